What follows belongs to an exercise in optimizing a design on an open flow for a short achievable clock period; a production flow would make more cautious choices. Function was checked by simulation only, so behaviour that the tests miss may differ from the original. The runs stand in the order in which they began. Some may have run side by side, so a run need not build on the results above it, and the first need not be the original design. Not every run is shown, and edits may drop behaviour that the tests do not exercise. Power and IR drop assume default switching activity.

File: flow/config.mk
export PLATFORM = sky130hd
export DESIGN_NAME = fbw_lcb
export DESIGN_NICKNAME = fbw_lcb
export VERILOG_FILES = /design/flow/design.v
export SDC_FILE = /design/flow/constraint.sdc
export NUM_CORES = 4
export LEC_CHECK = 0
export CAP_MARGIN = 20
export CORE_MARGIN = 2
export CORE_UTILIZATION = 40
export SLEW_MARGIN = 20
File: flow/constraint.sdc
create_clock -name core_clock -period 22.0 [get_ports {clk}]
set_input_delay 4.4000 -clock core_clock [delete_from_list [all_inputs] [get_ports {clk}]]
set_output_delay 4.4000 -clock core_clock [all_outputs]
set_load 0.01 [all_outputs]
File: flow/design.v
module fbw_fsync (
    input  wire        clk,
    input  wire        rst,
    input  wire        rx_valid,
    input  wire [7:0]  rx_data,
    output reg         pkt_valid,
    output wire [15:0] pkt_axisX,
    output wire [15:0] pkt_axisY,
    output wire [7:0]  pkt_button,
    output reg  [1:0]  fs_diag
);
    localparam [7:0] SENTINEL = 8'hAA;
    reg       in_frame;
    reg [2:0] fill;
    reg [7:0] buf1, buf2, buf3, buf4, buf5;    
    wire [7:0] chk = buf1 + buf2 + buf3 + buf4 + buf5;
    assign pkt_axisX  = {buf2, buf1};
    assign pkt_axisY  = {buf4, buf3};
    assign pkt_button = buf5;
    always @(*) begin
        pkt_valid = 1'b0;
        fs_diag   = 2'd0;
        if (!rst && rx_valid) begin
            if (!in_frame) begin
                if (rx_data != SENTINEL)
                    fs_diag = 2'd1;                
            end else if (fill == 3'd6) begin
                if (chk == rx_data)
                    pkt_valid = 1'b1;              
                else
                    fs_diag = 2'd2;                
            end
        end
    end
    always @(posedge clk) begin
        if (rst) begin
            in_frame <= 1'b0;
            fill     <= 3'd0;
        end else if (rx_valid) begin
            if (!in_frame) begin
                if (rx_data == SENTINEL) begin
                    in_frame <= 1'b1;
                    fill     <= 3'd1;
                end
            end else if (fill == 3'd6) begin
                in_frame <= 1'b0;
                fill     <= 3'd0;
            end else begin
                fill <= fill + 3'd1;
            end
        end
    end
    always @(posedge clk) begin
        if (!rst && rx_valid && in_frame) begin
            case (fill)
                3'd1: buf1 <= rx_data;
                3'd2: buf2 <= rx_data;
                3'd3: buf3 <= rx_data;
                3'd4: buf4 <= rx_data;
                3'd5: buf5 <= rx_data;
                default: ;
            endcase
        end
    end
endmodule
module fbw_unpack (
    input  wire        rst,
    input  wire        pl_valid,
    input  wire [7:0]  pl_len,
    input  wire [39:0] pl_data,
    output wire        upk_valid,
    output wire [15:0] upk_axisX,
    output wire [15:0] upk_axisY,
    output wire [7:0]  upk_button,
    output wire [1:0]  pl_diag
);
    localparam [7:0] PAYLOAD_LEN = 8'd5;
    wire take = !rst && pl_valid;
    assign upk_valid  = take && (pl_len == PAYLOAD_LEN);
    assign pl_diag    = (take && (pl_len != PAYLOAD_LEN)) ? 2'd3 : 2'd0;
    assign upk_axisX  = pl_data[15:0];
    assign upk_axisY  = pl_data[31:16];
    assign upk_button = pl_data[39:32];
endmodule
module fbw_axmap #(
    parameter integer TRAVEL = 45
) (
    input  wire [15:0] raw,
    output wire [7:0]  angle
);
    localparam integer CENTER   = 90;
    localparam integer AXIS_DIV = 32767;
    wire signed [15:0] raw_s = raw;
    wire signed [16:0] r     = (raw == 16'h8000) ? -17'sd32767 : raw_s;
    wire signed [25:0] prod  = r * TRAVEL;
    wire signed [25:0] delta = prod / AXIS_DIV;         
    wire signed [25:0] cent  = CENTER + delta;
    assign angle = (cent < 0)   ? 8'd0 :
                   (cent > 180) ? 8'd180 :
                                  cent[7:0];
endmodule
module fbw_fsafe #(
    parameter integer TRAVEL     = 45,
    parameter integer TIMEOUT_MS = 800
) (
    input  wire        clk,
    input  wire        rst,
    input  wire        pkt_valid,
    input  wire [15:0] pkt_axisX,
    input  wire [15:0] pkt_axisY,
    input  wire        poll,
    input  wire [31:0] now,
    output wire [39:0] servo_angle,
    output reg         servo_upd,
    output reg         failsafe
);
    localparam [7:0] CENTER = 8'd90;
    reg        link_state;       
    reg        ts_valid;
    reg [31:0] last_ts;
    reg        fresh;
    reg [7:0]  angle0, angle1, angle2, angle3, angle4;
    wire [7:0] ax, ay;
    fbw_axmap #(.TRAVEL(TRAVEL)) u_mapx (.raw(pkt_axisX), .angle(ax));
    fbw_axmap #(.TRAVEL(TRAVEL)) u_mapy (.raw(pkt_axisY), .angle(ay));
    wire [7:0] mix0 = ax;
    wire [7:0] mix1 = 8'd180 - ax;
    wire [7:0] mix2 = ay;
    wire [7:0] mix3 = ay;
    wire [7:0] mix4 = ay;
    wire [31:0] elapsed = now - last_ts;
    wire        expired = !ts_valid || (elapsed > TIMEOUT_MS);
    wire        force_n = poll && !pkt_valid && !fresh && expired;
    always @(*) begin
        servo_upd = 1'b0;
        failsafe  = link_state;
        if (rst) begin
            failsafe = 1'b1;
        end else if (pkt_valid) begin
            servo_upd = 1'b1;
            failsafe  = 1'b0;
        end else if (force_n) begin
            servo_upd = 1'b1;
            failsafe  = 1'b1;
        end
    end
    always @(posedge clk) begin
        if (rst) begin
            link_state <= 1'b1;
            ts_valid   <= 1'b0;
            fresh      <= 1'b0;
            angle0 <= CENTER;
            angle1 <= CENTER;
            angle2 <= CENTER;
            angle3 <= CENTER;
            angle4 <= CENTER;
        end else if (pkt_valid) begin
            link_state <= 1'b0;
            ts_valid   <= 1'b1;
            fresh      <= !poll;
            angle0 <= mix0;
            angle1 <= mix1;
            angle2 <= mix2;
            angle3 <= mix3;
            angle4 <= mix4;
        end else if (poll) begin
            fresh <= 1'b0;
            if (force_n) begin
                link_state <= 1'b1;
                angle0 <= CENTER;
                angle1 <= CENTER;
                angle2 <= CENTER;
                angle3 <= CENTER;
                angle4 <= CENTER;
            end
        end
    end
    always @(posedge clk) begin
        if (!rst && pkt_valid)
            last_ts <= now;
    end
    assign servo_angle = {angle4, angle3, angle2, angle1, angle0};
endmodule
module fbw_lcb (
    input  wire        clk,
    input  wire        rst,
    input  wire        rx_valid,
    input  wire [7:0]  rx_data,
    output wire        pkt_valid,
    output wire [15:0] pkt_axisX,
    output wire [15:0] pkt_axisY,
    output wire [7:0]  pkt_button,
    output wire [1:0]  fs_diag,
    input  wire        pl_valid,
    input  wire [7:0]  pl_len,
    input  wire [39:0] pl_data,
    output wire        upk_valid,
    output wire [15:0] upk_axisX,
    output wire [15:0] upk_axisY,
    output wire [7:0]  upk_button,
    output wire [1:0]  pl_diag,
    input  wire        poll,
    input  wire [31:0] now,
    output wire [39:0] servo_angle,
    output wire        servo_upd,
    output wire        failsafe
);
    fbw_fsync u_fsync (
        .clk(clk), .rst(rst),
        .rx_valid(rx_valid), .rx_data(rx_data),
        .pkt_valid(pkt_valid), .pkt_axisX(pkt_axisX), .pkt_axisY(pkt_axisY),
        .pkt_button(pkt_button), .fs_diag(fs_diag)
    );
    fbw_unpack u_unpack (
        .rst(rst),
        .pl_valid(pl_valid), .pl_len(pl_len), .pl_data(pl_data),
        .upk_valid(upk_valid), .upk_axisX(upk_axisX), .upk_axisY(upk_axisY),
        .upk_button(upk_button), .pl_diag(pl_diag)
    );
    fbw_fsafe #(.TRAVEL(45), .TIMEOUT_MS(800)) u_fsafe (
        .clk(clk), .rst(rst),
        .pkt_valid(upk_valid), .pkt_axisX(upk_axisX), .pkt_axisY(upk_axisY),
        .poll(poll), .now(now),
        .servo_angle(servo_angle), .servo_upd(servo_upd), .failsafe(failsafe)
    );
endmodule
File: flow/run.sh
#!/bin/bash
# synth_recipe.tcl (not shown) runs the flow's synth.tcl, then flattens the netlist and writes it again
# the make line also repeats each setting of config.mk as NAME=value (left out here)
make -C /OpenROAD-flow-scripts/flow DESIGN_CONFIG=/design/flow/config.mk WORK_HOME=/design/flow/orfs CLKGATE_MAP_FILE= SYNTH_SCRIPT=/design/flow/synth_recipe.tcl finish
==> impl_results.md, run 1 <==
* Asr flop ratio synth at 0
* Synthesized area at 21400 um^2
* Non-Filler Instances at approximately 3700
* Reg clk slew, reported paths at 0.07 ns
* Core Util, Final at 0.479
* Routed WL at 66.8 mm
* Vias post-DR at between 20000 and 25000
* DR pass1 iterations at 6
* Yosys warnings at 2
* Status: no timing/DRC/antenna violations
* CP max FO at 11
* Die width at 235 um
* Initial drt markers at 1577
* Layout net count at 3363
* First-pass GRT wire length at 108 mm
* Fin. Hold Viols at 0
* HPWL after DPL at around 56 mm
* Mapped Cells at 2808
* Final min period at 21.02 ns
* Max-cap viol count at 0
* # rows at 84
* Final hold slack at 0.458 ns
* H-tree depth at 3
* Seq/Total Area, Yosys at 0.129
* Layout Skew at approximately 0.0067 ns
* Final Setup Violations at 0
* Slowest CP cell: or4_4
* Vias in the first global route at 21100
* Detail Route Antenna Nets at 0
* Top post-synthesis cells by area: edfxtp_1 (10%), ha_1 (9.7%), fa_1 (7.2%)
* Worst-case clock buffer depth at 2
* EDFF count, synth at about 70
* Crit path required time at 22.25 ns
* DP Cell Count at 3685
* Ports at 221
* Largest net degree at the start of global routing at 33
* Syn avg cell area at 7.62 um^2
* Die Area at 55400 um^2
* Ys flop type: edfxtp_1
* CP Launch Type: input pin
* Final Max Tran Viols at 0
* Vias per cell at 5.89
* HP Class: flop to flop
* Worst skew pair latency at 0.35 ns
* Max incr delay on CP at 0.56 ns
* Crit path DAT at 21.26 ns
* Yosys reg bits at 102
* CTS Hold Bufs at 0
* Num CTS Buffers at 9
* GRT Total Usage at 0.232
* Leading area contributor after synthesis: edfxtp_1
* Die H at 235 um
* Slew headroom at 0.329
* Core Region at about 53000 um^2
* Crit path capture type: flop
* Fin crit share at 0.955
* Post-Place Setup Slack at -0.375 ns
* # diodes at 0
* Yosys top cell area share at 0.101
* Yosys cell types at 125
* Share of layout cells above drive strength 1 at 0.107
* CTS tree: done
* Sink Count at just over 100
* # DRC at 0
* Post-Syn Nets at 3144
* Critical path class: input pin to flop
* GR Overflow Total at 0
* Clk root buf: clkbuf_16
* Final Wtd Congestion at 0.930
* Initial antenna violation count at 0
* IO buf count at around 200
* Worst-margin pin slew at 1.00 ns
* Area Growth Syn to Fin at 18.0%
* Routed WL per cell at between 15 and 20 um
* Achievable frequency at 0.0476 GHz
* Final worst setup slack at 0.981 ns
* Starting Density at 0.406
-- worst paths after layout --
path                      startpoint            endpoint  slack, ns  cells after the start
setup / recovery         pl_data[14]   u_fsafe.angle1[6]       0.98                     73
hold / removal    u_fsafe.link_state  u_fsafe.link_state       0.46                      1
setup reg to reg  u_fsafe.last_ts[1]   u_fsafe.angle1[6]      14.20                     42
hold reg to reg   u_fsafe.link_state  u_fsafe.link_state       0.46                      1
-- layout make-up --
cell class                      count  area (um^2)
Inverter                          267         1000
Clock buffer                       10          229
Sequential cell                   102         2760
Multi-Input combinational cell   2304        17200
Tap cell                          688          861
Clock inverter                      6         91.3
Timing Repair Buffer              343         3100
Fill cell                        5210        27500
-- state kept, by name, indices dropped and copies added (netlist names), 8 cells and up --
| signal | count |
|---|---|
| u_fsafe.angle1 | 8 |
| u_fsafe.angle2 | 8 |
| u_fsafe.last_ts | 32 |
| u_fsync.buf1 | 8 |
| u_fsync.buf2 | 8 |
| u_fsync.buf3 | 8 |
| u_fsync.buf4 | 8 |
| u_fsync.buf5 | 8 |
-- cells by family after synthesis --
| family | count (synthesis) | share of synthesized area |
|---|---|---|
| compound gates | 762 | 0.259 |
| xor+xnor | 215 | 0.0883 |
| fa+ha+maj | 244 | 0.170 |
| buf+inv | 402 | 0.0818 |
| flops | 102 | 0.129 |
| mux | 37 | 0.0182 |
| simple gates | 1046 | 0.254 |
-- synth_stat cells, types with 33 or more instances --
library cell,number
inv_1,266
nor2_1,231
nand2_1,227
ha_1,166
xnor2_1,144
a21oi_1,139
o21ai_0,130
nand3_1,112
nor3_1,98
fa_1,77
edfxtp_1,72
xor2_1,70
clkbuf_1,61
buf_4,58
a21o_1,47
nand4_1,46
or3_1,43
and3_1,41
a31oi_1,36
and2_1,36
o211ai_1,35
nor4_1,34
a211oi_1,33
-- critical path, delay by kind of cell --
family / cells / cell delay, ns
xor gates and xnor gates: 2 / 0.37
AOI/OAI and AO/OA: 23 / 5.26
and+or+nand+nor: 25 / 6.21
buffers and inverters: 13 / 1.75
adders and majority gates: 10 / 3.26
-- placed cells by master (no fill, tap or decap), types with 28 or more instances in the layout --
| cell | instances |
|---|---|
| nor4_1 | 31 |
| ha_1 | 164 |
| nand2_1 | 227 |
| a31oi_1 | 36 |
| or3_1 | 38 |
| a21oi_1 | 137 |
| inv_1 | 266 |
| xnor2_1 | 140 |
| o21ai_0 | 124 |
| xor2_1 | 70 |
| a21o_1 | 45 |
| nand4_1 | 46 |
| and3_1 | 41 |
| edfxtp_1 | 72 |
| or2_2 | 28 |
| nand3_1 | 111 |
| o211ai_1 | 35 |
| nor3_1 | 90 |
| clkdlybuf4s50_1 | 204 |
| buf_4 | 138 |
| and2_1 | 34 |
| a211oi_1 | 29 |
| fa_1 | 77 |
| nor2_1 | 227 |
| dfxtp_1 | 30 |
-- per-stage QoR --
step | TNS (ns) | cell area [um^2]
6_report | 0 | 25300
3_3_place_gp | -0.293 | 24500
2_1_floorplan | 0 | 21400
4_1_cts | 0 | 24800
3_5_place_dp | -0.893 | 24500
5_1_grt | -0.0842 | 25300
-- metal layers --
metal  part of all wire  track usage  vias to the layer above
met2               0.47        0.407                      673
met1               0.46        0.315                    10400
met4              0.016       0.0475                        0
met5                  0            0                        -
li1                   -            -                    10700
met3              0.047       0.0120                       82
-- what timing repair did --
action | in CTS | in global routing
setup buffers | 0 | 19
resized for setup | 1 | 69
endpoints found under the hold margin | 0 | 0
setup endpoints to repair | 2 | 23
pin swaps | 0 | 20
Power of run 1 is not shown: the default activity estimate is doubtful for this run.
==> run 2, diff against run 1 <==
==> flow/design.v (replaced) <==
module fbw_fsync (
    input  wire        clk,
    input  wire        rst,
    input  wire        rx_valid,
    input  wire [7:0]  rx_data,
    output wire        pkt_valid,
    output wire [15:0] pkt_axisX,
    output wire [15:0] pkt_axisY,
    output wire [7:0]  pkt_button,
    output wire [1:0]  fs_diag
);
    localparam [7:0] SENTINEL = 8'hAA;
    reg        idle;                           
    reg [6:1]  pos;                            
    reg [7:0]  buf1, buf2, buf3, buf4, buf5;   
    reg [7:0]  sum;                            
    assign pkt_axisX  = {buf2, buf1};
    assign pkt_axisY  = {buf4, buf3};
    assign pkt_button = buf5;
    wire take   = !rst && rx_valid;
    wire chk_eq = (rx_data == sum);
    assign pkt_valid  = take && pos[6] && chk_eq;               
    assign fs_diag[1] = take && pos[6] && !chk_eq;              
    assign fs_diag[0] = take && idle && (rx_data != SENTINEL);  
    always @(posedge clk) begin
        if (rst) begin
            idle <= 1'b1;
            pos  <= 6'd0;
        end else if (rx_valid) begin
            idle <= idle ? (rx_data != SENTINEL) : pos[6];
            pos  <= {pos[5:1], idle && (rx_data == SENTINEL)};
        end
    end
    always @(posedge clk) begin
        if (rx_valid) begin
            if (pos[1]) begin buf1 <= rx_data; sum <= rx_data; end
            if (pos[2]) begin buf2 <= rx_data; sum <= sum + rx_data; end
            if (pos[3]) begin buf3 <= rx_data; sum <= sum + rx_data; end
            if (pos[4]) begin buf4 <= rx_data; sum <= sum + rx_data; end
            if (pos[5]) begin buf5 <= rx_data; sum <= sum + rx_data; end
        end
    end
endmodule
module fbw_unpack (
    input  wire        rst,
    input  wire        pl_valid,
    input  wire [7:0]  pl_len,
    input  wire [39:0] pl_data,
    output wire        upk_valid,
    output wire [15:0] upk_axisX,
    output wire [15:0] upk_axisY,
    output wire [7:0]  upk_button,
    output wire [1:0]  pl_diag
);
    localparam [7:0] PAYLOAD_LEN = 8'd5;
    wire take = !rst && pl_valid;
    assign upk_valid  = take && (pl_len == PAYLOAD_LEN);
    assign pl_diag    = (take && (pl_len != PAYLOAD_LEN)) ? 2'd3 : 2'd0;
    assign upk_axisX  = pl_data[15:0];
    assign upk_axisY  = pl_data[31:16];
    assign upk_button = pl_data[39:32];
endmodule
module fbw_axmap (
    input  wire [15:0] raw,
    output wire [7:0]  angle,
    output wire [7:0]  angle_m
);
    wire signed [15:0] r = raw;
    wire [89:0] t;
    assign t[0] = (r >= -16'sd32766);
    assign t[1] = (r >= -16'sd32038);
    assign t[2] = (r >= -16'sd31310);
    assign t[3] = (r >= -16'sd30582);
    assign t[4] = (r >= -16'sd29854);
    assign t[5] = (r >= -16'sd29126);
    assign t[6] = (r >= -16'sd28398);
    assign t[7] = (r >= -16'sd27669);
    assign t[8] = (r >= -16'sd26941);
    assign t[9] = (r >= -16'sd26213);
    assign t[10] = (r >= -16'sd25485);
    assign t[11] = (r >= -16'sd24757);
    assign t[12] = (r >= -16'sd24029);
    assign t[13] = (r >= -16'sd23300);
    assign t[14] = (r >= -16'sd22572);
    assign t[15] = (r >= -16'sd21844);
    assign t[16] = (r >= -16'sd21116);
    assign t[17] = (r >= -16'sd20388);
    assign t[18] = (r >= -16'sd19660);
    assign t[19] = (r >= -16'sd18932);
    assign t[20] = (r >= -16'sd18203);
    assign t[21] = (r >= -16'sd17475);
    assign t[22] = (r >= -16'sd16747);
    assign t[23] = (r >= -16'sd16019);
    assign t[24] = (r >= -16'sd15291);
    assign t[25] = (r >= -16'sd14563);
    assign t[26] = (r >= -16'sd13834);
    assign t[27] = (r >= -16'sd13106);
    assign t[28] = (r >= -16'sd12378);
    assign t[29] = (r >= -16'sd11650);
    assign t[30] = (r >= -16'sd10922);
    assign t[31] = (r >= -16'sd10194);
    assign t[32] = (r >= -16'sd9466);
    assign t[33] = (r >= -16'sd8737);
    assign t[34] = (r >= -16'sd8009);
    assign t[35] = (r >= -16'sd7281);
    assign t[36] = (r >= -16'sd6553);
    assign t[37] = (r >= -16'sd5825);
    assign t[38] = (r >= -16'sd5097);
    assign t[39] = (r >= -16'sd4368);
    assign t[40] = (r >= -16'sd3640);
    assign t[41] = (r >= -16'sd2912);
    assign t[42] = (r >= -16'sd2184);
    assign t[43] = (r >= -16'sd1456);
    assign t[44] = (r >= -16'sd728);
    assign t[45] = (r >= 16'sd729);
    assign t[46] = (r >= 16'sd1457);
    assign t[47] = (r >= 16'sd2185);
    assign t[48] = (r >= 16'sd2913);
    assign t[49] = (r >= 16'sd3641);
    assign t[50] = (r >= 16'sd4369);
    assign t[51] = (r >= 16'sd5098);
    assign t[52] = (r >= 16'sd5826);
    assign t[53] = (r >= 16'sd6554);
    assign t[54] = (r >= 16'sd7282);
    assign t[55] = (r >= 16'sd8010);
    assign t[56] = (r >= 16'sd8738);
    assign t[57] = (r >= 16'sd9467);
    assign t[58] = (r >= 16'sd10195);
    assign t[59] = (r >= 16'sd10923);
    assign t[60] = (r >= 16'sd11651);
    assign t[61] = (r >= 16'sd12379);
    assign t[62] = (r >= 16'sd13107);
    assign t[63] = (r >= 16'sd13835);
    assign t[64] = (r >= 16'sd14564);
    assign t[65] = (r >= 16'sd15292);
    assign t[66] = (r >= 16'sd16020);
    assign t[67] = (r >= 16'sd16748);
    assign t[68] = (r >= 16'sd17476);
    assign t[69] = (r >= 16'sd18204);
    assign t[70] = (r >= 16'sd18933);
    assign t[71] = (r >= 16'sd19661);
    assign t[72] = (r >= 16'sd20389);
    assign t[73] = (r >= 16'sd21117);
    assign t[74] = (r >= 16'sd21845);
    assign t[75] = (r >= 16'sd22573);
    assign t[76] = (r >= 16'sd23301);
    assign t[77] = (r >= 16'sd24030);
    assign t[78] = (r >= 16'sd24758);
    assign t[79] = (r >= 16'sd25486);
    assign t[80] = (r >= 16'sd26214);
    assign t[81] = (r >= 16'sd26942);
    assign t[82] = (r >= 16'sd27670);
    assign t[83] = (r >= 16'sd28399);
    assign t[84] = (r >= 16'sd29127);
    assign t[85] = (r >= 16'sd29855);
    assign t[86] = (r >= 16'sd30583);
    assign t[87] = (r >= 16'sd31311);
    assign t[88] = (r >= 16'sd32039);
    assign t[89] = (r >= 16'sd32767);
    assign angle[0] = (!t[0]) | (t[1] & !t[2]) | (t[3] & !t[4]) | (t[5] & !t[6]) | (t[7] & !t[8]) | (t[9] & !t[10]) | (t[11] & !t[12]) | (t[13] & !t[14]) | (t[15] & !t[16]) | (t[17] & !t[18]) | (t[19] & !t[20]) | (t[21] & !t[22]) | (t[23] & !t[24]) | (t[25] & !t[26]) | (t[27] & !t[28]) | (t[29] & !t[30]) | (t[31] & !t[32]) | (t[33] & !t[34]) | (t[35] & !t[36]) | (t[37] & !t[38]) | (t[39] & !t[40]) | (t[41] & !t[42]) | (t[43] & !t[44]) | (t[45] & !t[46]) | (t[47] & !t[48]) | (t[49] & !t[50]) | (t[51] & !t[52]) | (t[53] & !t[54]) | (t[55] & !t[56]) | (t[57] & !t[58]) | (t[59] & !t[60]) | (t[61] & !t[62]) | (t[63] & !t[64]) | (t[65] & !t[66]) | (t[67] & !t[68]) | (t[69] & !t[70]) | (t[71] & !t[72]) | (t[73] & !t[74]) | (t[75] & !t[76]) | (t[77] & !t[78]) | (t[79] & !t[80]) | (t[81] & !t[82]) | (t[83] & !t[84]) | (t[85] & !t[86]) | (t[87] & !t[88]) | (t[89]);
    assign angle[1] = (t[0] & !t[2]) | (t[4] & !t[6]) | (t[8] & !t[10]) | (t[12] & !t[14]) | (t[16] & !t[18]) | (t[20] & !t[22]) | (t[24] & !t[26]) | (t[28] & !t[30]) | (t[32] & !t[34]) | (t[36] & !t[38]) | (t[40] & !t[42]) | (t[44] & !t[46]) | (t[48] & !t[50]) | (t[52] & !t[54]) | (t[56] & !t[58]) | (t[60] & !t[62]) | (t[64] & !t[66]) | (t[68] & !t[70]) | (t[72] & !t[74]) | (t[76] & !t[78]) | (t[80] & !t[82]) | (t[84] & !t[86]) | (t[88]);
    assign angle[2] = (!t[2]) | (t[6] & !t[10]) | (t[14] & !t[18]) | (t[22] & !t[26]) | (t[30] & !t[34]) | (t[38] & !t[42]) | (t[46] & !t[50]) | (t[54] & !t[58]) | (t[62] & !t[66]) | (t[70] & !t[74]) | (t[78] & !t[82]) | (t[86]);
    assign angle[3] = (!t[2]) | (t[10] & !t[18]) | (t[26] & !t[34]) | (t[42] & !t[50]) | (t[58] & !t[66]) | (t[74] & !t[82]);
    assign angle[4] = (t[2] & !t[18]) | (t[34] & !t[50]) | (t[66] & !t[82]);
    assign angle[5] = (!t[18]) | (t[50] & !t[82]);
    assign angle[6] = (t[18] & !t[82]);
    assign angle[7] = (t[82]);
    assign angle_m[0] = (!t[0]) | (t[1] & !t[2]) | (t[3] & !t[4]) | (t[5] & !t[6]) | (t[7] & !t[8]) | (t[9] & !t[10]) | (t[11] & !t[12]) | (t[13] & !t[14]) | (t[15] & !t[16]) | (t[17] & !t[18]) | (t[19] & !t[20]) | (t[21] & !t[22]) | (t[23] & !t[24]) | (t[25] & !t[26]) | (t[27] & !t[28]) | (t[29] & !t[30]) | (t[31] & !t[32]) | (t[33] & !t[34]) | (t[35] & !t[36]) | (t[37] & !t[38]) | (t[39] & !t[40]) | (t[41] & !t[42]) | (t[43] & !t[44]) | (t[45] & !t[46]) | (t[47] & !t[48]) | (t[49] & !t[50]) | (t[51] & !t[52]) | (t[53] & !t[54]) | (t[55] & !t[56]) | (t[57] & !t[58]) | (t[59] & !t[60]) | (t[61] & !t[62]) | (t[63] & !t[64]) | (t[65] & !t[66]) | (t[67] & !t[68]) | (t[69] & !t[70]) | (t[71] & !t[72]) | (t[73] & !t[74]) | (t[75] & !t[76]) | (t[77] & !t[78]) | (t[79] & !t[80]) | (t[81] & !t[82]) | (t[83] & !t[84]) | (t[85] & !t[86]) | (t[87] & !t[88]) | (t[89]);
    assign angle_m[1] = (!t[1]) | (t[3] & !t[5]) | (t[7] & !t[9]) | (t[11] & !t[13]) | (t[15] & !t[17]) | (t[19] & !t[21]) | (t[23] & !t[25]) | (t[27] & !t[29]) | (t[31] & !t[33]) | (t[35] & !t[37]) | (t[39] & !t[41]) | (t[43] & !t[45]) | (t[47] & !t[49]) | (t[51] & !t[53]) | (t[55] & !t[57]) | (t[59] & !t[61]) | (t[63] & !t[65]) | (t[67] & !t[69]) | (t[71] & !t[73]) | (t[75] & !t[77]) | (t[79] & !t[81]) | (t[83] & !t[85]) | (t[87] & !t[89]);
    assign angle_m[2] = (!t[3]) | (t[7] & !t[11]) | (t[15] & !t[19]) | (t[23] & !t[27]) | (t[31] & !t[35]) | (t[39] & !t[43]) | (t[47] & !t[51]) | (t[55] & !t[59]) | (t[63] & !t[67]) | (t[71] & !t[75]) | (t[79] & !t[83]) | (t[87]);
    assign angle_m[3] = (t[7] & !t[15]) | (t[23] & !t[31]) | (t[39] & !t[47]) | (t[55] & !t[63]) | (t[71] & !t[79]) | (t[87]);
    assign angle_m[4] = (t[7] & !t[23]) | (t[39] & !t[55]) | (t[71] & !t[87]);
    assign angle_m[5] = (t[7] & !t[39]) | (t[71]);
    assign angle_m[6] = (t[7] & !t[71]);
    assign angle_m[7] = (!t[7]);
endmodule
module fbw_fsafe #(
    parameter integer TIMEOUT_MS = 800
) (
    input  wire        clk,
    input  wire        rst,
    input  wire        pkt_valid,
    input  wire [15:0] pkt_axisX,
    input  wire [15:0] pkt_axisY,
    input  wire        poll,
    input  wire [31:0] now,
    output wire [39:0] servo_angle,
    output wire        servo_upd,
    output wire        failsafe
);
    localparam [7:0] CENTER = 8'd90;
    reg        link_state;       
    reg        ts_valid;
    reg        fresh;
    reg [31:0] win_lo;           
    reg [31:0] win_hi;           
    reg        win_wrap;         
    reg [7:0]  angle0, angle1, angleY;
    wire [7:0] ax, ax_m, ay, ay_m;
    fbw_axmap u_mapx (.raw(pkt_axisX), .angle(ax), .angle_m(ax_m));
    fbw_axmap u_mapy (.raw(pkt_axisY), .angle(ay), .angle_m(ay_m));
    wire ge_lo     = (now >= win_lo);
    wire gt_hi     = (now > win_hi);
    wire in_window = ge_lo ^ gt_hi ^ win_wrap;
    wire expired   = !ts_valid || !in_window;
    wire poll_exp  = poll && !fresh && expired;
    wire force_n   = !pkt_valid && poll_exp;
    assign servo_upd = !rst && (pkt_valid || poll_exp);
    assign failsafe  = rst || (!pkt_valid && (link_state || poll_exp));
    wire [32:0] hi_next = {1'b0, now} + TIMEOUT_MS;
    always @(posedge clk) begin
        if (rst) begin
            link_state <= 1'b1;
            ts_valid   <= 1'b0;
            fresh      <= 1'b0;
            angle0 <= CENTER;
            angle1 <= CENTER;
            angleY <= CENTER;
        end else if (pkt_valid) begin
            link_state <= 1'b0;
            ts_valid   <= 1'b1;
            fresh      <= !poll;
            angle0 <= ax;
            angle1 <= ax_m;
            angleY <= ay;
        end else if (poll) begin
            fresh <= 1'b0;
            if (force_n) begin
                link_state <= 1'b1;
                angle0 <= CENTER;
                angle1 <= CENTER;
                angleY <= CENTER;
            end
        end
    end
    always @(posedge clk) begin
        if (!rst && pkt_valid) begin
            win_lo   <= now;
            win_hi   <= hi_next[31:0];
            win_wrap <= hi_next[32];
        end
    end
    assign servo_angle = {angleY, angleY, angleY, angle1, angle0};
endmodule
module fbw_lcb (
    input  wire        clk,
    input  wire        rst,
    input  wire        rx_valid,
    input  wire [7:0]  rx_data,
    output wire        pkt_valid,
    output wire [15:0] pkt_axisX,
    output wire [15:0] pkt_axisY,
    output wire [7:0]  pkt_button,
    output wire [1:0]  fs_diag,
    input  wire        pl_valid,
    input  wire [7:0]  pl_len,
    input  wire [39:0] pl_data,
    output wire        upk_valid,
    output wire [15:0] upk_axisX,
    output wire [15:0] upk_axisY,
    output wire [7:0]  upk_button,
    output wire [1:0]  pl_diag,
    input  wire        poll,
    input  wire [31:0] now,
    output wire [39:0] servo_angle,
    output wire        servo_upd,
    output wire        failsafe
);
    fbw_fsync u_fsync (
        .clk(clk), .rst(rst),
        .rx_valid(rx_valid), .rx_data(rx_data),
        .pkt_valid(pkt_valid), .pkt_axisX(pkt_axisX), .pkt_axisY(pkt_axisY),
        .pkt_button(pkt_button), .fs_diag(fs_diag)
    );
    fbw_unpack u_unpack (
        .rst(rst),
        .pl_valid(pl_valid), .pl_len(pl_len), .pl_data(pl_data),
        .upk_valid(upk_valid), .upk_axisX(upk_axisX), .upk_axisY(upk_axisY),
        .upk_button(upk_button), .pl_diag(pl_diag)
    );
    fbw_fsafe #(.TIMEOUT_MS(800)) u_fsafe (
        .clk(clk), .rst(rst),
        .pkt_valid(upk_valid), .pkt_axisX(upk_axisX), .pkt_axisY(upk_axisY),
        .poll(poll), .now(now),
        .servo_angle(servo_angle), .servo_upd(servo_upd), .failsafe(failsafe)
    );
endmodule
==> run 2 against run 1 <==
Effect of this change: count of clock-buffer cells in the layout grew 7; critical path type is now input pin to output port; clock skew hardly changed; first-iteration DRC count is 86% higher; synthesized cell count shrank 33%; die area decreased by 30%; area after synthesis shrank 31%.
==> impl_results.md, run 2 <==
* Status: no timing/DRC/antenna violations
* CTS tree: done
* Final Max Tran Viols at 0 (unchanged)
* Setup TNS at 0 ns (unchanged)
* Detail Route Antenna Nets at 0 (unchanged)
* Largest net degree at the start of global routing at 61 (+85%)
* Seq/Total Area, Yosys at 0.263 (+0.134)
* VDD IR max at ~0.000055 V
* Vias per cell at 7.18 (+22%)
* Fin crit share at 0.553 (-0.402)
* Initial drt markers at 2927 (+86%)
* Mapped Cells at 1873 (-33%)
* R2r endpoint: u_fsafe.angle1[7]
* Slew headroom at 0.179 (-0.150)
* CTS Hold Bufs at 0 (unchanged)
* Max FFs per register at 32 (unchanged)
* Syn avg cell area at 7.93 um^2 (+4.1%)
* Layout net count at 2082 (-38%)
* Clk root buf: clkbuf_16
* Vias in the first global route at 15900 (-24%)
* DP Cell Count at 2370 (-36%)
* Ys flop type: edfxtp_1
* Max-cap viol count at 0 (unchanged)
* Largest registers: u_fsafe.win_lo: 32 flops, u_fsafe.win_hi: 27 flops
* Asr flop ratio synth at 0 (unchanged)
* Crit path required time at 17.60 ns (-4.65 ns)
* Fin. Hold Viols at 0 (unchanged)
* Largest register by flop count: u_fsafe.win_lo
* # diodes at 0 (unchanged)
* Final Setup Violations at 0 (unchanged)
* Num CTS Buffers at 17 (+8)
* Postcts setup bufs at 0 (unchanged)
* Post-Syn Nets at 2034 (-35%)
* Final Wtd Congestion at 1.11 (+19%)
* Crit path capture type: output port
* Synthesized area at 14900 um^2 (-31%)
* Achievable frequency at 0.0822 GHz (+73%)
* GR Overflow Total at 0 (unchanged)
* Worst-case clock buffer depth at 2 (unchanged)
* HPWL after DPL at 50.4 mm (-9.5%)
* Worst hold start: u_fsync.pos[1]
* IO buf count at 204 (unchanged)
* HP Class: flop to flop
* Worst-margin pin slew at 1.22 ns (+0.221 ns)
* Met1 usage at 0.462 (+0.147)
* First-pass GRT wire length at 103 mm (-4.8%)
* Die width at 197 um (-16%)
* Initial antenna violation count at 0 (unchanged)
* Commonest cells post-synth: a21oi_1 (137), nand2_1 (133), edfxtp_1 (108)
* Vias post-DR at 17300 (-21%)
* Yosys reg bits at 141 (+38%)
* Met3 GRT Util at 0.139 (+0.127)
* CP Launch Type: input pin
* # rows at 70 (-17%)
* Depth of the worst register-to-register path at 11 (-74%)
* Yosys top cell area share at 0.218 (+0.117)
* GR Util met2 at 0.505 (+0.0984)
* GR peak layer: met2
* Total power at 0.809 mW
* EDFF count, synth at 108 (+50%)
* Die H at 197 um (-16%)
* Routed WL at 70.4 mm (+5.4%)
* Count leader, synth: a21oi_1
* Ports at 221 (unchanged)
* PwrDens at roughly 47 nW/um^2
* H-tree depth at 4 (+1)
* Die Area at 38700 um^2 (-30%)
* Fillers at 3567 (-32%)
* Crit path DAT at 7.76 ns (-13.50 ns)
* Layout Skew at 0.00656 ns (-0.000100 ns)
* Share of layout cells above drive strength 1 at 0.0574 (-0.0498)
* Leading area contributor after synthesis: edfxtp_1
* RSZ-0062 raised after global routing: false
* Worst skew pair latency at 0.42 ns (+0.07 ns)
* Area Growth Syn to Fin at 16.1%
* Reg clk slew, reported paths at 0.06 ns (about the same)
* # DRC at 0 (unchanged)
* Critical path class: input pin to output port
* CP max FO at 6 (-5)
* CTS resizes at 0 (-1)
* Routed WL per cell at 29.3 um (+63%)
* Hold EP: u_fsync.pos[1]
* Reg2Reg Setup Slack at 19.07 ns (+4.87 ns)
* WHS Path Cells at 2 (+1)
* Yosys warnings at 2 (unchanged)
* Yosys cell types at 96 (-23%)
* Lkg Pwr at 6.05 nW
* Top post-synthesis cells by area: edfxtp_1 (22%), ha_1 (5.6%), a21oi_1 (4.6%)
* Sink Count at 141 (+38%)
* Core Region at 36600 um^2 (-31%)
* Starting Density at 0.406 (about the same)
* Final min period at 12.16 ns (-8.85 ns)
* Most frequent cells in the layout: clkdlybuf4s50_1 (199), a21oi_1 (137), nand2_1 (133)
* Most common cell after layout, fill and taps aside: clkdlybuf4s50_1
* GRT Total Usage at 0.350 (+0.118)
* Reg2reg start: u_fsafe.win_lo[13]
* Non-Filler Instances at 2402 (-35%)
* DR pass1 iterations at 10 (+4)
-- run 2: cell families (layout without fill, tap and decap cells) --
logic type,after synthesis,count (layout),share of synthesized area
mux,2,2,0.00143
compound gates,640,640,0.297
simple gates,667,667,0.257
buf+inv,322,383,0.104
fa+ha+maj,68,68,0.0578
xor+xnor,33,33,0.0195
flops,141,141,0.263
-- run 2: cell type report --
type / count / area (um^2) / area share
Clock buffer: 17 / 425 / 0.0247
Clock inverter: 15 / 186 / 0.0108
Inverter: 105 / 394 / 0.0229
Multi-Input combinational cell: 1410 / 9420 / 0.546
Sequential cell: 141 / 3900 / 0.226
Tap cell: 468 / 586 / 0.0339
Timing Repair Buffer: 246 / 2330 / 0.135
-- run 2: worst max-delay path by stage --
stage	endpoint	slack [ns]	startpoint	cells after the start
floorplan	servo_upd	11.34	now[19]	9
global placement	servo_upd	9.82	now[27]	11
detailed placement	servo_upd	9.83	now[27]	11
CTS	servo_upd	9.83	now[27]	11
global route	servo_upd	9.55	now[27]	11
finish	servo_upd	9.84	now[23]	11
-- run 2: power by group --
| group | leakage [nW] | internal (mW) | switching (mW) | total [mW] |
|---|---|---|---|---|
| clock | 0.294 | 0.180 | 0.119 | 0.299 |
| sequential | 1.23 | 0.286 | 0.0000776 | 0.287 |
| combinational | 4.52 | 0.0712 | 0.153 | 0.224 |
-- run 2: stage by stage --
stage / utilization / instance area, um^2 / hold WS, ns / setup WS [ns]
after floorplan: - / 14900 / 0.424 / 11.34
after global placement: 0.454 / 16600 / 0.448 / 9.82
after detailed placement: 0.454 / 16600 / 0.463 / 9.83
after CTS: 0.471 / 17200 / 0.472 / 9.83
after global routing: 0.471 / 17200 / 0.494 / 9.55
final: 0.471 / 17200 / 0.471 / 9.84
-- run 2: metal layers --
metal	up-vias	share of wire
li1	7277	-
met1	8122	0.39
met2	1492	0.40
met3	362	0.15
met4	0	0.055
met5	-	0
-- run 2: worst max-delay path: stages --
cell and delay, ns:
clkdlybuf4s50_1 0.54, ha_1 0.40, nand4_1 0.19, nor4_1 0.49, and3_1 0.27, o22ai_1 0.08, a21oi_1 0.29, xor2_1 0.22
o21ai_1 0.13, a21oi_1 0.18, clkdlybuf4s50_1 0.57
==> run 3, diff against run 2 <==
==> flow/flow/run.sh (new file) <==
#!/bin/bash
set -euo pipefail
bash standard.sh SETUP_SLACK_MARGIN=12.5 finish > flow_make.log 2>&1
==> flow/standard.sh (new file) <==
#!/bin/bash
# synth_recipe.tcl (not shown) runs the flow's synth.tcl, then flattens the netlist and writes it again
# the make line also repeats each setting of config.mk as NAME=value (left out here)
make -C /OpenROAD-flow-scripts/flow DESIGN_CONFIG=/design/flow/config.mk WORK_HOME=/design/flow/orfs CLKGATE_MAP_FILE= SYNTH_SCRIPT=/design/flow/synth_recipe.tcl "${@:-finish}"
removed: flow/run.sh
==> run 3 against run 2 <==
Effect of this change: critical path depth unchanged; routed wire length increased by 8.6%; core utilization increased by 4.7 points; critical path type unchanged; maximum frequency increased by 11%.
==> impl_results.md, run 3 <==
* Final Wtd Congestion at 1.11 (+0.30%)
* Share of layout cells above drive strength 1 at 0.172 (+0.114)
* Vias post-DR at 17700 (+2.4%)
* Critical path class: input pin to output port
* RSZ-0062 raised after global routing: true
* Num CTS Buffers at 17 (unchanged)
* Yosys warnings at 2 (unchanged)
* DP Cell Count at 2369 (-0.042%)
* HPWL after DPL at 50.3 mm (-0.34%)
* Most frequent cells in the layout: nand2_1 (133), a21oi_1 (132), edfxtp_1 (108)
* Yosys top cell area share at 0.218 (unchanged)
* Count leader, synth: a21oi_1
* Synthesized area at 14900 um^2 (unchanged)
* EDFF count, synth at 108 (unchanged)
* Mapped Cells at 1873 (unchanged)
* Final Max Tran Viols at 0 (unchanged)
* Worst skew pair latency at 0.43 ns (about the same)
* Largest register by flop count: u_fsafe.win_lo
* Syn avg cell area at 7.93 um^2 (unchanged)
* Final hold slack at 0.457 ns (-0.0139 ns)
* Sequential Power Share at 0.343 (-0.011)
* Status: no timing/DRC/antenna violations
* Switching part of the total at 0.355 (+0.0193)
* Crit path capture type: output port
* Final min period at 10.94 ns (-1.22 ns)
* CP max FO at 5 (-1)
* Worst-case clock buffer depth at 2 (unchanged)
* Asr flop ratio synth at 0 (unchanged)
* IO buf count at 204 (unchanged)
* Routed WL per cell at 31.2 um (+6.4%)
* PwrDens at 44.1 nW/um^2 (-6.1%)
* # rows at 70 (unchanged)
* Post-Syn Nets at 2034 (unchanged)
* Max FFs per register at 32 (unchanged)
* # diodes at 0 (unchanged)
* Yosys cell types at 96 (unchanged)
* Slowest CP cell: o211a_1
* Leading area contributor after synthesis: edfxtp_1
* Die Area at 38700 um^2 (unchanged)
* Clock power share at 0.348 (-0.021)
* Layout net count at 2132 (+2.4%)
* Register area at 3900 um^2 (unchanged)
* Seq/Total Area, Yosys at 0.263 (unchanged)
* CP Launch Type: input pin
* Initial drt markers at 3035 (+3.7%)
* Slew headroom at 0.275 (+0.0961)
* Most common cell after layout, fill and taps aside: nand2_1
* Achievable frequency at 0.0914 GHz (+11%)
* Crit path DAT at 6.54 ns (-1.22 ns)
* GR Overflow Total at 0 (unchanged)
* Largest registers: u_fsafe.win_lo: 32 flops, u_fsafe.win_hi: 27 flops
* Final Setup Violations at 0 (unchanged)
* Multi-input gate area at 10400 um^2 (+10%)
* Vias in the first global route at 16900 (+5.8%)
* Vias per cell at 7.20 (+0.28%)
* Net Sw Power at 0.297 mW (+9.2%)
* Ports at 221 (unchanged)
* Area Growth Syn to Fin at 27.6%
* Die width at 197 um (unchanged)
* First-pass GRT wire length at 111 mm (+7.5%)
* GRT Total Usage at 0.379 (+0.0292)
* Ys flop type: edfxtp_1
* Commonest cells post-synth: a21oi_1 (137), nand2_1 (133), edfxtp_1 (108)
* CTS tree: done
* Setup TNS at 0 ns (unchanged)
* Crit-path cells: clkbuf_4 > ha_4 > a21o_1 > a31oi_4 > o2111ai_4 > o211a_1 > a211oi_4 > xor2_2 > o21ai_2 > a21oi_2 > buf_2
* Non-Filler Instances at 2452 (+2.1%)
* HP Class: flop to flop
* Top post-synthesis cells by area: edfxtp_1 (22%), ha_1 (5.6%), a21oi_1 (4.6%)
* # DRC at 0 (unchanged)
* Sink Count at 141 (unchanged)
* H-tree depth at 4 (unchanged)
* Layout Skew at 0.00848 ns (+0.00192 ns)
* Internal at 0.539 mW (+0.20%)
* Fillers at 3368 (-5.6%)
* Detail Route Antenna Nets at 0 (unchanged)
* Largest net degree at the start of global routing at 54 (-11%)
* Starting Density at 0.406 (unchanged)
* Lkg Pwr at 6.73 nW (+11%)
* Die H at 197 um (unchanged)
* Fin. Hold Viols at 0 (unchanged)
* Clk root buf: clkbuf_16
* Worst-margin pin slew at 1.08 ns (-0.148 ns)
* Yosys reg bits at 141 (unchanged)
* Crit path required time at 17.60 ns (about the same)
* Max-cap viol count at 0 (unchanged)
* CTS Hold Bufs at 0 (unchanged)
* Reg clk slew, reported paths at 0.07 ns (about the same)
* DR pass1 iterations at 7 (-3)
* Initial antenna violation count at 2 (+2)
* Comb pwr share at 0.309 (+0.032)
* Max incr delay on CP at 0.29 ns (-0.28 ns)
* Routed WL at 76.4 mm (+8.6%)
* Fin crit share at 0.497 (-0.0555)
* Core Region at 36600 um^2 (unchanged)
* VDD IR max at 0.0000549 V (-0.48%)
[run 3: cell count changes in the layout (fill, tap and decap cells not counted), sizes merged, moves of 5 or more]
cell and change:
dlygate4sd2 +13, clkinv -6, clkdlybuf4s50 -100, clkdlybuf4s15 +17, clkbuf +5, buf +99, inv +7, bufbuf +13
[run 3: cells by family (layout without fill, tap and decap cells)]
family                   after synthesis  in the layout  synth area share
AND/OR/NAND/NOR                      667            668             0.257
AO/OA/AOI/OAI                        640            640             0.297
buffers and inverters                322            432             0.104
flip-flops                           141            141             0.263
adder cells (fa/ha/maj)               68             68            0.0578
XOR/XNOR                              33             33            0.0195
multiplexers                           2              2           0.00143
[run 3: area by class of cell]
| type | instances | area share |
|---|---|---|
| Timing Repair Buffer | 295 | 0.162 |
| Tap cell | 468 | 0.0309 |
| Inverter | 105 | 0.0218 |
| Clock inverter | 15 | 0.00884 |
| Clock buffer | 17 | 0.0224 |
| Sequential cell | 141 | 0.206 |
| Multi-Input combinational cell | 1411 | 0.548 |
[run 3: final timing paths]
path | slack (ns) | from | end | cells past startpoint
worst min-delay path | 0.46 | u_fsafe.angle1[2] | u_fsafe.angle1[2] | 2
worst min register to register | 0.46 | u_fsafe.angle1[2] | u_fsafe.angle1[2] | 2
worst max-delay path | 11.06 | now[13] | servo_upd | 11
worst max register to register | 19.08 | u_fsafe.win_lo[27] | u_fsafe.angle1[3] | 14
[run 3: metal layers]
layer	up-vias	global-route usage	wire length (um)
met5	-	0.0102	62
met4	4	0.154	4070
met3	371	0.159	11500
met2	1577	0.556	31200
met1	8328	0.490	29500
li1	7382	-	-
[run 3: power groups by stage]
stage               clock network (mW)  registers, mW  logic, mW
finish                           0.291          0.286      0.258
global route                     0.304          0.286      0.265
CTS                              0.294          0.286      0.236
detailed placement                   0          0.292      0.213
global placement                     0          0.292      0.218
floorplan                            0          0.292      0.130
[run 3: per-stage QoR]
step / area [um^2] / total power, mW / setup slack [ns] / utilization
3_5_place_dp: 16800 / 0.505 / 10.05 / 0.459
5_1_grt: 19000 / 0.856 / 10.96 / 0.518
6_report: 19000 / 0.835 / 11.06 / 0.518
3_3_place_gp: 16800 / 0.510 / 10.09 / 0.459
4_1_cts: 18700 / 0.816 / 11.14 / 0.510
2_1_floorplan: 15000 / 0.422 / 11.52 / -
[run 3: critical path: cells and delay by family]
kind / cells / cell delay, ns
AO/OA/AOI/OAI: 7 / 1.42
buffers and inverters: 2 / 0.31
adder cells (fa/ha/maj): 1 / 0.21
XOR/XNOR: 1 / 0.20
[run 3: timing repair]
item,CTS,global route
gates cloned,14,0
setup buffers,28,9
resized for setup,510,54
pin swaps,65,34
setup endpoints to repair,40,14
==> run 4, diff against run 3 <==
--- a/flow/design.v
+++ b/flow/design.v
@@ -192,22 +192,30 @@
     reg        link_state;       
     reg        ts_valid;
     reg        fresh;
-    reg [31:0] win_lo;           
-    reg [31:0] win_hi;           
-    reg        win_wrap;         
+    reg [21:0] win_h0;           
+    reg [21:0] win_h1;           
+    reg [9:0]  win_lo;           
+    reg [9:0]  win_hi;           
+    reg [9:0]  win_bo;           
+    reg        win_bo_ok;        
     reg [7:0]  angle0, angle1, angleY;
     wire [7:0] ax, ax_m, ay, ay_m;
     fbw_axmap u_mapx (.raw(pkt_axisX), .angle(ax), .angle_m(ax_m));
     fbw_axmap u_mapy (.raw(pkt_axisY), .angle(ay), .angle_m(ay_m));
-    wire ge_lo     = (now >= win_lo);
-    wire gt_hi     = (now > win_hi);
-    wire in_window = ge_lo ^ gt_hi ^ win_wrap;
+    wire [21:0] nh = now[31:10];
+    wire [9:0]  nl = now[9:0];
+    wire same_hi   = (nh == win_h0);
+    wire next_hi   = (nh == win_h1);
+    wire in_same   = (nl >= win_lo) && (nl <= win_hi);
+    wire in_next   = win_bo_ok && (nl <= win_bo);
+    wire in_window = (same_hi && in_same) || (next_hi && in_next);
     wire expired   = !ts_valid || !in_window;
     wire poll_exp  = poll && !fresh && expired;
     wire force_n   = !pkt_valid && poll_exp;
     assign servo_upd = !rst && (pkt_valid || poll_exp);
     assign failsafe  = rst || (!pkt_valid && (link_state || poll_exp));
-    wire [32:0] hi_next = {1'b0, now} + TIMEOUT_MS;
+    wire [10:0] lo_end  = {1'b0, nl} + TIMEOUT_MS;
+    wire [10:0] lo_back = {1'b0, nl} - (11'd1024 - TIMEOUT_MS);
     always @(posedge clk) begin
         if (rst) begin
             link_state <= 1'b1;
@@ -235,9 +243,12 @@
     end
     always @(posedge clk) begin
         if (!rst && pkt_valid) begin
-            win_lo   <= now;
-            win_hi   <= hi_next[31:0];
-            win_wrap <= hi_next[32];
+            win_h0    <= nh;
+            win_h1    <= nh + 22'd1;
+            win_lo    <= nl;
+            win_hi    <= lo_end[10] ? 10'd1023 : lo_end[9:0];
+            win_bo    <= lo_back[9:0];
+            win_bo_ok <= !lo_back[10];
         end
     end
     assign servo_angle = {angleY, angleY, angleY, angle1, angle0};
==> run 4 against run 3 <==
Effect of this change: via count grew 0.27%; worst hold slack better by 0.016 ns; routed wire length rose by 5.7%; cell area hardly changed; cell count down 1.0%; register-to-register slack lost 0.14 ns; power increased by 5.4%; count of clock-buffer cells in the layout rose by 5; largest power group is now sequential cells.
==> impl_results.md, run 4 <==
* Yosys warnings at 2 (unchanged)
* Reg2Reg Setup Slack at 18.94 ns (-0.14 ns)
* Die Area at 38500 um^2 (-0.41%)
* Yosys reg bits at 151 (+7.1%)
* Synthesized area at 14800 um^2 (-0.41%)
* Layout net count at 2074 (-2.7%)
* R2r endpoint: u_fsafe.angle0[1]
* Detail Route Antenna Nets at 0 (unchanged)
* Routed WL at 80.8 mm (+5.7%)
* DR pass1 iterations at 11 (+4)
* Ports at 221 (unchanged)
* Vias post-DR at 17700 (+0.27%)
* Commonest cells post-synth: nand2_1 (140), nor2_1 (134), a21oi_1 (132)
* Final Max Tran Viols at 0 (unchanged)
* Worst hold start: u_fsafe.angle0[7]
* # diodes at 0 (unchanged)
* Core Region at 36500 um^2 (-0.24%)
* Total power at 0.880 mW (+5.4%)
* RSZ-0062 raised after global routing: true
* Reg2reg start: u_fsafe.win_bo[9]
* Crit path DAT at 6.09 ns (-0.45 ns)
* Yosys top cell area share at 0.239 (+0.0212)
* Routed WL per cell at 33.3 um (+6.8%)
* EDFF count, synth at 118 (+9.3%)
* Count leader, synth: nand2_1
* IO buf count at 204 (unchanged)
* Largest delay share family, worst path: compound AO/OA/AOI/OAI gates
* Worst skew pair latency at 0.43 ns (about the same)
* Critical path class: input pin to output port
* Fin crit share at 0.477 (-0.0208)
* HP Class: flop to flop
* Achievable frequency at 0.0954 GHz (+4.4%)
* HPWL after DPL at 51.3 mm (+2.1%)
* Largest net degree at the start of global routing at 71 (+31%)
* Worst-case clock buffer depth at 2 (unchanged)
* Initial drt markers at 3212 (+5.8%)
* WHS Path Cells at 2 (unchanged)
* Hold EP: u_fsafe.angle0[7]
* Vias per cell at 7.30 (+1.3%)
* Max incr delay on CP at 0.33 ns (+0.04 ns)
* Depth of the worst register-to-register path at 12 (-2)
* Yosys cell types at 114 (+19%)
* CP Launch Type: input pin
* Core Util, Final at 0.519 (+0.000900)
* Area Growth Syn to Fin at 28.1%
* GR Overflow Total at 0 (unchanged)
* CTS tree: done
* Slew headroom at 0.160 (-0.116)
* # rows at 70 (unchanged)
* Fillers at 3420 (+1.5%)
* Status: no timing/DRC/antenna violations
* Layout Skew at 0.00663 ns (-0.00185 ns)
* First-pass GRT wire length at 117 mm (+5.7%)
* Worst-margin pin slew at 1.24 ns (+0.169 ns)
* Ys flop type: edfxtp_1
* H-tree depth at 4 (unchanged)
* Leading area contributor after synthesis: edfxtp_1
* Vias in the first global route at 17000 (+0.67%)
* Final Setup Violations at 0 (unchanged)
* Most frequent cells in the layout: nand2_1 (136), nor2_1 (131), a21oi_1 (126)
* Starting Density at 0.405 (-0.000705)
* Syn avg cell area at 8.10 um^2 (+2.0%)
* Num CTS Buffers at 17 (unchanged)
* Final Wtd Congestion at 1.09 (-2.4%)
* CP max FO at 8 (+3)
* GRT Total Usage at 0.411 (+0.0316)
* Asr flop ratio synth at 0 (unchanged)
* Fin. Hold Viols at 0 (unchanged)
* Share of layout cells above drive strength 1 at 0.177 (+0.00526)
* Most common cell after layout, fill and taps aside: nand2_1
* Die width at 196 um (-0.20%)
* Crit path required time at 17.60 ns (about the same)
* # DRC at 0 (unchanged)
* Die H at 196 um (-0.20%)
* Reg clk slew, reported paths at 0.06 ns (about the same)
* Seq/Total Area, Yosys at 0.284 (+0.0214)
* WP buf/inv at 3 (+1)
* Sink Count at 151 (+7.1%)
* Initial antenna violation count at 1 (-1)
* Max-cap viol count at 0 (unchanged)
* Post-Syn Nets at 1956 (-3.8%)
* VDD IR max at 0.0000604 V (+10%)
* Crit-path cells: buf_6 > ha_4 > a21oi_2 > nor2_1 > a2111oi_2 > a21oi_1 > o221ai_2 > nand2_2 > buf_6 > a21oi_2 > buf_2
* Clk root buf: clkbuf_16
* Setup TNS at 0 ns (unchanged)
* Final hold slack at 0.473 ns (+0.0155 ns)
* Largest registers: u_fsafe.win_h0: 22 flops, u_fsafe.win_h1: 22 flops
* Slowest CP cell: a2111oi_2
* Final min period at 10.49 ns (-0.458 ns)
* PwrDens at 46.5 nW/um^2 (+5.5%)
* Mapped Cells at 1828 (-2.4%)
* Lkg Pwr at 6.60 nW (-1.9%)
* Crit path capture type: output port
* Top post-synthesis cells by area: edfxtp_1 (24%), a21oi_1 (4.5%), dfxtp_1 (4.5%)
run 4: cells by family after synthesis:
| logic type | count (synthesis) | synth area share |
|---|---|---|
| buf+inv | 262 | 0.0919 |
| xor+xnor | 75 | 0.0444 |
| mux | 1 | 0.000761 |
| compound gates | 603 | 0.283 |
| flops | 151 | 0.284 |
| other cells | 1 | 0.000253 |
| simple gates | 700 | 0.265 |
| fa+ha+maj | 35 | 0.0301 |
run 4: layer usage:
metal  wire (um)  up-vias  part of all wire  GRT usage
met5          43        -           0.00053    0.00511
met4        7560        4             0.094      0.271
met3       10500      527              0.13      0.153
met2       34300     1619              0.43      0.630
met1       28400     8338              0.35      0.481
li1            -     7221                 -          -
run 4: repair_timing:
item	CTS	global route
hold buffers	0	0
gates cloned	20	0
pin swaps	47	21
setup buffers	28	6
resized for setup	507	48
setup endpoints to repair	39	18
run 4: tightest hold or removal path: cells and delay by family (launching register included):
family	cells	cell delay [ns]
flip-flops	1	0.31
AO/OA/AOI/OAI	1	0.06
AND/OR/NAND/NOR	1	0.05
run 4: power by group:
| group | switching, mW | internal (mW) | total (mW) |
|---|---|---|---|
| clock | 0.122 | 0.184 | 0.307 |
| sequential | 0.000123 | 0.307 | 0.307 |
| combinational | 0.173 | 0.0930 | 0.266 |
| total | 0.296 | 0.585 | 0.880 |
run 4: cell type report:
type / instances / area (um^2) / share of cell area
clock inverter: 10 / 98.8 / 0.00522
multi-input combinational: 1416 / 9910 / 0.523
timing repair buffer: 303 / 3390 / 0.179
inverter: 57 / 231 / 0.0122
tap: 468 / 586 / 0.0309
clock buffer: 22 / 529 / 0.0279
sequential: 151 / 4200 / 0.222
run 4: worst max path at each step:
stage,from,to,slack (ns),cells past startpoint
after floorplan,now[5],failsafe,11.68,10
after global placement,now[7],failsafe,10.14,11
after detailed placement,now[7],failsafe,10.10,11
after CTS,now[26],failsafe,11.49,10
after global routing,now[5],servo_upd,11.43,11
final,now[5],servo_upd,11.51,11
run 4: through the flow:
| step | setup WS, ns | std cells | area, um^2 |
|---|---|---|---|
| 2_1_floorplan | 11.68 | 1828 | 15000 |
| 3_3_place_gp | 10.14 | 2339 | 16800 |
| 3_5_place_dp | 10.10 | 2339 | 16800 |
| 4_1_cts | 11.49 | 2419 | 18800 |
| 5_1_grt | 11.43 | 2427 | 19000 |
| 6_report | 11.51 | 2427 | 19000 |
==> run 5, diff against run 4 <==
==> flow/flow/run.sh (replaced) <==
#!/bin/bash
set -euo pipefail
bash standard.sh SETUP_SLACK_MARGIN=13.6 finish > flow_make.log 2>&1
==> run 5 against run 4 <==
Effect of this change: largest cell class unchanged; via count is 1.6% lower; combinational power is 2% lower; worst hold slack better by 0.0023 ns; largest power group unchanged; power is 3.3% lower; critical endpoint is now failsafe.
==> impl_results.md, run 5 <==
* Status: no timing/DRC/antenna violations
* Fin. Hold Viols at 0 (unchanged)
* Final worst setup slack at 11.38 ns (-0.132 ns)
* Top post-synthesis cells by area: edfxtp_1 (24%), a21oi_1 (4.5%), dfxtp_1 (4.5%)
* Synthesized area at 14800 um^2 (unchanged)
* Share of layout cells above drive strength 1 at 0.189 (+0.0118)
* # DRC at 0 (unchanged)
* Seq/Total Area, Yosys at 0.284 (unchanged)
* Crit path required time at 17.60 ns (about the same)
* Yosys reg bits at 151 (unchanged)
* Crit-path cells: clkdlybuf4s15_1 > xnor2_2 > nand4_1 > nor4_4 > o221ai_2 > nand2_2 > nand2b_4 > o21a_1 > buf_2
* Post-Syn Nets at 1956 (unchanged)
* H-tree depth at 4 (unchanged)
* Ports at 221 (unchanged)
* Post-Place Setup Slack at 10.13 ns (+0.0286 ns)
* Crit path DAT at 6.22 ns (+0.13 ns)
* Metal-1 WL at 27.2 mm (-4.0%)
* Commonest cells post-synth: nand2_1 (140), nor2_1 (134), a21oi_1 (132)
* Core Region at 36500 um^2 (unchanged)
* Die H at 196 um (unchanged)
* HPWL after DPL at 50.8 mm (-1.0%)
* # rows at 70 (unchanged)
* Worst skew pair latency at 0.42 ns (about the same)
* First-pass GRT wire length at 113 mm (-3.5%)
* Initial antenna violation count at 1 (unchanged)
* RSZ-0062 raised after global routing: true
* Layout Skew at 0.00992 ns (+0.00328 ns)
* Vias post-DR at 17400 (-1.6%)
* Die Area at 38500 um^2 (unchanged)
* Most frequent cells in the layout: nand2_1 (139), nor2_1 (131), a21oi_1 (127)
* Slew headroom at 0.159 (-0.000852)
* Met3 WL at 9.93 mm (-5.2%)
* Critical path class: input pin to output port
* DP Cell Count at 2333 (-0.26%)
* CTS tree: done
* CP max FO at 7 (-1)
* Fin crit share at 0.483 (+0.00599)
* Layout net count at 2084 (+0.48%)
* PwrDens at 45.2 nW/um^2 (-2.8%)
* Slowest CP cell: nor4_4
* Yosys top cell area share at 0.239 (unchanged)
* Routed WL per cell at 31.9 um (-4.3%)
* Leading area contributor after synthesis: edfxtp_1
* Lkg Pwr at 6.61 nW (about the same)
* Core Util, Final at 0.516 (-0.00247)
* Largest delay share family, worst path: simple AND/OR/NAND/NOR gates
* Final min period at 10.62 ns (+0.132 ns)
* IO buf count at 204 (unchanged)
* DR pass1 iterations at 9 (-2)
* Worst-case clock buffer depth at 2 (unchanged)
* Top sig layer: met5
* Mapped Cells at 1828 (unchanged)
* Largest net degree at the start of global routing at 71 (unchanged)
* Die width at 196 um (unchanged)
* Initial drt markers at 2699 (-16%)
* Num CTS Buffers at 17 (unchanged)
* EDFF count, synth at 118 (unchanged)
* Asr flop ratio synth at 0 (unchanged)
* Yosys cell types at 114 (unchanged)
* HP Class: flop to flop
* Largest registers: u_fsafe.win_h0: 22 flops, u_fsafe.win_h1: 22 flops
* Final Max Tran Viols at 0 (unchanged)
* Max incr delay on CP at 0.36 ns (+0.03 ns)
* Starting Density at 0.405 (unchanged)
* Met2 routed WL at 34.0 mm (-0.92%)
* Crit path capture type: output port
* Reg clk slew, reported paths at 0.06 ns (about the same)
* WP buf/inv at 2 (-1)
* Area Growth Syn to Fin at 27.5%
* Count leader, synth: nand2_1
* Final Setup Violations at 0 (unchanged)
* Detail Route Antenna Nets at 0 (unchanged)
* Max-cap viol count at 0 (unchanged)
* Sink Count at 151 (unchanged)
* Non-Filler Instances at 2438 (+0.45%)
* Vias in the first global route at 16700 (-1.7%)
* Vias per cell at 7.15 (-2.1%)
* VDD IR max at 0.0000593 V (-1.9%)
* Yosys warnings at 2 (unchanged)
* Final Wtd Congestion at 1.11 (+1.9%)
* Routed WL at 77.7 mm (-3.8%)
* Achievable frequency at 0.0942 GHz (-1.2%)
* Ys flop type: edfxtp_1
* Worst-margin pin slew at 1.25 ns (+0.00915 ns)
* Setup TNS at 0 ns (unchanged)
* Most common cell after layout, fill and taps aside: nand2_1
* GR Overflow Total at 0 (unchanged)
* CP Launch Type: input pin
* Clk root buf: clkbuf_16
* GRT Total Usage at 0.393 (-0.0177)
* Syn avg cell area at 8.10 um^2 (unchanged)
* CTS Hold Bufs at 0 (unchanged)
## run 5: cells by family after synthesis
logic type	synth area share
AOI/OAI and AO/OA	0.283
xor gates and xnor gates	0.0444
muxes	0.000761
other	0.000253
adders and majority gates	0.0301
and+or+nand+nor	0.265
DFF	0.284
buffers and inverters	0.0919
## run 5: power breakdown
group / switching, mW / total [mW] / internal, mW
sequential: 0.000120 / 0.307 / 0.307
clock: 0.115 / 0.284 / 0.169
combinational: 0.167 / 0.261 / 0.0937
## run 5: cell type report
type                            count  area (um^2)
Sequential cell                   151         4200
Clock inverter                      6         36.3
Tap cell                          468          586
Fill cell                        3390        17700
Inverter                           57          231
Clock buffer                       26          537
Multi-Input combinational cell   1416         9820
Antenna cell                        1         2.50
Timing Repair Buffer              313         3450
## run 5: metrics by stage
step                hold slack (ns)  total power [mW]  cell area [um^2]
finish                        0.475             0.852             18900
global route                  0.490             0.872             18900
CTS                           0.476             0.833             18700
detailed placement            0.467             0.525             16800
global placement              0.454             0.530             16700
floorplan                     0.442             0.447             15200
## run 5: per-layer routing
| metal | vias up | track usage |
|---|---|---|
| met1 | 8127 | 0.463 |
| met5 | - | 0 |
| met4 | 2 | 0.254 |
| met2 | 1578 | 0.611 |
| met3 | 466 | 0.135 |
| li1 | 7247 | - |
## run 5: final timing paths
kind / startpoint / endpoint / cells after the start / slack, ns
setup reg to reg: u_fsafe.win_h0[8] / u_fsafe.angle1[1] / 9 / 19.19
hold / removal: u_fsafe.angle0[7] / u_fsafe.angle0[7] / 2 / 0.48
hold reg to reg: u_fsafe.angle0[7] / u_fsafe.angle0[7] / 2 / 0.48
setup / recovery: now[17] / failsafe / 9 / 11.38
## run 5: worst reg2reg max path, stage by stage, from the launching register on
cell and delay (ns):
edfxtp_1 0.38, xor2_1 0.17, nor4_2 0.27, nand4_1 0.20, nor4_4 0.36, o221ai_2 0.16
buf_4 0.16, a21oi_2 0.32, nand2_1 0.38, o22a_1 0.31
## run 5: what timing repair did
action,in CTS,in global routing
cloned,14,0
setup buffers,48,10
pin swaps,44,10
endpoints found under the setup margin,48,48
gates resized for setup,655,10
==> run 6, diff against run 5 <==
--- a/flow/design.v
+++ b/flow/design.v
@@ -14,11 +14,12 @@
     reg [6:1]  pos;                            
     reg [7:0]  buf1, buf2, buf3, buf4, buf5;   
     reg [7:0]  sum;                            
+    reg [7:0]  sum_n;                          
     assign pkt_axisX  = {buf2, buf1};
     assign pkt_axisY  = {buf4, buf3};
     assign pkt_button = buf5;
     wire take   = !rst && rx_valid;
-    wire chk_eq = (rx_data == sum);
+    wire chk_eq = (rx_data == ~sum_n);
     assign pkt_valid  = take && pos[6] && chk_eq;               
     assign fs_diag[1] = take && pos[6] && !chk_eq;              
     assign fs_diag[0] = take && idle && (rx_data != SENTINEL);  
@@ -33,11 +34,11 @@
     end
     always @(posedge clk) begin
         if (rx_valid) begin
-            if (pos[1]) begin buf1 <= rx_data; sum <= rx_data; end
-            if (pos[2]) begin buf2 <= rx_data; sum <= sum + rx_data; end
-            if (pos[3]) begin buf3 <= rx_data; sum <= sum + rx_data; end
-            if (pos[4]) begin buf4 <= rx_data; sum <= sum + rx_data; end
-            if (pos[5]) begin buf5 <= rx_data; sum <= sum + rx_data; end
+            if (pos[1]) begin buf1 <= rx_data; sum <= rx_data; sum_n <= ~rx_data; end
+            if (pos[2]) begin buf2 <= rx_data; sum <= sum + rx_data; sum_n <= ~(sum + rx_data); end
+            if (pos[3]) begin buf3 <= rx_data; sum <= sum + rx_data; sum_n <= ~(sum + rx_data); end
+            if (pos[4]) begin buf4 <= rx_data; sum <= sum + rx_data; sum_n <= ~(sum + rx_data); end
+            if (pos[5]) begin buf5 <= rx_data; sum <= sum + rx_data; sum_n <= ~(sum + rx_data); end
         end
     end
 endmodule
@@ -202,12 +203,22 @@
     wire [7:0] ax, ax_m, ay, ay_m;
     fbw_axmap u_mapx (.raw(pkt_axisX), .angle(ax), .angle_m(ax_m));
     fbw_axmap u_mapy (.raw(pkt_axisY), .angle(ay), .angle_m(ay_m));
+    function ge10(input [9:0] a, input [9:0] b);
+        reg r;
+        integer i;
+        begin
+            r = 1'b1;
+            for (i = 0; i < 10; i = i + 1)
+                r = (a[i] & ~b[i]) | ((a[i] | ~b[i]) & r);
+            ge10 = r;
+        end
+    endfunction
     wire [21:0] nh = now[31:10];
     wire [9:0]  nl = now[9:0];
     wire same_hi   = (nh == win_h0);
     wire next_hi   = (nh == win_h1);
-    wire in_same   = (nl >= win_lo) && (nl <= win_hi);
-    wire in_next   = win_bo_ok && (nl <= win_bo);
+    wire in_same   = ge10(nl, win_lo) && ge10(win_hi, nl);
+    wire in_next   = win_bo_ok && ge10(win_bo, nl);
     wire in_window = (same_hi && in_same) || (next_hi && in_next);
     wire expired   = !ts_valid || !in_window;
     wire poll_exp  = poll && !fresh && expired;
==> flow/flow/run.sh (replaced) <==
#!/bin/bash
# Own flow: the standard layout (standard.sh: its synthesis script and steps), with
#  - slow stacked-transistor gates (or4|nor4|a2111|o2111|or3|nor3|a311|o311|a41|o41|a32|o32|a221|o221|a222) added to DONT_USE_CELLS, so
#    synthesis and the resizer map the logic to faster gates. Flip-flop cells are not affected.
# make's full output goes to flow_make.log here; each ORFS step logs under orfs/logs/.
set -euo pipefail
echo "export DONT_USE_CELLS += sky130_fd_sc_hd__a2111o_1 sky130_fd_sc_hd__a2111o_2 sky130_fd_sc_hd__a2111o_4 sky130_fd_sc_hd__a2111oi_0 sky130_fd_sc_hd__a2111oi_1 sky130_fd_sc_hd__a2111oi_2 sky130_fd_sc_hd__a2111oi_4 sky130_fd_sc_hd__a221o_1 sky130_fd_sc_hd__a221o_2 sky130_fd_sc_hd__a221o_4 sky130_fd_sc_hd__a221oi_1 sky130_fd_sc_hd__a221oi_2 sky130_fd_sc_hd__a221oi_4 sky130_fd_sc_hd__a222oi_1 sky130_fd_sc_hd__a311o_1 sky130_fd_sc_hd__a311o_2 sky130_fd_sc_hd__a311o_4 sky130_fd_sc_hd__a311oi_1 sky130_fd_sc_hd__a311oi_2 sky130_fd_sc_hd__a311oi_4 sky130_fd_sc_hd__a32o_1 sky130_fd_sc_hd__a32o_2 sky130_fd_sc_hd__a32o_4 sky130_fd_sc_hd__a32oi_1 sky130_fd_sc_hd__a32oi_2 sky130_fd_sc_hd__a32oi_4 sky130_fd_sc_hd__a41o_1 sky130_fd_sc_hd__a41o_2 sky130_fd_sc_hd__a41o_4 sky130_fd_sc_hd__a41oi_1 sky130_fd_sc_hd__a41oi_2 sky130_fd_sc_hd__a41oi_4 sky130_fd_sc_hd__nor3_1 sky130_fd_sc_hd__nor3_2 sky130_fd_sc_hd__nor3_4 sky130_fd_sc_hd__nor3b_1 sky130_fd_sc_hd__nor3b_2 sky130_fd_sc_hd__nor3b_4 sky130_fd_sc_hd__nor4_1 sky130_fd_sc_hd__nor4_2 sky130_fd_sc_hd__nor4_4 sky130_fd_sc_hd__nor4b_1 sky130_fd_sc_hd__nor4b_2 sky130_fd_sc_hd__nor4b_4 sky130_fd_sc_hd__nor4bb_1 sky130_fd_sc_hd__nor4bb_2 sky130_fd_sc_hd__nor4bb_4 sky130_fd_sc_hd__o2111a_1 sky130_fd_sc_hd__o2111a_2 sky130_fd_sc_hd__o2111a_4 sky130_fd_sc_hd__o2111ai_1 sky130_fd_sc_hd__o2111ai_2 sky130_fd_sc_hd__o2111ai_4 sky130_fd_sc_hd__o221a_1 sky130_fd_sc_hd__o221a_2 sky130_fd_sc_hd__o221a_4 sky130_fd_sc_hd__o221ai_1 sky130_fd_sc_hd__o221ai_2 sky130_fd_sc_hd__o221ai_4 sky130_fd_sc_hd__o311a_1 sky130_fd_sc_hd__o311a_2 sky130_fd_sc_hd__o311a_4 sky130_fd_sc_hd__o311ai_0 sky130_fd_sc_hd__o311ai_1 sky130_fd_sc_hd__o311ai_2 sky130_fd_sc_hd__o311ai_4 sky130_fd_sc_hd__o32a_1 sky130_fd_sc_hd__o32a_2 sky130_fd_sc_hd__o32a_4 sky130_fd_sc_hd__o32ai_1 sky130_fd_sc_hd__o32ai_2 sky130_fd_sc_hd__o32ai_4 sky130_fd_sc_hd__o41a_1 sky130_fd_sc_hd__o41a_2 sky130_fd_sc_hd__o41a_4 sky130_fd_sc_hd__o41ai_1 sky130_fd_sc_hd__o41ai_2 sky130_fd_sc_hd__o41ai_4 sky130_fd_sc_hd__or3_1 sky130_fd_sc_hd__or3_2 sky130_fd_sc_hd__or3_4 sky130_fd_sc_hd__or3b_1 sky130_fd_sc_hd__or3b_2 sky130_fd_sc_hd__or3b_4 sky130_fd_sc_hd__or4_1 sky130_fd_sc_hd__or4_2 sky130_fd_sc_hd__or4_4 sky130_fd_sc_hd__or4b_1 sky130_fd_sc_hd__or4b_2 sky130_fd_sc_hd__or4b_4 sky130_fd_sc_hd__or4bb_1 sky130_fd_sc_hd__or4bb_2 sky130_fd_sc_hd__or4bb_4 " >> config.mk
bash standard.sh SETUP_SLACK_MARGIN=12.5 finish > flow_make.log 2>&1
--- a/flow/config.mk
+++ b/flow/config.mk
@@ -9,3 +9,4 @@
 export CORE_MARGIN = 2
 export CORE_UTILIZATION = 40
 export SLEW_MARGIN = 20
+export DONT_USE_CELLS += sky130_fd_sc_hd__a2111o_1 sky130_fd_sc_hd__a2111o_2 sky130_fd_sc_hd__a2111o_4 sky130_fd_sc_hd__a2111oi_0 sky130_fd_sc_hd__a2111oi_1 sky130_fd_sc_hd__a2111oi_2 sky130_fd_sc_hd__a2111oi_4 sky130_fd_sc_hd__a221o_1 sky130_fd_sc_hd__a221o_2 sky130_fd_sc_hd__a221o_4 sky130_fd_sc_hd__a221oi_1 sky130_fd_sc_hd__a221oi_2 sky130_fd_sc_hd__a221oi_4 sky130_fd_sc_hd__a222oi_1 sky130_fd_sc_hd__a311o_1 sky130_fd_sc_hd__a311o_2 sky130_fd_sc_hd__a311o_4 sky130_fd_sc_hd__a311oi_1 sky130_fd_sc_hd__a311oi_2 sky130_fd_sc_hd__a311oi_4 sky130_fd_sc_hd__a32o_1 sky130_fd_sc_hd__a32o_2 sky130_fd_sc_hd__a32o_4 sky130_fd_sc_hd__a32oi_1 sky130_fd_sc_hd__a32oi_2 sky130_fd_sc_hd__a32oi_4 sky130_fd_sc_hd__a41o_1 sky130_fd_sc_hd__a41o_2 sky130_fd_sc_hd__a41o_4 sky130_fd_sc_hd__a41oi_1 sky130_fd_sc_hd__a41oi_2 sky130_fd_sc_hd__a41oi_4 sky130_fd_sc_hd__nor3_1 sky130_fd_sc_hd__nor3_2 sky130_fd_sc_hd__nor3_4 sky130_fd_sc_hd__nor3b_1 sky130_fd_sc_hd__nor3b_2 sky130_fd_sc_hd__nor3b_4 sky130_fd_sc_hd__nor4_1 sky130_fd_sc_hd__nor4_2 sky130_fd_sc_hd__nor4_4 sky130_fd_sc_hd__nor4b_1 sky130_fd_sc_hd__nor4b_2 sky130_fd_sc_hd__nor4b_4 sky130_fd_sc_hd__nor4bb_1 sky130_fd_sc_hd__nor4bb_2 sky130_fd_sc_hd__nor4bb_4 sky130_fd_sc_hd__o2111a_1 sky130_fd_sc_hd__o2111a_2 sky130_fd_sc_hd__o2111a_4 sky130_fd_sc_hd__o2111ai_1 sky130_fd_sc_hd__o2111ai_2 sky130_fd_sc_hd__o2111ai_4 sky130_fd_sc_hd__o221a_1 sky130_fd_sc_hd__o221a_2 sky130_fd_sc_hd__o221a_4 sky130_fd_sc_hd__o221ai_1 sky130_fd_sc_hd__o221ai_2 sky130_fd_sc_hd__o221ai_4 sky130_fd_sc_hd__o311a_1 sky130_fd_sc_hd__o311a_2 sky130_fd_sc_hd__o311a_4 sky130_fd_sc_hd__o311ai_0 sky130_fd_sc_hd__o311ai_1 sky130_fd_sc_hd__o311ai_2 sky130_fd_sc_hd__o311ai_4 sky130_fd_sc_hd__o32a_1 sky130_fd_sc_hd__o32a_2 sky130_fd_sc_hd__o32a_4 sky130_fd_sc_hd__o32ai_1 sky130_fd_sc_hd__o32ai_2 sky130_fd_sc_hd__o32ai_4 sky130_fd_sc_hd__o41a_1 sky130_fd_sc_hd__o41a_2 sky130_fd_sc_hd__o41a_4 sky130_fd_sc_hd__o41ai_1 sky130_fd_sc_hd__o41ai_2 sky130_fd_sc_hd__o41ai_4 sky130_fd_sc_hd__or3_1 sky130_fd_sc_hd__or3_2 sky130_fd_sc_hd__or3_4 sky130_fd_sc_hd__or3b_1 sky130_fd_sc_hd__or3b_2 sky130_fd_sc_hd__or3b_4 sky130_fd_sc_hd__or4_1 sky130_fd_sc_hd__or4_2 sky130_fd_sc_hd__or4_4 sky130_fd_sc_hd__or4b_1 sky130_fd_sc_hd__or4b_2 sky130_fd_sc_hd__or4b_4 sky130_fd_sc_hd__or4bb_1 sky130_fd_sc_hd__or4bb_2 sky130_fd_sc_hd__or4bb_4 
==> run 6 against run 5 <==
Effect of this change: sequential cell count increased by 8; critical path depth increased by 2; sequential share of layout area increased by 1.0 points; largest cell class unchanged; largest power group is now the clock network.
==> impl_results.md, run 6 <==
* Final Max Tran Viols at 0 (unchanged)
* Initial drt markers at 2859 (+5.9%)
* Crit path DAT at 6.20 ns (-0.02 ns)
* Die Area at 40400 um^2 (+4.8%)
* Mapped Cells at 1971 (+7.8%)
* Initial antenna violation count at 1 (unchanged)
* Fillers at 3640 (+7.4%)
* Num CTS Buffers at 17 (unchanged)
* Final Wtd Congestion at 1.06 (-4.5%)
* CP Launch Type: input pin
* Reg2reg start: u_fsafe.win_h1[13]
* Seq/Total Area, Yosys at 0.286 (+0.00226)
* Yosys warnings at 2 (unchanged)
* Vias in the first global route at 17300 (+3.8%)
* Crit path capture type: output port
* Ports at 221 (unchanged)
* Depth of the worst register-to-register path at 11 (+2)
* # rows at 72 (+2.9%)
* Top post-synthesis cells by area: edfxtp_1 (24%), a21oi_1 (4.6%), nor2_1 (4.6%)
* Synthesized area at 15500 um^2 (+4.9%)
* Total power at 0.913 mW (+7.2%)
* Fin crit share at 0.482 (-0.000950)
* Sink Count at 159 (+5.3%)
* Die H at 201 um (+2.4%)
* Most frequent cells in the layout: nor2_1 (181), nand2_1 (150), a21oi_1 (140)
* Achievable frequency at 0.0944 GHz (+0.20%)
* Lkg Pwr at 6.89 nW (+4.4%)
* Syn avg cell area at 7.87 um^2 (-2.7%)
* Clk root buf: clkbuf_16
* Vias per cell at 7.06 (-1.2%)
* DR pass1 iterations at 8 (-1)
* Detail Route Antenna Nets at 0 (unchanged)
* H-tree depth at 4 (unchanged)
* Starting Density at 0.403 (-0.00171)
* Yosys reg bits at 159 (+5.3%)
* Leading area contributor after synthesis: edfxtp_1
* GR Overflow Total at 0 (unchanged)
* Layout Skew at 0.0136 ns (+0.00367 ns)
* Share of layout cells above drive strength 1 at 0.158 (-0.0310)
* Routed WL per cell at 33.0 um (+3.6%)
* RSZ-0062 raised after global routing: true
* Hold EP: u_fsafe.angle0[2]
* HP Class: flop to flop
* Status: no timing/DRC/antenna violations
* Placed cell area at 17200 um^2 (+2.9%)
* Core Util, Final at 0.495 (-0.0212)
* Ys flop type: edfxtp_1
* Critical path class: input pin to output port
* Core Region at 38500 um^2 (+5.3%)
* Yosys top cell area share at 0.244 (+0.00434)
* Area Growth Syn to Fin at 22.8%
* Reg2Reg Setup Slack at 19.00 ns (-0.19 ns)
* Worst skew pair latency at 0.43 ns (about the same)
* Final min period at 10.60 ns (-0.0209 ns)
* Asr flop ratio synth at 0 (unchanged)
* Most common cell after layout, fill and taps aside: nor2_1
* HPWL after DPL at 56.8 mm (+12%)
* Design area at 19100 um^2 (+1.0%)
* Post-Syn Nets at 2074 (+6.0%)
* CTS Hold Bufs at 0 (unchanged)
* WHS Path Cells at 2 (unchanged)
* GRT Total Usage at 0.407 (+0.0139)
* Die width at 201 um (+2.4%)
* Final Setup Violations at 0 (unchanged)
* Commonest cells post-synth: nor2_1 (189), nand2_1 (150), a21oi_1 (142)
* Routed WL at 86.1 mm (+11%)
* Largest registers: u_fsafe.win_h0: 22 flops, u_fsafe.win_h1: 22 flops
* IO buf count at 204 (unchanged)
* Yosys cell types at 75 (-34%)
* First-pass GRT wire length at 122 mm (+8.3%)
* Vias post-DR at 18400 (+5.7%)
* Crit path required time at 17.60 ns (about the same)
* PwrDens at 47.9 nW/um^2 (+6.1%)
* Layout net count at 2179 (+4.6%)
* Worst-case clock buffer depth at 2 (unchanged)
* R2r endpoint: u_fsafe.angle1[4]
* # DRC at 0 (unchanged)
* CP max FO at 6 (-1)
* Slew headroom at 0.255 (+0.0958)
* Worst hold start: u_fsafe.angle0[2]
* Count leader, synth: nor2_1
* CTS tree: done
* VDD IR max at 0.0000680 V (+15%)
* Reg clk slew, reported paths at 0.08 ns (+0.02 ns)
* Setup TNS at 0 ns (unchanged)
* Worst-margin pin slew at 1.11 ns (-0.145 ns)
* Largest net degree at the start of global routing at 71 (unchanged)
* Max-cap viol count at 0 (unchanged)
* Fin. Hold Viols at 0 (unchanged)
* EDFF count, synth at 126 (+6.8%)
## run 6: cell types whose count changed in the layout (fill, tap and decap cells not counted), sizes merged, moves of 31 or more
cell | previous run | this run
o21ai | 111 | 143
nor2 | 136 | 198
nor4 | 33 | 0
a31oi | 31 | 70
buf | 201 | 156
nor3 | 60 | 0
nand4 | 46 | 77
## run 6: cell type report
cell class | count | area [um^2] | share of cell area
Multi-Input combinational cell | 1549 | 9960 | 0.523
Clock inverter | 14 | 218 | 0.0114
Sequential cell | 159 | 4440 | 0.233
Tap cell | 518 | 648 | 0.0340
Timing Repair Buffer | 300 | 3160 | 0.166
Inverter | 49 | 191 | 0.0100
Clock buffer | 18 | 429 | 0.0225
Antenna cell | 1 | 2.50 | 0.000131
## run 6: kinds of logic after synthesis
logic type / after synthesis / synth area share
AO/OA/AOI/OAI: 633 / 0.265
buffers and inverters: 263 / 0.0921
flip-flops: 159 / 0.286
adder cells (fa/ha/maj): 16 / 0.0124
multiplexers: 7 / 0.00468
XOR/XNOR: 83 / 0.0468
other: 1 / 0.000242
AND/OR/NAND/NOR: 809 / 0.293
## run 6: layer usage
layer,track usage,part of all wire,vias to the layer above
met5,0,0,-
met4,0.272,0.088,0
met3,0.0990,0.12,445
met1,0.494,0.35,8703
li1,-,-,7558
met2,0.641,0.45,1713
## run 6: worst max path at each step
stage,start,end
detailed placement,now[24],failsafe
CTS,now[24],failsafe
global placement,now[12],failsafe
finish,now[25],failsafe
floorplan,now[24],failsafe
global route,now[1],failsafe
## run 6: critical path, cell delays in order
cell	delay, ns
buf_6	0.11
xnor2_2	0.13
and4_4	0.25
nand4b_1	0.17
o31ai_2	0.32
o211ai_1	0.15
buf_4	0.17
a21oi_4	0.16
buf_6	0.15
a21oi_4	0.06
buf_6	0.12
## run 6: per-stage QoR
| step | hold slack (ns) | worst slack [ns] | std cells |
|---|---|---|---|
| finish | 0.464 | 11.40 | 2608 |
| global route | 0.495 | 11.40 | 2607 |
| CTS | 0.468 | 11.49 | 2589 |
| detailed placement | 0.456 | 10.45 | 2517 |
| global placement | 0.448 | 10.48 | 2517 |
| floorplan | 0.441 | 11.92 | 1971 |
## run 6: repair_timing
| action | 4_1_cts | 5_1_grt |
|---|---|---|
| cloned | 12 | 0 |
| setup buffers | 28 | 18 |
| resized for setup | 485 | 39 |
| pin swaps | 57 | 24 |
| setup endpoints to repair | 37 | 16 |
## run 6: report_power, final
| part | total [mW] | internal, mW | leakage, nW | switching [mW] |
|---|---|---|---|---|
| clock | 0.328 | 0.195 | 0.318 | 0.133 |
| combinational | 0.261 | 0.0867 | 5.16 | 0.174 |
| sequential | 0.324 | 0.324 | 1.42 | 0.000150 |
==> run 7, diff against run 6 <==
==> flow/flow/run.sh (replaced) <==
#!/bin/bash
# Own flow: the standard layout (standard.sh: its synthesis script and steps), with
#  - MATCH_CELL_FOOTPRINT=0, so the resizer may change a gate to any size, not only to
#    sizes with the same footprint;
#  - slow stacked-transistor gates (4-input OR/NOR, 3-input OR/NOR and the larger
#    AOI/OAI forms) added to DONT_USE_CELLS, so synthesis and the resizer map the logic
#    to faster gates (flip-flop cells are not affected);
#  - pin regions (flow/io.tcl, ORFS's IO_CONSTRAINTS) that keep the ports of each
#    input-to-output path together on one edge.
# make's full output goes to flow_make.log here; each ORFS step logs under orfs/logs/.
set -euo pipefail
echo "export DONT_USE_CELLS += sky130_fd_sc_hd__a2111o_1 sky130_fd_sc_hd__a2111o_2 sky130_fd_sc_hd__a2111o_4 sky130_fd_sc_hd__a2111oi_0 sky130_fd_sc_hd__a2111oi_1 sky130_fd_sc_hd__a2111oi_2 sky130_fd_sc_hd__a2111oi_4 sky130_fd_sc_hd__a221o_1 sky130_fd_sc_hd__a221o_2 sky130_fd_sc_hd__a221o_4 sky130_fd_sc_hd__a221oi_1 sky130_fd_sc_hd__a221oi_2 sky130_fd_sc_hd__a221oi_4 sky130_fd_sc_hd__a222oi_1 sky130_fd_sc_hd__a311o_1 sky130_fd_sc_hd__a311o_2 sky130_fd_sc_hd__a311o_4 sky130_fd_sc_hd__a311oi_1 sky130_fd_sc_hd__a311oi_2 sky130_fd_sc_hd__a311oi_4 sky130_fd_sc_hd__a32o_1 sky130_fd_sc_hd__a32o_2 sky130_fd_sc_hd__a32o_4 sky130_fd_sc_hd__a32oi_1 sky130_fd_sc_hd__a32oi_2 sky130_fd_sc_hd__a32oi_4 sky130_fd_sc_hd__a41o_1 sky130_fd_sc_hd__a41o_2 sky130_fd_sc_hd__a41o_4 sky130_fd_sc_hd__a41oi_1 sky130_fd_sc_hd__a41oi_2 sky130_fd_sc_hd__a41oi_4 sky130_fd_sc_hd__nor3_1 sky130_fd_sc_hd__nor3_2 sky130_fd_sc_hd__nor3_4 sky130_fd_sc_hd__nor3b_1 sky130_fd_sc_hd__nor3b_2 sky130_fd_sc_hd__nor3b_4 sky130_fd_sc_hd__nor4_1 sky130_fd_sc_hd__nor4_2 sky130_fd_sc_hd__nor4_4 sky130_fd_sc_hd__nor4b_1 sky130_fd_sc_hd__nor4b_2 sky130_fd_sc_hd__nor4b_4 sky130_fd_sc_hd__nor4bb_1 sky130_fd_sc_hd__nor4bb_2 sky130_fd_sc_hd__nor4bb_4 sky130_fd_sc_hd__o2111a_1 sky130_fd_sc_hd__o2111a_2 sky130_fd_sc_hd__o2111a_4 sky130_fd_sc_hd__o2111ai_1 sky130_fd_sc_hd__o2111ai_2 sky130_fd_sc_hd__o2111ai_4 sky130_fd_sc_hd__o221a_1 sky130_fd_sc_hd__o221a_2 sky130_fd_sc_hd__o221a_4 sky130_fd_sc_hd__o221ai_1 sky130_fd_sc_hd__o221ai_2 sky130_fd_sc_hd__o221ai_4 sky130_fd_sc_hd__o311a_1 sky130_fd_sc_hd__o311a_2 sky130_fd_sc_hd__o311a_4 sky130_fd_sc_hd__o311ai_0 sky130_fd_sc_hd__o311ai_1 sky130_fd_sc_hd__o311ai_2 sky130_fd_sc_hd__o311ai_4 sky130_fd_sc_hd__o32a_1 sky130_fd_sc_hd__o32a_2 sky130_fd_sc_hd__o32a_4 sky130_fd_sc_hd__o32ai_1 sky130_fd_sc_hd__o32ai_2 sky130_fd_sc_hd__o32ai_4 sky130_fd_sc_hd__o41a_1 sky130_fd_sc_hd__o41a_2 sky130_fd_sc_hd__o41a_4 sky130_fd_sc_hd__o41ai_1 sky130_fd_sc_hd__o41ai_2 sky130_fd_sc_hd__o41ai_4 sky130_fd_sc_hd__or3_1 sky130_fd_sc_hd__or3_2 sky130_fd_sc_hd__or3_4 sky130_fd_sc_hd__or3b_1 sky130_fd_sc_hd__or3b_2 sky130_fd_sc_hd__or3b_4 sky130_fd_sc_hd__or4_1 sky130_fd_sc_hd__or4_2 sky130_fd_sc_hd__or4_4 sky130_fd_sc_hd__or4b_1 sky130_fd_sc_hd__or4b_2 sky130_fd_sc_hd__or4b_4 sky130_fd_sc_hd__or4bb_1 sky130_fd_sc_hd__or4bb_2 sky130_fd_sc_hd__or4bb_4" >> config.mk
bash standard.sh SETUP_SLACK_MARGIN=12.5 MATCH_CELL_FOOTPRINT=0 IO_CONSTRAINTS=$PWD/flow/io.tcl finish > flow_make.log 2>&1
==> flow/flow/io.tcl (new file) <==
# Pin regions: the ports on the paths from inputs to outputs sit together, so those
# paths need no long wires. Each port is still one pin on the die's edge.
set_io_pin_constraint -pin_names {now* poll rst pl_valid pl_len* failsafe servo_upd upk_valid pl_diag*} -region top:60-136
set_io_pin_constraint -pin_names {rx_data* rx_valid pkt_valid fs_diag*} -region left:80-120
set_io_pin_constraint -pin_names {pl_data* upk_axisX* upk_axisY* upk_button*} -region bottom:10-186
==> flow/config.mk (replaced) <==
export PLATFORM = sky130hd
export DESIGN_NAME = fbw_lcb
export DESIGN_NICKNAME = fbw_lcb
export VERILOG_FILES = /design/flow/design.v
export SDC_FILE = /design/flow/constraint.sdc
export NUM_CORES = 4
export LEC_CHECK = 0
export CAP_MARGIN = 20
export CORE_MARGIN = 2
export CORE_UTILIZATION = 40
export SLEW_MARGIN = 20
export DONT_USE_CELLS += sky130_fd_sc_hd__a2111o_1 sky130_fd_sc_hd__a2111o_2 sky130_fd_sc_hd__a2111o_4 sky130_fd_sc_hd__a2111oi_0 sky130_fd_sc_hd__a2111oi_1 sky130_fd_sc_hd__a2111oi_2 sky130_fd_sc_hd__a2111oi_4 sky130_fd_sc_hd__a221o_1 sky130_fd_sc_hd__a221o_2 sky130_fd_sc_hd__a221o_4 sky130_fd_sc_hd__a221oi_1 sky130_fd_sc_hd__a221oi_2 sky130_fd_sc_hd__a221oi_4 sky130_fd_sc_hd__a222oi_1 sky130_fd_sc_hd__a311o_1 sky130_fd_sc_hd__a311o_2 sky130_fd_sc_hd__a311o_4 sky130_fd_sc_hd__a311oi_1 sky130_fd_sc_hd__a311oi_2 sky130_fd_sc_hd__a311oi_4 sky130_fd_sc_hd__a32o_1 sky130_fd_sc_hd__a32o_2 sky130_fd_sc_hd__a32o_4 sky130_fd_sc_hd__a32oi_1 sky130_fd_sc_hd__a32oi_2 sky130_fd_sc_hd__a32oi_4 sky130_fd_sc_hd__a41o_1 sky130_fd_sc_hd__a41o_2 sky130_fd_sc_hd__a41o_4 sky130_fd_sc_hd__a41oi_1 sky130_fd_sc_hd__a41oi_2 sky130_fd_sc_hd__a41oi_4 sky130_fd_sc_hd__nor3_1 sky130_fd_sc_hd__nor3_2 sky130_fd_sc_hd__nor3_4 sky130_fd_sc_hd__nor3b_1 sky130_fd_sc_hd__nor3b_2 sky130_fd_sc_hd__nor3b_4 sky130_fd_sc_hd__nor4_1 sky130_fd_sc_hd__nor4_2 sky130_fd_sc_hd__nor4_4 sky130_fd_sc_hd__nor4b_1 sky130_fd_sc_hd__nor4b_2 sky130_fd_sc_hd__nor4b_4 sky130_fd_sc_hd__nor4bb_1 sky130_fd_sc_hd__nor4bb_2 sky130_fd_sc_hd__nor4bb_4 sky130_fd_sc_hd__o2111a_1 sky130_fd_sc_hd__o2111a_2 sky130_fd_sc_hd__o2111a_4 sky130_fd_sc_hd__o2111ai_1 sky130_fd_sc_hd__o2111ai_2 sky130_fd_sc_hd__o2111ai_4 sky130_fd_sc_hd__o221a_1 sky130_fd_sc_hd__o221a_2 sky130_fd_sc_hd__o221a_4 sky130_fd_sc_hd__o221ai_1 sky130_fd_sc_hd__o221ai_2 sky130_fd_sc_hd__o221ai_4 sky130_fd_sc_hd__o311a_1 sky130_fd_sc_hd__o311a_2 sky130_fd_sc_hd__o311a_4 sky130_fd_sc_hd__o311ai_0 sky130_fd_sc_hd__o311ai_1 sky130_fd_sc_hd__o311ai_2 sky130_fd_sc_hd__o311ai_4 sky130_fd_sc_hd__o32a_1 sky130_fd_sc_hd__o32a_2 sky130_fd_sc_hd__o32a_4 sky130_fd_sc_hd__o32ai_1 sky130_fd_sc_hd__o32ai_2 sky130_fd_sc_hd__o32ai_4 sky130_fd_sc_hd__o41a_1 sky130_fd_sc_hd__o41a_2 sky130_fd_sc_hd__o41a_4 sky130_fd_sc_hd__o41ai_1 sky130_fd_sc_hd__o41ai_2 sky130_fd_sc_hd__o41ai_4 sky130_fd_sc_hd__or3_1 sky130_fd_sc_hd__or3_2 sky130_fd_sc_hd__or3_4 sky130_fd_sc_hd__or3b_1 sky130_fd_sc_hd__or3b_2 sky130_fd_sc_hd__or3b_4 sky130_fd_sc_hd__or4_1 sky130_fd_sc_hd__or4_2 sky130_fd_sc_hd__or4_4 sky130_fd_sc_hd__or4b_1 sky130_fd_sc_hd__or4b_2 sky130_fd_sc_hd__or4b_4 sky130_fd_sc_hd__or4bb_1 sky130_fd_sc_hd__or4bb_2 sky130_fd_sc_hd__or4bb_4
==> run 7 against run 6 <==
Effect of this change: still clean on timing, DRC and antenna; routed wire length shrank 2.8%; worst hold slack gained 0.012 ns; die area did not move; count of clock-buffer cells in the layout shrank 1; global-route usage down 0.51 points; clock power is about 10% lower; first-iteration DRC count increased by 11%; sequential power hardly changed; maximum frequency is 1.9% higher; critical path type unchanged.
==> impl_results.md, run 7 <==
* Status: no timing/DRC/antenna violations
* Yosys top cell area share at 0.244 (unchanged)
* Max incr delay on CP at 0.33 ns (about the same)
* Share of layout cells above drive strength 1 at 0.138 (-0.0196)
* Num CTS Buffers at 17 (unchanged)
* Comb pwr share at 0.291 (+0.005)
* WP buf/inv at 3 (-1)
* Post-Syn Nets at 2074 (unchanged)
* Initial drt markers at 3163 (+11%)
* Final min period at 10.40 ns (-0.194 ns)
* # diodes at 0 (-1)
* Synthesized area at 15500 um^2 (unchanged)
* EDFF count, synth at 126 (unchanged)
* Die H at 201 um (unchanged)
* Reg clk slew, reported paths at 0.07 ns (about the same)
* Most common cell after layout, fill and taps aside: nor2_1
* Sink Count at 159 (unchanged)
* IO buf count at 204 (unchanged)
* Worst-case clock buffer depth at 2 (unchanged)
* Initial antenna violation count at 1 (unchanged)
* PwrDens at 46.1 nW/um^2 (-3.8%)
* Fillers at 3719 (+2.2%)
* DR pass1 iterations at 9 (+1)
* CTS tree: done
* # rows at 72 (unchanged)
* GRT Total Usage at 0.402 (-0.00513)
* H-tree depth at 4 (unchanged)
* Starting Density at 0.403 (unchanged)
* Setup TNS at 0 ns (unchanged)
* Seq/Total Area, Yosys at 0.286 (unchanged)
* Internal at 0.569 mW (-6.1%)
* Yosys cell types at 75 (unchanged)
* Syn avg cell area at 7.87 um^2 (unchanged)
* Max-cap viol count at 0 (unchanged)
* Net Sw Power at 0.304 mW (-1.0%)
* Detail Route Antenna Nets at 0 (unchanged)
* Largest delay share family, worst path: compound AO/OA/AOI/OAI gates
* Fin. Hold Viols at 0 (unchanged)
* Yosys warnings at 2 (unchanged)
* Crit path DAT at 6.00 ns (-0.20 ns)
* Switching part of the total at 0.348 (+0.0119)
* Core Region at 38500 um^2 (unchanged)
* Crit path capture type: output port
* CP max FO at 8 (+2)
* Core Util, Final at 0.492 (-0.00332)
* Critical path class: input pin to output port
* Clk root buf: clkbuf_16
* Mapped Cells at 1971 (unchanged)
* HP Class: flop to flop
* Ports at 221 (unchanged)
* Ys flop type: edfxtp_1
* Crit-path cells: buf_4 > nand2b_4 > a31oi_4 > nand4_1 > o31ai_2 > o211ai_1 > buf_4 > a21oi_4 > a21oi_4 > buf_6
* Vias in the first global route at 17100 (-1.1%)
* Final Max Tran Viols at 0 (unchanged)
* Largest net degree at the start of global routing at 71 (unchanged)
* Yosys reg bits at 159 (unchanged)
* Count leader, synth: nor2_1
* HPWL after DPL at 56.4 mm (-0.78%)
* Sequential Power Share at 0.371 (+0.016)
* CP Launch Type: input pin
* Clock power share at 0.338 (-0.021)
* Vias per cell at 7.03 (-0.42%)
* RSZ-0062 raised after global routing: true
* Routed WL at 83.7 mm (-2.8%)
* Layout net count at 2157 (-1.0%)
* Asr flop ratio synth at 0 (unchanged)
* Lkg Pwr at 7.03 nW (+2.0%)
* Area Growth Syn to Fin at 21.9%
* Layout Skew at 0.00907 ns (-0.00452 ns)
* First-pass GRT wire length at 121 mm (-1.4%)
* Top post-synthesis cells by area: edfxtp_1 (24%), a21oi_1 (4.6%), nor2_1 (4.6%)
* Slew headroom at 0.113 (-0.141)
* Crit path required time at 17.60 ns (about the same)
* Die Area at 40400 um^2 (unchanged)
* # DRC at 0 (unchanged)
* Most frequent cells in the layout: nor2_1 (183), nand2_1 (150), a21oi_1 (140)
* Vias post-DR at 18200 (-1.3%)
* GR Overflow Total at 0 (unchanged)
* Largest registers: u_fsafe.win_h0: 22 flops, u_fsafe.win_h1: 22 flops
* Final Wtd Congestion at 1.07 (+1.4%)
* Final Setup Violations at 0 (unchanged)
* Leading area contributor after synthesis: edfxtp_1
* Commonest cells post-synth: nor2_1 (189), nand2_1 (150), a21oi_1 (142)
* Achievable frequency at 0.0961 GHz (+1.9%)
* VDD IR max at 0.0000614 V (-9.7%)
* Slowest CP cell: o31ai_2
* Worst skew pair latency at 0.42 ns (about the same)
* Worst-margin pin slew at 1.32 ns (+0.214 ns)
* Routed WL per cell at 32.4 um (-2.0%)
* Die width at 201 um (unchanged)
* Fin crit share at 0.473 (-0.00882)
[run 7: cell count changes in the layout (fill, tap and decap cells not counted), moves of 12 or more]
cell            before  now
dlygate4sd2_1       17    0
clkbuf_16           17   30
buf_2               39    7
buf_4               76   59
dlymetal6s2s_1       0   43
bufbuf_16           12    0
[run 7: routing by layer]
layer	GRT usage	vias to the layer above	wire length, um
met5	0	-	0
met4	0.233	0	6470
met3	0.121	424	10800
met2	0.613	1628	35800
met1	0.503	8605	30600
li1	-	7522	-
[run 7: cell type report]
cell class | count | area, um^2 | share of cell area
flip-flops and latches | 159 | 4440 | 0.235
clock buffers | 17 | 425 | 0.0225
repair buffers | 278 | 3070 | 0.162
clock inverters | 15 | 171 | 0.00906
well taps | 518 | 648 | 0.0343
multi-input cells | 1549 | 9970 | 0.527
inverters | 49 | 190 | 0.0101
[run 7: kinds of logic (layout without fill, tap and decap cells)]
family	count (synthesis)	count (layout)	synth area share
AND/OR/NAND/NOR	809	809	0.293
AO/OA/AOI/OAI	633	633	0.265
buffers and inverters	263	359	0.0921
flip-flops	159	159	0.286
XOR/XNOR	83	83	0.0468
adder cells (fa/ha/maj)	16	16	0.0124
multiplexers	7	7	0.00468
other	1	1	0.000242
[run 7: worst paths after layout]
kind                            from                end  slack [ns]  cells past startpoint
setup / recovery              now[9]           failsafe       11.60                     10
setup reg to reg  u_fsafe.win_h1[13]  u_fsafe.angle1[1]       19.25                     10
hold reg to reg    u_fsafe.angle0[2]  u_fsafe.angle0[2]        0.48                      2
hold / removal     u_fsafe.angle0[2]  u_fsafe.angle0[2]        0.48                      2
[run 7: power groups by stage]
stage          combinational [mW]  sequential [mW]  clock [mW]
2_1_floorplan               0.135            0.331           0
4_1_cts                     0.235            0.324       0.299
3_3_place_gp                0.223            0.331           0
5_1_grt                     0.259            0.324       0.312
6_report                    0.254            0.324       0.295
3_5_place_dp                0.219            0.331           0
[run 7: worst reg2reg max path: cells and delay by family, from the launching register on]
family | cells | cell delay [ns]
buffers and inverters | 2 | 0.37
XOR/XNOR | 1 | 0.17
flip-flops | 1 | 0.43
AO/OA/AOI/OAI | 4 | 0.95
AND/OR/NAND/NOR | 3 | 0.72
[run 7: per-stage QoR]
step / power (mW) / setup WS, ns / instance area (um^2) / hold slack (ns) / instances
finish: 0.873 / 11.60 / 18900 / 0.476 / 2585
global route: 0.894 / 11.51 / 18900 / 0.497 / 2585
CTS: 0.859 / 11.65 / 18800 / 0.482 / 2581
detailed placement: 0.549 / 10.34 / 17200 / 0.464 / 2519
global placement: 0.554 / 10.37 / 17200 / 0.447 / 2519
floorplan: 0.465 / 11.98 / 15600 / 0.441 / 1971
[run 7: timing repair]
item / 4_1_cts / 5_1_grt
endpoints found under the hold margin: 0 / 0
setup buffers: 17 / 4
cloned: 13 / 0
resized for setup: 392 / 13
pin swaps: 53 / 10
endpoints found under the setup margin: 37 / 8
hold buffers: 0 / 0
==> run 8, diff against run 7 <==
--- a/flow/design.v
+++ b/flow/design.v
@@ -199,7 +199,10 @@
     reg [9:0]  win_hi;           
     reg [9:0]  win_bo;           
     reg        win_bo_ok;        
-    reg [7:0]  angle0, angle1, angleY;
+    reg        pkt_d;                
+    reg        clr_d;                
+    reg [7:0]  cap0, cap1, capY;     
+    reg [7:0]  held0, held1, heldY;  
     wire [7:0] ax, ax_m, ay, ay_m;
     fbw_axmap u_mapx (.raw(pkt_axisX), .angle(ax), .angle_m(ax_m));
     fbw_axmap u_mapy (.raw(pkt_axisY), .angle(ay), .angle_m(ay_m));
@@ -227,29 +230,32 @@
     assign failsafe  = rst || (!pkt_valid && (link_state || poll_exp));
     wire [10:0] lo_end  = {1'b0, nl} + TIMEOUT_MS;
     wire [10:0] lo_back = {1'b0, nl} - (11'd1024 - TIMEOUT_MS);
+    wire [7:0] angle0 = pkt_d ? cap0 : clr_d ? CENTER : held0;
+    wire [7:0] angle1 = pkt_d ? cap1 : clr_d ? CENTER : held1;
+    wire [7:0] angleY = pkt_d ? capY : clr_d ? CENTER : heldY;
+    always @(posedge clk) begin
+        pkt_d <= pkt_valid;
+        clr_d <= rst || force_n;
+        cap0  <= ax;
+        cap1  <= ax_m;
+        capY  <= ay;
+        held0 <= angle0;
+        held1 <= angle1;
+        heldY <= angleY;
+    end
     always @(posedge clk) begin
         if (rst) begin
             link_state <= 1'b1;
             ts_valid   <= 1'b0;
             fresh      <= 1'b0;
-            angle0 <= CENTER;
-            angle1 <= CENTER;
-            angleY <= CENTER;
         end else if (pkt_valid) begin
             link_state <= 1'b0;
             ts_valid   <= 1'b1;
             fresh      <= !poll;
-            angle0 <= ax;
-            angle1 <= ax_m;
-            angleY <= ay;
         end else if (poll) begin
             fresh <= 1'b0;
-            if (force_n) begin
+            if (force_n)
                 link_state <= 1'b1;
-                angle0 <= CENTER;
-                angle1 <= CENTER;
-                angleY <= CENTER;
-            end
         end
     end
     always @(posedge clk) begin
==> run 8 against run 7 <==
Effect of this change: cell count increased by 1.5%; first-iteration DRC count up 1.2%; clock power barely moved; clock skew about the same; count of clock-buffer cells in the layout increased by 1; critical endpoint is now servo_upd.
==> impl_results.md, run 8 <==
* Status: no timing/DRC/antenna violations
* VDD IR max at 0.0000567 V (-7.6%)
* HPWL after DPL at 60.1 mm (+6.6%)
* Starting Density at 0.406 (+0.00273)
* Placed cell area at 18000 um^2 (+4.1%)
* # rows at 73 (+1.4%)
* Fin crit share at 0.484 (+0.0112)
* IO buf count at 204 (unchanged)
* First-pass GRT wire length at 121 mm (+0.53%)
* Share of layout cells above drive strength 1 at 0.121 (-0.0169)
* Asr flop ratio synth at 0 (unchanged)
* Largest net degree at the start of global routing at 71 (unchanged)
* Worst-margin pin slew at 1.15 ns (-0.173 ns)
* Yosys cell types at 82 (+9.3%)
* Initial drt markers at 3200 (+1.2%)
* Most frequent cells in the layout: nor2_1 (183), nand2_1 (152), o21ai_0 (139)
* RSZ-0062 raised after global routing: true
* Multi-input gate area at 9950 um^2 (-0.16%)
* Crit path capture type: output port
* Final Setup Violations at 0 (unchanged)
* Detail Route Antenna Nets at 0 (unchanged)
* Vias in the first global route at 17000 (-0.86%)
* Yosys warnings at 2 (unchanged)
* Final Wtd Congestion at 1.10 (+2.5%)
* CP Launch Type: input pin
* Layout net count at 2189 (+1.5%)
* Routed WL per cell at 32.4 um (about the same)
* Die H at 205 um (+2.2%)
* DR pass1 iterations at 7 (-2)
* Worst skew pair latency at 0.44 ns (+0.02 ns)
* Mapped Cells at 2018 (+2.4%)
* Final min period at 10.65 ns (+0.246 ns)
* Reg clk slew, reported paths at 0.07 ns (about the same)
* Most common cell after layout, fill and taps aside: nor2_1
* Ys flop type: edfxtp_1
* Ports at 221 (unchanged)
* Core Region at 39900 um^2 (+3.8%)
* Crit path required time at 17.60 ns (about the same)
* Sink Count at 185 (+16%)
* Area Growth Syn to Fin at 17.8%
* Post-Syn Nets at 2121 (+2.3%)
* Seq/Total Area, Yosys at 0.306 (+0.0199)
* WHS Path Cells at 1 (-1)
* Crit path DAT at 6.25 ns (+0.25 ns)
* Max-cap viol count at 0 (unchanged)
* CP max FO at 5 (-3)
* Vias post-DR at 18100 (-0.61%)
* Fillers at 3838 (+3.2%)
* Commonest cells post-synth: nor2_1 (193), nand2_1 (154), o21ai_0 (139)
* GRT Total Usage at 0.398 (-0.00346)
* PwrDens at 48.5 nW/um^2 (+5.2%)
* Design area at 19100 um^2 (+0.89%)
* Top post-synthesis cells by area: edfxtp_1 (23%), dfxtp_1 (7.3%), nor2_1 (4.5%)
* Worst-case clock buffer depth at 2 (unchanged)
* Initial antenna violation count at 4 (+3)
* Routed WL at 84.9 mm (+1.5%)
* Lkg Pwr at 7.10 nW (+0.96%)
* DP Cell Count at 2576 (+2.3%)
* Slew headroom at 0.227 (+0.114)
* Count leader, synth: nor2_1
* HP Class: flop to flop
* GR Overflow Total at 0 (unchanged)
* Register area at 4960 um^2 (+12%)
* Yosys top cell area share at 0.233 (-0.0104)
* Leading area contributor after synthesis: edfxtp_1
* Die Area at 42200 um^2 (+4.4%)
* Num CTS Buffers at 17 (unchanged)
* Clk root buf: clkbuf_16
* Largest registers: u_fsafe.win_h0: 22 flops, u_fsafe.win_h1: 22 flops
* Yosys reg bits at 185 (+16%)
* Setup TNS at 0 ns (unchanged)
* Vias per cell at 6.88 (-2.1%)
* CTS tree: done
* Critical path class: input pin to output port
* CTS Hold Bufs at 0 (unchanged)
* Synthesized area at 16200 um^2 (+4.5%)
* Layout Skew at 0.00898 ns (-0.0000974 ns)
* Fin. Hold Viols at 0 (unchanged)
* Final Max Tran Viols at 0 (unchanged)
* Non-Filler Instances at 2625 (+1.5%)
* Syn avg cell area at 8.03 um^2 (+2.0%)
* Die width at 205 um (+2.2%)
* Achievable frequency at 0.0939 GHz (-2.3%)
* EDFF count, synth at 126 (unchanged)
* Core Util, Final at 0.478 (-0.0136)
* Depth of the worst register-to-register path at 9 (-1)
* H-tree depth at 4 (unchanged)
* # DRC at 0 (unchanged)
## run 8: changes by cell type in the layout (fill, tap and decap cells not counted), moves of 11 or more
cell / change
buf_4: -13
dlymetal6s2s_1: +16
and4_1: -12
o21ai_0: +18
a31oi_1: -21
buf_12: -11
o31ai_1: +13
xnor2_2: -16
o22a_1: -12
o31a_1: +12
dfxtp_1: +26
nand4_1: +11
xnor2_1: +21
## run 8: final timing paths
check | startpoint | to | slack (ns)
worst max-delay path | now[0] | servo_upd | 11.35
worst min-delay path | u_fsafe.held1[5] | u_fsafe.held1[5] | 0.47
worst max register to register | u_fsync.sum[1] | u_fsync.sum_n[7] | 19.64
worst min register to register | u_fsafe.held1[5] | u_fsafe.held1[5] | 0.47
## run 8: stage by stage
stage | worst slack (ns) | total power [mW] | hold slack, ns
2_1_floorplan | 11.71 | 0.524 | 0.441
3_3_place_gp | 10.55 | 0.619 | 0.448
3_5_place_dp | 10.50 | 0.614 | 0.455
4_1_cts | 11.37 | 0.914 | 0.473
5_1_grt | 11.31 | 0.951 | 0.495
6_report | 11.35 | 0.926 | 0.474
## run 8: worst max-delay path, cell delays in order
cell,delay [ns]
buf_8,0.10
nor2b_4,0.11
maj3_2,0.30
maj3_2,0.31
maj3_2,0.32
a21oi_2,0.18
o21ai_2,0.11
a31oi_4,0.20
o21ai_1,0.07
buf_2,0.14
## run 8: timing repair
item                                    CTS  global route
setup buffers                             8             3
pin swaps                                20            12
gates resized for setup                 241            31
cloned                                    5             0
endpoints found under the hold margin     0             0
endpoints found under the setup margin   39            14
## run 8: report_power, final
| part | switching [mW] | leakage (nW) | internal, mW |
|---|---|---|---|
| Clock | 0.143 | 0.282 | 0.152 |
| Combinational | 0.175 | 5.19 | 0.0805 |
| Sequential | 0.00143 | 1.63 | 0.374 |
| Total | 0.320 | 7.10 | 0.606 |
## run 8: layer usage
metal  part of all wire  track usage  vias to the layer above
met4              0.083        0.252                        8
met2               0.41        0.578                     1611
met1               0.37        0.505                     8430
met3               0.13        0.135                      451
met5            0.00082      0.00833                        -
li1                   -            -                     7569
## run 8: final cells by class
type                    count  area share
clock buffers              18      0.0225
well taps                 525      0.0344
repair buffers            258       0.142
diodes                      1    0.000131
inverters                  59      0.0119
multi-input cells        1565       0.521
clock inverters            14     0.00786
flip-flops and latches    185       0.260
## run 8: cell families (layout without fill, tap and decap cells)
logic type | after synthesis | in the layout | share of synthesized area
AOI/OAI and AO/OA | 628 | 628 | 0.255
xor gates and xnor gates | 83 | 83 | 0.0448
adders and majority gates | 19 | 19 | 0.0141
buffers and inverters | 268 | 349 | 0.0911
DFF | 185 | 185 | 0.306
muxes | 7 | 7 | 0.00440
other | 1 | 2 | 0.000231
and+or+nand+nor | 827 | 827 | 0.284
==> run 9, diff against run 8 <==
--- a/flow/design.v
+++ b/flow/design.v
@@ -199,21 +199,32 @@
     reg [9:0]  win_hi;           
     reg [9:0]  win_bo;           
     reg        win_bo_ok;        
-    reg        pkt_d;                
-    reg        clr_d;                
-    reg [7:0]  cap0, cap1, capY;     
-    reg [7:0]  held0, held1, heldY;  
+    reg [7:0]  angle0, angle1, angleY;
     wire [7:0] ax, ax_m, ay, ay_m;
     fbw_axmap u_mapx (.raw(pkt_axisX), .angle(ax), .angle_m(ax_m));
     fbw_axmap u_mapy (.raw(pkt_axisY), .angle(ay), .angle_m(ay_m));
     function ge10(input [9:0] a, input [9:0] b);
-        reg r;
-        integer i;
+        reg [15:0] g0, p0;
+        reg [7:0]  g1, p1;
+        reg [3:0]  g2, p2;
+        reg [1:0]  g3, p3;
+        integer j;
         begin
-            r = 1'b1;
-            for (i = 0; i < 10; i = i + 1)
-                r = (a[i] & ~b[i]) | ((a[i] | ~b[i]) & r);
-            ge10 = r;
+            g0 = {6'd0, a & ~b};
+            p0 = {6'h3f, a | ~b};
+            for (j = 0; j < 8; j = j + 1) begin
+                g1[j] = g0[2*j+1] | (p0[2*j+1] & g0[2*j]);
+                p1[j] = g0[2*j+1] | (p0[2*j+1] & p0[2*j]);
+            end
+            for (j = 0; j < 4; j = j + 1) begin
+                g2[j] = g1[2*j+1] | (p1[2*j+1] & g1[2*j]);
+                p2[j] = g1[2*j+1] | (p1[2*j+1] & p1[2*j]);
+            end
+            for (j = 0; j < 2; j = j + 1) begin
+                g3[j] = g2[2*j+1] | (p2[2*j+1] & g2[2*j]);
+                p3[j] = g2[2*j+1] | (p2[2*j+1] & p2[2*j]);
+            end
+            ge10 = g3[1] | (p3[1] & p3[0]);
         end
     endfunction
     wire [21:0] nh = now[31:10];
@@ -230,32 +241,29 @@
     assign failsafe  = rst || (!pkt_valid && (link_state || poll_exp));
     wire [10:0] lo_end  = {1'b0, nl} + TIMEOUT_MS;
     wire [10:0] lo_back = {1'b0, nl} - (11'd1024 - TIMEOUT_MS);
-    wire [7:0] angle0 = pkt_d ? cap0 : clr_d ? CENTER : held0;
-    wire [7:0] angle1 = pkt_d ? cap1 : clr_d ? CENTER : held1;
-    wire [7:0] angleY = pkt_d ? capY : clr_d ? CENTER : heldY;
-    always @(posedge clk) begin
-        pkt_d <= pkt_valid;
-        clr_d <= rst || force_n;
-        cap0  <= ax;
-        cap1  <= ax_m;
-        capY  <= ay;
-        held0 <= angle0;
-        held1 <= angle1;
-        heldY <= angleY;
-    end
     always @(posedge clk) begin
         if (rst) begin
             link_state <= 1'b1;
             ts_valid   <= 1'b0;
             fresh      <= 1'b0;
+            angle0 <= CENTER;
+            angle1 <= CENTER;
+            angleY <= CENTER;
         end else if (pkt_valid) begin
             link_state <= 1'b0;
             ts_valid   <= 1'b1;
             fresh      <= !poll;
+            angle0 <= ax;
+            angle1 <= ax_m;
+            angleY <= ay;
         end else if (poll) begin
             fresh <= 1'b0;
-            if (force_n)
+            if (force_n) begin
                 link_state <= 1'b1;
+                angle0 <= CENTER;
+                angle1 <= CENTER;
+                angleY <= CENTER;
+            end
         end
     end
     always @(posedge clk) begin
==> run 9 against run 8 <==
Effect of this change: still clean on timing, DRC and antenna; register-to-register slack worse by 0.71 ns; clock skew up 0.0036 ns; sequential power is 14% lower; die area is 4.1% lower; first-iteration DRC count decreased by 15%; via count about the same; critical endpoint is now failsafe.
==> impl_results.md, run 9 <==
* VDD IR max at 0.0000608 V (+7.2%)
* # rows at 72 (-1.4%)
* Fin. Hold Viols at 0 (unchanged)
* Routed WL at 82.6 mm (-2.8%)
* Register area at 4440 um^2 (-10%)
* Mapped Cells at 1960 (-2.9%)
* Final Max Tran Viols at 0 (unchanged)
* Post-Place Setup Slack at 10.51 ns (+0.00850 ns)
* DR pass1 iterations at 9 (+2)
* Final hold slack at 0.449 ns (-0.0249 ns)
* Final Wtd Congestion at 1.10 (+0.39%)
* Max-cap viol count at 0 (unchanged)
* IO buf count at 204 (unchanged)
* Share of layout cells above drive strength 1 at 0.138 (+0.0164)
* Area Growth Syn to Fin at 22.5%
* GRT Total Usage at 0.399 (+0.000817)
* Compound-cell area share of the yosys netlist at 0.261 (+0.00669)
* Most common cell after layout, fill and taps aside: nor2_1
* Core Util, Final at 0.495 (+0.0164)
* Largest registers: u_fsafe.win_h0: 22 flops, u_fsafe.win_h1: 22 flops
* Final worst setup slack at 11.40 ns (+0.0465 ns)
* Final min period at 10.60 ns (-0.0465 ns)
* Largest delay share family, worst path: compound AO/OA/AOI/OAI gates
* Leading area contributor after synthesis: edfxtp_1
* Post-synthesis adder-cell area fraction at 0.0118 (-0.00236)
* Most frequent cells in the layout: nor2_1 (152), nand2_1 (149), a21oi_1 (145)
* Yosys cell types at 70 (-15%)
* Fin crit share at 0.482 (-0.00211)
* Vias in the first global route at 17200 (+1.4%)
* Layout Skew at 0.0126 ns (+0.00364 ns)
* DP Cell Count at 2504 (-2.8%)
* Fillers at 3708 (-3.4%)
* Lkg Pwr at 7.21 nW (+1.5%)
* Design area at 19000 um^2 (-0.33%)
* Slowest CP cell: o31ai_2
* First-pass GRT wire length at 120 mm (-1.0%)
* Largest net degree at the start of global routing at 71 (unchanged)
* Die width at 201 um (-2.1%)
* HPWL after DPL at 55.7 mm (-7.4%)
* GR Overflow Total at 0 (unchanged)
* Crit path DAT at 6.20 ns (-0.05 ns)
* Placed cell area at 17200 um^2 (-4.5%)
* Layout net count at 2150 (-1.8%)
* Worst-case clock buffer depth at 2 (unchanged)
* Total power at 0.897 mW (-3.1%)
* Initial drt markers at 2716 (-15%)
* Synthesized area at 15500 um^2 (-4.2%)
* Achievable frequency at 0.0943 GHz (+0.44%)
* Worst skew pair latency at 0.43 ns (about the same)
* Detail Route Antenna Nets at 0 (unchanged)
* H-tree depth at 4 (unchanged)
* Status: no timing/DRC/antenna violations
* Non-Filler Instances at 2579 (-1.8%)
* Setup TNS at 0 ns (unchanged)
* PwrDens at 47.1 nW/um^2 (-2.8%)
* Ports at 221 (unchanged)
* HP Class: flop to flop
* Starting Density at 0.404 (-0.00247)
* CTS tree: done
* Sink Count at 159 (-14%)
* Yosys top cell area share at 0.244 (+0.0103)
* Vias per cell at 7.00 (+1.7%)
* Critical path class: input pin to output port
* Yosys reg bits at 159 (-14%)
* Initial antenna violation count at 3 (-1)
* Crit path capture type: output port
* Die Area at 40400 um^2 (-4.1%)
* Commonest cells post-synth: nor2_1 (160), nand2_1 (151), a21oi_1 (145)
* Syn avg cell area at 7.92 um^2 (-1.4%)
* Xor and xnor area share after synthesis at 0.0462 (+0.00141)
* Post-synthesis mux area share at 0.00387 (-0.000532)
* Reg clk slew, reported paths at 0.07 ns (about the same)
* Crit path required time at 17.60 ns (about the same)
* Top post-synthesis cells by area: edfxtp_1 (24%), a21oi_1 (4.7%), dfxtp_1 (4.3%)
* CP max FO at 6 (+1)
* Yosys warnings at 2 (unchanged)
* Count leader, synth: nor2_1
* Most frequent CP cell: buf_6
* Die H at 201 um (-2.1%)
* Post-Syn Nets at 2063 (-2.7%)
* Core Region at 38500 um^2 (-3.6%)
* WP buf/inv at 3 (+1)
* Num CTS Buffers at 17 (unchanged)
* Simple-gate portion of the synthesized area at 0.292 (+0.00760)
* Vias post-DR at 18100 (-0.089%)
* Slew headroom at 0.195 (-0.0318)
* Crit-path cells: buf_6 > xnor2_2 > and4_1 > nand4_1 > o31ai_2 > nand3_1 > a22o_2 > buf_6 > o31a_1 > buf_2
* # DRC at 0 (unchanged)
* Clk root buf: clkbuf_16
* Asr flop ratio synth at 0 (unchanged)
* Routed WL per cell at 32.0 um (-1.1%)
* Final Setup Violations at 0 (unchanged)
* RSZ-0062 raised after global routing: true
* Worst-margin pin slew at 1.19 ns (+0.0449 ns)
* Largest family of logic cells by synthesized area: simple AND/OR/NAND/NOR gates
* Multi-input gate area at 9890 um^2 (-0.68%)
* EDFF count, synth at 126 (unchanged)
* Seq/Total Area, Yosys at 0.286 (-0.0200)
* Max incr delay on CP at 0.33 ns (about the same)
* Ys flop type: edfxtp_1
* CP Launch Type: input pin
-- run 9: changes by cell type after synthesis, moves of 13 or more --
cell      change
nand2b_1     +20
o21ai_0      -13
nand4_1      -18
nor2_1       -33
a31oi_1      +14
dfxtp_1      -26
buf_4        -14
-- run 9: logic make-up (layout without fill, tap and decap cells) --
kind of cell,Yosys count,in the layout
simple gates,799,799
compound gates,627,627
buf+inv,271,371
flops,159,159
xor+xnor,82,82
fa+ha+maj,15,15
mux,6,6
other cells,1,2
-- run 9: timing repair --
| action | 4_1_cts | 5_1_grt |
|---|---|---|
| setup endpoints to repair | 39 | 9 |
| pin swaps | 37 | 47 |
| setup buffers | 24 | 4 |
| gates cloned | 13 | 0 |
| gates resized for setup | 355 | 90 |
| hold buffers | 0 | 0 |
-- run 9: power breakdown --
| part | switching [mW] | internal, mW |
|---|---|---|
| Clock | 0.132 | 0.183 |
| Combinational | 0.171 | 0.0866 |
| Sequential | 0.000144 | 0.324 |
-- run 9: metal layers --
layer  global-route usage  wire length [um]  part of all wire  up-vias
met5                    0                30           0.00036        -
met4                0.275              7480             0.091        4
met3                0.132             11300              0.14      534
met2                0.591             34400              0.42     1713
met1                0.491             29400              0.36     8361
li1                     -                 -                 -     7441
-- run 9: cell type report --
type | count | area share
clock inverters | 15 | 0.0107
multi-input cells | 1530 | 0.520
clock buffers | 17 | 0.0224
flip-flops and latches | 159 | 0.234
diodes | 1 | 0.000132
well taps | 518 | 0.0341
repair buffers | 281 | 0.167
inverters | 58 | 0.0122
-- run 9: final timing paths --
check | start | end | slack (ns) | cells past startpoint
hold reg to reg | u_fsafe.angle0[4] | u_fsafe.angle0[4] | 0.45 | 2
setup reg to reg | u_fsafe.win_h1[18] | u_fsafe.angleY[1] | 18.93 | 12
hold / removal | u_fsafe.angle0[4] | u_fsafe.angle0[4] | 0.45 | 2
setup / recovery | now[25] | failsafe | 11.40 | 10
-- run 9: worst register-to-register path, cell delays in order, from the launching register on --
cell and delay (ns):
edfxtp_1 0.46, xnor2_2 0.17, and4_1 0.21, nand4_1 0.14
o31ai_2 0.33, nand3_1 0.12, a22o_2 0.27, buf_6 0.12
buf_4 0.14, a211oi_4 0.58, buf_6 0.25, and2b_1 0.15
a21oi_1 0.04
==> run 10, diff against run 9 <==
--- a/flow/design.v
+++ b/flow/design.v
@@ -203,42 +203,21 @@
     wire [7:0] ax, ax_m, ay, ay_m;
     fbw_axmap u_mapx (.raw(pkt_axisX), .angle(ax), .angle_m(ax_m));
     fbw_axmap u_mapy (.raw(pkt_axisY), .angle(ay), .angle_m(ay_m));
-    function ge10(input [9:0] a, input [9:0] b);
-        reg [15:0] g0, p0;
-        reg [7:0]  g1, p1;
-        reg [3:0]  g2, p2;
-        reg [1:0]  g3, p3;
-        integer j;
-        begin
-            g0 = {6'd0, a & ~b};
-            p0 = {6'h3f, a | ~b};
-            for (j = 0; j < 8; j = j + 1) begin
-                g1[j] = g0[2*j+1] | (p0[2*j+1] & g0[2*j]);
-                p1[j] = g0[2*j+1] | (p0[2*j+1] & p0[2*j]);
-            end
-            for (j = 0; j < 4; j = j + 1) begin
-                g2[j] = g1[2*j+1] | (p1[2*j+1] & g1[2*j]);
-                p2[j] = g1[2*j+1] | (p1[2*j+1] & p1[2*j]);
-            end
-            for (j = 0; j < 2; j = j + 1) begin
-                g3[j] = g2[2*j+1] | (p2[2*j+1] & g2[2*j]);
-                p3[j] = g2[2*j+1] | (p2[2*j+1] & p2[2*j]);
-            end
-            ge10 = g3[1] | (p3[1] & p3[0]);
-        end
-    endfunction
     wire [21:0] nh = now[31:10];
     wire [9:0]  nl = now[9:0];
-    wire same_hi   = (nh == win_h0);
-    wire next_hi   = (nh == win_h1);
-    wire in_same   = ge10(nl, win_lo) && ge10(win_hi, nl);
-    wire in_next   = win_bo_ok && ge10(win_bo, nl);
-    wire in_window = (same_hi && in_same) || (next_hi && in_next);
-    wire expired   = !ts_valid || !in_window;
-    wire poll_exp  = poll && !fresh && expired;
-    wire force_n   = !pkt_valid && poll_exp;
-    assign servo_upd = !rst && (pkt_valid || poll_exp);
-    assign failsafe  = rst || (!pkt_valid && (link_state || poll_exp));
+    wire blk0, blk1;
+    fbw_winblk u_blk0 (.nh(nh), .nl(nl), .h(win_h0), .lo(win_lo), .hi(win_hi), .ok(1'b1), .in_blk(blk0));
+    fbw_winblk #(.HAS_LO(0)) u_blk1 (.nh(nh), .nl(nl), .h(win_h1), .lo(10'd0), .hi(win_bo), .ok(win_bo_ok), .in_blk(blk1));
+    wire pend   = poll && !fresh;
+    wire a_x    = !pkt_valid && pend && !ts_valid;
+    wire q_f    = !pkt_valid && pend && ts_valid;
+    wire a_fs   = rst || (!pkt_valid && link_state) || a_x;
+    wire a_upd  = !rst && (pkt_valid || (pend && !ts_valid));
+    wire q_upd  = !rst && pend && ts_valid;
+    wire force_n;
+    fbw_fsout u_out (.blk0(blk0), .blk1(blk1),
+                     .a_fs(a_fs), .q_fs(q_f), .a_upd(a_upd), .q_upd(q_upd), .a_x(a_x), .q_x(q_f),
+                     .failsafe(failsafe), .servo_upd(servo_upd), .force_n(force_n));
     wire [10:0] lo_end  = {1'b0, nl} + TIMEOUT_MS;
     wire [10:0] lo_back = {1'b0, nl} - (11'd1024 - TIMEOUT_MS);
     always @(posedge clk) begin
@@ -278,6 +257,48 @@
     end
     assign servo_angle = {angleY, angleY, angleY, angle1, angle0};
 endmodule
+module fbw_winblk #(
+    parameter integer HAS_LO = 1
+) (
+    input  wire [21:0] nh,
+    input  wire [9:0]  nl,
+    input  wire [21:0] h,
+    input  wire [9:0]  lo,
+    input  wire [9:0]  hi,
+    input  wire        ok,
+    output wire        in_blk
+);
+    function ge10(input [9:0] a, input [9:0] b);
+        reg r;
+        integer i;
+        begin
+            r = 1'b1;
+            for (i = 0; i < 10; i = i + 1)
+                r = (a[i] & ~b[i]) | ((a[i] | ~b[i]) & r);
+            ge10 = r;
+        end
+    endfunction
+    wire lo_ok = (HAS_LO != 0) ? ge10(nl, lo) : 1'b1;
+    assign in_blk = ok && (nh == h) && lo_ok && ge10(hi, nl);
+endmodule
+module fbw_fsout (
+    input  wire blk0,
+    input  wire blk1,
+    input  wire a_fs,
+    input  wire q_fs,
+    input  wire a_upd,
+    input  wire q_upd,
+    input  wire a_x,
+    input  wire q_x,
+    output wire failsafe,
+    output wire servo_upd,
+    output wire force_n
+);
+    wire out_win = !(blk0 || blk1);
+    assign failsafe  = a_fs  || (q_fs  && out_win);
+    assign servo_upd = a_upd || (q_upd && out_win);
+    assign force_n   = a_x   || (q_x   && out_win);
+endmodule
 module fbw_lcb (
     input  wire        clk,
     input  wire        rst,
==> run 10 against run 9 <==
Effect of this change: clock power is essentially flat; cell area is 4.2% lower; non-clock buffer count decreased by 11; sequential share of layout area rose by 1.0 points; area after synthesis fell by 3.2%; critical endpoint is now servo_upd; largest cell class unchanged; highest routed layer unchanged.
==> impl_results.md, run 10 <==
* Num CTS Buffers at 17 (unchanged)
* Reg2reg start: u_fsafe.win_lo[2]
* Slew headroom at 0.174 (-0.0218)
* GR Overflow Total at 0 (unchanged)
* Post-synthesis mux area share at 0.00483 (+0.000960)
* DR pass1 iterations at 14 (+5)
* Worst-margin pin slew at 1.23 ns (+0.0348 ns)
* Area Growth Syn to Fin at 21.2%
* Post-Syn Nets at 2050 (-0.63%)
* Worst-case clock buffer depth at 2 (unchanged)
* EDFF count, synth at 126 (unchanged)
* Met1 usage at 0.504 (+0.0139)
* Crit path DAT at 6.10 ns (-0.10 ns)
* Hold EP: u_fsafe.angle1[4]
* Crit path required time at 17.60 ns (about the same)
* WHS Path Cells at 2 (unchanged)
* Initial drt markers at 3191 (+17%)
* Vias per cell at 7.10 (+1.4%)
* PwrDens at 48.2 nW/um^2 (+2.3%)
* Die Area at 39100 um^2 (-3.1%)
* Crit path capture type: output port
* GRT Total Usage at 0.412 (+0.0131)
* Vias in the first global route at 16900 (-1.8%)
* Compound-cell area share of the yosys netlist at 0.263 (+0.00133)
* Total power at 0.879 mW (-2.0%)
* Ports at 221 (unchanged)
* DP Cell Count at 2465 (-1.6%)
* Final min period at 10.50 ns (-0.103 ns)
* Final Setup Violations at 0 (unchanged)
* Die H at 198 um (-1.6%)
* CP Launch Type: input pin
* Lkg Pwr at 6.95 nW (-3.6%)
* CP max FO at 5 (-1)
* H-tree depth at 4 (unchanged)
* Share of layout cells above drive strength 1 at 0.120 (-0.0182)
* Yosys warnings at 4 (+2)
* Non-Filler Instances at 2530 (-1.9%)
* Xor and xnor area share after synthesis at 0.0484 (+0.00211)
* Reg2Reg Setup Slack at 19.24 ns (+0.31 ns)
* Depth of the worst register-to-register path at 11 (-1)
* Met3 GRT Util at 0.145 (+0.0130)
* RSZ-0062 raised after global routing: true
* Die width at 198 um (-1.6%)
* GR peak layer: met2
* Critical path class: input pin to output port
* First-pass GRT wire length at 117 mm (-2.2%)
* IO buf count at 204 (unchanged)
* Multi-input gate area at 9360 um^2 (-5.4%)
* Worst skew pair latency at 0.43 ns (about the same)
* Starting Density at 0.403 (-0.000837)
* R2r endpoint: u_fsafe.angleY[1]
* Status: no timing/DRC/antenna violations
* Ys flop type: edfxtp_1
* Routed WL at 82.4 mm (-0.22%)
* GR Util met2 at 0.613 (+0.0220)
* # DRC at 0 (unchanged)
* Final Wtd Congestion at 1.11 (+0.33%)
* Vias post-DR at 18000 (-0.54%)
* Largest net degree at the start of global routing at 71 (unchanged)
* Fillers at 3586 (-3.3%)
* HP Class: flop to flop
* Register area at 4440 um^2 (unchanged)
* Mapped Cells at 1947 (-0.66%)
* Yosys top cell area share at 0.252 (+0.00807)
* Most frequent cells in the layout: nor2_1 (192), nand2_1 (153), a21oi_1 (150)
* CTS tree: done
* Achievable frequency at 0.0952 GHz (+0.98%)
* Setup TNS at 0 ns (unchanged)
* Layout Skew at 0.00719 ns (-0.00543 ns)
* Largest registers: u_fsafe.win_h0: 22 flops, u_fsafe.win_h1: 22 flops
* Initial antenna violation count at 5 (+2)
* Core Region at 37300 um^2 (-3.0%)
* Top post-synthesis cells by area: edfxtp_1 (25%), a21oi_1 (5.1%), nor2_1 (5.1%)
* Leading area contributor after synthesis: edfxtp_1
* Most common cell after layout, fill and taps aside: nor2_1
* Detail Route Antenna Nets at 0 (unchanged)
* Fin crit share at 0.477 (-0.00467)
* Worst hold start: u_fsafe.angle1[4]
* Sink Count at 159 (unchanged)
* Seq/Total Area, Yosys at 0.296 (+0.00948)
* Synthesized area at 15000 um^2 (-3.2%)
* Reg clk slew, reported paths at 0.07 ns (about the same)
* Largest family of logic cells by synthesized area: simple AND/OR/NAND/NOR gates
* Yosys cell types at 72 (+2.9%)
* Count leader, synth: nor2_1
* Routed WL per cell at 32.6 um (+1.7%)
* Syn avg cell area at 7.72 um^2 (-2.6%)
* Yosys reg bits at 159 (unchanged)
* Fin. Hold Viols at 0 (unchanged)
* HPWL after DPL at 56.1 mm (+0.76%)
* Simple-gate portion of the synthesized area at 0.283 (-0.00947)
* Clk root buf: clkbuf_16
* Final hold slack at 0.461 ns (+0.0123 ns)
* Commonest cells post-synth: nor2_1 (203), nand2_1 (155), a21oi_1 (154)
* VDD IR max at 0.0000579 V (-4.9%)
* Final worst setup slack at 11.50 ns (+0.103 ns)
* Max-cap viol count at 0 (unchanged)
* Final Max Tran Viols at 0 (unchanged)
* Post-synthesis adder-cell area fraction at 0.0123 (+0.000556)
* Layout net count at 2145 (-0.23%)
* # rows at 71 (-1.4%)
* Asr flop ratio synth at 0 (unchanged)
* Post-Place Setup Slack at 10.43 ns (-0.0831 ns)
==> run 10: changes by cell type in the layout (fill, tap and decap cells not counted), sizes merged, moves of 10 or more <==
cell    before  now
buf        113   80
a22oi        7   19
o21ai      138  152
nor2       167  211
inv         62   72
a21oi      146  156
nand2b      59   42
clkbuf      44   59
a211oi      44   28
==> run 10: how the worst max path moves through the flow <==
stage / cells past startpoint / endpoint / start
2_1_floorplan: 10 / failsafe / now[2]
3_3_place_gp: 11 / failsafe / now[5]
3_5_place_dp: 11 / failsafe / now[5]
4_1_cts: 11 / failsafe / now[2]
5_1_grt: 10 / servo_upd / now[4]
6_report: 10 / servo_upd / now[3]
==> run 10: where the power goes <==
part	switching [mW]	internal [mW]	total, mW	leakage [nW]
sequential	0.000141	0.324	0.324	1.42
combinational	0.165	0.0769	0.241	5.21
clock	0.123	0.190	0.313	0.319
==> run 10: cell families after synthesis <==
logic type                 after synthesis
AOI/OAI and AO/OA                      624
xor gates and xnor gates                83
buffers and inverters                  264
muxes                                    7
adders and majority gates               15
and+or+nand+nor                        794
DFF                                    159
other                                    1
==> run 10: area by class of cell <==
class,count,share of cell area
multi-input combinational,1524,0.513
clock buffer,25,0.0308
tap,474,0.0325
clock inverter,7,0.00453
inverter,70,0.0149
timing repair buffer,270,0.160
antenna,1,0.000137
sequential,159,0.244
==> run 10: worst max-delay path: stages <==
cell and delay, ns:
dlymetal6s2s_1 0.16, inv_2 0.09, a211oi_2 0.23, a211o_1 0.22
a211oi_2 0.09, o31ai_2 0.27, o211ai_2 0.18, buf_4 0.17
a21oi_2 0.13, buf_2 0.15
==> run 10: metrics by stage <==
stage,instance area [um^2],util
after floorplan,15100,-
after global placement,16800,0.451
after detailed placement,16800,0.451
after CTS,18200,0.487
after global routing,18200,0.488
final,18200,0.488
==> run 10: repair_timing <==
item                       CTS  global route
hold buffers                 0             0
gates cloned                 9             0
setup endpoints to repair   40             9
setup buffers               20             3
pin swaps                   29            18
gates resized for setup    277            37
==> run 10: layer usage <==
layer / vias up / share of wire
li1: 7317 / -
met1: 8347 / 0.35
met2: 1741 / 0.42
met3: 549 / 0.14
met4: 2 / 0.087
met5: - / 0.00016
==> run 11, diff against run 10 <==
==> flow/design.v: back to that of run 4 <==
==> run 11 against run 10 <==
Effect of this change: clock power about the same; via count up 0.34%; cell count up 1.1%; largest power group is now the clock network; still clean; critical path depth up 1; highest routed layer unchanged; synthesized cell count down 0.15%; count of clock-buffer cells in the layout down 6; sequential cell count down 8; first-iteration DRC count down 7.8%; largest cell class unchanged.
==> impl_results.md, run 11 <==
* Vias post-DR at 18000 (+0.34%)
* Final Setup Violations at 0 (unchanged)
* Yosys warnings at 2 (-2)
* Met3 GRT Util at 0.127 (-0.0182)
* # rows at 71 (unchanged)
* GR peak layer: met2
* Asr flop ratio synth at 0 (unchanged)
* Worst-margin pin slew at 1.26 ns (+0.0353 ns)
* Status: no timing/DRC/antenna violations
* Final Wtd Congestion at 1.13 (+2.0%)
* Ys flop type: edfxtp_1
* Layout Skew at 0.00723 ns (+0.0000352 ns)
* Yosys top cell area share at 0.232 (-0.0192)
* WHS Path Cells at 1 (-1)
* Initial drt markers at 2942 (-7.8%)
* Achievable frequency at 0.0952 GHz (about the same)
* Detail Route Antenna Nets at 0 (unchanged)
* CP max FO at 7 (+2)
* Critical path class: input pin to output port
* Hold EP: u_fsafe.fresh
* Ports at 221 (unchanged)
* First-pass GRT wire length at 119 mm (+1.3%)
* H-tree depth at 4 (unchanged)
* GRT Total Usage at 0.414 (+0.00156)
* GR Util met2 at 0.612 (-0.000732)
* Worst skew pair latency at 0.43 ns (about the same)
* Core Util, Final at 0.496 (+0.00782)
* Fin crit share at 0.477 (about the same)
* Final min period at 10.50 ns (+0.000700 ns)
* Clk root buf: clkbuf_16
* Largest net degree at the start of global routing at 71 (unchanged)
* Sink Count at 151 (-5.0%)
* CTS tree: done
* Setup TNS at 0 ns (unchanged)
* Yosys cell types at 72 (unchanged)
* R2r endpoint: u_fsync.sum[7]
* Fin. Hold Viols at 0 (unchanged)
* RSZ-0062 raised after global routing: true
* Vias in the first global route at 16800 (-0.89%)
* Largest registers: u_fsafe.win_h0: 22 flops, u_fsafe.win_h1: 22 flops
* CP Launch Type: input pin
* Reg2Reg Setup Slack at 19.43 ns (+0.19 ns)
* Reg clk slew, reported paths at 0.06 ns (about the same)
* Area Growth Syn to Fin at 22.3%
* VDD IR max at 0.0000579 V (about the same)
* Leading area contributor after synthesis: edfxtp_1
* HPWL after DPL at 58.6 mm (+4.5%)
* Post-Syn Nets at 2072 (+1.1%)
* Count leader, synth: nor2_1
* Final Max Tran Viols at 0 (unchanged)
* Crit path required time at 17.60 ns (about the same)
* Most common cell after layout, fill and taps aside: nor2_1
* Synthesized area at 15200 um^2 (+1.4%)
* Syn avg cell area at 7.84 um^2 (+1.6%)
* Top post-synthesis cells by area: edfxtp_1 (23%), a21oi_1 (4.6%), nor2_1 (4.5%)
* Starting Density at 0.406 (+0.00274)
* Mapped Cells at 1944 (-0.15%)
* Core Region at 37600 um^2 (+0.71%)
* Slew headroom at 0.148 (-0.0254)
* DR pass1 iterations at 7 (-7)
* Max-cap viol count at 0 (unchanged)
* Lkg Pwr at 6.99 nW (+0.67%)
* Reg2reg start: u_fsync.sum[1]
* EDFF count, synth at 118 (-6.3%)
* Num CTS Buffers at 17 (unchanged)
* Die Area at 39700 um^2 (+1.4%)
* PwrDens at 46.7 nW/um^2 (-3.1%)
* Worst hold start: u_fsafe.fresh
* Depth of the worst register-to-register path at 9 (-2)
* Met1 usage at 0.531 (+0.0269)
* Most frequent cells in the layout: nor2_1 (173), nand2_1 (166), a21oi_1 (137)
* GR Overflow Total at 0 (unchanged)
* # DRC at 0 (unchanged)
* HP Class: flop to flop
* Crit path capture type: output port
* Layout net count at 2158 (+0.61%)
* Share of layout cells above drive strength 1 at 0.133 (+0.0129)
* Initial antenna violation count at 5 (unchanged)
* Crit path DAT at 6.10 ns (about the same)
* Die width at 199 um (+0.68%)
* Vias per cell at 7.05 (-0.72%)
* Seq/Total Area, Yosys at 0.276 (-0.0198)
* Die H at 199 um (+0.68%)
* IO buf count at 204 (unchanged)
* Yosys reg bits at 151 (-5.0%)
* Commonest cells post-synth: nor2_1 (184), nand2_1 (166), a21oi_1 (140)
* Worst-case clock buffer depth at 2 (unchanged)
* Routed WL at 83.6 mm (+1.5%)
* Routed WL per cell at 32.7 um (+0.45%)
-- run 11: kinds of logic (layout without fill, tap and decap cells) --
group           after synthesis  count (layout)  share of synthesized area
compound gates              608             608                      0.262
xor+xnor                     75              75                     0.0431
fa+ha+maj                    35              35                     0.0292
buf+inv                     273             372                     0.0998
flops                       151             151                      0.276
mux                           2               2                    0.00148
other cells                   1               4                   0.000246
simple gates                799             799                      0.288
-- run 11: cell type report --
cell class                      count  area, um^2
Timing Repair Buffer              276        2940
Sequential cell                   151        4200
Fill cell                        3589       18900
Clock buffer                       19         433
Antenna cell                        3        7.51
Inverter                           64         248
Tap cell                          511         639
Clock inverter                     13         194
Multi-Input combinational cell   1520        9980
-- run 11: worst max path at each step --
stage           start        end  cells past startpoint
3_3_place_gp   now[5]   failsafe                     11
2_1_floorplan  now[5]   failsafe                     10
5_1_grt        now[7]   failsafe                     11
3_5_place_dp   now[5]   failsafe                     11
4_1_cts        now[2]  servo_upd                     10
6_report       now[7]   failsafe                     11
-- run 11: timing repair --
action,CTS,global route
hold buffers,0,0
endpoints found under the setup margin,40,14
setup buffers,14,7
cloned,10,0
pin swaps,25,25
gates resized for setup,296,36
-- run 11: critical path: stages --
cell and delay (ns):
buf_12 0.12, ha_4 0.27, nand4_1 0.13, or2_4 0.28
o22a_1 0.19, o21ai_1 0.08, o211a_1 0.24, o21ai_4 0.09
nor2_4 0.13, nor2_4 0.04, buf_6 0.11
-- run 11: routing by layer --
| metal | vias up | part of all wire |
|---|---|---|
| met2 | 1685 | 0.41 |
| met5 | - | 0.00035 |
| met3 | 438 | 0.13 |
| met1 | 8549 | 0.38 |
| li1 | 7341 | - |
| met4 | 4 | 0.074 |
-- run 11: power breakdown --
part	switching (mW)	total (mW)	leakage, nW	internal, mW
sequential	0.000131	0.307	1.35	0.307
clock	0.121	0.313	0.303	0.191
combinational	0.169	0.251	5.34	0.0820
total	0.291	0.871	6.99	0.581
-- run 11: stage by stage --
stage                     worst slack, ns  total power [mW]  instances  hold slack (ns)  cell area, um^2
after floorplan                     11.78             0.448       1944            0.441            15400
after CTS                           11.55             0.853       2547            0.468            18600
final                               11.50             0.871       2557            0.469            18600
after global routing                11.46             0.889       2556            0.490            18600
after detailed placement             9.71             0.533       2491            0.459            17100
after global placement               9.76             0.539       2491            0.450            17100

[re-timing with driven ports]
No port has a modelled driver above. Below, the same layouts with a new extraction and two added sets of constraints.
Step 1: set_driving_cell puts a clkbuf_16 on clk and a buf_2 on each other input, an assumption about the parent block.
Step 2 times the ports against the registers' clock, not the clock port: input delays grow and output delays shrink by t, the midpoint of the rising clock arrivals with the driver on.
a / b / c = ideal ports / drivers / drivers and shift; a / b = the first two.
run	shift t [ns]	setup slack, ns	worst setup path after step 2
run 1	0.392	0.981 / 1.000 / 0.608	input to register
run 2	0.468	9.836 / 9.811 / 9.811	input to output
run 3	0.473	11.056 / 11.015 / 11.015	input to output
run 4	0.464	11.514 / 11.470 / 11.470	input to output
run 5	0.462	11.382 / 11.355 / 11.355	input to output
run 6	0.475	11.403 / 11.351 / 11.351	input to output
run 7	0.464	11.597 / 11.554 / 11.554	input to output
run 8	0.498	11.352 / 11.306 / 11.306	input to output
run 9	0.471	11.398 / 11.343 / 11.343	input to output
run 10	0.472	11.501 / 11.441 / 11.441	input to output
run 11	0.481	11.500 / 11.389 / 11.389	input to output
After both steps setup and hold are still met in every run listed. The setup slack of run 1, which loses most, moves by +0.019 ns with the drivers and by -0.373 ns with both steps.
